Context: an optimization exercise on an open-source flow, tuned for small area. The choices shown serve that exercise and are no tape-out recipe. RTL that was checked went through simulation tests only; none was proved equivalent to the original. The runs stand in the order in which they began. Some may have run side by side, so a run need not build on the results above it, and the first need not be the original design. Some runs may be left out. An edit can pass the tests and still lose a function that they never use. No functional check of the RTL was part of runs 4 to 6 and 15.

### run.sh
#!/bin/bash
# synth_recipe.tcl (not shown) runs the flow's synth.tcl, then flattens the netlist and writes it again
# the make line also repeats each setting of config.mk as NAME=value (left out here)
make -C /OpenROAD-flow-scripts/flow DESIGN_CONFIG=/design/flow/config.mk WORK_HOME=/design/flow/orfs CLKGATE_MAP_FILE= SYNTH_SCRIPT=/design/flow/synth_recipe.tcl finish
### config.mk
export PLATFORM = sky130hd
export DESIGN_NAME = pcal_engine
export DESIGN_NICKNAME = pcal_engine
export VERILOG_FILES = /design/flow/design.v
export SDC_FILE = /design/flow/constraint.sdc
export NUM_CORES = 4
export LEC_CHECK = 0
export CAP_MARGIN = 20
export CORE_MARGIN = 2
export CORE_UTILIZATION = 40
export PLACE_DENSITY = 0.6
export SLEW_MARGIN = 20
### constraint.sdc
create_clock -name core_clock -period 8.0 [get_ports {clk}]
set_input_delay 1.6000 -clock core_clock [delete_from_list [all_inputs] [get_ports {clk}]]
set_output_delay 1.6000 -clock core_clock [all_outputs]
set_load 0.01 [all_outputs]
### design.v
module pcal_engine (
    input  wire        clk,
    input  wire        rst,             
    input  wire [7:0]  cfg_addr,        
    input  wire [1:0]  cfg_forced,      
    input  wire [7:0]  cfg_retries,     
    input  wire        cfg_pin_hook,    
    input  wire        cmd_valid,
    output wire        cmd_ready,
    input  wire [31:0] cmd_data,
    output wire        rsp_valid,
    output wire        rsp_ok,
    output wire [15:0] rsp_value,
    output wire        tr_valid,
    output wire [1:0]  tr_kind,         
    output wire [6:0]  tr_dev,
    output wire [7:0]  tr_reg,
    output wire [7:0]  tr_wdata,
    input  wire        tr_done,
    input  wire        tr_ok,
    input  wire [7:0]  tr_rdata,
    output wire        evt_valid,
    output wire        evt_global,
    output wire [7:0]  evt_id,
    output wire [3:0]  evt_pin,
    output wire        evt_state,
    output wire [15:0] evt_status
);
    localparam [7:0] OP_INIT     = 8'h01, OP_DETECT  = 8'h02, OP_SETRETRY = 8'h03,
                     OP_GETERR   = 8'h04, OP_CLRERR  = 8'h05, OP_GETVAR   = 8'h06,
                     OP_HASEXT   = 8'h07, OP_GETADDR = 8'h08, OP_CHADDR   = 8'h09,
                     OP_DIR      = 8'h10, OP_DIRM    = 8'h11, OP_DIRL     = 8'h12,
                     OP_RDPIN    = 8'h13, OP_RDPINL  = 8'h14, OP_WRPIN    = 8'h15,
                     OP_WRPINL   = 8'h16, OP_TGLPIN  = 8'h17, OP_POL      = 8'h18,
                     OP_POLM     = 8'h19, OP_POLL    = 8'h1A, OP_RSTDEF   = 8'h1B,
                     OP_PUEN     = 8'h20, OP_PUENM   = 8'h21, OP_PUENL    = 8'h22,
                     OP_PUSEL    = 8'h23, OP_PUSELM  = 8'h24, OP_PUSELL   = 8'h25,
                     OP_DRV      = 8'h26, OP_DRVL    = 8'h27, OP_DRVGET   = 8'h28,
                     OP_LATCH    = 8'h29, OP_LATCHM  = 8'h2A, OP_LATCHL   = 8'h2B,
                     OP_INTCFG   = 8'h2C, OP_INTCFGL = 8'h2D, OP_INTMASK  = 8'h2E,
                     OP_INTSTAT  = 8'h2F, OP_OMODE   = 8'h30, OP_CBREG    = 8'h40,
                     OP_CBUNREG  = 8'h41, OP_CBGLOBAL= 8'h42, OP_HANDLE   = 8'h43;
    localparam E_IP = 0, E_RF = 2, E_WF = 3, E_UF = 4, E_IA = 5;
    localparam [1:0] V_UNKNOWN = 2'd0, V_STD = 2'd1, V_EXT = 2'd2;
    localparam [1:0] K_READ = 2'd0, K_WRITE = 2'd1, K_HINIT = 2'd2, K_HPINS = 2'd3;
    localparam [3:0] C_PURE = 4'd0, C_PINMOD = 4'd1, C_PINREAD = 4'd2, C_MERGE = 4'd3,
                     C_DREAD = 4'd4, C_DWRITE = 4'd5, C_WRITE1 = 4'd6, C_RSTDEF = 4'd7,
                     C_DRVL = 4'd8, C_CBREG = 4'd9, C_HANDLE = 4'd10;
    localparam [4:0] S_IDLE   = 5'd0,  S_LIST   = 5'd1,  S_EXEC   = 5'd2,  S_IPINS  = 5'd3,
                     S_IHOOK  = 5'd4,  S_DOF    = 5'd5,  S_DET1   = 5'd6,  S_DET2   = 5'd7,
                     S_DET3   = 5'd8,  S_DETEND = 5'd9,  S_POST   = 5'd10, S_GATE   = 5'd11,
                     S_RD0    = 5'd12, S_RD1    = 5'd13, S_WR0    = 5'd14, S_WR1    = 5'd15,
                     S_RST    = 5'd16, S_DRD    = 5'd17, S_DWR    = 5'd18, S_EVG    = 5'd19,
                     S_EVP    = 5'd20, S_RESP   = 5'd21;
    reg [6:0]  addr;
    reg [2:0]  abits;
    reg [7:0]  retries;
    reg [7:0]  saved_retries;
    reg [5:0]  err;
    reg [1:0]  variant;
    reg [1:0]  forced;
    reg        init_done;
    reg        pin_hook;
    reg [15:0] snap;
    reg [15:0] cbt_reg;
    reg [7:0]  cbt_id   [0:15];
    reg [1:0]  cbt_edge [0:15];
    reg [7:0]  gcb;
    reg [4:0]  state;
    reg [31:0] cw;           
    reg [7:0]  lcnt;         
    reg        lbad;         
    reg        lpinbad;      
    reg [15:0] lm, lv;       
    reg [31:0] ldv;          
    reg [7:0]  att;          
    reg [7:0]  treg;         
    reg [7:0]  twdata;       
    reg [7:0]  d0;           
    reg [7:0]  d1;           
    reg        ok2;          
    reg        hphase;       
    reg [15:0] st;           
    reg [15:0] cur;          
    reg [4:0]  ridx;         
    reg [1:0]  qidx;         
    reg [31:0] dbuf;         
    reg [3:0]  pidx;         
    reg        rsp_ok_r;
    reg [15:0] rsp_val_r;
    wire [7:0]  op   = cw[31:24];
    wire [7:0]  pin  = cw[23:16];
    wire [1:0]  pv   = cw[1:0];
    wire [15:0] imm  = cw[15:0];
    wire [3:0]  p4   = pin[3:0];
    reg        legal;
    reg        a_pins, a_init, a_gated;
    reg [5:0]  a_clear;
    reg [3:0]  cls;
    reg [7:0]  base;         
    always @(*) begin
        legal   = 1'b0;
        a_pins  = 1'b0;
        a_init  = 1'b0;
        a_gated = 1'b0;
        a_clear = 6'b0;
        cls     = C_PURE;
        base    = 8'h00;
        case (op)
            OP_INIT:     begin legal = (cw[23:0] == 24'd0); a_init = 1'b1; end
            OP_DETECT:   legal = (cw[23:0] == 24'd0);
            OP_SETRETRY: legal = (cw[23:8] == 16'd0);
            OP_GETERR:   legal = (cw[23:0] == 24'd0);
            OP_CLRERR:   legal = (cw[23:16] == 8'd0);
            OP_GETVAR:   legal = (cw[23:0] == 24'd0);
            OP_HASEXT:   legal = (cw[23:0] == 24'd0);
            OP_GETADDR:  legal = (cw[23:0] == 24'd0);
            OP_CHADDR:   begin legal = (cw[23:8] == 16'd0); a_clear[E_IA] = 1'b1; end
            OP_DIR, OP_WRPIN, OP_POL: begin
                legal = (cw[15:2] == 14'd0) && (pv <= 2'd1);
                a_pins = 1'b1; a_init = 1'b1;
                a_clear[E_IP] = 1'b1; a_clear[E_RF] = 1'b1; a_clear[E_WF] = 1'b1;
                cls = C_PINMOD;
                base = (op == OP_DIR) ? 8'h06 : (op == OP_WRPIN) ? 8'h02 : 8'h04;
            end
            OP_TGLPIN: begin
                legal = (cw[15:2] == 14'd0) && (pv == 2'd0);
                a_pins = 1'b1; a_init = 1'b1;
                a_clear[E_IP] = 1'b1; a_clear[E_RF] = 1'b1; a_clear[E_WF] = 1'b1;
                cls = C_PINMOD; base = 8'h02;
            end
            OP_DIRM, OP_POLM: begin
                legal = (cw[23:17] == 7'd0);
                a_init = 1'b1;
                a_clear[E_RF] = 1'b1; a_clear[E_WF] = 1'b1;
                cls = C_MERGE;
                base = (op == OP_DIRM) ? 8'h06 : 8'h04;
            end
            OP_DIRL, OP_WRPINL, OP_POLL: begin
                legal = (cw[23:8] == 16'd0) && !lbad;
                a_pins = 1'b1; a_init = 1'b1;
                a_clear[E_IP] = 1'b1; a_clear[E_RF] = 1'b1; a_clear[E_WF] = 1'b1;
                cls = C_MERGE;
                base = (op == OP_DIRL) ? 8'h06 : (op == OP_WRPINL) ? 8'h02 : 8'h04;
            end
            OP_RDPIN: begin
                legal = (cw[15:2] == 14'd0) && (pv == 2'd0);
                a_pins = 1'b1; a_init = 1'b1;
                a_clear[E_IP] = 1'b1; a_clear[E_RF] = 1'b1;
                cls = C_PINREAD; base = 8'h00;
            end
            OP_RDPINL: begin
                legal = (cw[23:8] == 16'd0) && !lbad;
                a_pins = 1'b1; a_init = 1'b1;
                a_clear[E_IP] = 1'b1; a_clear[E_RF] = 1'b1;
                cls = C_DREAD; base = 8'h00;
            end
            OP_RSTDEF: begin
                legal = (cw[23:0] == 24'd0);
                a_init = 1'b1; a_clear[E_WF] = 1'b1;
                cls = C_RSTDEF;
            end
            OP_PUEN, OP_PUSEL, OP_LATCH, OP_INTCFG: begin
                legal = (cw[15:2] == 14'd0) && (pv <= 2'd1);
                a_pins = 1'b1; a_init = 1'b1; a_gated = 1'b1;
                a_clear[E_IP] = 1'b1; a_clear[E_UF] = 1'b1;
                a_clear[E_RF] = 1'b1; a_clear[E_WF] = 1'b1;
                cls = C_PINMOD;
                base = (op == OP_PUEN) ? 8'h46 : (op == OP_PUSEL) ? 8'h48 :
                       (op == OP_LATCH) ? 8'h44 : 8'h4A;
            end
            OP_DRV: begin
                legal = (cw[15:2] == 14'd0);
                a_pins = 1'b1; a_init = 1'b1; a_gated = 1'b1;
                a_clear[E_IP] = 1'b1; a_clear[E_UF] = 1'b1;
                a_clear[E_RF] = 1'b1; a_clear[E_WF] = 1'b1;
                cls = C_PINMOD; base = 8'h40;
            end
            OP_PUENM, OP_PUSELM, OP_LATCHM: begin
                legal = (cw[23:17] == 7'd0);
                a_init = 1'b1; a_gated = 1'b1;
                a_clear[E_UF] = 1'b1; a_clear[E_RF] = 1'b1; a_clear[E_WF] = 1'b1;
                cls = C_MERGE;
                base = (op == OP_PUENM) ? 8'h46 : (op == OP_PUSELM) ? 8'h48 : 8'h44;
            end
            OP_PUENL, OP_PUSELL, OP_LATCHL, OP_INTCFGL: begin
                legal = (cw[23:8] == 16'd0) && !lbad;
                a_pins = 1'b1; a_init = 1'b1; a_gated = 1'b1;
                a_clear[E_IP] = 1'b1; a_clear[E_UF] = 1'b1;
                a_clear[E_RF] = 1'b1; a_clear[E_WF] = 1'b1;
                cls = C_MERGE;
                base = (op == OP_PUENL) ? 8'h46 : (op == OP_PUSELL) ? 8'h48 :
                       (op == OP_LATCHL) ? 8'h44 : 8'h4A;
            end
            OP_DRVL: begin
                legal = (cw[23:8] == 16'd0) && !lbad;
                a_pins = 1'b1; a_init = 1'b1; a_gated = 1'b1;
                a_clear[E_IP] = 1'b1; a_clear[E_UF] = 1'b1;
                a_clear[E_RF] = 1'b1; a_clear[E_WF] = 1'b1;
                cls = C_DRVL;
            end
            OP_DRVGET: begin
                legal = (cw[15:2] == 14'd0) && (pv == 2'd0);
                a_pins = 1'b1; a_init = 1'b1; a_gated = 1'b1;
                a_clear[E_IP] = 1'b1; a_clear[E_UF] = 1'b1; a_clear[E_RF] = 1'b1;
                cls = C_PINREAD; base = 8'h40;
            end
            OP_INTMASK: begin
                legal = (cw[23:16] == 8'd0);
                a_init = 1'b1; a_gated = 1'b1;
                a_clear[E_UF] = 1'b1; a_clear[E_WF] = 1'b1;
                cls = C_DWRITE; base = 8'h4A;
            end
            OP_INTSTAT: begin
                legal = (cw[23:0] == 24'd0);
                a_init = 1'b1; a_gated = 1'b1;
                a_clear[E_UF] = 1'b1; a_clear[E_RF] = 1'b1;
                cls = C_DREAD; base = 8'h4C;
            end
            OP_OMODE: begin
                legal = (cw[23:2] == 22'd0);
                a_init = 1'b1; a_gated = 1'b1;
                a_clear[E_UF] = 1'b1; a_clear[E_WF] = 1'b1;
                cls = C_WRITE1; base = 8'h4F;
            end
            OP_CBREG: begin
                legal = (cw[7:2] == 6'd0) && (cw[15:8] != 8'd0) && (pv != 2'd3);
                a_pins = 1'b1; a_init = 1'b1;
                a_clear[E_IP] = 1'b1; a_clear[E_RF] = 1'b1;
                cls = C_CBREG; base = 8'h00;
            end
            OP_CBUNREG: begin
                legal = (cw[15:2] == 14'd0) && (pv == 2'd0);
                a_pins = 1'b1; a_clear[E_IP] = 1'b1;
            end
            OP_CBGLOBAL: legal = (cw[23:8] == 16'd0);
            OP_HANDLE: begin
                legal = (cw[23:0] == 24'd0);
                a_init = 1'b1; a_clear[E_RF] = 1'b1;
                cls = C_HANDLE; base = 8'h00;
            end
            default: legal = 1'b0;
        endcase
    end
    wire is_list = (op == OP_DIRL)  || (op == OP_RDPINL) || (op == OP_WRPINL) ||
                   (op == OP_POLL)  || (op == OP_PUENL)  || (op == OP_PUSELL) ||
                   (op == OP_DRVL)  || (op == OP_LATCHL) || (op == OP_INTCFGL);
    wire pin_bad = is_list ? lpinbad : (pin >= 8'd16);
    wire [7:0] in_op = cmd_data[31:24];
    wire in_list = (in_op == OP_DIRL)  || (in_op == OP_RDPINL) || (in_op == OP_WRPINL) ||
                   (in_op == OP_POLL)  || (in_op == OP_PUENL)  || (in_op == OP_PUSELL) ||
                   (in_op == OP_DRVL)  || (in_op == OP_LATCHL) || (in_op == OP_INTCFGL);
    wire [7:0] e_pin = cmd_data[15:8];
    wire [1:0] e_v   = cmd_data[1:0];
    wire e_legal = (cmd_data[31:16] == 16'd0) && (cmd_data[7:2] == 6'd0) &&
                   ((op == OP_DRVL) ? 1'b1 :
                    (op == OP_RDPINL) ? (e_v == 2'd0) : (e_v <= 2'd1));
    wire        fmt_m = (op == OP_DIRM) || (op == OP_POLM) || (op == OP_PUENM) ||
                        (op == OP_PUSELM) || (op == OP_LATCHM);
    wire [15:0] mm = fmt_m ? imm : lm;
    wire [15:0] mv = fmt_m ? {16{cw[16]}} :
                     (op == OP_INTCFGL) ? (~lv & lm) : lv;
    wire [7:0] pin_reg = (base == 8'h40) ? (8'h40 + {6'd0, p4[3:2]}) : (base + {7'd0, p4[3]});
    wire [2:0] bpos    = p4[2:0];
    wire [2:0] dshift  = {p4[1:0], 1'b0};
    function [7:0] pin_modify;
        input [7:0] old;
        begin
            case (op)
                OP_TGLPIN: pin_modify = old ^ (8'd1 << bpos);
                OP_INTCFG: pin_modify = pv[0] ? (old & ~(8'd1 << bpos)) : (old | (8'd1 << bpos));
                OP_DRV:    pin_modify = (old & ~(8'd3 << dshift)) | ({6'd0, pv} << dshift);
                default:   pin_modify = pv[0] ? (old | (8'd1 << bpos)) : (old & ~(8'd1 << bpos));
            endcase
        end
    endfunction
    reg [7:0] rst_reg_t, rst_dat_t;
    always @(*) begin
        case (ridx)
            5'd0:  begin rst_reg_t = 8'h02; rst_dat_t = 8'hFF; end
            5'd1:  begin rst_reg_t = 8'h03; rst_dat_t = 8'hFF; end
            5'd2:  begin rst_reg_t = 8'h04; rst_dat_t = 8'h00; end
            5'd3:  begin rst_reg_t = 8'h05; rst_dat_t = 8'h00; end
            5'd4:  begin rst_reg_t = 8'h06; rst_dat_t = 8'hFF; end
            5'd5:  begin rst_reg_t = 8'h07; rst_dat_t = 8'hFF; end
            5'd6:  begin rst_reg_t = 8'h40; rst_dat_t = 8'hFF; end
            5'd7:  begin rst_reg_t = 8'h41; rst_dat_t = 8'hFF; end
            5'd8:  begin rst_reg_t = 8'h42; rst_dat_t = 8'hFF; end
            5'd9:  begin rst_reg_t = 8'h43; rst_dat_t = 8'hFF; end
            5'd10: begin rst_reg_t = 8'h44; rst_dat_t = 8'h00; end
            5'd11: begin rst_reg_t = 8'h45; rst_dat_t = 8'h00; end
            5'd12: begin rst_reg_t = 8'h46; rst_dat_t = 8'hFF; end
            5'd13: begin rst_reg_t = 8'h47; rst_dat_t = 8'hFF; end
            5'd14: begin rst_reg_t = 8'h48; rst_dat_t = 8'hFF; end
            5'd15: begin rst_reg_t = 8'h49; rst_dat_t = 8'hFF; end
            5'd16: begin rst_reg_t = 8'h4A; rst_dat_t = 8'hFF; end
            5'd17: begin rst_reg_t = 8'h4B; rst_dat_t = 8'hFF; end
            default: begin rst_reg_t = 8'h4F; rst_dat_t = 8'h00; end
        endcase
    end
    reg  [15:0] ldm;         
    wire [3:0]  aq = {|ldm[15:12], |ldm[11:8], |ldm[7:4], |ldm[3:0]};
    wire [7:0]  dold = dbuf[qidx*8 +: 8];
    reg  [7:0]  dnew;
    integer j;
    always @(*) begin
        dnew = dold;
        for (j = 0; j < 4; j = j + 1)
            if (ldm[{qidx, 2'b00} + j])
                dnew[2*j +: 2] = ldv[2*({qidx, 2'b00} + j) +: 2];
    end
    wire [1:0] pedge   = cbt_edge[pidx];
    wire       prev_b  = snap[pidx];
    wire       cur_b   = cur[pidx];
    wire       rising  = !prev_b && cur_b;
    wire       falling = prev_b && !cur_b;
    wire       pmatch  = ((pedge == 2'd0) && rising) || ((pedge == 2'd1) && falling) ||
                         ((pedge == 2'd2) && (rising || falling));
    wire       pfire   = st[pidx] && cbt_reg[pidx] && pmatch;
    reg        call;
    reg [1:0]  call_kind;
    reg [7:0]  call_reg;
    reg [7:0]  call_wdata;
    always @(*) begin
        call       = 1'b0;
        call_kind  = K_READ;
        call_reg   = treg;
        call_wdata = twdata;
        case (state)
            S_IPINS: begin call = 1'b1; call_kind = K_HPINS; call_wdata = {5'd0, abits}; end
            S_IHOOK: begin call = 1'b1; call_kind = K_HINIT; call_wdata = 8'd0; end
            S_DET1, S_DET3: begin call = 1'b1; call_reg = 8'h00; end
            S_DET2:  begin call = 1'b1; call_reg = 8'h40; end
            S_RD0, S_RD1: call = 1'b1;
            S_WR0, S_WR1: begin call = 1'b1; call_kind = K_WRITE; end
            S_RST:   begin call = 1'b1; call_kind = K_WRITE; call_reg = rst_reg_t; call_wdata = rst_dat_t; end
            S_DRD:   begin call = aq[qidx]; call_reg = {6'b010000, qidx}; end
            S_DWR:   begin call = aq[qidx]; call_kind = K_WRITE; call_reg = {6'b010000, qidx}; call_wdata = dnew; end
            default: call = 1'b0;
        endcase
    end
    wire is_hook  = call_kind[1];
    wire call_fin = call && tr_done && (is_hook || tr_ok || (att == retries));
    wire call_ok  = tr_ok;
    assign tr_valid = call;
    assign tr_kind  = call_kind;
    assign tr_dev   = addr;
    assign tr_reg   = call_reg;
    assign tr_wdata = call_wdata;
    assign cmd_ready = (state == S_IDLE) || (state == S_LIST);
    assign rsp_valid = (state == S_RESP);
    assign rsp_ok    = rsp_ok_r;
    assign rsp_value = rsp_val_r;
    assign evt_valid  = ((state == S_EVG) && (gcb != 8'd0)) || ((state == S_EVP) && pfire);
    assign evt_global = (state == S_EVG);
    assign evt_id     = (state == S_EVG) ? gcb : cbt_id[pidx];
    assign evt_pin    = pidx;
    assign evt_state  = cur_b;
    assign evt_status = st;
    wire [7:0] caddr = (cfg_addr < 8'h20) ? 8'h20 : (cfg_addr > 8'h27) ? 8'h27 : cfg_addr;
    integer i;
    always @(posedge clk) begin
        if (rst) begin
            addr          <= caddr[6:0];
            abits         <= caddr[2:0];
            retries       <= cfg_retries;
            saved_retries <= 8'd0;
            err           <= 6'd0;
            variant       <= V_UNKNOWN;
            forced        <= cfg_forced;
            init_done     <= 1'b0;
            pin_hook      <= cfg_pin_hook;
            snap          <= 16'd0;
            cbt_reg       <= 16'd0;
            for (i = 0; i < 16; i = i + 1) begin
                cbt_id[i]   <= 8'd0;
                cbt_edge[i] <= 2'd0;
            end
            gcb       <= 8'd0;
            state     <= S_IDLE;
            cw        <= 32'd0;
            lcnt      <= 8'd0;
            lbad      <= 1'b0;
            lpinbad   <= 1'b0;
            lm        <= 16'd0;
            lv        <= 16'd0;
            ldm       <= 16'd0;
            ldv       <= 32'd0;
            att       <= 8'd0;
            treg      <= 8'd0;
            twdata    <= 8'd0;
            d0        <= 8'd0;
            d1        <= 8'd0;
            ok2       <= 1'b0;
            hphase    <= 1'b0;
            st        <= 16'd0;
            cur       <= 16'd0;
            ridx      <= 5'd0;
            qidx      <= 2'd0;
            dbuf      <= 32'd0;
            pidx      <= 4'd0;
            rsp_ok_r  <= 1'b0;
            rsp_val_r <= 16'd0;
        end else begin
            if (call && tr_done) begin
                if (call_fin)
                    att <= 8'd0;
                else
                    att <= att + 8'd1;
                if (call_fin && !is_hook) begin
                    if (call_kind == K_READ) err[E_RF] <= !call_ok;
                    else                     err[E_WF] <= !call_ok;
                end
            end
            case (state)
            S_IDLE: begin
                if (cmd_valid) begin
                    cw      <= cmd_data;
                    lbad    <= 1'b0;
                    lpinbad <= 1'b0;
                    lm      <= 16'd0;
                    lv      <= 16'd0;
                    ldm     <= 16'd0;
                    ldv     <= 32'd0;
                    lcnt    <= cmd_data[7:0];
                    if (in_list && (cmd_data[7:0] != 8'd0))
                        state <= S_LIST;
                    else
                        state <= S_EXEC;
                end
            end
            S_LIST: begin
                if (cmd_valid) begin
                    if (!e_legal)
                        lbad <= 1'b1;
                    if (e_pin >= 8'd16)
                        lpinbad <= 1'b1;
                    else begin
                        lm[e_pin[3:0]]          <= 1'b1;
                        lv[e_pin[3:0]]          <= e_v[0];
                        ldm[e_pin[3:0]]         <= 1'b1;
                        ldv[2*e_pin[3:0] +: 2]  <= e_v;
                    end
                    lcnt <= lcnt - 8'd1;
                    if (lcnt == 8'd1)
                        state <= S_EXEC;
                end
            end
            S_EXEC: begin
                if (!legal) begin
                    rsp_ok_r <= 1'b0; rsp_val_r <= 16'd0; state <= S_RESP;
                end else if (a_pins && pin_bad) begin
                    err[E_IP] <= 1'b1;
                    rsp_ok_r <= 1'b0; rsp_val_r <= 16'd0; state <= S_RESP;
                end else if (op == OP_CHADDR) begin
                    if (imm[7:0] < 8'h20 || imm[7:0] > 8'h27) begin
                        err[E_IA] <= 1'b1;
                        rsp_ok_r <= 1'b0; rsp_val_r <= 16'd0; state <= S_RESP;
                    end else begin
                        err[E_IA] <= 1'b0;
                        addr      <= imm[6:0];
                        abits     <= imm[2:0];
                        init_done <= 1'b0;
                        variant   <= V_UNKNOWN;
                        state     <= pin_hook ? S_IPINS : S_IHOOK;
                    end
                end else if (op == OP_DETECT) begin
                    if (!init_done) state <= pin_hook ? S_IPINS : S_IHOOK;
                    else            state <= S_DOF;
                end else if (a_init && !init_done) begin
                    state <= pin_hook ? S_IPINS : S_IHOOK;
                end else begin
                    state <= S_GATE;
                end
            end
            S_IPINS: if (call_fin) state <= S_IHOOK;
            S_IHOOK: begin
                if (call_fin) begin
                    if (call_ok) state <= S_DOF;
                    else begin
                        rsp_ok_r <= 1'b0; rsp_val_r <= 16'd0; state <= S_RESP;
                    end
                end
            end
            S_DOF: begin
                if (forced != 2'd0) begin
                    variant <= forced;
                    state   <= S_POST;
                end else begin
                    saved_retries <= retries;
                    retries       <= 8'd0;
                    state         <= S_DET1;
                end
            end
            S_DET1: begin
                if (call_fin) begin
                    if (call_ok) state <= S_DET2;
                    else begin
                        variant <= V_UNKNOWN;
                        state   <= S_DETEND;
                    end
                end
            end
            S_DET2: begin
                if (call_fin) begin
                    ok2   <= call_ok;
                    state <= S_DET3;
                end
            end
            S_DET3: begin
                if (call_fin) begin
                    if (call_ok) variant <= ok2 ? V_EXT : V_STD;
                    else         variant <= V_UNKNOWN;
                    state <= S_DETEND;
                end
            end
            S_DETEND: begin
                retries <= saved_retries;
                state   <= S_POST;
            end
            S_POST: begin
                init_done <= 1'b1;
                if (op == OP_DETECT) begin
                    rsp_ok_r  <= (variant != V_UNKNOWN);
                    rsp_val_r <= {14'd0, variant};
                    state     <= S_RESP;
                end else if (op == OP_INIT || op == OP_CHADDR) begin
                    rsp_ok_r <= 1'b1; rsp_val_r <= 16'd0; state <= S_RESP;
                end else begin
                    state <= S_GATE;
                end
            end
            S_GATE: begin
                if (a_gated && variant != V_EXT) begin
                    err[E_UF] <= 1'b1;
                    rsp_ok_r <= 1'b0; rsp_val_r <= 16'd0; state <= S_RESP;
                end else begin
                    err <= err & ~a_clear;
                    rsp_ok_r  <= 1'b1;
                    rsp_val_r <= 16'd0;
                    att <= 8'd0;
                    case (cls)
                    C_PURE: begin
                        state <= S_RESP;
                        case (op)
                            OP_SETRETRY: retries <= imm[7:0];
                            OP_GETERR:   rsp_val_r <= {10'd0, err};
                            OP_CLRERR:   err <= err & ~imm[5:0];
                            OP_GETVAR:   rsp_val_r <= {14'd0, variant};
                            OP_HASEXT:   rsp_val_r <= {15'd0, variant == V_EXT};
                            OP_GETADDR:  rsp_val_r <= {9'd0, addr};
                            OP_CBUNREG: begin
                                cbt_reg[p4]  <= 1'b0;
                                cbt_id[p4]   <= 8'd0;
                                cbt_edge[p4] <= 2'd0;
                            end
                            OP_CBGLOBAL: gcb <= imm[7:0];
                            default: ;
                        endcase
                    end
                    C_PINMOD, C_PINREAD: begin
                        treg  <= pin_reg;
                        state <= S_RD0;
                    end
                    C_MERGE, C_DREAD: begin
                        treg  <= base;
                        state <= S_RD0;
                    end
                    C_DWRITE: begin
                        treg   <= base;
                        twdata <= imm[7:0];
                        state  <= S_WR0;
                    end
                    C_WRITE1: begin
                        treg   <= base;
                        twdata <= {6'd0, imm[1:0]};
                        state  <= S_WR0;
                    end
                    C_RSTDEF: begin
                        ridx  <= 5'd0;
                        state <= S_RST;
                    end
                    C_DRVL: begin
                        qidx  <= 2'd0;
                        state <= S_DRD;
                    end
                    C_CBREG: begin
                        cbt_reg[p4]  <= 1'b1;
                        cbt_id[p4]   <= cw[15:8];
                        cbt_edge[p4] <= pv;
                        treg  <= 8'h00;
                        state <= S_RD0;
                    end
                    default: begin  
                        hphase <= (variant != V_EXT);
                        treg   <= (variant == V_EXT) ? 8'h4C : 8'h00;
                        state  <= S_RD0;
                    end
                    endcase
                end
            end
            S_RD0: begin
                if (call_fin) begin
                    if (!call_ok) begin
                        rsp_ok_r <= 1'b0; rsp_val_r <= 16'd0; state <= S_RESP;
                    end else begin
                        d0 <= tr_rdata;
                        case (cls)
                            C_PINMOD: begin
                                twdata <= pin_modify(tr_rdata);
                                state  <= S_WR0;
                            end
                            C_PINREAD: begin
                                rsp_ok_r <= 1'b1;
                                if (op == OP_DRVGET)
                                    rsp_val_r <= {14'd0, tr_rdata[dshift +: 2]};
                                else
                                    rsp_val_r <= {15'd0, tr_rdata[bpos]};
                                state <= S_RESP;
                            end
                            default: begin
                                treg  <= treg + 8'd1;
                                state <= S_RD1;
                            end
                        endcase
                    end
                end
            end
            S_RD1: begin
                if (call_fin) begin
                    if (!call_ok) begin
                        rsp_ok_r <= 1'b0; rsp_val_r <= 16'd0; state <= S_RESP;
                    end else begin
                        case (cls)
                            C_MERGE: begin
                                twdata <= (d0 & ~mm[7:0]) | (mv[7:0] & mm[7:0]);
                                d1     <= (tr_rdata & ~mm[15:8]) | (mv[15:8] & mm[15:8]);
                                treg   <= base;
                                state  <= S_WR0;
                            end
                            C_DREAD: begin
                                rsp_ok_r  <= 1'b1;
                                rsp_val_r <= (op == OP_RDPINL) ? ({tr_rdata, d0} & lm) : {tr_rdata, d0};
                                state     <= S_RESP;
                            end
                            C_CBREG: begin
                                snap      <= {tr_rdata, d0};
                                rsp_ok_r  <= 1'b1;
                                rsp_val_r <= 16'd0;
                                state     <= S_RESP;
                            end
                            default: begin  
                                if (!hphase) begin
                                    st     <= {tr_rdata, d0};
                                    hphase <= 1'b1;
                                    treg   <= 8'h00;
                                    state  <= S_RD0;
                                end else begin
                                    cur <= {tr_rdata, d0};
                                    if (variant != V_EXT)
                                        st <= {tr_rdata, d0} ^ snap;
                                    state <= S_EVG;
                                end
                            end
                        endcase
                    end
                end
            end
            S_WR0: begin
                if (call_fin) begin
                    if (!call_ok) begin
                        rsp_ok_r <= 1'b0; rsp_val_r <= 16'd0; state <= S_RESP;
                    end else if (cls == C_MERGE) begin
                        treg   <= base + 8'd1;
                        twdata <= d1;
                        state  <= S_WR1;
                    end else if (cls == C_DWRITE) begin
                        treg   <= base + 8'd1;
                        twdata <= imm[15:8];
                        state  <= S_WR1;
                    end else begin
                        rsp_ok_r <= 1'b1; rsp_val_r <= 16'd0; state <= S_RESP;
                    end
                end
            end
            S_WR1: begin
                if (call_fin) begin
                    rsp_ok_r  <= call_ok;
                    rsp_val_r <= 16'd0;
                    state     <= S_RESP;
                end
            end
            S_RST: begin
                if (call_fin) begin
                    if (!call_ok) begin
                        rsp_ok_r <= 1'b0; rsp_val_r <= 16'd0; state <= S_RESP;
                    end else if ((ridx == 5'd5 && variant != V_EXT) || ridx == 5'd18) begin
                        rsp_ok_r <= 1'b1; rsp_val_r <= 16'd0; state <= S_RESP;
                    end else begin
                        ridx <= ridx + 5'd1;
                    end
                end
            end
            S_DRD: begin
                if (!aq[qidx] || call_fin) begin
                    if (aq[qidx] && !call_ok) begin
                        rsp_ok_r <= 1'b0; rsp_val_r <= 16'd0; state <= S_RESP;
                    end else begin
                        if (aq[qidx])
                            dbuf[qidx*8 +: 8] <= tr_rdata;
                        qidx <= qidx + 2'd1;
                        if (qidx == 2'd3)
                            state <= S_DWR;
                    end
                end
            end
            S_DWR: begin
                if (!aq[qidx] || call_fin) begin
                    if (aq[qidx] && !call_ok) begin
                        rsp_ok_r <= 1'b0; rsp_val_r <= 16'd0; state <= S_RESP;
                    end else begin
                        qidx <= qidx + 2'd1;
                        if (qidx == 2'd3) begin
                            rsp_ok_r <= 1'b1; rsp_val_r <= 16'd0; state <= S_RESP;
                        end
                    end
                end
            end
            S_EVG: begin
                pidx  <= 4'd0;
                state <= S_EVP;
            end
            S_EVP: begin
                pidx <= pidx + 4'd1;
                if (pidx == 4'd15) begin
                    snap      <= cur;
                    rsp_ok_r  <= 1'b1;
                    rsp_val_r <= st;
                    state     <= S_RESP;
                end
            end
            S_RESP: state <= S_IDLE;
            default: state <= S_IDLE;
            endcase
        end
    end
endmodule
==> qor.csv, run 1 <==
stage;metric;value;unit
drt;post-DR wirelength/cell;26.18;um
synthesis;Simple-Gate Fraction of Synth Area;21.05;%
timing;slew margin rel.;21.69;%
clock_network;cts hold-fix bufs;0;
placed_design;DP HPWL;75.75;mm
cells_and_area;most common cell after layout, fill and taps aside;nor2_1;
flow_run;Max-Cap Viols;0;
clock_network;Setup Fix Bufs, Post-CTS;0;
drt;vias;25080;
timing;post-route minimum period;6.024;ns
synthesis;asr flop ratio synth;0;%
worst_setup_path;Setup CP Type;flip-flop to primary output;
run_status;status;finished clean;
synthesis;Mapped Area;27840;um^2
cells_and_area;Area Overhead vs Synth;14.60;%
cells_and_area;number of antenna diodes;0;
worst_hold_path;Tightest Hold Check Type;flip-flop to flip-flop;
cells_and_area;Layout Utilization;46.44;%
timing;Worst-Margin Slew;1.171;ns
floorplanning;# rows;96;
synthesis;Yosys Warn Count;1;
synthesis;XOR/XNOR Fraction of Synth Area;1.730;%
timing;Final Hold Vio Count;0;
timing;Slew Limit Fails;0;
synthesis;Unique masters post-synth;104;
drt;Detail Route Antenna Nets;0;
grt;global-route wire length before repair;157.0;mm
synthesis;Syn Area/Cell;9.177;um^2
grt;initial antenna violation count;2;
worst_setup_path;Critical Path AT;4.42;ns
drt;DRT Pass-1 Iters;6;
cells_and_area;Register Area;11920;um^2
placed_design;port bufs;139;
synthesis;number of synthesized flops with an enable pin;178;
floorplanning;IO Count;140;
clock_network;post-CTS sizing;0;
placed_design;placed cell count;3924;
worst_setup_path;Worst Setup End Kind;primary output;
clock_network;TritonCTS clock tree;built;
worst_setup_path;crit path max fanout;26;
cells_and_area;share of cells above drive strength 1;11.74;%
timing;Max Clk Rate;166.0;MHz
grt;number of global-route vias before repair;24210;
floorplanning;core area;68710;um^2
cells_and_area;fin cells;4032;
clock_network;worst skew pair latency;0.63;ns
synthesis;Yosys top cell area share;23.58;%
clock_network;clock-pin slew on the worst setup and hold paths;0.06;ns
clock_network;Clock Tree Buf Depth;3;
floorplanning;Die X;267.8;um
floorplanning;Initial Util;40.52;%
placed_design;GP Congestion;0.9960;
synthesis;Adder-Cell Fraction of Synth Area;1.483;%
floorplanning;Total Die Area;71730;um^2
drt;# DRC;0;
grt;largest net degree at the start of global routing;169;
synthesis;Post-Synthesis Cells;3034;
synthesis;post-synthesis compound-gate area fraction;18.60;%
clock_network;CTS Buf Count;57;
synthesis;area leader, netlist;dfxtp_1;
synthesis;largest family of logic cells by synthesized area;simple AND/OR/NAND/NOR gates;
synthesis;top_reg_cell synth;dfxtp_1;
cells_and_area;nets;3150;
clock_network;CTS Sinks;506;
floorplanning;die height;267.8;um
clock_network;clk root buf;clkbuf_16;
cells_and_area;Fillers;6568;
drt;final WL;105.6;mm
drt;initial DRC count;3094;
grt;total global-route track usage;29.03;%
timing;final setup violation count;0;
grt;global route overflow;0;
clock_network;H-tree depth;2;
worst_setup_path;Worst Setup Start Kind;flip-flop;
timing;unrepaired setup endpoints after global routing;no;
synthesis;register area share after synthesis;42.78;%
cells_and_area;area of the multi-input gates;14710;um^2
timing;Sum Neg Setup Slack;0;ns
worst_setup_path;Data required, critical path;6.40;ns
cells_and_area;most frequent cells in the layout;nor2_1 (405), nand2_1 (328), dfxtp_1 (326);
drt;Via-to-Cell Ratio;6.221;
timing;final worst-path cycle share;75.29;%
timing;clock skew;0.01850;ns
synthesis;#FFs+latches synth;506;
synthesis;mux contribution to synthesized area;9.707;%
synthesis;Area contributors post-synth;dfxtp_1 (24%), edfxtp_1 (19%), mux4_2 (6.9%), nor2_1 (5.5%), nand2_1 (4.4%);
-- kinds of logic after synthesis --
group | count (synthesis)
compound gates | 765
xor+xnor | 55
fa+ha+maj | 33
buf+inv | 300
flops | 506
mux | 162
simple gates | 1213
-- layer usage --
| layer | GRT usage (%) | vias up | part of all wire (%) |
|---|---|---|---|
| li1 | - | 11250 | - |
| met1 | 38.42 | 12280 | 41 |
| met2 | 46.37 | 1281 | 46 |
| met3 | 5.663 | 267 | 9.0 |
| met4 | 12.44 | 2 | 4.3 |
| met5 | 0 | - | 0.013 |
-- area by class of cell --
cell class | count | area share [%]
Clock buffer | 85 | 5.258
Clock inverter | 22 | 0.9019
Inverter | 43 | 0.5058
Multi-Input combinational cell | 2228 | 46.09
Sequential cell | 506 | 37.35
Tap cell | 931 | 3.651
Timing Repair Buffer | 217 | 6.243
-- path summary, 6_finish.rpt --
kind	to	startpoint	cells past startpoint	slack [ns]
worst min-delay path	err[1]$_SDFFE_PP0P_	err[1]$_SDFFE_PP0P_	2	0.45
worst min register to register	err[1]$_SDFFE_PP0P_	err[1]$_SDFFE_PP0P_	2	0.45
worst max-delay path	evt_valid	flip-flop	7	1.98
worst max register to register	rsp_val_r[3]$_SDFFE_PP0P_	cw[30]$_SDFFE_PP0P_	8	3.26
-- synth_stat cells, drive strengths merged (14+ instances only) --
cell,number
nor2,412
dfxtp,328
nand2,328
a21oi,222
clkbuf,184
edfxtp,178
and3,137
o21ai,123
mux4,85
buf,73
a211oi,66
mux2i,63
nor3,63
a22oi,62
nand3,52
inv,41
ha,33
a311oi,30
nand2b,29
a22o,28
nand4,28
xnor2,28
xor2,27
nor2b,26
or3,26
a31oi,24
nor4,24
o22ai,21
and2,19
o21bai,19
a221oi,16
o211ai,15
mux2,14
-- flip-flops by register name, indices dropped and copies added (netlist names), 16 cells and up, named ones only --
name,count
ldm,16
cbt_id,128
st,16
snap,16
lv,16
cw,32
cur,16
dbuf,32
cbt_edge,32
rsp_val_r,16
ldv,32
lm,16
-- critical path: stages, from the launching register on --
cell and delay [ns]:
dfxtp_2 0.97, buf_4 0.46, mux4_2 0.54, mux4_2 0.53
and2_1 0.19, o31ai_1 0.26, a32o_1 0.26, clkdlybuf4s50_1 0.56
-- through the flow --
stage | instance area [um^2] | setup slack, ns | hold WS [ns]
2_1_floorplan | 27840 | 3.541 | 0.4162
3_3_place_gp | 29890 | 2.592 | 0.4289
3_5_place_dp | 29910 | 2.565 | 0.4345
4_1_cts | 31870 | 1.866 | 0.4448
5_1_grt | 31910 | 1.680 | 0.4664
6_report | 31910 | 1.976 | 0.4527
Power of run 1 is not shown: the default activity estimate is doubtful for this run.
==> run 2: changes to the inputs <==
==> design.v (replaced) <==
module pcal_engine (
    input  wire        clk,
    input  wire        rst,
    input  wire [7:0]  cfg_addr,
    input  wire [1:0]  cfg_forced,
    input  wire [7:0]  cfg_retries,
    input  wire        cfg_pin_hook,
    input  wire        cmd_valid,
    output wire        cmd_ready,
    input  wire [31:0] cmd_data,
    output wire        rsp_valid,
    output wire        rsp_ok,
    output wire [15:0] rsp_value,
    output wire        tr_valid,
    output wire [1:0]  tr_kind,
    output wire [6:0]  tr_dev,
    output wire [7:0]  tr_reg,
    output wire [7:0]  tr_wdata,
    input  wire        tr_done,
    input  wire        tr_ok,
    input  wire [7:0]  tr_rdata,
    output wire        evt_valid,
    output wire        evt_global,
    output wire [7:0]  evt_id,
    output wire [3:0]  evt_pin,
    output wire        evt_state,
    output wire [15:0] evt_status
);
    localparam [4:0] S_CLR  = 5'd0,  S_IDLE = 5'd1,  S_LIST = 5'd2,  S_EXEC = 5'd3,
                     S_HPIN = 5'd4,  S_HINI = 5'd5,  S_DOF  = 5'd6,  S_DET0 = 5'd7,
                     S_DET1 = 5'd8,  S_DET2 = 5'd9,  S_POST = 5'd10, S_GATE = 5'd11,
                     S_RD   = 5'd12, S_WR   = 5'd13, S_RST  = 5'd14, S_DRD  = 5'd15,
                     S_DWR  = 5'd16, S_CBW  = 5'd17, S_HX   = 5'd18, S_EVG  = 5'd19,
                     S_EVW  = 5'd20, S_EVP  = 5'd21, S_RESP = 5'd22;
    reg [2:0]  ab;           
    reg [7:0]  retries;
    reg [1:0]  forced;
    reg        hook;
    reg [4:0]  err;          
    reg [1:0]  variant;
    reg        init;
    reg [15:0] snap;
    reg [7:0]  gcb;
    reg [7:0]  cid [0:15];   
    reg [1:0]  ced [0:15];   
    reg [3:0]  pos;
    reg [4:0]  state;
    reg [6:0]  op;
    reg        bad, pinbad;
    reg [3:0]  pn;
    reg [15:0] M, R, R2;
    reg [7:0]  att;
    reg        t6;
    reg [3:0]  tl;
    reg        rok;
    wire o_init   = op == 7'h01, o_detect = op == 7'h02, o_setret = op == 7'h03,
         o_geterr = op == 7'h04, o_clrerr = op == 7'h05, o_getvar = op == 7'h06,
         o_hasext = op == 7'h07, o_getadr = op == 7'h08, o_chaddr = op == 7'h09,
         o_rdpin  = op == 7'h13, o_rdpinl = op == 7'h14, o_tgl    = op == 7'h17,
         o_rstdef = op == 7'h1B, o_drvl   = op == 7'h27, o_drvget = op == 7'h28,
         o_intcfg = op == 7'h2C, o_intcfl = op == 7'h2D, o_intmsk = op == 7'h2E,
         o_intst  = op == 7'h2F, o_omode  = op == 7'h30, o_cbreg  = op == 7'h40,
         o_cbunrg = op == 7'h41, o_cbglob = op == 7'h42, o_handle = op == 7'h43;
    wire o_drv    = (op == 7'h26) || o_drvl;
    wire drvmode  = o_drv || o_drvget;
    wire gated    = (op[6:4] == 3'd2) || o_omode;
    wire lo_std   = (op[6:4] == 3'd1) && (op[3:0] <= 4'hB);     
    wire a_init   = o_init || lo_std || gated || o_cbreg || o_handle;
    wire a_pins   = ((op[6:4] == 3'd1) && !(op == 7'h11 || op == 7'h19 || o_rstdef)) ||
                    ((op[6:4] == 3'd2) && !(op == 7'h21 || op == 7'h24 || op == 7'h2A ||
                                            o_intmsk || o_intst)) ||
                    o_cbreg || o_cbunrg;
    wire c_rf     = (a_init && !o_init && !o_rstdef && !o_intmsk && !o_omode);
    wire c_wf     = (lo_std || gated) && !o_rdpin && !o_rdpinl && !o_drvget && !o_intst;
    wire pmod     = (op == 7'h10) || (op == 7'h15) || o_tgl || (op == 7'h18) ||
                    (op == 7'h20) || (op == 7'h23) || (op == 7'h29) || o_intcfg;
    wire merge    = (op == 7'h11) || (op == 7'h12) || (op == 7'h16) || (op == 7'h19) ||
                    (op == 7'h1A) || (op == 7'h21) || (op == 7'h22) || (op == 7'h24) ||
                    (op == 7'h25) || (op == 7'h2A) || (op == 7'h2B) || o_intcfl;
    wire single   = pmod || o_rdpin || o_drvget || o_omode;
    reg [3:0] bsel;
    always @(*) begin
        case (op)
            7'h10, 7'h11, 7'h12:          bsel = 4'b0_011;    
            7'h15, 7'h16, 7'h17:          bsel = 4'b0_001;    
            7'h18, 7'h19, 7'h1A:          bsel = 4'b0_010;    
            7'h20, 7'h21, 7'h22:          bsel = 4'b1_011;    
            7'h23, 7'h24, 7'h25:          bsel = 4'b1_100;    
            7'h29, 7'h2A, 7'h2B:          bsel = 4'b1_010;    
            7'h2C, 7'h2D, 7'h2E:          bsel = 4'b1_101;    
            7'h2F:                        bsel = 4'b1_110;    
            7'h30:                        bsel = 4'b1_111;    
            7'h26, 7'h27, 7'h28:          bsel = {3'b1_00, pn[3]};   
            7'h43:                        bsel = {4{variant == 2'd2}} & 4'b1_110;
            default:                      bsel = 4'b0_000;    
        endcase
    end
    wire tl0 = o_omode ? 1'b1 : (drvmode ? pn[2] : (single ? pn[3] : 1'b0));
    wire [7:0] ho = cmd_data[31:24];
    wire z23_16 = cmd_data[23:16] == 8'd0;
    wire z15_8  = cmd_data[15:8] == 8'd0;
    wire z7_2   = cmd_data[7:2] == 6'd0;
    wire z23_8  = z23_16 && z15_8;
    wire z23_0  = z23_8 && z7_2 && (cmd_data[1:0] == 2'd0);
    wire z15_2  = z15_8 && z7_2;
    reg  h_legal, h_list, h_p, h_m, h_n;
    always @(*) begin
        h_legal = 1'b0; h_list = 1'b0; h_p = 1'b0; h_m = 1'b0; h_n = 1'b0;
        case (ho)
            8'h01, 8'h02, 8'h04, 8'h06, 8'h07, 8'h08, 8'h1B, 8'h2F, 8'h43:
                begin h_legal = z23_0; h_n = 1'b1; end
            8'h03, 8'h09, 8'h42:
                begin h_legal = z23_8; h_n = 1'b1; end
            8'h05, 8'h2E:
                begin h_legal = z23_16; h_n = 1'b1; end
            8'h10, 8'h15, 8'h18, 8'h20, 8'h23, 8'h29, 8'h2C:
                begin h_legal = z15_2 && !cmd_data[1]; h_p = 1'b1; end
            8'h13, 8'h17, 8'h28, 8'h41:
                begin h_legal = z15_2 && (cmd_data[1:0] == 2'd0); h_p = 1'b1; end
            8'h26:
                begin h_legal = z15_2; h_p = 1'b1; end
            8'h11, 8'h19, 8'h21, 8'h24, 8'h2A:
                begin h_legal = (cmd_data[23:17] == 7'd0); h_m = 1'b1; end
            8'h12, 8'h14, 8'h16, 8'h1A, 8'h22, 8'h25, 8'h27, 8'h2B, 8'h2D:
                begin h_legal = z23_8; h_list = 1'b1; end
            8'h30:
                begin h_legal = z23_8 && z7_2; h_n = 1'b1; end
            8'h40:
                begin h_legal = z7_2 && !z15_8 && (cmd_data[1:0] != 2'd3); h_n = 1'b1; end
            default: h_n = 1'b1;
        endcase
    end
    wire h_rdread = (ho == 8'h13) || (ho == 8'h28);
    wire h_tgl    = (ho == 8'h17);
    wire h_drv    = (ho == 8'h26);
    wire h_inv    = (ho == 8'h2C);
    wire e_legal = (cmd_data[31:16] == 16'd0) && z7_2 &&
                   (o_drvl || (o_rdpinl ? (cmd_data[1:0] == 2'd0) : !cmd_data[1]));
    wire [3:0]  dpin = (state == S_LIST) ? cmd_data[11:8] : cmd_data[19:16];
    wire [15:0] dec  = 16'd1 << dpin;
    wire [1:0] q   = tl[1:0];
    wire [3:0] aq  = {|M[15:12], |M[11:8], |M[7:4], |M[3:0]};
    wire       aqq = aq[q];
    wire       s_det = (state == S_DET0) || (state == S_DET1) || (state == S_DET2);
    wire       s_wr  = (state == S_WR) || (state == S_RST) || (state == S_DWR);
    assign tr_valid = (state == S_HPIN) || (state == S_HINI) || s_det ||
                      (state == S_RD) || (state == S_WR) || (state == S_RST) ||
                      (((state == S_DRD) || (state == S_DWR)) && aqq);
    assign tr_kind  = (state == S_HPIN) ? 2'd3 : (state == S_HINI) ? 2'd2 :
                      s_wr ? 2'd1 : 2'd0;
    assign tr_dev   = {4'b0100, ab};
    assign tr_reg   = {1'b0, t6, 2'b00, tl};
    wire       tgt2 = (o_handle && !t6) || o_cbreg;
    wire [1:0] lane = drvmode ? q : {tgt2, tl[0] && !o_omode};
    reg  [7:0] lbyte;
    always @(*) begin
        case (lane)
            2'd0: lbyte = R[7:0];
            2'd1: lbyte = R[15:8];
            2'd2: lbyte = R2[7:0];
            default: lbyte = R2[15:8];
        endcase
    end
    wire [7:0] tmask = o_tgl ? (8'd1 << pn[2:0]) : 8'd0;
    wire       rsc   = !((tl[3:1] == 3'b010) || (tl == 4'hF));
    assign tr_wdata = (state == S_HPIN) ? {5'd0, ab} :
                      (state == S_RST)  ? {8{rsc}} : (lbyte ^ tmask);
    wire hook_k = (state == S_HPIN) || (state == S_HINI);
    wire fin    = tr_valid && tr_done && (hook_k || tr_ok || s_det || (att == retries));
    wire rd_ok  = fin && tr_ok;
    reg [15:0] keepR, keepR2;
    integer k;
    always @(*) begin
        for (k = 0; k < 16; k = k + 1) begin
            keepR[k]  = drvmode ? M[k >> 1] : M[k];
            keepR2[k] = drvmode && M[8 + (k >> 1)];
        end
    end
    wire a0 = |{R2[14], R2[12], R2[10], R2[8], R2[6], R2[4], R2[2], R2[0],
                R[14],  R[12],  R[10],  R[8],  R[6],  R[4],  R[2],  R[0]};
    wire a1 = |{R2[15], R2[13], R2[11], R2[9], R2[7], R2[5], R2[3], R2[1],
                R[15],  R[13],  R[11],  R[9],  R[7],  R[5],  R[3],  R[1]};
    wire [1:0] hed  = ced[0];
    wire       cur_b = R2[pos];
    wire       chg   = snap[pos] ^ cur_b;
    wire       fire  = R[pos] && chg &&
                       ((hed == 2'd2) || ((hed == 2'd0) && cur_b) || ((hed == 2'd1) && !cur_b));
    assign cmd_ready  = (state == S_IDLE) || (state == S_LIST);
    assign rsp_valid  = (state == S_RESP);
    assign rsp_ok     = rok;
    assign rsp_value  = R;
    assign evt_valid  = ((state == S_EVG) && (gcb != 8'd0)) || ((state == S_EVP) && fire);
    assign evt_global = (state == S_EVG);
    assign evt_id     = (state == S_EVG) ? gcb : cid[0];
    assign evt_pin    = pos;
    assign evt_state  = cur_b;
    assign evt_status = R;
    wire ring_wr = (state == S_CLR) || ((state == S_CBW) && (pos == pn));
    wire [1:0] ring_ed = R[1:0] | {2{(state == S_CLR) || o_cbunrg}};
    integer i;
    always @(posedge clk) begin
        for (i = 0; i < 15; i = i + 1) begin
            cid[i] <= cid[i + 1];
            ced[i] <= ced[i + 1];
        end
        cid[15] <= ring_wr ? R[15:8] : cid[0];
        ced[15] <= ring_wr ? ring_ed : ced[0];
        pos     <= rst ? 4'd0 : pos + 4'd1;
    end
    wire [7:0] caddr = (cfg_addr < 8'h20) ? 8'h20 : (cfg_addr > 8'h27) ? 8'h27 : cfg_addr;
    wire [4:0] clrset = {1'b0, gated, c_wf, c_rf, a_pins};
    always @(posedge clk) begin
        if (rst) begin
            ab      <= caddr[2:0];
            retries <= cfg_retries;
            forced  <= cfg_forced;
            hook    <= cfg_pin_hook;
            err     <= 5'd0;
            variant <= 2'd0;
            init    <= 1'b0;
            snap    <= 16'd0;
            gcb     <= 8'd0;
            state   <= S_CLR;
        end else begin
            if (tr_valid && tr_done) begin
                att <= fin ? 8'd0 : att + 8'd1;
                if (fin && !hook_k) begin
                    if (s_wr) err[2] <= !tr_ok;
                    else      err[1] <= !tr_ok;
                end
            end
            if (rd_ok && ((state == S_RD) || (state == S_DRD))) begin
                for (k = 0; k < 16; k = k + 1) begin
                    if ((lane == {1'b0, k[3]}) && !keepR[k])  R[k]  <= tr_rdata[k & 7];
                    if ((lane == {1'b1, k[3]}) && !keepR2[k]) R2[k] <= tr_rdata[k & 7];
                end
            end
            case (state)
            S_CLR: if (pos == 4'd15) state <= S_IDLE;
            S_IDLE: if (cmd_valid) begin
                op     <= cmd_data[30:24];
                bad    <= !h_legal || cmd_data[31];
                pinbad <= |cmd_data[23:20];
                pn     <= cmd_data[19:16];
                att    <= ~cmd_data[7:0];
                for (k = 0; k < 16; k = k + 1) begin
                    if (h_p)      M[k] <= dec[k] ? !(h_rdread || h_tgl) : h_rdread;
                    else if (h_m) M[k] <= cmd_data[k];
                    else          M[k] <= h_list && (ho == 8'h14);
                    if (h_p)      R[k] <= h_drv ? cmd_data[k & 1] : (cmd_data[0] ^ h_inv);
                    else if (h_m) R[k] <= cmd_data[16];
                    else if (h_n) R[k] <= cmd_data[k];
                    else          R[k] <= 1'b0;
                    R2[k] <= cmd_data[k & 1];
                end
                state <= (h_list && (cmd_data[7:0] != 8'd0)) ? S_LIST : S_EXEC;
            end
            S_LIST: if (cmd_valid) begin
                if (!e_legal)          bad    <= 1'b1;
                if (|cmd_data[15:12])  pinbad <= 1'b1;
                for (k = 0; k < 16; k = k + 1) begin
                    if (dec[k]) M[k] <= !o_rdpinl;
                    if (o_drvl ? dec[k >> 1] : dec[k])
                        R[k] <= o_drvl ? cmd_data[k & 1] : (cmd_data[0] ^ o_intcfl);
                    if (o_drvl && dec[8 + (k >> 1)])
                        R2[k] <= cmd_data[k & 1];
                end
                att <= att + 8'd1;
                if (att == 8'hFE) state <= S_EXEC;
            end
            S_EXEC: begin
                att <= 8'd0;
                if (bad) begin
                    rok <= 1'b0; R <= 16'd0; state <= S_RESP;
                end else if (a_pins && pinbad) begin
                    err[0] <= 1'b1;
                    rok <= 1'b0; R <= 16'd0; state <= S_RESP;
                end else if (o_chaddr) begin
                    if (R[7:3] != 5'b00100) begin
                        err[4] <= 1'b1;
                        rok <= 1'b0; R <= 16'd0; state <= S_RESP;
                    end else begin
                        err[4]  <= 1'b0;
                        ab      <= R[2:0];
                        init    <= 1'b0;
                        variant <= 2'd0;
                        state   <= hook ? S_HPIN : S_HINI;
                    end
                end else if (o_detect && init) begin
                    state <= S_DOF;
                end else if ((a_init || o_detect) && !init) begin
                    state <= hook ? S_HPIN : S_HINI;
                end else begin
                    state <= S_GATE;
                end
            end
            S_HPIN: if (fin) state <= S_HINI;
            S_HINI: if (fin) begin
                if (tr_ok) state <= S_DOF;
                else begin rok <= 1'b0; R <= 16'd0; state <= S_RESP; end
            end
            S_DOF: begin
                t6 <= 1'b0; tl <= 4'd0;
                if (forced != 2'd0) begin
                    variant <= forced;
                    state   <= S_POST;
                end else
                    state   <= S_DET0;
            end
            S_DET0: if (fin) begin
                if (tr_ok) begin t6 <= 1'b1; state <= S_DET1; end
                else begin variant <= 2'd0; state <= S_POST; end
            end
            S_DET1: if (fin) begin
                variant <= tr_ok ? 2'd2 : 2'd1;
                t6      <= 1'b0;
                state   <= S_DET2;
            end
            S_DET2: if (fin) begin
                if (!tr_ok) variant <= 2'd0;
                state <= S_POST;
            end
            S_POST: begin
                init <= 1'b1;
                if (o_detect) begin
                    rok <= (variant != 2'd0); R <= {14'd0, variant}; state <= S_RESP;
                end else if (o_init || o_chaddr) begin
                    rok <= 1'b1; R <= 16'd0; state <= S_RESP;
                end else
                    state <= S_GATE;
            end
            S_GATE: begin
                if (gated && variant != 2'd2) begin
                    err[3] <= 1'b1;
                    rok <= 1'b0; R <= 16'd0; state <= S_RESP;
                end else begin
                    err <= err & ~clrset;
                    rok <= 1'b1;
                    t6  <= bsel[3];
                    tl  <= {bsel[2:0], tl0};
                    if (pmod || merge || o_rdpin || o_rdpinl || o_drvget || o_intst || o_handle)
                        state <= S_RD;
                    else if (o_intmsk || o_omode)
                        state <= S_WR;
                    else if (o_rstdef) begin
                        t6 <= 1'b0; tl <= 4'd2; state <= S_RST;
                    end else if (o_drv) begin
                        tl <= 4'd0; state <= S_DRD;
                    end else if (o_cbreg || o_cbunrg)
                        state <= S_CBW;
                    else begin
                        state <= S_RESP;
                        R <= 16'd0;
                        if (o_setret) retries <= R[7:0];
                        if (o_geterr) R[5:0] <= {err[4:1], 1'b0, err[0]};
                        if (o_clrerr) err <= err & ~{R[5:2], R[0]};
                        if (o_getvar) R[1:0] <= variant;
                        if (o_hasext) R[0] <= (variant == 2'd2);
                        if (o_getadr) R[6:0] <= {4'b0100, ab};
                        if (o_cbglob) gcb <= R[7:0];
                    end
                end
            end
            S_RD: if (fin) begin
                if (!tr_ok) begin
                    rok <= 1'b0; R <= 16'd0; state <= S_RESP;
                end else if (!single && !tl[0]) begin
                    tl[0] <= 1'b1;
                end else if (pmod) begin
                    state <= S_WR;
                end else if (merge) begin
                    tl[0] <= 1'b0; state <= S_WR;
                end else if (o_rdpin || o_drvget) begin
                    state <= S_HX;
                end else if (o_handle) begin
                    if (t6) begin t6 <= 1'b0; tl <= 4'd0; end
                    else state <= S_HX;
                end else begin
                    if (o_cbreg) R <= 16'd0;
                    state <= S_RESP;       
                end
            end
            S_WR: if (fin) begin
                if (!tr_ok) begin
                    rok <= 1'b0; R <= 16'd0; state <= S_RESP;
                end else if (!single && !tl[0]) begin
                    tl[0] <= 1'b1;
                end else begin
                    R <= 16'd0; state <= S_RESP;
                end
            end
            S_RST: if (fin) begin
                if (!tr_ok) begin
                    rok <= 1'b0; R <= 16'd0; state <= S_RESP;
                end else if ((!t6 && tl == 4'd7 && variant != 2'd2) || (t6 && tl == 4'hF)) begin
                    R <= 16'd0; state <= S_RESP;
                end else if (!t6 && tl == 4'd7) begin
                    t6 <= 1'b1; tl <= 4'd0;
                end else if (tl == 4'hB) begin
                    tl <= 4'hF;
                end else
                    tl <= tl + 4'd1;
            end
            S_DRD: if (!aqq || fin) begin
                if (aqq && !tr_ok) begin
                    rok <= 1'b0; R <= 16'd0; state <= S_RESP;
                end else begin
                    tl[1:0] <= q + 2'd1;
                    if (q == 2'd3) state <= S_DWR;
                end
            end
            S_DWR: if (!aqq || fin) begin
                if (aqq && !tr_ok) begin
                    rok <= 1'b0; R <= 16'd0; state <= S_RESP;
                end else begin
                    tl[1:0] <= q + 2'd1;
                    if (q == 2'd3) begin R <= 16'd0; state <= S_RESP; end
                end
            end
            S_CBW: if (pos == pn) begin
                if (o_cbreg) begin
                    t6 <= 1'b0; tl <= 4'd0; state <= S_RD;
                end else begin
                    R <= 16'd0; state <= S_RESP;
                end
            end
            S_HX: begin
                if (!o_handle) begin
                    R <= {14'd0, a1 && o_drvget, o_drvget ? a0 : (a0 || a1)};
                    state <= S_RESP;
                end else begin
                    if (variant != 2'd2) R <= R2 ^ snap;
                    state <= S_EVG;
                end
            end
            S_EVG: state <= S_EVW;
            S_EVW: if (pos == 4'd15) state <= S_EVP;
            S_EVP: if (pos == 4'd15) state <= S_RESP;
            S_RESP: begin
                if (rok && (o_cbreg || o_handle)) snap <= R2;
                state <= S_IDLE;
            end
            default: state <= S_IDLE;
            endcase
        end
    end
endmodule
==> run 2 against run 1 <==
  * First-iteration DRC count shrank 42%
  * Non-clock buffer count shrank 46
  * Highest routed layer unchanged
  * Area after synthesis shrank 44%
  * Synthesized cell count shrank 41%
==> qor.csv, run 2 <==
stage;metric;value;unit;change
grt;global route overflow;0;;unchanged
synthesis;number of synthesized flops with an enable pin;89;;-50%
timing;unrepaired setup endpoints after global routing;no;;
floorplanning;IO Count;140;;unchanged
drt;Detail Route Antenna Nets;0;;unchanged
floorplanning;Total Die Area;40900;um^2;-43%
worst_hold_path;Tightest Hold Check Type;flip-flop to flip-flop;;
synthesis;commonest cells in the netlist;dfxtp_1 (201), nor2_1 (199), nand2_1 (191);;
drt;vias;15030;;-40%
synthesis;Post-Synthesis Cells;1786;;-41%
cells_and_area;Biggest register;cid;;
synthesis;count leader, synth;dfxtp_1;;
grt;initial antenna violation count;3;;+1
run_status;status;finished clean;;
timing;final worst-path cycle share;76.85;%;+1.6 points
synthesis;Unique masters post-synth;85;;-18%
timing;Sum Neg Setup Slack;0;ns;unchanged
floorplanning;# rows;72;;-25%
worst_setup_path;cell depth of the worst flop-to-flop path;8;;unchanged
synthesis;top_reg_cell synth;dfxtp_1;;
clock_network;worst skew pair latency;0.61;ns;-0.02 ns
floorplanning;Initial Util;40.58;%;+0.057 points
timing;post-route minimum period;6.148;ns;+0.1243 ns
clock_network;TritonCTS clock tree;built;;
cells_and_area;share of cells above drive strength 1;8.703;%;-3.0 points
worst_hold_path;hold path depth;0;;-2
cells_and_area;most frequent cells in the layout;dfxtp_1 (200), nor2_1 (198), nand2_1 (191);;
drt;Via-to-Cell Ratio;6.284;;+1.0%
worst_setup_path;flop2flop setup slack;3.35;ns;+0.09 ns
clock_network;Setup Fix Bufs, Post-CTS;0;;unchanged
floorplanning;Die X;202.2;um;-24%
cells_and_area;nets;1916;;-39%
clock_network;CTS Sinks;290;;-43%
clock_network;H-tree depth;1;;-1
clock_network;clk root buf;clkbuf_16;;
worst_setup_path;Data required, critical path;6.40;ns;about the same
grt;global-route wire length before repair;91.59;mm;-42%
synthesis;Mapped Area;15720;um^2;-44%
synthesis;asr flop ratio synth;0;%;unchanged
grt;number of global-route vias before repair;14220;;-41%
timing;Worst-Margin Slew;1.199;ns;+0.02778 ns
clock_network;post-CTS sizing;0;;unchanged
timing;Max Clk Rate;162.7;MHz;-2.0%
drt;initial DRC count;1797;;-42%
cells_and_area;Area Overhead vs Synth;16.82;%;
drt;# DRC;0;;unchanged
placed_design;port bufs;132;;-5.0%
synthesis;#FFs+latches synth;290;;-43%
clock_network;Clock Tree Buf Depth;3;;unchanged
timing;slew margin rel.;19.34;%;-2.3 points
synthesis;Yosys top cell area share;25.60;%;+2.0 points
synthesis;Syn Area/Cell;8.802;um^2;-4.1%
cells_and_area;most common cell after layout, fill and taps aside;dfxtp_1;;
drt;DRT Pass-1 Iters;7;;+1
cells_and_area;Fillers;3766;;-43%
worst_setup_path;Critical Path AT;4.55;ns;+0.13 ns
cells_and_area;max FFs per register;128;;unchanged
worst_setup_path;Setup CP Type;flip-flop to primary output;;
timing;Final Hold Vio Count;0;;unchanged
placed_design;GP Congestion;1.009;;+1.3%
timing;Slew Limit Fails;0;;unchanged
floorplanning;die height;202.2;um;-24%
flow_run;Max-Cap Viols;0;;unchanged
clock_network;clock-pin slew on the worst setup and hold paths;0.06;ns;about the same
synthesis;register area share after synthesis;42.60;%;-0.18 points
timing;clock skew;0.02821;ns;+0.009713 ns
grt;total global-route track usage;29.29;%;+0.25 points
clock_network;cts hold-fix bufs;0;;unchanged
worst_setup_path;Worst Setup End Kind;primary output;;
drt;post-DR wirelength/cell;25.41;um;-3.0%
worst_setup_path;crit path max fanout;27;;+3.8%
worst_setup_path;Worst Setup Start Kind;flip-flop;;
cells_and_area;Top Registers;cid (128), ced (32);;
synthesis;Area contributors post-synth;dfxtp_1 (26%), edfxtp_1 (17%), nor2_1 (4.8%), mux2i_1 (4.7%), nand2_1 (4.6%);;
synthesis;area leader, netlist;dfxtp_1;;
timing;final setup violation count;0;;unchanged
clock_network;CTS Buf Count;31;;-46%
placed_design;DP HPWL;44.20;mm;-42%
synthesis;Yosys Warn Count;3;;+2
grt;largest net degree at the start of global routing;54;;-68%
drt;final WL;60.78;mm;-42%
floorplanning;core area;38740;um^2;-44%
-- run 2: cell count changes after synthesis, moves of 80 or more --
cell and change:
nor2_1 -212, nand2_1 -137, and3_1 -130, dfxtp_1 -127, clkbuf_1 -92, edfxtp_1 -89, a21oi_1 -80
-- run 2: per-stage QoR --
stage          hold slack [ns]  cells  util (%)  setup WS, ns  cell area, um^2
2_1_floorplan           0.3096   1791         -         3.615            15740
3_3_place_gp            0.3097   2333     44.73         2.471            17330
3_5_place_dp            0.3121   2333     44.73         2.441            17330
4_1_cts                 0.3246   2391     47.40         1.906            18360
5_1_grt                 0.3271   2391     47.40         1.608            18360
6_report                0.3224   2392     47.41         1.852            18360
-- run 2: logic make-up after synthesis --
group / synth area share [%]
and+or+nand+nor: 20.34
AOI/OAI and AO/OA: 19.77
DFF: 42.60
buffers and inverters: 4.903
muxes: 9.010
xor gates and xnor gates: 3.009
adders and majority gates: 0.3184
other: 0.04777
-- run 2: worst paths after layout --
kind	startpoint	to
max reg2reg	op[0]$_DFFE_PP_	R[13]$_DFFE_PN_
min reg2reg	ced[10][1]$_DFF_P_	ced[9][1]$_DFF_P_
max	op[2]$_DFFE_PP_	tr_wdata[1]
min	ced[10][1]$_DFF_P_	ced[9][1]$_DFF_P_
-- run 2: per-layer routing --
layer / GRT usage (%) / wire length [um] / vias to the layer above / share of wire (%)
met5: 0 / 13 / - / 0.021
met4: 12.62 / 2874 / 2 / 4.7
li1: - / - / 6695 / -
met1: 41.71 / 25760 / 7181 / 42
met2: 42.51 / 25270 / 972 / 42
met3: 6.498 / 6855 / 182 / 11
-- run 2: final cells by class --
| class | count | area [um^2] | area share (%) |
|---|---|---|---|
| Clock inverter | 13 | 142.6 | 0.7767 |
| Sequential cell | 290 | 6698 | 36.47 |
| Multi-Input combinational cell | 1333 | 8295 | 45.17 |
| Tap cell | 518 | 648.1 | 3.529 |
| Clock buffer | 45 | 889.6 | 4.844 |
| Timing Repair Buffer | 171 | 1609 | 8.762 |
| Antenna cell | 1 | 2.502 | 0.01363 |
| Inverter | 21 | 78.83 | 0.4292 |
-- run 2: worst max-delay path, cell delays in order (launching register included) --
cell             delay (ns)
edfxtp_1               0.72
nor4b_1                0.76
a21o_1                 0.69
mux2_2                 0.42
o21ai_0                0.20
xor2_1                 0.18
nor2_1                 0.05
o21ai_0                0.29
clkdlybuf4s50_1        0.61
Power of run 2 is not shown: the default activity estimate is doubtful for this run.
==> run 3: changes to the inputs <==
==> design.v (replaced) <==
module pcal_engine (
    input  wire        clk,
    input  wire        rst,
    input  wire [7:0]  cfg_addr,
    input  wire [1:0]  cfg_forced,
    input  wire [7:0]  cfg_retries,
    input  wire        cfg_pin_hook,
    input  wire        cmd_valid,
    output wire        cmd_ready,
    input  wire [31:0] cmd_data,
    output wire        rsp_valid,
    output wire        rsp_ok,
    output wire [15:0] rsp_value,
    output wire        tr_valid,
    output wire [1:0]  tr_kind,
    output wire [6:0]  tr_dev,
    output wire [7:0]  tr_reg,
    output wire [7:0]  tr_wdata,
    input  wire        tr_done,
    input  wire        tr_ok,
    input  wire [7:0]  tr_rdata,
    output wire        evt_valid,
    output wire        evt_global,
    output wire [7:0]  evt_id,
    output wire [3:0]  evt_pin,
    output wire        evt_state,
    output wire [15:0] evt_status
);
    localparam [4:0] S_CLR  = 5'd0,  S_IDLE = 5'd1,  S_LIST = 5'd2,  S_EXEC = 5'd3,
                     S_HPIN = 5'd4,  S_HINI = 5'd5,  S_DOF  = 5'd6,  S_DET0 = 5'd7,
                     S_DET1 = 5'd8,  S_DET2 = 5'd9,  S_POST = 5'd10, S_GATE = 5'd11,
                     S_LR   = 5'd12, S_LW   = 5'd13, S_RST  = 5'd14, S_ANS  = 5'd15,
                     S_CBW  = 5'd17, S_HX   = 5'd18, S_EVG  = 5'd19,
                     S_EVW  = 5'd20, S_EVP  = 5'd21, S_RESP = 5'd22;
    reg [2:0]  ab;           
    reg [7:0]  retries;
    reg [1:0]  forced;
    reg        hook;
    reg [4:0]  err;          
    reg [1:0]  variant;
    reg        init;
    reg [15:0] snap;
    reg [7:0]  gcb;
    reg [7:0]  cid [0:15];   
    reg [1:0]  ced [0:15];   
    reg [3:0]  pos;
    reg [4:0]  state;
    reg [6:0]  op;
    reg        bad, pinbad;
    reg [3:0]  pn;
    reg [31:0] X;
    reg [15:0] M;
    reg [7:0]  att;
    reg        t6;
    reg [3:0]  tl;
    reg [1:0]  s;
    reg        rok;
    wire [7:0] B0 = X[7:0], B1 = X[15:8], B2 = X[23:16], B3 = X[31:24];
    wire o_init   = op == 7'h01, o_detect = op == 7'h02, o_setret = op == 7'h03,
         o_geterr = op == 7'h04, o_clrerr = op == 7'h05, o_getvar = op == 7'h06,
         o_hasext = op == 7'h07, o_getadr = op == 7'h08, o_chaddr = op == 7'h09,
         o_rdpin  = op == 7'h13, o_rdpinl = op == 7'h14, o_tgl    = op == 7'h17,
         o_rstdef = op == 7'h1B, o_drvl   = op == 7'h27, o_drvget = op == 7'h28,
         o_intcfg = op == 7'h2C, o_intcfl = op == 7'h2D, o_intmsk = op == 7'h2E,
         o_intst  = op == 7'h2F, o_omode  = op == 7'h30, o_cbreg  = op == 7'h40,
         o_cbunrg = op == 7'h41, o_cbglob = op == 7'h42, o_handle = op == 7'h43;
    wire o_drv    = (op == 7'h26) || o_drvl;
    wire drvmode  = o_drv || o_drvget;
    wire gated    = (op[6:4] == 3'd2) || o_omode;
    wire lo_std   = (op[6:4] == 3'd1) && (op[3:0] <= 4'hB);     
    wire a_init   = o_init || lo_std || gated || o_cbreg || o_handle;
    wire a_pins   = ((op[6:4] == 3'd1) && !(op == 7'h11 || op == 7'h19 || o_rstdef)) ||
                    ((op[6:4] == 3'd2) && !(op == 7'h21 || op == 7'h24 || op == 7'h2A ||
                                            o_intmsk || o_intst)) ||
                    o_cbreg || o_cbunrg;
    wire c_rf     = (a_init && !o_init && !o_rstdef && !o_intmsk && !o_omode);
    wire c_wf     = (lo_std || gated) && !o_rdpin && !o_rdpinl && !o_drvget && !o_intst;
    wire pmod     = (op == 7'h10) || (op == 7'h15) || o_tgl || (op == 7'h18) ||
                    (op == 7'h20) || (op == 7'h23) || (op == 7'h29) || o_intcfg;
    wire merge    = (op == 7'h11) || (op == 7'h12) || (op == 7'h16) || (op == 7'h19) ||
                    (op == 7'h1A) || (op == 7'h21) || (op == 7'h22) || (op == 7'h24) ||
                    (op == 7'h25) || (op == 7'h2A) || (op == 7'h2B) || o_intcfl;
    wire pair_odd = (o_handle && !t6) || o_cbreg;
    reg [4:0] bsel;
    always @(*) begin
        case (op)
            7'h10, 7'h11, 7'h12:          bsel = 5'b0_0110;    
            7'h15, 7'h16, 7'h17:          bsel = 5'b0_0010;    
            7'h18, 7'h19, 7'h1A:          bsel = 5'b0_0100;    
            7'h20, 7'h21, 7'h22:          bsel = 5'b1_0110;    
            7'h23, 7'h24, 7'h25:          bsel = 5'b1_1000;    
            7'h29, 7'h2A, 7'h2B:          bsel = 5'b1_0100;    
            7'h2C, 7'h2D, 7'h2E:          bsel = 5'b1_1010;    
            7'h2F:                        bsel = 5'b1_1100;    
            7'h30:                        bsel = 5'b1_1111;    
            7'h26, 7'h27, 7'h28:          bsel = 5'b1_0000;    
            7'h43:                        bsel = {5{variant == 2'd2}} & 5'b1_1100;
            default:                      bsel = 5'b0_0000;    
        endcase
    end
    wire [7:0] ho = cmd_data[31:24];
    wire z23_16 = cmd_data[23:16] == 8'd0;
    wire z15_8  = cmd_data[15:8] == 8'd0;
    wire z7_2   = cmd_data[7:2] == 6'd0;
    wire z23_8  = z23_16 && z15_8;
    wire z23_0  = z23_8 && z7_2 && (cmd_data[1:0] == 2'd0);
    wire z15_2  = z15_8 && z7_2;
    reg  h_legal, h_list, h_p, h_m, h_n;
    always @(*) begin
        h_legal = 1'b0; h_list = 1'b0; h_p = 1'b0; h_m = 1'b0; h_n = 1'b0;
        case (ho)
            8'h01, 8'h02, 8'h04, 8'h06, 8'h07, 8'h08, 8'h1B, 8'h2F, 8'h43:
                begin h_legal = z23_0; h_n = 1'b1; end
            8'h03, 8'h09, 8'h42:
                begin h_legal = z23_8; h_n = 1'b1; end
            8'h05, 8'h2E:
                begin h_legal = z23_16; h_n = 1'b1; end
            8'h10, 8'h15, 8'h18, 8'h20, 8'h23, 8'h29, 8'h2C:
                begin h_legal = z15_2 && !cmd_data[1]; h_p = 1'b1; end
            8'h13, 8'h17, 8'h28, 8'h41:
                begin h_legal = z15_2 && (cmd_data[1:0] == 2'd0); h_p = 1'b1; end
            8'h26:
                begin h_legal = z15_2; h_p = 1'b1; end
            8'h11, 8'h19, 8'h21, 8'h24, 8'h2A:
                begin h_legal = (cmd_data[23:17] == 7'd0); h_m = 1'b1; end
            8'h12, 8'h14, 8'h16, 8'h1A, 8'h22, 8'h25, 8'h27, 8'h2B, 8'h2D:
                begin h_legal = z23_8; h_list = 1'b1; end
            8'h30:
                begin h_legal = z23_8 && z7_2; h_n = 1'b1; end
            8'h40:
                begin h_legal = z7_2 && !z15_8 && (cmd_data[1:0] != 2'd3); h_n = 1'b1; end
            default: h_n = 1'b1;
        endcase
    end
    wire h_rdread = (ho == 8'h13) || (ho == 8'h28);
    wire h_tgl    = (ho == 8'h17);
    wire h_drv    = (ho == 8'h26);
    wire h_inv    = (ho == 8'h2C);
    wire e_legal = (cmd_data[31:16] == 16'd0) && z7_2 &&
                   (o_drvl || (o_rdpinl ? (cmd_data[1:0] == 2'd0) : !cmd_data[1]));
    wire [3:0]  dpin = (state == S_LIST) ? cmd_data[11:8] : cmd_data[19:16];
    wire [15:0] dec  = 16'd1 << dpin;
    wire s_loop = (state == S_LR) || (state == S_LW);
    reg  act;
    always @(*) begin
        if (o_drv)                          act = |M[3:0];
        else if (o_drvget)                  act = (s == pn[3:2]);
        else if (pmod || o_rdpin)           act = (s == {pn[3], 1'b0});
        else if (o_omode)                   act = (s == 2'd0);
        else                                act = (s[0] == pair_odd);
    end
    wire       s_det = (state == S_DET0) || (state == S_DET1) || (state == S_DET2);
    wire       s_wr  = (state == S_LW) || (state == S_RST);
    wire [1:0] lowb  = drvmode ? s : {tl[1], s[1] | tl[0]};
    assign tr_valid = (state == S_HPIN) || (state == S_HINI) || s_det ||
                      (state == S_RST) || (s_loop && act);
    assign tr_kind  = (state == S_HPIN) ? 2'd3 : (state == S_HINI) ? 2'd2 :
                      s_wr ? 2'd1 : 2'd0;
    assign tr_dev   = {4'b0100, ab};
    assign tr_reg   = {1'b0, t6, 2'b00, tl[3:2], s_loop ? lowb : tl[1:0]};
    wire [7:0] tmask = o_tgl ? (8'd1 << pn[2:0]) : 8'd0;
    wire       rsc   = !((tl[3:1] == 3'b010) || (tl == 4'hF));
    assign tr_wdata = (state == S_HPIN) ? {5'd0, ab} :
                      (state == S_RST)  ? {8{rsc}} : (B0 ^ tmask);
    wire hook_k = (state == S_HPIN) || (state == S_HINI);
    wire fin    = tr_valid && tr_done && (hook_k || tr_ok || s_det || (att == retries));
    reg [7:0] keep;
    integer k;
    always @(*)
        for (k = 0; k < 8; k = k + 1)
            keep[k] = drvmode ? M[k >> 1] : M[k];
    wire [7:0] mrg = (state == S_LR && act) ? ((keep & B0) | (~keep & tr_rdata)) : B0;
    reg a0, a1;
    always @(*) begin
        a0 = 1'b0; a1 = 1'b0;
        for (k = 0; k < 16; k = k + 1) begin
            a0 = a0 | X[2*k];
            a1 = a1 | X[2*k+1];
        end
    end
    wire [15:0] stv  = {B2, B0};
    wire [15:0] curv = {B3, B1};
    wire [1:0] hed   = ced[0];
    wire       cur_b = curv[pos];
    wire       chg   = snap[pos] ^ cur_b;
    wire       fire  = stv[pos] && chg &&
                       ((hed == 2'd2) || ((hed == 2'd0) && cur_b) || ((hed == 2'd1) && !cur_b));
    assign cmd_ready  = (state == S_IDLE) || (state == S_LIST);
    assign rsp_valid  = (state == S_RESP);
    assign rsp_ok     = rok;
    assign rsp_value  = stv;
    assign evt_valid  = ((state == S_EVG) && (gcb != 8'd0)) || ((state == S_EVP) && fire);
    assign evt_global = (state == S_EVG);
    assign evt_id     = (state == S_EVG) ? gcb : cid[0];
    assign evt_pin    = pos;
    assign evt_state  = cur_b;
    assign evt_status = stv;
    wire ring_wr = (state == S_CLR) || ((state == S_CBW) && (pos == pn));
    wire [1:0] ring_ed = B0[1:0] | {2{(state == S_CLR) || o_cbunrg}};
    integer i;
    always @(posedge clk) begin
        for (i = 0; i < 15; i = i + 1) begin
            cid[i] <= cid[i + 1];
            ced[i] <= ced[i + 1];
        end
        cid[15] <= ring_wr ? B2 : cid[0];
        ced[15] <= ring_wr ? ring_ed : ced[0];
        pos     <= rst ? 4'd0 : pos + 4'd1;
    end
    wire [7:0] caddr = (cfg_addr < 8'h20) ? 8'h20 : (cfg_addr > 8'h27) ? 8'h27 : cfg_addr;
    wire [4:0] clrset = {1'b0, gated, c_wf, c_rf, a_pins};
    always @(posedge clk) begin
        if (rst) begin
            ab      <= caddr[2:0];
            retries <= cfg_retries;
            forced  <= cfg_forced;
            hook    <= cfg_pin_hook;
            err     <= 5'd0;
            variant <= 2'd0;
            init    <= 1'b0;
            snap    <= 16'd0;
            gcb     <= 8'd0;
            state   <= S_CLR;
        end else begin
            if (tr_valid && tr_done) begin
                att <= fin ? 8'd0 : att + 8'd1;
                if (fin && !hook_k) begin
                    if (s_wr) err[2] <= !tr_ok;
                    else      err[1] <= !tr_ok;
                end
            end
            case (state)
            S_CLR: if (pos == 4'd15) state <= S_IDLE;
            S_IDLE: if (cmd_valid) begin
                op     <= cmd_data[30:24];
                bad    <= !h_legal || cmd_data[31];
                pinbad <= |cmd_data[23:20];
                pn     <= cmd_data[19:16];
                att    <= ~cmd_data[7:0];
                for (k = 0; k < 16; k = k + 1) begin
                    if (h_p)      M[k] <= dec[k] ? !(h_rdread || h_tgl) : h_rdread;
                    else if (h_m) M[k] <= cmd_data[k];
                    else          M[k] <= h_list && (ho == 8'h14);
                end
                for (k = 0; k < 32; k = k + 1) begin
                    if (h_p)      X[k] <= h_drv ? cmd_data[k & 1] : (cmd_data[0] ^ h_inv);
                    else if (h_m) X[k] <= cmd_data[16];
                    else if (h_n) X[k] <= cmd_data[(k & 7) + ((k & 16) >> 1)];
                    else          X[k] <= 1'b0;
                end
                state <= (h_list && (cmd_data[7:0] != 8'd0)) ? S_LIST : S_EXEC;
            end
            S_LIST: if (cmd_valid) begin
                if (!e_legal)          bad    <= 1'b1;
                if (|cmd_data[15:12])  pinbad <= 1'b1;
                for (k = 0; k < 16; k = k + 1)
                    if (dec[k]) M[k] <= !o_rdpinl;
                for (k = 0; k < 32; k = k + 1) begin
                    if (o_drvl) begin
                        if (dec[k >> 1]) X[k] <= cmd_data[k & 1];
                    end else if (!k[3]) begin
                        if (dec[(k & 7) + ((k & 16) >> 1)]) X[k] <= cmd_data[0] ^ o_intcfl;
                    end
                end
                att <= att + 8'd1;
                if (att == 8'hFE) state <= S_EXEC;
            end
            S_EXEC: begin
                att <= 8'd0;
                if (bad) begin
                    rok <= 1'b0; X[7:0] <= 8'd0; X[23:16] <= 8'd0; state <= S_RESP;
                end else if (a_pins && pinbad) begin
                    err[0] <= 1'b1;
                    rok <= 1'b0; X[7:0] <= 8'd0; X[23:16] <= 8'd0; state <= S_RESP;
                end else if (o_chaddr) begin
                    if (B0[7:3] != 5'b00100) begin
                        err[4] <= 1'b1;
                        rok <= 1'b0; X[7:0] <= 8'd0; X[23:16] <= 8'd0; state <= S_RESP;
                    end else begin
                        err[4]  <= 1'b0;
                        ab      <= B0[2:0];
                        init    <= 1'b0;
                        variant <= 2'd0;
                        state   <= hook ? S_HPIN : S_HINI;
                    end
                end else if (o_detect && init) begin
                    state <= S_DOF;
                end else if ((a_init || o_detect) && !init) begin
                    state <= hook ? S_HPIN : S_HINI;
                end else begin
                    state <= S_GATE;
                end
            end
            S_HPIN: if (fin) state <= S_HINI;
            S_HINI: if (fin) begin
                if (tr_ok) state <= S_DOF;
                else begin rok <= 1'b0; X[7:0] <= 8'd0; X[23:16] <= 8'd0; state <= S_RESP; end
            end
            S_DOF: begin
                t6 <= 1'b0; tl <= 4'd0;
                if (forced != 2'd0) begin
                    variant <= forced;
                    state   <= S_POST;
                end else
                    state   <= S_DET0;
            end
            S_DET0: if (fin) begin
                if (tr_ok) begin t6 <= 1'b1; state <= S_DET1; end
                else begin variant <= 2'd0; state <= S_POST; end
            end
            S_DET1: if (fin) begin
                variant <= tr_ok ? 2'd2 : 2'd1;
                t6      <= 1'b0;
                state   <= S_DET2;
            end
            S_DET2: if (fin) begin
                if (!tr_ok) variant <= 2'd0;
                state <= S_POST;
            end
            S_POST: begin
                init <= 1'b1;
                if (o_detect) begin
                    rok <= (variant != 2'd0); X[7:0] <= {6'd0, variant}; X[23:16] <= 8'd0;
                    state <= S_RESP;
                end else if (o_init || o_chaddr) begin
                    rok <= 1'b1; X[7:0] <= 8'd0; X[23:16] <= 8'd0; state <= S_RESP;
                end else
                    state <= S_GATE;
            end
            S_GATE: begin
                if (gated && variant != 2'd2) begin
                    err[3] <= 1'b1;
                    rok <= 1'b0; X[7:0] <= 8'd0; X[23:16] <= 8'd0; state <= S_RESP;
                end else begin
                    err <= err & ~clrset;
                    rok <= 1'b1;
                    t6  <= bsel[4];
                    tl  <= bsel[3:0];
                    s   <= 2'd0;
                    if (pmod || merge || o_rdpin || o_rdpinl || o_drvget || o_intst ||
                        o_handle || o_drv)
                        state <= S_LR;
                    else if (o_intmsk || o_omode)
                        state <= S_LW;
                    else if (o_rstdef) begin
                        t6 <= 1'b0; tl <= 4'd2; state <= S_RST;
                    end else if (o_cbreg || o_cbunrg)
                        state <= S_CBW;
                    else begin
                        state <= S_RESP;
                        X[7:0] <= 8'd0; X[23:16] <= 8'd0;
                        if (o_setret) retries <= B0;
                        if (o_geterr) X[5:0] <= {err[4:1], 1'b0, err[0]};
                        if (o_clrerr) err <= err & ~{B0[5:2], B0[0]};
                        if (o_getvar) X[1:0] <= variant;
                        if (o_hasext) X[0] <= (variant == 2'd2);
                        if (o_getadr) X[6:0] <= {4'b0100, ab};
                        if (o_cbglob) gcb <= B0;
                    end
                end
            end
            S_LR: if (!act || fin) begin
                if (act && !tr_ok) begin
                    rok <= 1'b0; X[7:0] <= 8'd0; X[23:16] <= 8'd0; state <= S_RESP;
                end else begin
                    X <= {mrg, X[31:8]};
                    M <= {M[3:0], M[15:4]};
                    s <= s + 2'd1;
                    if (s == 2'd3) begin
                        if (pmod || merge || o_drv)
                            state <= S_LW;
                        else if (o_rdpin || o_drvget)
                            state <= S_ANS;
                        else if (o_handle) begin
                            if (t6) begin t6 <= 1'b0; tl <= 4'd0; end
                            else state <= S_HX;
                        end else begin
                            if (o_cbreg) begin X[7:0] <= 8'd0; X[23:16] <= 8'd0; end
                            state <= S_RESP;     
                        end
                    end
                end
            end
            S_LW: if (!act || fin) begin
                if (act && !tr_ok) begin
                    rok <= 1'b0; X[7:0] <= 8'd0; X[23:16] <= 8'd0; state <= S_RESP;
                end else begin
                    X <= {X[7:0], X[31:8]};
                    M <= {M[3:0], M[15:4]};
                    s <= s + 2'd1;
                    if (s == 2'd3) begin
                        X[7:0] <= 8'd0; X[23:16] <= 8'd0;
                        state <= S_RESP;
                    end
                end
            end
            S_ANS: begin
                X[7:0]   <= {6'd0, a1 && o_drvget, o_drvget ? a0 : (a0 || a1)};
                X[23:16] <= 8'd0;
                state    <= S_RESP;
            end
            S_RST: if (fin) begin
                if (!tr_ok) begin
                    rok <= 1'b0; X[7:0] <= 8'd0; X[23:16] <= 8'd0; state <= S_RESP;
                end else if ((!t6 && tl == 4'd7 && variant != 2'd2) || (t6 && tl == 4'hF)) begin
                    X[7:0] <= 8'd0; X[23:16] <= 8'd0; state <= S_RESP;
                end else if (!t6 && tl == 4'd7) begin
                    t6 <= 1'b1; tl <= 4'd0;
                end else if (tl == 4'hB) begin
                    tl <= 4'hF;
                end else
                    tl <= tl + 4'd1;
            end
            S_CBW: if (pos == pn) begin
                if (o_cbreg) begin
                    t6 <= 1'b0; tl <= 4'd0; state <= S_LR;
                end else begin
                    X[7:0] <= 8'd0; X[23:16] <= 8'd0; state <= S_RESP;
                end
            end
            S_HX: begin
                if (variant != 2'd2) begin
                    X[7:0]   <= B1 ^ snap[7:0];
                    X[23:16] <= B3 ^ snap[15:8];
                end
                state <= S_EVG;
            end
            S_EVG: state <= S_EVW;
            S_EVW: if (pos == 4'd15) state <= S_EVP;
            S_EVP: if (pos == 4'd15) state <= S_RESP;
            S_RESP: begin
                if (rok && (o_cbreg || o_handle)) snap <= curv;
                state <= S_IDLE;
            end
            default: state <= S_IDLE;
            endcase
        end
    end
endmodule
--- a/config.mk
+++ b/config.mk
@@ -7,6 +7,6 @@
 export LEC_CHECK = 0
 export CAP_MARGIN = 20
 export CORE_MARGIN = 2
-export CORE_UTILIZATION = 40
+export CORE_UTILIZATION = 50
 export PLACE_DENSITY = 0.6
 export SLEW_MARGIN = 20
==> run 3 against run 2 <==
  * Via count is 8.2% lower
  * Flip-flop and latch count is 2 higher
  * Global-route usage is 3.7 points higher
  * Non-clock buffer count is 12 lower
  * Area after synthesis is 4.1% lower
  * Final cell count is 11% lower
  * Die area is 23% lower
  * Fmax is 6.7% higher
  * Register-to-register slack better by 0.41 ns
  * Synthesized cell count is 6.3% lower
  * Critical path type unchanged
==> qor.csv, run 3 <==
stage;metric;value;unit;change
run_status;status;finished clean;;
clock_network;H-tree depth;1;;unchanged
worst_setup_path;Critical Path AT;4.16;ns;-0.39 ns
cells_and_area;Top Registers;cid (128), X (32), ced (32);;
clock_network;Clock Tree Buf Depth;3;;unchanged
placed_design;pre-CTS setup slack;2.716;ns;+0.2742 ns
synthesis;#FFs+latches synth;292;;+0.69%
clock_network;worst skew pair latency;0.58;ns;-0.03 ns
grt;global-route wire length before repair;78.52;mm;-14%
timing;Max Clk Rate;173.6;MHz;+6.7%
synthesis;top_reg_cell synth;dfxtp_1;;
floorplanning;IO Count;140;;unchanged
synthesis;area leader, netlist;dfxtp_1;;
timing;post-route minimum period;5.760;ns;-0.3877 ns
timing;final setup violation count;0;;unchanged
timing;WHS;0.3230;ns;+0.0005830 ns
timing;Sum Neg Setup Slack;0;ns;unchanged
synthesis;register area share after synthesis;44.81;%;+2.2 points
synthesis;Syn Area/Cell;9.013;um^2;+2.4%
worst_setup_path;Worst Setup Start Kind;flip-flop;;
drt;Detail Route Antenna Nets;0;;unchanged
grt;global route overflow;0;;unchanged
cells_and_area;most common cell after layout, fill and taps aside;dfxtp_1;;
drt;Via-to-Cell Ratio;6.482;;+3.2%
synthesis;Mapped Area;15080;um^2;-4.1%
drt;DRT Pass-1 Iters;6;;-1
floorplanning;Total Die Area;31560;um^2;-23%
cells_and_area;share of cells above drive strength 1;8.741;%;+0.038 points
synthesis;Unique masters post-synth;94;;+11%
cells_and_area;most frequent cells in the layout;dfxtp_1 (201), nand2_1 (199), a21oi_1 (168);;
clock_network;clock-pin slew on the worst setup and hold paths;0.06;ns;about the same
clock_network;Setup Fix Bufs, Post-CTS;0;;unchanged
timing;unrepaired setup endpoints after global routing;no;;
grt;initial antenna violation count;0;;-3
synthesis;Yosys top cell area share;26.69;%;+1.1 points
synthesis;number of synthesized flops with an enable pin;91;;+2.2%
synthesis;Yosys Warn Count;3;;unchanged
drt;final WL;52.85;mm;-13%
drt;post-DR wirelength/cell;24.82;um;-2.3%
worst_hold_path;Tightest Hold Check Type;flip-flop to flip-flop;;
timing;Slew Limit Fails;0;;unchanged
cells_and_area;Biggest register;cid;;
drt;initial DRC count;1746;;-2.8%
placed_design;port bufs;132;;unchanged
placed_design;GP Congestion;0.9508;;-5.8%
drt;# DRC;0;;unchanged
placed_design;DP HPWL;38.03;mm;-14%
timing;final worst setup slack;2.240;ns;+0.3877 ns
grt;total global-route track usage;32.96;%;+3.7 points
clock_network;CTS Buf Count;30;;-3.2%
synthesis;asr flop ratio synth;0;%;unchanged
cells_and_area;number of antenna diodes;0;;-1
floorplanning;die height;177.7;um;-12%
clock_network;cts hold-fix bufs;0;;unchanged
timing;Worst-Margin Slew;1.090;ns;-0.1085 ns
timing;Final Hold Vio Count;0;;unchanged
clock_network;clk root buf;clkbuf_16;;
worst_setup_path;Data required, critical path;6.40;ns;about the same
worst_setup_path;Worst Setup End Kind;primary output;;
synthesis;commonest cells in the netlist;dfxtp_1 (201), nand2_1 (199), a21oi_1 (168);;
clock_network;post-CTS sizing;0;;unchanged
floorplanning;core area;29640;um^2;-23%
timing;clock skew;0.02375;ns;-0.004458 ns
grt;largest net degree at the start of global routing;60;;+11%
cells_and_area;max FFs per register;128;;unchanged
timing;final worst-path cycle share;72.00;%;-4.8 points
flow_run;Max-Cap Viols;0;;unchanged
synthesis;Area contributors post-synth;dfxtp_1 (27%), edfxtp_1 (18%), a21oi_1 (5.6%), nand2_1 (5.0%), nor2_1 (3.5%);;
cells_and_area;Area Overhead vs Synth;15.39;%;
worst_setup_path;Setup CP Type;flip-flop to primary output;;
synthesis;count leader, synth;dfxtp_1;;
worst_setup_path;crit path max fanout;28;;+3.7%
timing;slew margin rel.;26.91;%;+7.6 points
floorplanning;Initial Util;50.87;%;+10 points
cells_and_area;nets;1787;;-6.7%
floorplanning;Die X;177.7;um;-12%
floorplanning;# rows;63;;-13%
synthesis;Post-Synthesis Cells;1673;;-6.3%
drt;vias;13800;;-8.2%
clock_network;TritonCTS clock tree;built;;
grt;number of global-route vias before repair;12800;;-10%
clock_network;CTS Sinks;292;;+0.69%
==> run 3: worst paths after layout <==
path	slack (ns)	endpoint	startpoint	cells after the start
max	2.24	tr_valid	op[3]$_DFFE_PP_	7
min	0.32	cid[11][1]$_DFF_P_	cid[12][1]$_DFF_P_	0
max reg2reg	3.76	X[3]$_DFFE_PP_	op[3]$_DFFE_PP_	8
min reg2reg	0.32	cid[11][1]$_DFF_P_	cid[12][1]$_DFF_P_	0
==> run 3: area by class of cell <==
type                       count  area (um^2)
timing repair buffer         159         1519
sequential                   292         6756
multi-input combinational   1208         7570
inverter                      26        97.59
clock buffer                  39        845.8
fill                        2716        12240
tap                          390        488.0
clock inverter                15        122.6
==> run 3: cell families after synthesis <==
group | count (synthesis) | share of synthesized area [%]
flip-flops | 292 | 44.81
AO/OA/AOI/OAI | 482 | 21.09
adder cells (fa/ha/maj) | 6 | 0.4979
multiplexers | 76 | 6.547
XOR/XNOR | 43 | 2.498
AND/OR/NAND/NOR | 594 | 19.18
buffers and inverters | 178 | 5.327
other | 2 | 0.04981
==> run 3: per-layer routing <==
metal	vias to the layer above	GRT usage, %	part of all wire [%]
li1	6216	-	-
met1	6580	45.04	40
met2	836	51.87	46
met3	169	4.135	9.5
met4	0	15.61	5.2
met5	-	0	0
==> run 3: worst max-delay path, stage by stage (launching register included) <==
cell	delay, ns
edfxtp_1	0.99
nor2b_1	0.73
nand3_1	0.36
o21ai_0	0.30
nor2_1	0.17
a211oi_4	0.40
nand2_1	0.12
clkdlybuf4s50_1	0.52
==> run 3: metrics by stage <==
stage               cells  cell area, um^2  util [%]
floorplan            1678            15100         -
CTS                  2129            17390     58.68
finish               2129            17400     58.70
global placement     2075            16410     55.37
global route         2129            17400     58.70
detailed placement   2075            16420     55.41
Power of run 3 is not shown: the default activity estimate is doubtful for this run.
==> run 4: changes to the inputs <==
--- a/design.v
+++ b/design.v
@@ -31,7 +31,7 @@
                      S_DET1 = 5'd8,  S_DET2 = 5'd9,  S_POST = 5'd10, S_GATE = 5'd11,
                      S_LR   = 5'd12, S_LW   = 5'd13, S_RST  = 5'd14, S_ANS  = 5'd15,
                      S_CBW  = 5'd17, S_HX   = 5'd18, S_EVG  = 5'd19,
-                     S_EVW  = 5'd20, S_EVP  = 5'd21, S_RESP = 5'd22;
+                     S_EVW  = 5'd20, S_EVP  = 5'd21, S_RESP = 5'd22, S_RFL  = 5'd23;
     reg [2:0]  ab;           
     reg [7:0]  retries;
     reg [1:0]  forced;
@@ -54,7 +54,6 @@
     reg        t6;
     reg [3:0]  tl;
     reg [1:0]  s;
-    reg        rok;
     wire [7:0] B0 = X[7:0], B1 = X[15:8], B2 = X[23:16], B3 = X[31:24];
     wire o_init   = op == 7'h01, o_detect = op == 7'h02, o_setret = op == 7'h03,
          o_geterr = op == 7'h04, o_clrerr = op == 7'h05, o_getvar = op == 7'h06,
@@ -81,6 +80,12 @@
                     (op == 7'h1A) || (op == 7'h21) || (op == 7'h22) || (op == 7'h24) ||
                     (op == 7'h25) || (op == 7'h2A) || (op == 7'h2B) || o_intcfl;
     wire pair_odd = (o_handle && !t6) || o_cbreg;
+    wire pfmt     = pmod || o_rdpin || o_drvget || (op == 7'h26);
+    wire mfmt     = (op == 7'h11) || (op == 7'h19) || (op == 7'h21) || (op == 7'h24) ||
+                    (op == 7'h2A);
+    wire rdop     = o_rdpin || o_rdpinl || o_drvget;
+    wire valop    = o_geterr || o_getvar || o_hasext || o_getadr || o_detect || rdop ||
+                    o_intst || o_handle;
     reg [4:0] bsel;
     always @(*) begin
         case (op)
@@ -138,8 +143,25 @@
     wire h_inv    = (ho == 8'h2C);
     wire e_legal = (cmd_data[31:16] == 16'd0) && z7_2 &&
                    (o_drvl || (o_rdpinl ? (cmd_data[1:0] == 2'd0) : !cmd_data[1]));
-    wire [3:0]  dpin = (state == S_LIST) ? cmd_data[11:8] : cmd_data[19:16];
+    wire        s_list = (state == S_LIST);
+    wire [3:0]  dpin = s_list ? cmd_data[11:8] : pn;
+    wire [1:0]  ev   = s_list ? cmd_data[1:0] : X[1:0];
     wire [15:0] dec  = 16'd1 << dpin;
+    reg [15:0] Me;
+    reg [31:0] Xe;
+    integer k;
+    always @(*) begin
+        for (k = 0; k < 16; k = k + 1)
+            Me[k] = dec[k] ? !o_tgl : M[k];
+        for (k = 0; k < 32; k = k + 1) begin
+            Xe[k] = X[k];
+            if (drvmode) begin
+                if (dec[k >> 1]) Xe[k] = ev[k & 1];
+            end else if (!k[3]) begin
+                if (dec[(k & 7) + ((k & 16) >> 1)]) Xe[k] = ev[0] ^ (o_intcfl || o_intcfg);
+            end
+        end
+    end
     wire s_loop = (state == S_LR) || (state == S_LW);
     reg  act;
     always @(*) begin
@@ -163,13 +185,13 @@
     assign tr_wdata = (state == S_HPIN) ? {5'd0, ab} :
                       (state == S_RST)  ? {8{rsc}} : (B0 ^ tmask);
     wire hook_k = (state == S_HPIN) || (state == S_HINI);
-    wire fin    = tr_valid && tr_done && (hook_k || tr_ok || s_det || (att == retries));
+    wire fin    = tr_valid && tr_done && (hook_k || tr_ok || s_det || (att == 8'd0));
     reg [7:0] keep;
-    integer k;
     always @(*)
         for (k = 0; k < 8; k = k + 1)
-            keep[k] = drvmode ? M[k >> 1] : M[k];
-    wire [7:0] mrg = (state == S_LR && act) ? ((keep & B0) | (~keep & tr_rdata)) : B0;
+            keep[k] = (drvmode ? M[k >> 1] : M[k]) ^ rdop;
+    wire       vm  = !rdop && !(mfmt && !pn[0]);
+    wire [7:0] mrg = (state == S_LR && act) ? ((keep & B0 & {8{vm}}) | (~keep & tr_rdata)) : B0;
     reg a0, a1;
     always @(*) begin
         a0 = 1'b0; a1 = 1'b0;
@@ -186,9 +208,9 @@
     wire       fire  = stv[pos] && chg &&
                        ((hed == 2'd2) || ((hed == 2'd0) && cur_b) || ((hed == 2'd1) && !cur_b));
     assign cmd_ready  = (state == S_IDLE) || (state == S_LIST);
-    assign rsp_valid  = (state == S_RESP);
-    assign rsp_ok     = rok;
-    assign rsp_value  = stv;
+    assign rsp_valid  = (state == S_RESP) || (state == S_RFL);
+    assign rsp_ok     = (state == S_RESP);
+    assign rsp_value  = stv & {16{valop && (state == S_RESP)}};
     assign evt_valid  = ((state == S_EVG) && (gcb != 8'd0)) || ((state == S_EVP) && fire);
     assign evt_global = (state == S_EVG);
     assign evt_id     = (state == S_EVG) ? gcb : cid[0];
@@ -222,13 +244,6 @@
             gcb     <= 8'd0;
             state   <= S_CLR;
         end else begin
-            if (tr_valid && tr_done) begin
-                att <= fin ? 8'd0 : att + 8'd1;
-                if (fin && !hook_k) begin
-                    if (s_wr) err[2] <= !tr_ok;
-                    else      err[1] <= !tr_ok;
-                end
-            end
             case (state)
             S_CLR: if (pos == 4'd15) state <= S_IDLE;
             S_IDLE: if (cmd_valid) begin
@@ -236,46 +251,34 @@
                 bad    <= !h_legal || cmd_data[31];
                 pinbad <= |cmd_data[23:20];
                 pn     <= cmd_data[19:16];
-                att    <= ~cmd_data[7:0];
-                for (k = 0; k < 16; k = k + 1) begin
-                    if (h_p)      M[k] <= dec[k] ? !(h_rdread || h_tgl) : h_rdread;
-                    else if (h_m) M[k] <= cmd_data[k];
-                    else          M[k] <= h_list && (ho == 8'h14);
-                end
-                for (k = 0; k < 32; k = k + 1) begin
-                    if (h_p)      X[k] <= h_drv ? cmd_data[k & 1] : (cmd_data[0] ^ h_inv);
-                    else if (h_m) X[k] <= cmd_data[16];
-                    else if (h_n) X[k] <= cmd_data[(k & 7) + ((k & 16) >> 1)];
-                    else          X[k] <= 1'b0;
-                end
+                att    <= cmd_data[7:0];
+                M <= h_m ? cmd_data[15:0] : 16'd0;
+                X <= {cmd_data[15:8], cmd_data[15:8], cmd_data[7:0], cmd_data[7:0]};
                 state <= (h_list && (cmd_data[7:0] != 8'd0)) ? S_LIST : S_EXEC;
             end
             S_LIST: if (cmd_valid) begin
+                M <= Me;
+                X <= Xe;
                 if (!e_legal)          bad    <= 1'b1;
                 if (|cmd_data[15:12])  pinbad <= 1'b1;
-                for (k = 0; k < 16; k = k + 1)
-                    if (dec[k]) M[k] <= !o_rdpinl;
-                for (k = 0; k < 32; k = k + 1) begin
-                    if (o_drvl) begin
-                        if (dec[k >> 1]) X[k] <= cmd_data[k & 1];
-                    end else if (!k[3]) begin
-                        if (dec[(k & 7) + ((k & 16) >> 1)]) X[k] <= cmd_data[0] ^ o_intcfl;
-                    end
-                end
-                att <= att + 8'd1;
-                if (att == 8'hFE) state <= S_EXEC;
+                att <= att - 8'd1;
+                if (att == 8'd1) state <= S_EXEC;
             end
             S_EXEC: begin
-                att <= 8'd0;
+                att <= retries;
+                if (pfmt) begin
+                    M <= Me;
+                    X <= Xe;
+                end
                 if (bad) begin
-                    rok <= 1'b0; X[7:0] <= 8'd0; X[23:16] <= 8'd0; state <= S_RESP;
+                    state <= S_RFL;
                 end else if (a_pins && pinbad) begin
                     err[0] <= 1'b1;
-                    rok <= 1'b0; X[7:0] <= 8'd0; X[23:16] <= 8'd0; state <= S_RESP;
+                    state <= S_RFL;
                 end else if (o_chaddr) begin
                     if (B0[7:3] != 5'b00100) begin
                         err[4] <= 1'b1;
-                        rok <= 1'b0; X[7:0] <= 8'd0; X[23:16] <= 8'd0; state <= S_RESP;
+                        state <= S_RFL;
                     end else begin
                         err[4]  <= 1'b0;
                         ab      <= B0[2:0];
@@ -291,10 +294,14 @@
                     state <= S_GATE;
                 end
             end
-            S_HPIN: if (fin) state <= S_HINI;
+            S_HPIN: begin
+                if (tr_done) att <= retries;
+                if (fin) state <= S_HINI;
+            end
             S_HINI: if (fin) begin
+                att <= retries;
                 if (tr_ok) state <= S_DOF;
-                else begin rok <= 1'b0; X[7:0] <= 8'd0; X[23:16] <= 8'd0; state <= S_RESP; end
+                else begin state <= S_RFL; end
             end
             S_DOF: begin
                 t6 <= 1'b0; tl <= 4'd0;
@@ -305,35 +312,40 @@
                     state   <= S_DET0;
             end
             S_DET0: if (fin) begin
+                att <= retries;
+                err[1] <= !tr_ok;
                 if (tr_ok) begin t6 <= 1'b1; state <= S_DET1; end
                 else begin variant <= 2'd0; state <= S_POST; end
             end
             S_DET1: if (fin) begin
+                att <= retries;
+                err[1] <= !tr_ok;
                 variant <= tr_ok ? 2'd2 : 2'd1;
                 t6      <= 1'b0;
                 state   <= S_DET2;
             end
             S_DET2: if (fin) begin
+                att <= retries;
+                err[1] <= !tr_ok;
                 if (!tr_ok) variant <= 2'd0;
                 state <= S_POST;
             end
             S_POST: begin
                 init <= 1'b1;
                 if (o_detect) begin
-                    rok <= (variant != 2'd0); X[7:0] <= {6'd0, variant}; X[23:16] <= 8'd0;
-                    state <= S_RESP;
+                    X[1:0] <= variant;
+                    state <= (variant != 2'd0) ? S_RESP : S_RFL;
                 end else if (o_init || o_chaddr) begin
-                    rok <= 1'b1; X[7:0] <= 8'd0; X[23:16] <= 8'd0; state <= S_RESP;
+                    state <= S_RESP;
                 end else
                     state <= S_GATE;
             end
             S_GATE: begin
                 if (gated && variant != 2'd2) begin
                     err[3] <= 1'b1;
-                    rok <= 1'b0; X[7:0] <= 8'd0; X[23:16] <= 8'd0; state <= S_RESP;
+                    state <= S_RFL;
                 end else begin
                     err <= err & ~clrset;
-                    rok <= 1'b1;
                     t6  <= bsel[4];
                     tl  <= bsel[3:0];
                     s   <= 2'd0;
@@ -348,7 +360,6 @@
                         state <= S_CBW;
                     else begin
                         state <= S_RESP;
-                        X[7:0] <= 8'd0; X[23:16] <= 8'd0;
                         if (o_setret) retries <= B0;
                         if (o_geterr) X[5:0] <= {err[4:1], 1'b0, err[0]};
                         if (o_clrerr) err <= err & ~{B0[5:2], B0[0]};
@@ -359,9 +370,11 @@
                     end
                 end
             end
-            S_LR: if (!act || fin) begin
+            S_LR: if (act && tr_done && !fin) att <= att - 8'd1;
+            else if (!act || fin) begin
+                if (act) begin att <= retries; err[1] <= !tr_ok; end
                 if (act && !tr_ok) begin
-                    rok <= 1'b0; X[7:0] <= 8'd0; X[23:16] <= 8'd0; state <= S_RESP;
+                    state <= S_RFL;
                 end else begin
                     X <= {mrg, X[31:8]};
                     M <= {M[3:0], M[15:4]};
@@ -375,23 +388,21 @@
                             if (t6) begin t6 <= 1'b0; tl <= 4'd0; end
                             else state <= S_HX;
                         end else begin
-                            if (o_cbreg) begin X[7:0] <= 8'd0; X[23:16] <= 8'd0; end
                             state <= S_RESP;     
                         end
                     end
                 end
             end
-            S_LW: if (!act || fin) begin
+            S_LW: if (act && tr_done && !fin) att <= att - 8'd1;
+            else if (!act || fin) begin
+                if (act) begin att <= retries; err[2] <= !tr_ok; end
                 if (act && !tr_ok) begin
-                    rok <= 1'b0; X[7:0] <= 8'd0; X[23:16] <= 8'd0; state <= S_RESP;
+                    state <= S_RFL;
                 end else begin
                     X <= {X[7:0], X[31:8]};
                     M <= {M[3:0], M[15:4]};
                     s <= s + 2'd1;
-                    if (s == 2'd3) begin
-                        X[7:0] <= 8'd0; X[23:16] <= 8'd0;
-                        state <= S_RESP;
-                    end
+                    if (s == 2'd3) state <= S_RESP;
                 end
             end
             S_ANS: begin
@@ -399,11 +410,13 @@
                 X[23:16] <= 8'd0;
                 state    <= S_RESP;
             end
-            S_RST: if (fin) begin
+            S_RST: if (tr_done && !fin) att <= att - 8'd1;
+            else if (fin) begin
+                att <= retries; err[2] <= !tr_ok;
                 if (!tr_ok) begin
-                    rok <= 1'b0; X[7:0] <= 8'd0; X[23:16] <= 8'd0; state <= S_RESP;
+                    state <= S_RFL;
                 end else if ((!t6 && tl == 4'd7 && variant != 2'd2) || (t6 && tl == 4'hF)) begin
-                    X[7:0] <= 8'd0; X[23:16] <= 8'd0; state <= S_RESP;
+                    state <= S_RESP;
                 end else if (!t6 && tl == 4'd7) begin
                     t6 <= 1'b1; tl <= 4'd0;
                 end else if (tl == 4'hB) begin
@@ -414,9 +427,8 @@
             S_CBW: if (pos == pn) begin
                 if (o_cbreg) begin
                     t6 <= 1'b0; tl <= 4'd0; state <= S_LR;
-                end else begin
-                    X[7:0] <= 8'd0; X[23:16] <= 8'd0; state <= S_RESP;
-                end
+                end else
+                    state <= S_RESP;
             end
             S_HX: begin
                 if (variant != 2'd2) begin
@@ -429,9 +441,10 @@
             S_EVW: if (pos == 4'd15) state <= S_EVP;
             S_EVP: if (pos == 4'd15) state <= S_RESP;
             S_RESP: begin
-                if (rok && (o_cbreg || o_handle)) snap <= curv;
+                if (o_cbreg || o_handle) snap <= curv;
                 state <= S_IDLE;
             end
+            S_RFL: state <= S_IDLE;
             default: state <= S_IDLE;
             endcase
         end
==> flow/run.sh (new file) <==
#!/bin/bash
# Own layout flow: the standard layout, with three changes.
#  - synthesis: the standard flow's synthesis script unchanged, except that the ABC call
#    uses an area-oriented script (flow/area.abc) instead of ORFS's speed
#    script; registers are mapped before ABC runs, so they are untouched.
#  - port buffers: buffer_ports uses sky130_fd_sc_hd__buf_1.
#  - CTS: no dummy loads.
set -euo pipefail
W=$(pwd)
cat > "$W/own_synth.tcl" <<TCL
proc abc {args} {
  set out {}
  set skip 0
  foreach a \$args {
    if {\$skip} { set skip 0; continue }
    if {\$a eq "-script" || \$a eq "-constr"} { set skip 1; continue }
    lappend out \$a
  }
  yosys abc -script $W/flow/area.abc {*}\$out
}
source $W/synth_recipe.tcl
TCL
sed "s#SYNTH_SCRIPT=[^ ]*synth_recipe.tcl#SYNTH_SCRIPT=$W/own_synth.tcl#" standard.sh > own_standard.sh
grep -q own_synth.tcl own_standard.sh
export BUFFER_PORTS_ARGS="-buffer_cell sky130_fd_sc_hd__buf_1"
export CTS_ARGS="-sink_clustering_enable -repair_clock_nets -dont_use_dummy_load -buf_list sky130_fd_sc_hd__clkbuf_16 -sink_clustering_size 24 -sink_clustering_max_diameter 60"
bash own_standard.sh > "$W/flow_make.log" 2>&1
==> flow/area.abc (new file) <==
strash
&get -n
&fraig -x
&put
scorr
dc2
strash
&get -n
&dch -f
&nf -R 1000
&put
==> standard.sh (new file) <==
#!/bin/bash
# synth_recipe.tcl (not shown) runs the flow's synth.tcl, then flattens the netlist and writes it again
# the make line also repeats each setting of config.mk as NAME=value (left out here)
make -C /OpenROAD-flow-scripts/flow DESIGN_CONFIG=/design/flow/config.mk WORK_HOME=/design/flow/orfs CLKGATE_MAP_FILE= SYNTH_SCRIPT=/design/flow/synth_recipe.tcl "${@:-finish}"
removed: run.sh
==> run 4 against run 3 <==
  * Critical path depth up 11
  * Fmax shrank 9.7%
  * Area after synthesis fell by 13%
  * Sequential share of layout area increased by 6.6 points
  * Setup slack worse by 0.62 ns
  * Critical path type is now flip-flop to flip-flop
  * Critical endpoint is now X[10]$_DFFE_PP_
  * Highest routed layer unchanged
==> qor.csv, run 4 <==
stage;metric;value;unit;change
run_status;status;finished clean;;
synthesis;Syn Area/Cell;9.210;um^2;+2.2%
cells_and_area;Fillers;2388;;-12%
cells_and_area;most common cell after layout, fill and taps aside;nand2_1;;
floorplanning;IO Count;140;;unchanged
drt;DRT Pass-1 Iters;6;;unchanged
clock_network;Setup Fix Bufs, Post-CTS;0;;unchanged
worst_setup_path;Critical Path AT;6.60;ns;+2.44 ns
worst_setup_path;crit path max fanout;17;;-39%
cells_and_area;design area;14800;um^2;-15%
floorplanning;# rows;59;;-6.3%
grt;initial antenna violation count;1;;+1
timing;Final Hold Vio Count;0;;unchanged
drt;post-DR wirelength/cell;25.00;um;+0.70%
worst_setup_path;Setup CP Type;flip-flop to flip-flop;;
cells_and_area;Area Overhead vs Synth;12.57;%;
drt;Via-to-Cell Ratio;6.466;;-0.25%
synthesis;Yosys top cell area share;30.60;%;+3.9 points
cells_and_area;nets;1674;;-6.3%
clock_network;H-tree depth;1;;unchanged
placed_design;port bufs;132;;unchanged
floorplanning;core area;25910;um^2;-13%
timing;unrepaired setup endpoints after global routing;no;;
synthesis;Post-Synthesis Cells;1428;;-15%
grt;global route overflow;0;;unchanged
worst_setup_path;Worst Setup End Kind;flip-flop;;
clock_network;cts hold-fix bufs;0;;unchanged
clock_network;CTS Buf Count;25;;-17%
drt;Detail Route Antenna Nets;0;;unchanged
synthesis;count leader, synth;nand2_1;;
clock_network;CTS Sinks;291;;-0.34%
placed_design;placed inst area;14170;um^2;-14%
timing;Sum Neg Setup Slack;0;ns;unchanged
grt;largest net degree at the start of global routing;47;;-22%
clock_network;clk root buf;clkbuf_16;;
drt;initial DRC count;1877;;+7.5%
timing;final worst-path cycle share;79.73;%;+7.7 points
synthesis;area leader, netlist;dfxtp_1;;
clock_network;post-CTS sizing;0;;unchanged
cells_and_area;max FFs per register;128;;unchanged
timing;slew margin rel.;23.74;%;-3.2 points
synthesis;Unique masters post-synth;62;;-34%
cells_and_area;most frequent cells in the layout;nand2_1 (259), dfxtp_1 (201), nor2_1 (178);;
timing;Worst-Margin Slew;1.132;ns;+0.04159 ns
clock_network;TritonCTS clock tree;built;;
clock_network;clock-pin slew on the worst setup and hold paths;0.09;ns;+0.03 ns
synthesis;Yosys Warn Count;3;;unchanged
synthesis;Mapped Area;13150;um^2;-13%
synthesis;commonest cells in the netlist;nand2_1 (259), dfxtp_1 (201), nor2_1 (178);;
synthesis;register area share after synthesis;51.15;%;+6.3 points
cells_and_area;share of cells above drive strength 1;3.748;%;-5.0 points
synthesis;Area contributors post-synth;dfxtp_1 (31%), edfxtp_1 (21%), nand2_1 (7.4%), nor2_1 (5.1%), a21oi_1 (4.0%);;
clock_network;worst skew pair latency;0.56;ns;-0.02 ns
grt;total global-route track usage;34.30;%;+1.3 points
timing;post-route minimum period;6.378;ns;+0.6183 ns
timing;clock skew;0.04411;ns;+0.02035 ns
grt;global-route wire length before repair;73.00;mm;-7.0%
cells_and_area;Biggest register;cid;;
timing;Max Clk Rate;156.8;MHz;-9.7%
grt;number of global-route vias before repair;11760;;-8.1%
timing;final setup violation count;0;;unchanged
synthesis;number of synthesized flops with an enable pin;90;;-1.1%
floorplanning;Initial Util;50.76;%;-0.12 points
worst_hold_path;Tightest Hold Check Type;flip-flop to flip-flop;;
floorplanning;die height;166.2;um;-6.5%
flow_run;Max-Cap Viols;0;;unchanged
synthesis;#FFs+latches synth;291;;-0.34%
worst_setup_path;Worst Setup Start Kind;flip-flop;;
floorplanning;Total Die Area;27620;um^2;-13%
placed_design;GP Congestion;1.001;;+5.3%
synthesis;asr flop ratio synth;0;%;unchanged
timing;Slew Limit Fails;0;;unchanged
worst_setup_path;Data required, critical path;8.22;ns;+1.82 ns
clock_network;Clock Tree Buf Depth;3;;unchanged
placed_design;DP HPWL;36.12;mm;-5.0%
floorplanning;Die X;166.2;um;-6.5%
drt;# DRC;0;;unchanged
drt;final WL;48.44;mm;-8.3%
synthesis;top_reg_cell synth;dfxtp_1;;
drt;vias;12530;;-9.2%
cells_and_area;Top Registers;cid (128), X (32), ced (32);;
-- run 4: per-stage QoR --
stage	setup WS, ns	util (%)	hold WS [ns]	instances
after floorplan	3.111	-	0.3096	1433
after global placement	2.067	54.70	0.3100	1911
after detailed placement	1.941	54.70	0.3121	1911
after CTS	1.798	57.12	0.3130	1936
after global routing	1.119	57.12	0.3142	1936
final	1.622	57.13	0.3150	1938
-- run 4: cells by family (layout without fill, tap and decap cells) --
family	count (synthesis)	in the layout	synth area share, %
multiplexers	45	45	4.786
adder cells (fa/ha/maj)	7	7	0.6659
AND/OR/NAND/NOR	709	709	24.53
other	2	9	0.05710
flip-flops	291	291	51.15
XOR/XNOR	41	41	2.730
AO/OA/AOI/OAI	310	310	15.15
buffers and inverters	23	191	0.9419
-- run 4: final timing paths --
kind,end,start,depth (start not counted),slack (ns)
worst max register to register,X[10]$_DFFE_PP_,op[6]$_DFFE_PP_,18,1.62
worst min register to register,cid[13][0]$_DFF_P_,cid[14][0]$_DFF_P_,0,0.31
worst min-delay path,cid[13][0]$_DFF_P_,cid[14][0]$_DFF_P_,0,0.31
worst max-delay path,X[10]$_DFFE_PP_,op[6]$_DFFE_PP_,18,1.62
-- run 4: final cells by class --
cell class / instances / area (um^2) / area share (%)
well taps: 335 / 419.2 / 2.831
multi-input cells: 1119 / 6325 / 42.72
flip-flops and latches: 291 / 6726 / 45.44
diodes: 2 / 5.005 / 0.03381
clock buffers: 25 / 625.6 / 4.226
repair buffers: 153 / 654.4 / 4.420
inverters: 13 / 48.80 / 0.3296
-- run 4: worst max-delay path, stage by stage, from the launching register on --
cell and delay (ns):
edfxtp_1 0.44, nor2b_1 0.22, nor2b_1 0.56, nand3_1 0.37, o311ai_0 0.80, nor2_1 0.14, nor3_1 0.20, nor2_1 0.07
nor2_1 0.09, o22ai_1 0.23, clkinv_1 0.15, a21oi_1 0.09, nand2_1 0.11, o311a_1 0.47, nor2_1 0.19, o21ai_0 0.53
nand3_1 0.69, a21oi_1 0.43, and2_0 0.27
-- run 4: routing by layer --
metal	GRT usage, %	routed length, um	up-vias
li1	-	-	5599
met1	48.76	19720	5870
met2	51.06	20280	895
met3	8.532	6416	168
met4	12.10	2026	0
met5	0	0	-
Power of run 4 is not shown: the default activity estimate is doubtful for this run.
==> run 5: changes to the inputs <==
--- a/flow/run.sh
+++ b/flow/run.sh
@@ -23,5 +23,5 @@
 sed "s#SYNTH_SCRIPT=[^ ]*synth_recipe.tcl#SYNTH_SCRIPT=$W/own_synth.tcl#" standard.sh > own_standard.sh
 grep -q own_synth.tcl own_standard.sh
 export BUFFER_PORTS_ARGS="-buffer_cell sky130_fd_sc_hd__buf_1"
-export CTS_ARGS="-sink_clustering_enable -repair_clock_nets -dont_use_dummy_load -buf_list sky130_fd_sc_hd__clkbuf_16 -sink_clustering_size 24 -sink_clustering_max_diameter 60"
+export CTS_ARGS="-sink_clustering_enable -repair_clock_nets -dont_use_dummy_load -buf_list sky130_fd_sc_hd__clkbuf_8 -sink_clustering_size 12 -sink_clustering_max_diameter 50"
 bash own_standard.sh > "$W/flow_make.log" 2>&1
==> run 5 against run 4 <==
  * Still clean on timing, DRC and antenna
  * Synthesized cell count did not move
  * Routed wire length fell by 0.45%
  * Sequential share of layout area rose by 0.36 points
  * Global-route usage barely moved
  * Setup slack got worse by 0.015 ns
  * Non-clock buffer count did not move
  * Flip-flop and latch count did not move
  * Die area did not move
  * Critical path depth did not move
  * Clock skew rose by 0.010 ns
  * Hold slack improved by 0.0069 ns
  * Critical endpoint is now X[11]$_DFFE_PP_
  * Largest cell class unchanged
==> qor.csv, run 5 <==
stage;metric;value;unit;change
run_status;status;finished clean;;
timing;final setup violation count;0;;unchanged
drt;# DRC;0;;unchanged
synthesis;register area share after synthesis;51.15;%;unchanged
synthesis;commonest cells in the netlist;nand2_1 (259), dfxtp_1 (201), nor2_1 (178);;
cells_and_area;most frequent cells in the layout;nand2_1 (259), dfxtp_1 (201), nor2_1 (178);;
timing;Final Hold Vio Count;0;;unchanged
cells_and_area;most common cell after layout, fill and taps aside;nand2_1;;
cells_and_area;Biggest register;cid;;
clock_network;CTS Sinks;291;;unchanged
drt;initial DRC count;1792;;-4.5%
synthesis;area leader, netlist;dfxtp_1;;
synthesis;asr flop ratio synth;0;%;unchanged
grt;global-route wire length before repair;72.71;mm;-0.40%
placed_design;port bufs;132;;unchanged
timing;Sum Neg Setup Slack;0;ns;unchanged
clock_network;clock-pin slew on the worst setup and hold paths;0.07;ns;-0.02 ns
floorplanning;Die X;166.2;um;unchanged
worst_hold_path;hold path depth;0;;unchanged
worst_setup_path;Worst Setup Start Kind;flip-flop;;
floorplanning;die height;166.2;um;unchanged
drt;DRT Pass-1 Iters;7;;+1
floorplanning;IO Count;140;;unchanged
worst_setup_path;startpoint of the worst register-to-register path;op[6]$_DFFE_PP_;;
timing;Slew Limit Fails;0;;unchanged
floorplanning;core area;25910;um^2;unchanged
drt;Via-to-Cell Ratio;6.445;;-0.34%
timing;slew margin rel.;25.01;%;+1.3 points
grt;largest net degree at the start of global routing;47;;unchanged
synthesis;number of synthesized flops with an enable pin;90;;unchanged
timing;unrepaired setup endpoints after global routing;no;;
clock_network;H-tree depth;2;;+1
cells_and_area;Layout Utilization;56.69;%;-0.45 points
clock_network;Setup Fix Bufs, Post-CTS;0;;unchanged
grt;global route overflow;0;;unchanged
worst_setup_path;end of the worst register-to-register path;X[11]$_DFFE_PP_;;
clock_network;post-CTS sizing;0;;unchanged
cells_and_area;Top Registers;cid (128), X (32), ced (32);;
worst_setup_path;Critical Path AT;6.62;ns;+0.02 ns
worst_setup_path;Data required, critical path;8.23;ns;about the same
floorplanning;Total Die Area;27620;um^2;unchanged
worst_setup_path;flop2flop setup slack;1.61;ns;-0.02 ns
timing;Worst-Margin Slew;1.125;ns;-0.007153 ns
synthesis;top_reg_cell synth;dfxtp_1;;
floorplanning;Initial Util;50.76;%;unchanged
clock_network;Clock Tree Buf Depth;3;;unchanged
clock_network;clk root buf;clkbuf_8;;
placed_design;DP HPWL;36.12;mm;unchanged
drt;final WL;48.23;mm;-0.45%
worst_hold_path;Tightest Hold Check Type;flip-flop to flip-flop;;
synthesis;Mapped Area;13150;um^2;unchanged
grt;total global-route track usage;34.34;%;+0.040 points
synthesis;Post-Synthesis Cells;1428;;unchanged
timing;clock skew;0.05411;ns;+0.01001 ns
cells_and_area;Area Overhead vs Synth;11.68;%;
clock_network;CTS Buf Count;37;;+48%
worst_setup_path;Worst Setup End Kind;flip-flop;;
grt;initial antenna violation count;1;;unchanged
synthesis;Syn Area/Cell;9.210;um^2;unchanged
grt;number of global-route vias before repair;11790;;+0.29%
clock_network;worst skew pair latency;0.56;ns;about the same
worst_setup_path;crit path max fanout;17;;unchanged
drt;post-DR wirelength/cell;24.73;um;-1.1%
synthesis;count leader, synth;nand2_1;;
timing;WHS;0.3219;ns;+0.006949 ns
clock_network;TritonCTS clock tree;built;;
cells_and_area;nets;1686;;+0.72%
synthesis;#FFs+latches synth;291;;unchanged
synthesis;Yosys Warn Count;3;;unchanged
flow_run;Max-Cap Viols;0;;unchanged
worst_setup_path;Setup CP Type;flip-flop to flip-flop;;
timing;Max Clk Rate;156.4;MHz;-0.24%
drt;vias;12570;;+0.28%
synthesis;Unique masters post-synth;62;;unchanged
synthesis;Yosys top cell area share;30.60;%;unchanged
cells_and_area;max FFs per register;128;;unchanged
timing;final worst-path cycle share;79.92;%;+0.19 points
timing;post-route minimum period;6.394;ns;+0.01521 ns
cells_and_area;share of cells above drive strength 1;4.464;%;+0.72 points
worst_hold_path;Min-Delay Endpoint;ced[0][0]$_DFF_P_;;
synthesis;Area contributors post-synth;dfxtp_1 (31%), edfxtp_1 (21%), nand2_1 (7.4%), nor2_1 (5.1%), a21oi_1 (4.0%);;
worst_setup_path;cell depth of the worst flop-to-flop path;18;;unchanged
worst_hold_path;worst hold start;ced[1][0]$_DFF_P_;;
cells_and_area;Fillers;2414;;+1.1%
placed_design;GP Congestion;1.001;;unchanged
floorplanning;# rows;59;;unchanged
drt;Detail Route Antenna Nets;0;;unchanged
clock_network;cts hold-fix bufs;0;;unchanged
## run 5: cell counts after synthesis
No cell type changed its count.
## run 5: metrics by stage
step / setup slack (ns) / std cells / cell area (um^2)
floorplan: 3.111 / 1433 / 13170
global placement: 2.067 / 1911 / 14170
detailed placement: 1.941 / 1911 / 14170
CTS: 1.785 / 1948 / 14680
global route: 1.146 / 1948 / 14680
finish: 1.606 / 1950 / 14690
## run 5: layout make-up
| type | instances | area (um^2) | share of cell area, % |
|---|---|---|---|
| inverter | 13 | 48.80 | 0.3322 |
| multi-input combinational | 1119 | 6325 | 43.06 |
| clock buffer | 37 | 509.2 | 3.467 |
| sequential | 291 | 6726 | 45.80 |
| timing repair buffer | 153 | 654.4 | 4.455 |
| tap | 335 | 419.2 | 2.854 |
| antenna | 2 | 5.005 | 0.03407 |
## run 5: cell families after synthesis
logic type	synth area share, %
AO/OA/AOI/OAI	15.15
flip-flops	51.15
XOR/XNOR	2.730
other	0.05710
buffers and inverters	0.9419
AND/OR/NAND/NOR	24.53
adder cells (fa/ha/maj)	0.6659
multiplexers	4.786
## run 5: worst max path at each step
stage                               start               to  slack, ns  cells past startpoint
final                     op[6]$_DFFE_PP_  X[11]$_DFFE_PP_       1.61                     18
after global routing      op[6]$_DFFE_PP_  X[11]$_DFFE_PP_       1.15                     18
after CTS                 op[6]$_DFFE_PP_         tr_valid       1.78                     14
after detailed placement  op[6]$_DFFE_PP_  X[11]$_DFFE_PP_       1.94                     18
after global placement    op[6]$_DFFE_PP_  X[10]$_DFFE_PP_       2.07                     18
after floorplan           op[6]$_DFFE_PP_  tl[0]$_DFFE_PP_       3.11                     17
## run 5: layer usage
metal | global-route usage, % | share of wire, %
met5 | 0 | 0
met2 | 50.89 | 42
met4 | 13.57 | 4.5
met3 | 7.817 | 13
met1 | 48.88 | 40
## run 5: critical path, stage by stage, from the launching register on
cell      delay (ns)
edfxtp_1        0.44
nor2b_1         0.21
nor2b_1         0.58
nand3_1         0.37
o311ai_0        0.82
nor2_1          0.15
nor3_1          0.21
nor2_1          0.07
nor2_1          0.09
o22ai_1         0.24
clkinv_1        0.15
a21oi_1         0.09
nand2_1         0.11
o311a_1         0.48
nor2_1          0.18
o21ai_0         0.53
nand3_1         0.70
a21oi_1         0.41
and2_0          0.25
Power of run 5 is not shown: the default activity estimate is doubtful for this run.
==> run 6: changes to the inputs <==
--- a/design.v
+++ b/design.v
@@ -86,23 +86,6 @@
     wire rdop     = o_rdpin || o_rdpinl || o_drvget;
     wire valop    = o_geterr || o_getvar || o_hasext || o_getadr || o_detect || rdop ||
                     o_intst || o_handle;
-    reg [4:0] bsel;
-    always @(*) begin
-        case (op)
-            7'h10, 7'h11, 7'h12:          bsel = 5'b0_0110;    
-            7'h15, 7'h16, 7'h17:          bsel = 5'b0_0010;    
-            7'h18, 7'h19, 7'h1A:          bsel = 5'b0_0100;    
-            7'h20, 7'h21, 7'h22:          bsel = 5'b1_0110;    
-            7'h23, 7'h24, 7'h25:          bsel = 5'b1_1000;    
-            7'h29, 7'h2A, 7'h2B:          bsel = 5'b1_0100;    
-            7'h2C, 7'h2D, 7'h2E:          bsel = 5'b1_1010;    
-            7'h2F:                        bsel = 5'b1_1100;    
-            7'h30:                        bsel = 5'b1_1111;    
-            7'h26, 7'h27, 7'h28:          bsel = 5'b1_0000;    
-            7'h43:                        bsel = {5{variant == 2'd2}} & 5'b1_1100;
-            default:                      bsel = 5'b0_0000;    
-        endcase
-    end
     wire [7:0] ho = cmd_data[31:24];
     wire z23_16 = cmd_data[23:16] == 8'd0;
     wire z15_8  = cmd_data[15:8] == 8'd0;
@@ -137,6 +120,23 @@
             default: h_n = 1'b1;
         endcase
     end
+    reg [4:0] bsel;
+    always @(*) begin
+        case (ho)
+            8'h10, 8'h11, 8'h12:          bsel = 5'b0_0110;    
+            8'h15, 8'h16, 8'h17:          bsel = 5'b0_0010;    
+            8'h18, 8'h19, 8'h1A:          bsel = 5'b0_0100;    
+            8'h1B:                        bsel = 5'b0_0010;    
+            8'h20, 8'h21, 8'h22:          bsel = 5'b1_0110;    
+            8'h23, 8'h24, 8'h25:          bsel = 5'b1_1000;    
+            8'h29, 8'h2A, 8'h2B:          bsel = 5'b1_0100;    
+            8'h2C, 8'h2D, 8'h2E:          bsel = 5'b1_1010;    
+            8'h2F, 8'h43:                 bsel = 5'b1_1100;    
+            8'h30:                        bsel = 5'b1_1111;    
+            8'h26, 8'h27, 8'h28:          bsel = 5'b1_0000;    
+            default:                      bsel = 5'b0_0000;    
+        endcase
+    end
     wire h_rdread = (ho == 8'h13) || (ho == 8'h28);
     wire h_tgl    = (ho == 8'h17);
     wire h_drv    = (ho == 8'h26);
@@ -179,7 +179,8 @@
     assign tr_kind  = (state == S_HPIN) ? 2'd3 : (state == S_HINI) ? 2'd2 :
                       s_wr ? 2'd1 : 2'd0;
     assign tr_dev   = {4'b0100, ab};
-    assign tr_reg   = {1'b0, t6, 2'b00, tl[3:2], s_loop ? lowb : tl[1:0]};
+    assign tr_reg   = s_det ? {1'b0, state == S_DET1, 6'd0} :
+                      {1'b0, t6, 2'b00, tl[3:2], s_loop ? lowb : tl[1:0]};
     wire [7:0] tmask = o_tgl ? (8'd1 << pn[2:0]) : 8'd0;
     wire       rsc   = !((tl[3:1] == 3'b010) || (tl == 4'hF));
     assign tr_wdata = (state == S_HPIN) ? {5'd0, ab} :
@@ -251,6 +252,8 @@
                 bad    <= !h_legal || cmd_data[31];
                 pinbad <= |cmd_data[23:20];
                 pn     <= cmd_data[19:16];
+                t6     <= bsel[4];
+                tl     <= bsel[3:0];
                 att    <= cmd_data[7:0];
                 M <= h_m ? cmd_data[15:0] : 16'd0;
                 X <= {cmd_data[15:8], cmd_data[15:8], cmd_data[7:0], cmd_data[7:0]};
@@ -304,7 +307,6 @@
                 else begin state <= S_RFL; end
             end
             S_DOF: begin
-                t6 <= 1'b0; tl <= 4'd0;
                 if (forced != 2'd0) begin
                     variant <= forced;
                     state   <= S_POST;
@@ -314,14 +316,13 @@
             S_DET0: if (fin) begin
                 att <= retries;
                 err[1] <= !tr_ok;
-                if (tr_ok) begin t6 <= 1'b1; state <= S_DET1; end
+                if (tr_ok) state <= S_DET1;
                 else begin variant <= 2'd0; state <= S_POST; end
             end
             S_DET1: if (fin) begin
                 att <= retries;
                 err[1] <= !tr_ok;
                 variant <= tr_ok ? 2'd2 : 2'd1;
-                t6      <= 1'b0;
                 state   <= S_DET2;
             end
             S_DET2: if (fin) begin
@@ -346,17 +347,16 @@
                     state <= S_RFL;
                 end else begin
                     err <= err & ~clrset;
-                    t6  <= bsel[4];
-                    tl  <= bsel[3:0];
                     s   <= 2'd0;
+                    if (o_handle && variant != 2'd2) begin t6 <= 1'b0; tl <= 4'd0; end
                     if (pmod || merge || o_rdpin || o_rdpinl || o_drvget || o_intst ||
                         o_handle || o_drv)
                         state <= S_LR;
                     else if (o_intmsk || o_omode)
                         state <= S_LW;
-                    else if (o_rstdef) begin
-                        t6 <= 1'b0; tl <= 4'd2; state <= S_RST;
-                    end else if (o_cbreg || o_cbunrg)
+                    else if (o_rstdef)
+                        state <= S_RST;
+                    else if (o_cbreg || o_cbunrg)
                         state <= S_CBW;
                     else begin
                         state <= S_RESP;
@@ -425,9 +425,9 @@
                     tl <= tl + 4'd1;
             end
             S_CBW: if (pos == pn) begin
-                if (o_cbreg) begin
-                    t6 <= 1'b0; tl <= 4'd0; state <= S_LR;
-                end else
+                if (o_cbreg)
+                    state <= S_LR;
+                else
                     state <= S_RESP;
             end
             S_HX: begin
--- a/flow/run.sh
+++ b/flow/run.sh
@@ -23,5 +23,5 @@
 sed "s#SYNTH_SCRIPT=[^ ]*synth_recipe.tcl#SYNTH_SCRIPT=$W/own_synth.tcl#" standard.sh > own_standard.sh
 grep -q own_synth.tcl own_standard.sh
 export BUFFER_PORTS_ARGS="-buffer_cell sky130_fd_sc_hd__buf_1"
-export CTS_ARGS="-sink_clustering_enable -repair_clock_nets -dont_use_dummy_load -buf_list sky130_fd_sc_hd__clkbuf_8 -sink_clustering_size 12 -sink_clustering_max_diameter 50"
+export CTS_ARGS="-sink_clustering_enable -repair_clock_nets -dont_use_dummy_load -buf_list sky130_fd_sc_hd__clkbuf_8 -sink_clustering_size 20 -sink_clustering_max_diameter 50"
 bash own_standard.sh > "$W/flow_make.log" 2>&1
--- a/config.mk
+++ b/config.mk
@@ -7,6 +7,6 @@
 export LEC_CHECK = 0
 export CAP_MARGIN = 20
 export CORE_MARGIN = 2
-export CORE_UTILIZATION = 50
+export CORE_UTILIZATION = 40
 export PLACE_DENSITY = 0.6
 export SLEW_MARGIN = 20
==> run 6 against run 5 <==
  * Final cell count is 5.2% higher
  * Core utilization is 11 points lower
  * Flip-flop and latch count stayed put
  * Critical path depth is 9 lower
  * Critical path type is now flip-flop to primary output
==> qor.csv, run 6 <==
stage;metric;value;unit;change
floorplanning;Total Die Area;34220;um^2;+24%
clock_network;CTS Sinks;291;;unchanged
grt;initial antenna violation count;1;;unchanged
grt;number of global-route vias before repair;11660;;-1.2%
synthesis;area leader, netlist;dfxtp_1;;
cells_and_area;most common cell after layout, fill and taps aside;nand2_1;;
cells_and_area;nets;1683;;-0.18%
cells_and_area;Register Area;6726;um^2;unchanged
floorplanning;Initial Util;40.47;%;-10 points
synthesis;Mapped Area;13100;um^2;-0.38%
floorplanning;die height;185.0;um;+11%
cells_and_area;Fillers;3280;;+36%
worst_setup_path;Worst Setup End Kind;primary output;;
worst_setup_path;crit-path cells;nor3_1 -> nand2_1 -> o22ai_1 -> or2_1 -> a31oi_1 -> and2_0 -> a31oi_2 -> and2_0 -> buf_1;;
placed_design;DP HPWL;38.52;mm;+6.6%
clock_network;H-tree depth;2;;unchanged
cells_and_area;number of antenna diodes;0;;-2
drt;# DRC;0;;unchanged
clock_network;TritonCTS clock tree;built;;
clock_network;Setup Fix Bufs, Post-CTS;0;;unchanged
worst_setup_path;Critical Path AT;4.02;ns;-2.60 ns
run_status;status;finished clean;;
worst_setup_path;Data required, critical path;6.40;ns;-1.83 ns
timing;slew margin rel.;29.47;%;+4.5 points
cells_and_area;Biggest register;cid;;
placed_design;port bufs;132;;unchanged
floorplanning;# rows;66;;+12%
grt;global route overflow;0;;unchanged
timing;clock skew;0.09570;ns;+0.04159 ns
timing;unrepaired setup endpoints after global routing;no;;
floorplanning;core area;32370;um^2;+25%
placed_design;GP Congestion;1.051;;+5.0%
worst_setup_path;slowest CP cell;edfxtp_1;;
worst_hold_path;Tightest Hold Check Type;flip-flop to flip-flop;;
grt;total global-route track usage;30.10;%;-4.2 points
synthesis;Area contributors post-synth;dfxtp_1 (31%), edfxtp_1 (21%), nand2_1 (6.9%), nor2_1 (4.5%), a21oi_1 (3.9%);;
timing;Sum Neg Setup Slack;0;ns;unchanged
clock_network;worst skew pair latency;0.61;ns;+0.05 ns
cells_and_area;Area Overhead vs Synth;13.19;%;
clock_network;CTS Buf Count;34;;-8.1%
drt;post-DR wirelength/cell;25.14;um;+1.7%
drt;final WL;51.59;mm;+7.0%
synthesis;count leader, synth;nand2_1;;
cells_and_area;share of cells above drive strength 1;5.031;%;+0.57 points
synthesis;asr flop ratio synth;0;%;unchanged
synthesis;Yosys top cell area share;30.71;%;+0.12 points
grt;global-route wire length before repair;75.98;mm;+4.5%
cells_and_area;area of the multi-input gates;6322;um^2;about the same
worst_setup_path;largest stage delay on the critical path;0.64;ns;-0.18 ns
cells_and_area;most frequent cells in the layout;nand2_1 (241), dfxtp_1 (201), nor2_1 (156);;
worst_setup_path;Setup CP Type;flip-flop to primary output;;
clock_network;clock-pin slew on the worst setup and hold paths;0.11;ns;+0.04 ns
floorplanning;Die X;185.0;um;+11%
synthesis;Unique masters post-synth;63;;+1.6%
timing;post-route minimum period;5.624;ns;-0.7698 ns
synthesis;register area share after synthesis;51.34;%;+0.20 points
drt;DRT Pass-1 Iters;6;;-1
timing;Slew Limit Fails;0;;unchanged
worst_setup_path;crit path max fanout;22;;+5
drt;initial DRC count;1480;;-17%
timing;Worst-Margin Slew;1.048;ns;-0.07650 ns
drt;Detail Route Antenna Nets;0;;unchanged
grt;largest net degree at the start of global routing;48;;+2.1%
cells_and_area;max FFs per register;128;;unchanged
clock_network;post-CTS sizing;0;;unchanged
synthesis;top_reg_cell synth;dfxtp_1;;
clock_network;clk root buf;clkbuf_8;;
synthesis;Post-Synthesis Cells;1419;;-0.63%
clock_network;Clock Tree Buf Depth;3;;unchanged
drt;Via-to-Cell Ratio;6.027;;-6.5%
timing;final setup violation count;0;;unchanged
drt;vias;12370;;-1.6%
synthesis;Syn Area/Cell;9.233;um^2;+0.25%
synthesis;#FFs+latches synth;291;;unchanged
timing;Final Hold Vio Count;0;;unchanged
cells_and_area;Top Registers;cid (128), X (32), ced (32);;
flow_run;Max-Cap Viols;0;;unchanged
timing;Max Clk Rate;177.8;MHz;+14%
synthesis;number of synthesized flops with an enable pin;90;;unchanged
worst_setup_path;Worst Setup Start Kind;flip-flop;;
floorplanning;IO Count;140;;unchanged
synthesis;commonest cells in the netlist;nand2_1 (241), dfxtp_1 (201), nor2_1 (157);;
clock_network;cts hold-fix bufs;0;;unchanged
synthesis;Yosys Warn Count;3;;unchanged
worst_setup_path;cell mode on critical path;and2_0;;
timing;final worst-path cycle share;70.30;%;-9.6 points
-- run 6: cell types whose count changed after synthesis, sizes merged, moves of 7 or more --
cell | previous run | this run
a221o | 12 | 0
a22oi | 10 | 28
a31oi | 12 | 19
and2 | 25 | 32
mux2 | 23 | 13
nand2 | 259 | 241
nor2 | 178 | 157
-- run 6: layout make-up --
type | instances | area share [%]
Sequential cell | 291 | 45.36
Multi-Input combinational cell | 1110 | 42.63
Timing Repair Buffer | 159 | 4.717
Tap cell | 442 | 3.729
Clock buffer | 34 | 3.156
Inverter | 16 | 0.4050
-- run 6: logic make-up after synthesis --
family                   count (synthesis)  share of synthesized area [%]
adder cells (fa/ha/maj)                  7                         0.6685
buffers and inverters                   23                         0.8595
other                                    2                        0.05732
multiplexers                            35                          3.944
flip-flops                             291                          51.34
XOR/XNOR                                41                          2.741
AO/OA/AOI/OAI                          326                          15.57
AND/OR/NAND/NOR                        694                          24.82
-- run 6: path summary, 6_finish.rpt --
kind	startpoint	endpoint	slack [ns]	depth (start not counted)
min	cid[12][2]$_DFF_P_	cid[11][2]$_DFF_P_	0.25	0
min reg2reg	cid[12][2]$_DFF_P_	cid[11][2]$_DFF_P_	0.25	0
max reg2reg	op[1]$_DFFE_PP_	X[27]$_DFFE_PP_	2.43	19
max	op[1]$_DFFE_PP_	rsp_value[4]	2.38	9
-- run 6: critical path: cells and delay by family, from the launching register on --
kind	cells	cell delay, ns
flip-flops	1	0.64
buffers and inverters	1	0.16
AO/OA/AOI/OAI	3	1.03
AND/OR/NAND/NOR	5	1.66
-- run 6: metal layers --
layer	wire length [um]	GRT usage [%]	up-vias
li1	-	-	5602
met1	22200	41.27	5958
met2	23270	48.37	711
met3	4573	5.427	96
met4	1551	9.175	0
met5	0	0	-
-- run 6: per-stage QoR --
| step | setup WS (ns) | hold WS, ns | instances | cell area, um^2 | utilization (%) |
|---|---|---|---|---|---|
| 3_3_place_gp | 2.431 | 0.3102 | 2018 | 14350 | 44.32 |
| 3_5_place_dp | 2.290 | 0.3121 | 2018 | 14350 | 44.33 |
| 5_1_grt | 2.017 | 0.2380 | 2052 | 14830 | 45.81 |
| 2_1_floorplan | 3.513 | 0.3096 | 1424 | 13120 | - |
| 4_1_cts | 1.711 | 0.2504 | 2052 | 14820 | 45.78 |
| 6_report | 2.376 | 0.2511 | 2052 | 14830 | 45.81 |
Power of run 6 is not shown: the default activity estimate is doubtful for this run.
==> run 7: changes to the inputs <==
--- a/design.v
+++ b/design.v
@@ -31,7 +31,8 @@
                      S_DET1 = 5'd8,  S_DET2 = 5'd9,  S_POST = 5'd10, S_GATE = 5'd11,
                      S_LR   = 5'd12, S_LW   = 5'd13, S_RST  = 5'd14, S_ANS  = 5'd15,
                      S_CBW  = 5'd17, S_HX   = 5'd18, S_EVG  = 5'd19,
-                     S_EVW  = 5'd20, S_EVP  = 5'd21, S_RESP = 5'd22, S_RFL  = 5'd23;
+                     S_EVW  = 5'd20, S_EVP  = 5'd21, S_RESP = 5'd22, S_RFL  = 5'd23,
+                     S_HXW  = 5'd24, S_SNW  = 5'd25, S_SNP  = 5'd26;
     reg [2:0]  ab;           
     reg [7:0]  retries;
     reg [1:0]  forced;
@@ -39,7 +40,7 @@
     reg [4:0]  err;          
     reg [1:0]  variant;
     reg        init;
-    reg [15:0] snap;
+    reg [15:0] snr;          
     reg [7:0]  gcb;
     reg [7:0]  cid [0:15];   
     reg [1:0]  ced [0:15];   
@@ -55,6 +56,9 @@
     reg [3:0]  tl;
     reg [1:0]  s;
     wire [7:0] B0 = X[7:0], B1 = X[15:8], B2 = X[23:16], B3 = X[31:24];
+    wire [15:0] stv  = {B2, B0};
+    wire [15:0] curv = {B3, B1};
+    wire        cur_b = curv[pos];
     wire o_init   = op == 7'h01, o_detect = op == 7'h02, o_setret = op == 7'h03,
          o_geterr = op == 7'h04, o_clrerr = op == 7'h05, o_getvar = op == 7'h06,
          o_hasext = op == 7'h07, o_getadr = op == 7'h08, o_chaddr = op == 7'h09,
@@ -144,8 +148,9 @@
     wire e_legal = (cmd_data[31:16] == 16'd0) && z7_2 &&
                    (o_drvl || (o_rdpinl ? (cmd_data[1:0] == 2'd0) : !cmd_data[1]));
     wire        s_list = (state == S_LIST);
-    wire [3:0]  dpin = s_list ? cmd_data[11:8] : pn;
-    wire [1:0]  ev   = s_list ? cmd_data[1:0] : X[1:0];
+    wire        s_hx = (state == S_HX);
+    wire [3:0]  dpin = s_list ? cmd_data[11:8] : (s_hx ? pos : pn);
+    wire [1:0]  ev   = s_list ? cmd_data[1:0] : (s_hx ? {1'b0, cur_b ^ snr[0]} : X[1:0]);
     wire [15:0] dec  = 16'd1 << dpin;
     reg [15:0] Me;
     reg [31:0] Xe;
@@ -201,11 +206,8 @@
             a1 = a1 | X[2*k+1];
         end
     end
-    wire [15:0] stv  = {B2, B0};
-    wire [15:0] curv = {B3, B1};
     wire [1:0] hed   = ced[0];
-    wire       cur_b = curv[pos];
-    wire       chg   = snap[pos] ^ cur_b;
+    wire       chg   = snr[0] ^ cur_b;
     wire       fire  = stv[pos] && chg &&
                        ((hed == 2'd2) || ((hed == 2'd0) && cur_b) || ((hed == 2'd1) && !cur_b));
     assign cmd_ready  = (state == S_IDLE) || (state == S_LIST);
@@ -219,6 +221,7 @@
     assign evt_state  = cur_b;
     assign evt_status = stv;
     wire ring_wr = (state == S_CLR) || ((state == S_CBW) && (pos == pn));
+    wire snap_wr = (state == S_CLR) || (state == S_SNP) || (state == S_EVP);
     wire [1:0] ring_ed = B0[1:0] | {2{(state == S_CLR) || o_cbunrg}};
     integer i;
     always @(posedge clk) begin
@@ -228,6 +231,7 @@
         end
         cid[15] <= ring_wr ? B2 : cid[0];
         ced[15] <= ring_wr ? ring_ed : ced[0];
+        snr     <= {snap_wr ? (cur_b && (state != S_CLR)) : snr[0], snr[15:1]};
         pos     <= rst ? 4'd0 : pos + 4'd1;
     end
     wire [7:0] caddr = (cfg_addr < 8'h20) ? 8'h20 : (cfg_addr > 8'h27) ? 8'h27 : cfg_addr;
@@ -241,7 +245,6 @@
             err     <= 5'd0;
             variant <= 2'd0;
             init    <= 1'b0;
-            snap    <= 16'd0;
             gcb     <= 8'd0;
             state   <= S_CLR;
         end else begin
@@ -386,10 +389,11 @@
                             state <= S_ANS;
                         else if (o_handle) begin
                             if (t6) begin t6 <= 1'b0; tl <= 4'd0; end
-                            else state <= S_HX;
-                        end else begin
+                            else state <= (variant == 2'd2) ? S_EVG : S_HXW;
+                        end else if (o_cbreg)
+                            state <= S_SNW;
+                        else
                             state <= S_RESP;     
-                        end
                     end
                 end
             end
@@ -430,20 +434,17 @@
                 else
                     state <= S_RESP;
             end
+            S_HXW: if (pos == 4'd15) state <= S_HX;
             S_HX: begin
-                if (variant != 2'd2) begin
-                    X[7:0]   <= B1 ^ snap[7:0];
-                    X[23:16] <= B3 ^ snap[15:8];
-                end
-                state <= S_EVG;
+                X <= Xe;
+                if (pos == 4'd15) state <= S_EVG;
             end
+            S_SNW: if (pos == 4'd15) state <= S_SNP;
+            S_SNP: if (pos == 4'd15) state <= S_RESP;
             S_EVG: state <= S_EVW;
             S_EVW: if (pos == 4'd15) state <= S_EVP;
             S_EVP: if (pos == 4'd15) state <= S_RESP;
-            S_RESP: begin
-                if (o_cbreg || o_handle) snap <= curv;
-                state <= S_IDLE;
-            end
+            S_RESP: state <= S_IDLE;
             S_RFL: state <= S_IDLE;
             default: state <= S_IDLE;
             endcase
==> run 7 against run 6 <==
  * Setup slack improved by 0.18 ns
  * Clock skew fell by 0.0076 ns
  * Area after synthesis decreased by 3.4%
  * Core utilization down 0.35 points
  * Non-clock buffer count decreased by 2
  * Cell area is 3.8% lower
  * Flip-flop and latch count is the same
  * Register-to-register slack improved by 0.45 ns
  * Routed wire length shrank 5.6%
  * Critical path depth rose by 1
  * Synthesized cell count decreased by 5.6%
==> qor.csv, run 7 <==
stage;metric;value;unit;change
cells_and_area;max FFs per register;128;;unchanged
placed_design;placed inst area;13830;um^2;-3.6%
timing;unrepaired setup endpoints after global routing;no;;
worst_hold_path;Tightest Hold Check Type;flip-flop to flip-flop;;
drt;vias;11840;;-4.3%
drt;met3 routed WL;5.244;mm;+15%
synthesis;Yosys Warn Count;3;;unchanged
drt;final WL;48.69;mm;-5.6%
timing;Slew Limit Fails;0;;unchanged
drt;initial DRC count;1607;;+8.6%
grt;total global-route track usage;28.98;%;-1.1 points
clock_network;worst skew pair latency;0.65;ns;+0.04 ns
placed_design;port bufs;132;;unchanged
cells_and_area;nets;1598;;-5.1%
clock_network;Clock Tree Buf Depth;3;;unchanged
synthesis;number of synthesized flops with an enable pin;90;;unchanged
worst_setup_path;Worst Setup Start Kind;flip-flop;;
synthesis;Yosys top cell area share;31.78;%;+1.1 points
synthesis;top_reg_cell synth;dfxtp_1;;
drt;Max Used Layer;met4;;
clock_network;clock-pin slew on the worst setup and hold paths;0.11;ns;about the same
synthesis;Unique masters post-synth;62;;-1.6%
synthesis;commonest cells in the netlist;dfxtp_1 (201), nand2_1 (194), nor2_1 (159);;
cells_and_area;Top Registers;cid (128), X (32), ced (32);;
grt;global-route wire length before repair;72.13;mm;-5.1%
timing;final setup violation count;0;;unchanged
cells_and_area;fin cells;1928;;-6.0%
clock_network;cts hold-fix bufs;0;;unchanged
clock_network;post-CTS sizing;0;;unchanged
clock_network;H-tree depth;1;;-1
grt;global route overflow;0;;unchanged
drt;post-DR wirelength/cell;25.25;um;+0.43%
timing;Max Clk Rate;183.5;MHz;+3.2%
synthesis;Syn Area/Cell;9.455;um^2;+2.4%
floorplanning;Initial Util;40.33;%;-0.15 points
worst_setup_path;Critical Path AT;3.85;ns;-0.17 ns
synthesis;count leader, synth;dfxtp_1;;
floorplanning;# rows;65;;-1.5%
synthesis;asr flop ratio synth;0;%;unchanged
clock_network;CTS Buf Count;31;;-8.8%
drt;DRT Pass-1 Iters;8;;+2
clock_network;CTS Sinks;291;;unchanged
grt;number of global-route vias before repair;11320;;-2.9%
run_status;status;finished clean;;
cells_and_area;most frequent cells in the layout;dfxtp_1 (201), nand2_1 (194), nor2_1 (158);;
drt;# DRC;0;;unchanged
placed_design;placed cell count;1896;;-6.0%
floorplanning;Die X;181.9;um;-1.7%
synthesis;Area contributors post-synth;dfxtp_1 (32%), edfxtp_1 (21%), nand2_1 (5.8%), nor2_1 (4.7%), a21oi_1 (3.8%);;
clock_network;Setup Fix Bufs, Post-CTS;0;;unchanged
floorplanning;IO Count;140;;unchanged
synthesis;register area share after synthesis;53.13;%;+1.8 points
worst_setup_path;Worst Setup End Kind;primary output;;
grt;initial antenna violation count;1;;unchanged
synthesis;area leader, netlist;dfxtp_1;;
worst_setup_path;crit path max fanout;19;;-14%
floorplanning;Total Die Area;33090;um^2;-3.3%
drt;Via-to-Cell Ratio;6.138;;+1.9%
timing;Final Hold Vio Count;0;;unchanged
floorplanning;core area;31390;um^2;-3.0%
drt;wire length on met2;20.98;mm;-9.8%
timing;post-route minimum period;5.449;ns;-0.1754 ns
synthesis;#FFs+latches synth;291;;unchanged
synthesis;Mapped Area;12660;um^2;-3.4%
timing;slew margin rel.;25.87;%;-3.6 points
clock_network;clk root buf;clkbuf_8;;
floorplanning;die height;181.9;um;-1.7%
cells_and_area;Layout Utilization;45.46;%;-0.35 points
cells_and_area;design area;14270;um^2;-3.8%
placed_design;DP HPWL;35.88;mm;-6.8%
cells_and_area;share of cells above drive strength 1;4.590;%;-0.44 points
timing;Sum Neg Setup Slack;0;ns;unchanged
timing;final worst-path cycle share;68.11;%;-2.2 points
placed_design;GP Congestion;1.022;;-2.7%
clock_network;TritonCTS clock tree;built;;
cells_and_area;most common cell after layout, fill and taps aside;dfxtp_1;;
drt;Detail Route Antenna Nets;0;;unchanged
timing;Worst-Margin Slew;1.104;ns;+0.05524 ns
grt;largest net degree at the start of global routing;47;;-2.1%
timing;clock skew;0.08809;ns;-0.007610 ns
worst_setup_path;Data required, critical path;6.40;ns;about the same
worst_setup_path;Setup CP Type;flip-flop to primary output;;
synthesis;Post-Synthesis Cells;1339;;-5.6%
cells_and_area;Biggest register;cid;;
drt;WL met1;20.37;mm;-8.2%
cells_and_area;Area Overhead vs Synth;12.72;%;
flow_run;Max-Cap Viols;0;;unchanged
==> run 7: final cells by class <==
type / instances / area [um^2]
diodes: 1 / 2.502
inverters: 21 / 78.83
flip-flops and latches: 291 / 6726
fillers: 3103 / 17120
well taps: 402 / 503.0
clock buffers: 31 / 426.7
multi-input cells: 1025 / 5848
repair buffers: 157 / 684.4
==> run 7: cell families after synthesis <==
family          synth area share (%)
compound gates                 16.62
buf+inv                        1.038
simple gates                   22.92
mux                            3.449
fa+ha+maj                     0.7709
flops                          53.13
xor+xnor                       2.006
other cells                  0.05932
==> run 7: worst max-delay path: stages, from the launching register on <==
cell      delay (ns)
edfxtp_1        0.66
nor4_1          0.54
and3_1          0.47
a21oi_1         0.10
xnor2_1         0.15
o211ai_1        0.17
a32oi_1         0.14
nor2_1          0.22
nand2_1         0.32
nand3_1         0.23
buf_1           0.24
==> run 7: routing by layer <==
metal  vias to the layer above  GRT usage [%]
li1                       5346              -
met1                      5593          40.67
met2                       744          43.54
met3                       152          5.495
met4                         0          12.87
met5                         -              0
==> run 7: through the flow <==
step | setup WS, ns | hold slack (ns)
3_5_place_dp | 3.017 | 0.3121
4_1_cts | 2.378 | 0.2914
5_1_grt | 2.274 | 0.2950
3_3_place_gp | 3.150 | 0.3095
6_report | 2.551 | 0.2942
2_1_floorplan | 2.908 | 0.3096
==> run 7: path summary, 6_finish.rpt <==
path,startpoint,end,slack [ns],cells past startpoint
worst max register to register,op[3]$_DFFE_PP_,tl[1]$_DFFE_PP_,2.88,14
worst min-delay path,cid[13][3]$_DFF_P_,cid[12][3]$_DFF_P_,0.29,0
worst min register to register,cid[13][3]$_DFF_P_,cid[12][3]$_DFF_P_,0.29,0
worst max-delay path,op[3]$_DFFE_PP_,tr_valid,2.55,10
Power of run 7 is not shown: the default activity estimate is doubtful for this run.
==> run 8: changes to the inputs <==
--- a/flow/run.sh
+++ b/flow/run.sh
@@ -23,5 +23,5 @@
 sed "s#SYNTH_SCRIPT=[^ ]*synth_recipe.tcl#SYNTH_SCRIPT=$W/own_synth.tcl#" standard.sh > own_standard.sh
 grep -q own_synth.tcl own_standard.sh
 export BUFFER_PORTS_ARGS="-buffer_cell sky130_fd_sc_hd__buf_1"
-export CTS_ARGS="-sink_clustering_enable -repair_clock_nets -dont_use_dummy_load -buf_list sky130_fd_sc_hd__clkbuf_8 -sink_clustering_size 20 -sink_clustering_max_diameter 50"
+export CTS_ARGS="-sink_clustering_enable -repair_clock_nets -dont_use_dummy_load -buf_list sky130_fd_sc_hd__clkbuf_16 -sink_clustering_size 30 -sink_clustering_max_diameter 40"
 bash own_standard.sh > "$W/flow_make.log" 2>&1
==> run 8 against run 7 <==
  * Clock skew down 0.014 ns
  * Flip-flop and latch count unchanged
  * Critical path depth down 5
  * Non-clock buffer count unchanged
  * Core utilization up 1.7 points
  * Global-route usage up 0.23 points
  * Still clean
  * Critical path type unchanged
  * Register-to-register slack worse by 0.02 ns
  * Final cell count up 0.41%
  * Via count up 0.98%
  * Routed wire length up 0.46%
  * Fmax up 1.8%
==> qor.csv, run 8 <==
stage;metric;value;unit;change
run_status;status;finished clean;;
synthesis;#FFs+latches synth;291;;unchanged
floorplanning;core area;31390;um^2;unchanged
drt;# DRC;0;;unchanged
flow_run;Max-Cap Viols;0;;unchanged
clock_network;post-CTS sizing;0;;unchanged
worst_setup_path;slowest CP cell;nor3_1;;
timing;unrepaired setup endpoints after global routing;no;;
synthesis;Yosys top cell area share;31.78;%;unchanged
timing;Sum Neg Setup Slack;0;ns;unchanged
timing;Worst-Margin Slew;1.119;ns;+0.01526 ns
cells_and_area;Fillers;3049;;-1.7%
floorplanning;die height;181.9;um;unchanged
cells_and_area;max FFs per register;128;;unchanged
clock_network;CTS Buf Count;39;;+26%
synthesis;number of synthesized flops with an enable pin;90;;unchanged
grt;total global-route track usage;29.21;%;+0.23 points
floorplanning;Total Die Area;33090;um^2;unchanged
synthesis;Area contributors post-synth;dfxtp_1 (32%), edfxtp_1 (21%), nand2_1 (5.8%), nor2_1 (4.7%), a21oi_1 (3.8%);;
synthesis;top_reg_cell synth;dfxtp_1;;
timing;Final Hold Vio Count;0;;unchanged
worst_setup_path;Crit path max-delay family;simple AND/OR/NAND/NOR gates;;
floorplanning;Die X;181.9;um;unchanged
cells_and_area;fin cells;1936;;+0.41%
worst_setup_path;largest stage delay on the critical path;0.79;ns;+0.13 ns
timing;Slew Limit Fails;0;;unchanged
clock_network;Setup Fix Bufs, Post-CTS;0;;unchanged
worst_hold_path;Tightest Hold Check Type;flip-flop to flip-flop;;
drt;vias;11950;;+0.98%
floorplanning;IO Count;140;;unchanged
grt;global-route wire length before repair;72.33;mm;+0.28%
placed_design;placed cell count;1896;;unchanged
synthesis;Post-Synthesis Cells;1339;;unchanged
grt;gr busiest metal;met2;;
grt;initial antenna violation count;1;;unchanged
clock_network;CTS Sinks;291;;unchanged
placed_design;port bufs;132;;unchanged
cells_and_area;Top Registers;cid (128), X (32), ced (32);;
placed_design;pre-CTS setup slack;3.017;ns;unchanged
worst_setup_path;crit path max fanout;16;;-3
drt;Detail Route Antenna Nets;0;;unchanged
synthesis;Unique masters post-synth;62;;unchanged
clock_network;worst skew pair latency;0.55;ns;-0.10 ns
cells_and_area;Biggest register;cid;;
synthesis;Syn Area/Cell;9.455;um^2;unchanged
grt;GR Util met3;5.796;%;+0.30 points
clock_network;cts hold-fix bufs;0;;unchanged
synthesis;Yosys Warn Count;3;;unchanged
synthesis;asr flop ratio synth;0;%;unchanged
clock_network;H-tree depth;2;;+1
worst_setup_path;Worst Setup Start Kind;flip-flop;;
cells_and_area;most common cell after layout, fill and taps aside;dfxtp_1;;
cells_and_area;most frequent cells in the layout;dfxtp_1 (201), nand2_1 (194), nor2_1 (158);;
synthesis;register area share after synthesis;53.13;%;unchanged
clock_network;Clock Tree Buf Depth;3;;unchanged
drt;post-DR wirelength/cell;25.26;um;about the same
grt;global route overflow;0;;unchanged
clock_network;TritonCTS clock tree;built;;
timing;final worst-path cycle share;66.89;%;-1.2 points
worst_setup_path;Worst Setup End Kind;primary output;;
cells_and_area;nets;1606;;+0.50%
worst_setup_path;Data required, critical path;6.40;ns;about the same
timing;clock skew;0.07433;ns;-0.01376 ns
floorplanning;# rows;65;;unchanged
placed_design;GP Congestion;1.022;;unchanged
timing;Max Clk Rate;186.9;MHz;+1.8%
timing;final worst setup slack;2.649;ns;+0.09769 ns
cells_and_area;Area Overhead vs Synth;17.01;%;
clock_network;clk root buf;clkbuf_16;;
grt;number of global-route vias before repair;11380;;+0.59%
grt;met2 usage;43.75;%;+0.21 points
drt;initial DRC count;1741;;+8.3%
worst_setup_path;Critical Path AT;3.75;ns;-0.10 ns
drt;Via-to-Cell Ratio;6.173;;+0.56%
worst_setup_path;cell mode on critical path;nand2b_1;;
worst_setup_path;crit-path cells;nand2b_1 -> nor3_1 -> nand2b_1 -> nand2_1 -> buf_1;;
drt;DRT Pass-1 Iters;7;;-1
grt;met1 Track Usage GR;40.88;%;+0.21 points
synthesis;Mapped Area;12660;um^2;unchanged
synthesis;area leader, netlist;dfxtp_1;;
timing;slew margin rel.;24.73;%;-1.1 points
clock_network;clock-pin slew on the worst setup and hold paths;0.06;ns;-0.05 ns
timing;final setup violation count;0;;unchanged
cells_and_area;share of cells above drive strength 1;5.023;%;+0.43 points
grt;largest net degree at the start of global routing;47;;unchanged
worst_setup_path;Setup CP Type;flip-flop to primary output;;
timing;post-route minimum period;5.351;ns;-0.09769 ns
synthesis;commonest cells in the netlist;dfxtp_1 (201), nand2_1 (194), nor2_1 (159);;
placed_design;DP HPWL;35.88;mm;unchanged
worst_setup_path;Crit path buffers/inverters;1;;unchanged
synthesis;count leader, synth;dfxtp_1;;
drt;final WL;48.91;mm;+0.46%
floorplanning;Initial Util;40.33;%;unchanged
==> run 8: logic make-up after synthesis <==
family	after synthesis	synth area share, %
AOI/OAI and AO/OA	323	16.62
adders and majority gates	8	0.7709
muxes	31	3.449
DFF	291	53.13
buffers and inverters	28	1.038
other	2	0.05932
and+or+nand+nor	627	22.92
xor gates and xnor gates	29	2.006
==> run 8: per-layer routing <==
| metal | vias up | share of wire, % |
|---|---|---|
| met5 | - | 0 |
| met4 | 0 | 4.5 |
| met3 | 165 | 11 |
| met2 | 769 | 43 |
| met1 | 5641 | 42 |
| li1 | 5376 | - |
==> run 8: final cells by class <==
| cell class | count | area, um^2 | area share (%) |
|---|---|---|---|
| flip-flops and latches | 291 | 6726 | 45.41 |
| multi-input cells | 1025 | 5842 | 39.44 |
| clock buffers | 39 | 975.9 | 6.588 |
| repair buffers | 157 | 684.4 | 4.620 |
| well taps | 402 | 503.0 | 3.396 |
| inverters | 21 | 78.83 | 0.5321 |
| diodes | 1 | 2.502 | 0.01689 |
==> run 8: final timing paths <==
kind / start / to / slack (ns) / cells past startpoint
min: cid[15][0]$_DFF_P_ / cid[14][0]$_DFF_P_ / 0.30 / 0
min reg2reg: cid[15][0]$_DFF_P_ / cid[14][0]$_DFF_P_ / 0.30 / 0
max: state[1]$_SDFFE_PP0P_ / cmd_ready / 2.65 / 5
max reg2reg: op[3]$_DFFE_PP_ / tl[2]$_DFFE_PP_ / 2.86 / 14
==> run 8: worst reg2reg max path, delay by kind of cell, from the launching register on <==
kind / cells / cell delay, ns
and+or+nand+nor: 8 / 2.55
AOI/OAI and AO/OA: 5 / 1.42
DFF: 1 / 0.65
xor gates and xnor gates: 1 / 0.15
==> run 8: through the flow <==
step / hold slack (ns) / instance area, um^2 / util [%]
2_1_floorplan: 0.3096 / 12680 / -
3_3_place_gp: 0.3095 / 13830 / 44.06
3_5_place_dp: 0.3121 / 13830 / 44.06
4_1_cts: 0.3085 / 14810 / 47.17
5_1_grt: 0.3212 / 14810 / 47.18
6_report: 0.3048 / 14810 / 47.19
Power of run 8 is not shown: the default activity estimate is doubtful for this run.
==> run 9: changes to the inputs <==
--- a/flow/run.sh
+++ b/flow/run.sh
@@ -23,5 +23,5 @@
 sed "s#SYNTH_SCRIPT=[^ ]*synth_recipe.tcl#SYNTH_SCRIPT=$W/own_synth.tcl#" standard.sh > own_standard.sh
 grep -q own_synth.tcl own_standard.sh
 export BUFFER_PORTS_ARGS="-buffer_cell sky130_fd_sc_hd__buf_1"
-export CTS_ARGS="-sink_clustering_enable -repair_clock_nets -dont_use_dummy_load -buf_list sky130_fd_sc_hd__clkbuf_16 -sink_clustering_size 30 -sink_clustering_max_diameter 40"
+export CTS_ARGS="-sink_clustering_enable -repair_clock_nets -dont_use_dummy_load -buf_list sky130_fd_sc_hd__clkbuf_8 -sink_clustering_size 20 -sink_clustering_max_diameter 50"
 bash own_standard.sh > "$W/flow_make.log" 2>&1
--- a/config.mk
+++ b/config.mk
@@ -5,8 +5,9 @@
 export SDC_FILE = /design/flow/constraint.sdc
 export NUM_CORES = 4
 export LEC_CHECK = 0
-export CAP_MARGIN = 20
+export CAP_MARGIN = 0
 export CORE_MARGIN = 2
 export CORE_UTILIZATION = 40
+export GPL_TIMING_DRIVEN = 0
 export PLACE_DENSITY = 0.6
-export SLEW_MARGIN = 20
+export SLEW_MARGIN = 0
==> run 9 against run 8 <==
  * Via count is 2.1% lower
  * Register-to-register slack worse by 0.42 ns
  * Flip-flop and latch count unchanged
  * Non-clock buffer count is 10 lower
  * Synthesized cell count is the same
  * Core utilization down 1.7 points
  * Clock-buffer cell count fell by 5
  * Die area unchanged
  * Still clean on timing, DRC and antenna
  * Critical path depth rose by 5
==> qor.csv, run 9 <==
stage;metric;value;unit;change
run_status;status;finished clean;;
floorplanning;IO Count;140;;unchanged
worst_setup_path;Setup CP Type;flip-flop to flip-flop;;
synthesis;Post-Synthesis Cells;1339;;unchanged
cells_and_area;Fillers;3112;;+2.1%
synthesis;register area share after synthesis;53.13;%;unchanged
worst_setup_path;Critical Path AT;5.97;ns;+2.22 ns
drt;vias;11700;;-2.1%
synthesis;asr flop ratio synth;0;%;unchanged
clock_network;TritonCTS clock tree;built;;
cells_and_area;most frequent cells in the layout;dfxtp_1 (201), nand2_1 (194), nor2_1 (157);;
worst_hold_path;Tightest Hold Check Type;flip-flop to flip-flop;;
grt;initial antenna violation count;0;;-1
floorplanning;Total Die Area;33090;um^2;unchanged
cells_and_area;max FFs per register;128;;unchanged
floorplanning;core area;31390;um^2;unchanged
clock_network;worst skew pair latency;0.58;ns;+0.03 ns
placed_design;placed cell count;1886;;-0.53%
synthesis;number of synthesized flops with an enable pin;90;;unchanged
synthesis;Mapped Area;12660;um^2;unchanged
synthesis;Syn Area/Cell;9.455;um^2;unchanged
synthesis;Yosys top cell area share;31.78;%;unchanged
drt;Via-to-Cell Ratio;6.091;;-1.3%
timing;Slew Limit Fails;0;;unchanged
cells_and_area;design area;14270;um^2;-3.7%
grt;largest net degree at the start of global routing;45;;-4.3%
synthesis;count leader, synth;dfxtp_1;;
clock_network;H-tree depth;2;;unchanged
grt;global route overflow;0;;unchanged
worst_setup_path;Worst Setup Start Kind;flip-flop;;
worst_hold_path;hold path depth;0;;unchanged
grt;total global-route track usage;27.24;%;-2.0 points
synthesis;Yosys Warn Count;3;;unchanged
synthesis;Area contributors post-synth;dfxtp_1 (32%), edfxtp_1 (21%), nand2_1 (5.8%), nor2_1 (4.7%), a21oi_1 (3.8%);;
synthesis;#FFs+latches synth;291;;unchanged
worst_setup_path;cell depth of the worst flop-to-flop path;10;;-4
placed_design;GP Congestion;1.033;;+1.0%
clock_network;CTS Buf Count;34;;-13%
grt;global-route wire length before repair;68.21;mm;-5.7%
drt;post-DR wirelength/cell;23.87;um;-5.5%
placed_design;placed inst area;13800;um^2;-0.21%
clock_network;Clock Tree Buf Depth;3;;unchanged
cells_and_area;Biggest register;cid;;
cells_and_area;nets;1591;;-0.93%
worst_setup_path;Data required, critical path;8.41;ns;+2.01 ns
drt;final WL;45.83;mm;-6.3%
grt;number of global-route vias before repair;11030;;-3.1%
timing;slew margin rel.;8.272;%;-16 points
synthesis;commonest cells in the netlist;dfxtp_1 (201), nand2_1 (194), nor2_1 (159);;
timing;final worst-path cycle share;69.44;%;+2.6 points
cells_and_area;Area Overhead vs Synth;12.72;%;
timing;Worst-Margin Slew;1.363;ns;+0.2446 ns
timing;clock skew;0.09686;ns;+0.02253 ns
clock_network;clock-pin slew on the worst setup and hold paths;0.11;ns;+0.05 ns
timing;Sum Neg Setup Slack;0;ns;unchanged
clock_network;Setup Fix Bufs, Post-CTS;0;;unchanged
worst_setup_path;crit path max fanout;18;;+2
placed_design;DP HPWL;34.01;mm;-5.2%
floorplanning;Die X;181.9;um;unchanged
worst_setup_path;Worst Setup End Kind;flip-flop;;
clock_network;cts hold-fix bufs;0;;unchanged
drt;Detail Route Antenna Nets;0;;unchanged
timing;final setup violation count;0;;unchanged
floorplanning;die height;181.9;um;unchanged
drt;DRT Pass-1 Iters;8;;+1
flow_run;Max-Cap Viols;0;;unchanged
cells_and_area;most common cell after layout, fill and taps aside;dfxtp_1;;
drt;# DRC;0;;unchanged
synthesis;area leader, netlist;dfxtp_1;;
synthesis;Unique masters post-synth;62;;unchanged
cells_and_area;share of cells above drive strength 1;4.150;%;-0.87 points
cells_and_area;fin cells;1920;;-0.83%
drt;initial DRC count;1525;;-12%
timing;post-route minimum period;5.555;ns;+0.2041 ns
floorplanning;# rows;65;;unchanged
timing;unrepaired setup endpoints after global routing;no;;
timing;Final Hold Vio Count;0;;unchanged
clock_network;CTS Sinks;291;;unchanged
placed_design;port bufs;132;;unchanged
clock_network;post-CTS sizing;0;;unchanged
floorplanning;Initial Util;40.33;%;unchanged
cells_and_area;number of antenna diodes;0;;-1
timing;Max Clk Rate;180.0;MHz;-3.7%
cells_and_area;Top Registers;cid (128), X (32), ced (32);;
clock_network;clk root buf;clkbuf_8;;
synthesis;top_reg_cell synth;dfxtp_1;;
run 9: cell count changes in the layout (fill, tap and decap cells not counted), sizes merged:
cell | previous run | this run
buf | 156 | 147
clkbuf | 40 | 34
diode | 1 | 0
run 9: per-stage QoR:
step | hold WS (ns) | setup slack, ns | utilization [%]
global placement | 0.3098 | 0.09854 | 43.57
CTS | 0.2776 | 2.569 | 45.46
floorplan | 0.3096 | 2.908 | -
finish | 0.2776 | 2.445 | 45.46
global route | 0.2814 | 2.083 | 45.46
detailed placement | 0.3121 | 2.577 | 43.97
run 9: path summary, 6_finish.rpt:
check	startpoint	end	slack (ns)
worst max-delay path	state[0]$_SDFFE_PP0P_	state[0]$_SDFFE_PP0P_	2.44
worst min-delay path	snr[11]$_DFF_P_	snr[10]$_DFF_P_	0.28
worst max register to register	state[0]$_SDFFE_PP0P_	state[0]$_SDFFE_PP0P_	2.44
worst min register to register	snr[11]$_DFF_P_	snr[10]$_DFF_P_	0.28
run 9: critical path, stage by stage, from the launching register on:
cell	delay (ns)
dfxtp_1	0.93
nand2b_1	0.45
nor3_1	0.21
nand2b_1	0.71
nand2_1	0.76
nor2_1	1.09
nand2_1	0.40
nand4b_1	0.29
o21ai_0	0.26
nor4_1	0.11
a211oi_1	0.24
run 9: area by class of cell:
class	instances	area (um^2)	area share, %
Multi-Input combinational cell	1025	5849	40.99
Timing Repair Buffer	140	591.8	4.147
Tap cell	402	503.0	3.525
Buffer	7	52.55	0.3683
Inverter	21	78.83	0.5524
Sequential cell	291	6726	47.14
Clock buffer	34	467.9	3.279
run 9: cells by family (layout without fill, tap and decap cells):
family	count (synthesis)	in the layout	share of synthesized area, %
simple gates	627	627	22.92
mux	31	31	3.449
flops	291	291	53.13
fa+ha+maj	8	8	0.7709
xor+xnor	29	29	2.006
compound gates	323	323	16.62
other cells	2	7	0.05932
buf+inv	28	202	1.038
run 9: metal layers:
layer	track usage, %	part of all wire, %	wire (um)	vias up
li1	-	-	-	5332
met1	38.18	44	19950	5573
met2	42.36	44	20160	663
met3	4.854	8.8	4049	127
met4	9.710	3.6	1671	0
met5	0	0	0	-
Power of run 9 is not shown: the default activity estimate is doubtful for this run.
==> run 10: changes to the inputs <==
--- a/flow/run.sh
+++ b/flow/run.sh
@@ -23,5 +23,5 @@
 sed "s#SYNTH_SCRIPT=[^ ]*synth_recipe.tcl#SYNTH_SCRIPT=$W/own_synth.tcl#" standard.sh > own_standard.sh
 grep -q own_synth.tcl own_standard.sh
 export BUFFER_PORTS_ARGS="-buffer_cell sky130_fd_sc_hd__buf_1"
-export CTS_ARGS="-sink_clustering_enable -repair_clock_nets -dont_use_dummy_load -buf_list sky130_fd_sc_hd__clkbuf_8 -sink_clustering_size 20 -sink_clustering_max_diameter 50"
+export CTS_ARGS="-sink_clustering_enable -repair_clock_nets -dont_use_dummy_load -buf_list sky130_fd_sc_hd__clkbuf_8 -sink_clustering_size 16 -sink_clustering_max_diameter 80"
 bash own_standard.sh > "$W/flow_make.log" 2>&1
--- a/config.mk
+++ b/config.mk
@@ -5,9 +5,8 @@
 export SDC_FILE = /design/flow/constraint.sdc
 export NUM_CORES = 4
 export LEC_CHECK = 0
-export CAP_MARGIN = 0
+export CAP_MARGIN = 20
 export CORE_MARGIN = 2
 export CORE_UTILIZATION = 40
-export GPL_TIMING_DRIVEN = 0
 export PLACE_DENSITY = 0.6
-export SLEW_MARGIN = 0
+export SLEW_MARGIN = 20
==> run 10 against run 9 <==
  * Still clean on timing, DRC and antenna
  * Largest cell class unchanged
  * First-iteration DRC count rose by 10%
  * Final cell count did not move
  * Cell area fell by 0.82%
  * Register-to-register slack improved by 0.40 ns
  * Global-route usage rose by 1.6 points
  * Area after synthesis did not move
  * Die area did not move
  * Critical path depth did not move
  * Setup slack improved by 0.12 ns
  * Sequential share of layout area rose by 0.39 points
  * Clock skew fell by 0.057 ns
  * Non-clock buffer count rose by 10
==> qor.csv, run 10 <==
stage;metric;value;unit;change
worst_setup_path;Setup CP Type;flip-flop to primary output;;
timing;Slew Limit Fails;0;;unchanged
worst_setup_path;Worst Setup Start Kind;flip-flop;;
timing;WHS;0.3133;ns;+0.03573 ns
timing;unrepaired setup endpoints after global routing;no;;
synthesis;Yosys Warn Count;3;;unchanged
grt;largest net degree at the start of global routing;47;;+4.4%
clock_network;CTS Buf Count;23;;-32%
timing;Sum Neg Setup Slack;0;ns;unchanged
cells_and_area;Top Registers;cid (128), X (32), ced (32);;
cells_and_area;max FFs per register;128;;unchanged
synthesis;#FFs+latches synth;291;;unchanged
clock_network;post-CTS sizing;0;;unchanged
grt;initial antenna violation count;0;;unchanged
timing;post-route minimum period;5.434;ns;-0.1205 ns
grt;number of global-route vias before repair;11210;;+1.5%
cells_and_area;Biggest register;cid;;
drt;initial DRC count;1680;;+10%
synthesis;area leader, netlist;dfxtp_1;;
floorplanning;core area;31390;um^2;unchanged
floorplanning;Die X;181.9;um;unchanged
worst_hold_path;Tightest Hold Check Type;flip-flop to flip-flop;;
drt;DRT Pass-1 Iters;7;;-1
synthesis;Yosys top cell area share;31.78;%;unchanged
synthesis;Post-Synthesis Cells;1339;;unchanged
clock_network;clk root buf;clkbuf_8;;
synthesis;asr flop ratio synth;0;%;unchanged
synthesis;commonest cells in the netlist;dfxtp_1 (201), nand2_1 (194), nor2_1 (159);;
timing;Worst-Margin Slew;1.205;ns;-0.1579 ns
timing;final worst-path cycle share;67.93;%;-1.5 points
grt;global-route wire length before repair;71.87;mm;+5.4%
clock_network;Clock Tree Buf Depth;3;;unchanged
worst_setup_path;largest stage delay on the critical path;0.68;ns;-0.41 ns
worst_setup_path;crit path max fanout;19;;+1
run_status;status;finished clean;;
floorplanning;# rows;65;;unchanged
grt;total global-route track usage;28.87;%;+1.6 points
clock_network;H-tree depth;1;;-1
synthesis;register area share after synthesis;53.13;%;unchanged
worst_setup_path;slowest CP cell;edfxtp_1;;
synthesis;Syn Area/Cell;9.455;um^2;unchanged
clock_network;Setup Fix Bufs, Post-CTS;0;;unchanged
drt;Detail Route Antenna Nets;0;;unchanged
clock_network;CTS Sinks;291;;unchanged
cells_and_area;nets;1590;;-0.063%
placed_design;GP Congestion;1.022;;-1.0%
worst_setup_path;Critical Path AT;3.83;ns;-2.14 ns
floorplanning;Initial Util;40.33;%;unchanged
floorplanning;die height;181.9;um;unchanged
clock_network;clock-pin slew on the worst setup and hold paths;0.10;ns;about the same
flow_run;Max-Cap Viols;0;;unchanged
cells_and_area;Area Overhead vs Synth;11.80;%;
floorplanning;IO Count;140;;unchanged
timing;Max Clk Rate;184.0;MHz;+2.2%
synthesis;Area contributors post-synth;dfxtp_1 (32%), edfxtp_1 (21%), nand2_1 (5.8%), nor2_1 (4.7%), a21oi_1 (3.8%);;
synthesis;top_reg_cell synth;dfxtp_1;;
drt;vias;11880;;+1.6%
floorplanning;Total Die Area;33090;um^2;unchanged
timing;Final Hold Vio Count;0;;unchanged
cells_and_area;most frequent cells in the layout;dfxtp_1 (201), nand2_1 (194), nor2_1 (158);;
drt;Via-to-Cell Ratio;6.186;;+1.6%
synthesis;Unique masters post-synth;62;;unchanged
synthesis;number of synthesized flops with an enable pin;90;;unchanged
clock_network;cts hold-fix bufs;0;;unchanged
drt;# DRC;0;;unchanged
cells_and_area;share of cells above drive strength 1;4.021;%;-0.13 points
placed_design;port bufs;132;;unchanged
placed_design;DP HPWL;35.88;mm;+5.5%
worst_setup_path;crit-path cells;nor4_1 -> and3_1 -> a21oi_1 -> xnor2_1 -> o211ai_1 -> a32oi_1 -> nor2_1 -> nand2_1 -> nand3_1 -> buf_1;;
synthesis;Mapped Area;12660;um^2;unchanged
timing;slew margin rel.;18.89;%;+11 points
cells_and_area;most common cell after layout, fill and taps aside;dfxtp_1;;
synthesis;count leader, synth;dfxtp_1;;
clock_network;TritonCTS clock tree;built;;
grt;global route overflow;0;;unchanged
worst_setup_path;Worst Setup End Kind;primary output;;
drt;post-DR wirelength/cell;25.33;um;+6.1%
timing;clock skew;0.04015;ns;-0.05671 ns
worst_setup_path;Data required, critical path;6.40;ns;-2.01 ns
drt;final WL;48.62;mm;+6.1%
clock_network;worst skew pair latency;0.58;ns;about the same
timing;final setup violation count;0;;unchanged
[run 10: critical path: cells and delay by family (launching register included)]
kind            cells  cell delay (ns)
compound gates      3             0.41
xor+xnor            1             0.15
buf+inv             1             0.24
flops               1             0.68
simple gates        5             1.81
[run 10: per-stage QoR]
step / utilization, % / std cells / setup slack [ns] / instance area [um^2]
after floorplan: - / 1344 / 2.908 / 12680
after global placement: 44.06 / 1896 / 3.150 / 13830
after detailed placement: 44.06 / 1896 / 3.017 / 13830
after CTS: 45.07 / 1919 / 2.416 / 14150
after global routing: 45.08 / 1919 / 2.318 / 14150
final: 45.09 / 1920 / 2.566 / 14150
[run 10: layout make-up]
type	instances	area (um^2)
diodes	1	2.502
clock buffers	23	316.6
fillers	3111	17240
inverters	21	78.83
multi-input cells	1025	5842
flip-flops and latches	291	6726
well taps	402	503.0
repair buffers	157	684.4
[run 10: routing by layer]
layer  up-vias  track usage, %  part of all wire [%]
met2       757           43.22                    42
met4         0           12.13                   4.7
met5         -               0                     0
met3       143           4.793                   9.8
met1      5638           41.33                    43
li1       5340               -                     -
[run 10: path summary, 6_finish.rpt]
kind	cells after the start	to	start	slack, ns
worst max-delay path	10	tr_valid	op[3]$_DFFE_PP_	2.57
worst min-delay path	0	ced[1][1]$_DFF_P_	ced[2][1]$_DFF_P_	0.31
worst max register to register	13	X[21]$_DFFE_PP_	op[3]$_DFFE_PP_	2.84
worst min register to register	0	ced[1][1]$_DFF_P_	ced[2][1]$_DFF_P_	0.31
[run 10: cells by family after synthesis]
kind of cell	share of synthesized area, %
AO/OA/AOI/OAI	16.62
XOR/XNOR	2.006
adder cells (fa/ha/maj)	0.7709
buffers and inverters	1.038
flip-flops	53.13
multiplexers	3.449
other	0.05932
AND/OR/NAND/NOR	22.92
Power of run 10 is not shown: the default activity estimate is doubtful for this run.
==> run 11: changes to the inputs <==
--- a/flow/run.sh
+++ b/flow/run.sh
@@ -23,5 +23,5 @@
 sed "s#SYNTH_SCRIPT=[^ ]*synth_recipe.tcl#SYNTH_SCRIPT=$W/own_synth.tcl#" standard.sh > own_standard.sh
 grep -q own_synth.tcl own_standard.sh
 export BUFFER_PORTS_ARGS="-buffer_cell sky130_fd_sc_hd__buf_1"
-export CTS_ARGS="-sink_clustering_enable -repair_clock_nets -dont_use_dummy_load -buf_list sky130_fd_sc_hd__clkbuf_8 -sink_clustering_size 16 -sink_clustering_max_diameter 80"
+export CTS_ARGS="-sink_clustering_enable -repair_clock_nets -dont_use_dummy_load -buf_list sky130_fd_sc_hd__clkbuf_8 -sink_clustering_size 24 -sink_clustering_max_diameter 60"
 bash own_standard.sh > "$W/flow_make.log" 2>&1
==> run 11 against run 10 <==
  * Still clean on timing, DRC and antenna
  * Clock skew increased by 0.044 ns
  * Sequential share of layout area shrank 0.063 points
  * Fmax increased by 1.0%
==> qor.csv, run 11 <==
stage;metric;value;unit;change
grt;largest net degree at the start of global routing;47;;unchanged
drt;Via-to-Cell Ratio;6.129;;-0.94%
flow_run;Max-Cap Viols;0;;unchanged
grt;initial antenna violation count;1;;+1
grt;number of global-route vias before repair;11230;;+0.25%
worst_setup_path;Setup CP Type;flip-flop to primary output;;
drt;final WL;48.67;mm;about the same
clock_network;Setup Fix Bufs, Post-CTS;0;;unchanged
drt;# DRC;0;;unchanged
worst_setup_path;crit path max fanout;19;;unchanged
clock_network;clock-pin slew on the worst setup and hold paths;0.12;ns;+0.02 ns
worst_setup_path;crit-path cells;nor2_1 -> nand3_1 -> nor2_1 -> a21oi_1 -> xnor2_1 -> o211ai_1 -> a32oi_1 -> nor2_1 -> nand2_1 -> nand3_1 -> buf_1;;
cells_and_area;max FFs per register;128;;unchanged
floorplanning;core area;31390;um^2;unchanged
floorplanning;# rows;65;;unchanged
clock_network;clk root buf;clkbuf_8;;
timing;Worst-Margin Slew;1.155;ns;-0.05088 ns
clock_network;H-tree depth;1;;unchanged
drt;vias;11780;;-0.83%
worst_setup_path;cell depth of the worst flop-to-flop path;14;;+1
synthesis;top_reg_cell synth;dfxtp_1;;
synthesis;Adder-Cell Fraction of Synth Area;0.7709;%;unchanged
timing;unrepaired setup endpoints after global routing;no;;
synthesis;Simple-Gate Fraction of Synth Area;22.92;%;unchanged
synthesis;XOR/XNOR Fraction of Synth Area;2.006;%;unchanged
timing;post-route minimum period;5.379;ns;-0.05562 ns
floorplanning;Initial Util;40.33;%;unchanged
synthesis;mux contribution to synthesized area;3.449;%;unchanged
clock_network;TritonCTS clock tree;built;;
clock_network;worst skew pair latency;0.62;ns;+0.04 ns
cells_and_area;Layout Utilization;45.15;%;+0.060 points
clock_network;CTS Buf Count;24;;+4.3%
synthesis;largest family of logic cells by synthesized area;simple AND/OR/NAND/NOR gates;;
worst_setup_path;cell mode on critical path;nor2_1;;
synthesis;Area contributors post-synth;dfxtp_1 (32%), edfxtp_1 (21%), nand2_1 (5.8%), nor2_1 (4.7%), a21oi_1 (3.8%);;
cells_and_area;Top Registers;cid (128), X (32), ced (32);;
synthesis;#FFs+latches synth;291;;unchanged
synthesis;Yosys top cell area share;31.78;%;unchanged
worst_setup_path;Data required, critical path;6.40;ns;about the same
cells_and_area;Fillers;3108;;-0.096%
timing;WHS;0.3004;ns;-0.01288 ns
worst_setup_path;Worst Setup End Kind;primary output;;
synthesis;Yosys Warn Count;3;;unchanged
timing;Sum Neg Setup Slack;0;ns;unchanged
floorplanning;die height;181.9;um;unchanged
drt;post-DR wirelength/cell;25.32;um;about the same
timing;Slew Limit Fails;0;;unchanged
timing;Final Hold Vio Count;0;;unchanged
drt;Detail Route Antenna Nets;0;;unchanged
cells_and_area;share of cells above drive strength 1;4.147;%;+0.13 points
cells_and_area;nets;1592;;+0.13%
clock_network;Clock Tree Buf Depth;3;;unchanged
synthesis;asr flop ratio synth;0;%;unchanged
synthesis;Mapped Area;12660;um^2;unchanged
placed_design;GP Congestion;1.022;;unchanged
clock_network;post-CTS sizing;0;;unchanged
drt;initial DRC count;1630;;-3.0%
worst_setup_path;Worst Setup Start Kind;flip-flop;;
floorplanning;IO Count;140;;unchanged
synthesis;post-synthesis compound-gate area fraction;16.62;%;unchanged
placed_design;port bufs;132;;unchanged
synthesis;Syn Area/Cell;9.455;um^2;unchanged
synthesis;Post-Synthesis Cells;1339;;unchanged
floorplanning;Die X;181.9;um;unchanged
synthesis;count leader, synth;dfxtp_1;;
synthesis;commonest cells in the netlist;dfxtp_1 (201), nand2_1 (194), nor2_1 (159);;
timing;final worst-path cycle share;67.24;%;-0.70 points
grt;global route overflow;0;;unchanged
run_status;status;finished clean;;
cells_and_area;most common cell after layout, fill and taps aside;dfxtp_1;;
worst_setup_path;Critical Path AT;3.78;ns;-0.05 ns
placed_design;DP HPWL;35.88;mm;unchanged
grt;total global-route track usage;28.85;%;about the same
synthesis;register area share after synthesis;53.13;%;unchanged
worst_hold_path;Tightest Hold Check Type;flip-flop to flip-flop;;
cells_and_area;Biggest register;cid;;
drt;DRT Pass-1 Iters;7;;unchanged
worst_setup_path;slowest CP cell;edfxtp_1;;
synthesis;area leader, netlist;dfxtp_1;;
timing;final setup violation count;0;;unchanged
worst_hold_path;hold path depth;0;;unchanged
worst_setup_path;largest stage delay on the critical path;0.66;ns;-0.02 ns
clock_network;CTS Sinks;291;;unchanged
timing;clock skew;0.08376;ns;+0.04360 ns
clock_network;cts hold-fix bufs;0;;unchanged
cells_and_area;most frequent cells in the layout;dfxtp_1 (201), nand2_1 (194), nor2_1 (158);;
timing;Max Clk Rate;185.9;MHz;+1.0%
synthesis;Unique masters post-synth;62;;unchanged
synthesis;number of synthesized flops with an enable pin;90;;unchanged
grt;global-route wire length before repair;71.77;mm;-0.13%
cells_and_area;Area Overhead vs Synth;11.95;%;
timing;slew margin rel.;22.32;%;+3.4 points
floorplanning;Total Die Area;33090;um^2;unchanged
run 11: changes by cell type in the layout (fill, tap and decap cells not counted):
cell      previous run  this run
clkbuf_2             1         2
clkbuf_8            23        24
run 11: logic make-up after synthesis:
logic type               Yosys count
adder cells (fa/ha/maj)            8
AND/OR/NAND/NOR                  627
other                              2
multiplexers                      31
AO/OA/AOI/OAI                    323
flip-flops                       291
XOR/XNOR                          29
buffers and inverters             28
run 11: cell type report:
| type | count | area, um^2 | area share, % |
|---|---|---|---|
| Inverter | 21 | 78.83 | 0.5562 |
| Tap cell | 402 | 503.0 | 3.549 |
| Multi-Input combinational cell | 1025 | 5842 | 41.22 |
| Sequential cell | 291 | 6726 | 47.46 |
| Antenna cell | 1 | 2.502 | 0.01766 |
| Timing Repair Buffer | 158 | 689.4 | 4.864 |
| Clock buffer | 24 | 330.3 | 2.331 |
run 11: through the flow:
step,worst slack [ns],cells,instance area [um^2]
floorplan,2.908,1344,12680
global placement,3.150,1896,13830
detailed placement,3.017,1896,13830
CTS,2.433,1920,14160
global route,2.329,1921,14170
finish,2.621,1922,14170
run 11: worst max-delay path, delay by kind of cell (launching register included):
| family | cells | cell delay, ns |
|---|---|---|
| and+or+nand+nor | 6 | 1.70 |
| buffers and inverters | 1 | 0.24 |
| AOI/OAI and AO/OA | 3 | 0.48 |
| DFF | 1 | 0.66 |
| xor gates and xnor gates | 1 | 0.15 |
run 11: final timing paths:
| kind | to | start | slack, ns |
|---|---|---|---|
| worst max-delay path | tr_valid | op[3]$_DFFE_PP_ | 2.62 |
| worst min-delay path | cid[14][0]$_DFF_P_ | cid[15][0]$_DFF_P_ | 0.30 |
| worst min register to register | cid[14][0]$_DFF_P_ | cid[15][0]$_DFF_P_ | 0.30 |
| worst max register to register | M[12]$_DFFE_PP_ | op[3]$_DFFE_PP_ | 2.87 |
run 11: layer usage:
| metal | vias to the layer above | share of wire (%) | GRT usage, % |
|---|---|---|---|
| met5 | - | 0 | 0 |
| met3 | 145 | 11 | 5.134 |
| met1 | 5573 | 43 | 40.90 |
| met2 | 733 | 43 | 43.40 |
| met4 | 0 | 4.3 | 12.16 |
| li1 | 5328 | - | - |
Power of run 11 is not shown: the default activity estimate is doubtful for this run.
==> run 12: changes to the inputs <==
--- a/flow/run.sh
+++ b/flow/run.sh
@@ -23,5 +23,5 @@
 sed "s#SYNTH_SCRIPT=[^ ]*synth_recipe.tcl#SYNTH_SCRIPT=$W/own_synth.tcl#" standard.sh > own_standard.sh
 grep -q own_synth.tcl own_standard.sh
 export BUFFER_PORTS_ARGS="-buffer_cell sky130_fd_sc_hd__buf_1"
-export CTS_ARGS="-sink_clustering_enable -repair_clock_nets -dont_use_dummy_load -buf_list sky130_fd_sc_hd__clkbuf_8 -sink_clustering_size 24 -sink_clustering_max_diameter 60"
+export CTS_ARGS="-sink_clustering_enable -repair_clock_nets -dont_use_dummy_load -buf_list {sky130_fd_sc_hd__clkbuf_8 sky130_fd_sc_hd__clkbuf_16} -sink_clustering_size 16 -sink_clustering_max_diameter 80"
 bash own_standard.sh > "$W/flow_make.log" 2>&1
==> run 12 against run 11 <==
  * Flip-flop and latch count did not move
  * Routed wire length fell by 0.21%
  * Still clean on timing, DRC and antenna
  * Non-clock buffer count fell by 1
  * Via count rose by 0.30%
  * Synthesized cell count did not move
  * Clock skew fell by 0.059 ns
  * Critical path depth fell by 1
  * Setup slack improved by 0.012 ns
  * Hold slack improved by 0.011 ns
  * Die area did not move
  * Cell area rose by 1.7%
  * Clock-buffer cell count fell by 1
==> qor.csv, run 12 <==
stage;metric;value;unit;change
run_status;status;finished clean;;
clock_network;clk root buf;clkbuf_16;;
cells_and_area;Area Overhead vs Synth;13.83;%;
worst_setup_path;slowest CP cell;edfxtp_1;;
synthesis;Post-Synthesis Cells;1339;;unchanged
drt;post-DR wirelength/cell;25.31;um;about the same
worst_setup_path;Crit path buffers/inverters;1;;unchanged
timing;Sum Neg Setup Slack;0;ns;unchanged
clock_network;cts hold-fix bufs;0;;unchanged
synthesis;count leader, synth;dfxtp_1;;
clock_network;H-tree depth;1;;unchanged
worst_setup_path;Worst Setup Start Kind;flip-flop;;
synthesis;#FFs+latches synth;291;;unchanged
synthesis;Unique masters post-synth;62;;unchanged
drt;# DRC;0;;unchanged
floorplanning;Initial Util;40.33;%;unchanged
clock_network;TritonCTS clock tree;built;;
cells_and_area;Biggest register;cid;;
worst_setup_path;Crit path max-delay family;simple AND/OR/NAND/NOR gates;;
synthesis;Area contributors post-synth;dfxtp_1 (32%), edfxtp_1 (21%), nand2_1 (5.8%), nor2_1 (4.7%), a21oi_1 (3.8%);;
synthesis;register area share after synthesis;53.13;%;unchanged
cells_and_area;max FFs per register;128;;unchanged
cells_and_area;Fillers;3073;;-1.1%
timing;post-route minimum period;5.367;ns;-0.01197 ns
synthesis;commonest cells in the netlist;dfxtp_1 (201), nand2_1 (194), nor2_1 (159);;
drt;final WL;48.57;mm;-0.21%
grt;global route overflow;0;;unchanged
clock_network;worst skew pair latency;0.53;ns;-0.09 ns
drt;initial DRC count;1629;;-0.061%
synthesis;Yosys Warn Count;3;;unchanged
floorplanning;Die X;181.9;um;unchanged
drt;Via-to-Cell Ratio;6.156;;+0.45%
cells_and_area;nets;1590;;-0.13%
worst_setup_path;Critical Path AT;3.77;ns;about the same
flow_run;Max-Cap Viols;0;;unchanged
worst_setup_path;Setup CP Type;flip-flop to primary output;;
clock_network;post-CTS sizing;0;;unchanged
synthesis;number of synthesized flops with an enable pin;90;;unchanged
timing;unrepaired setup endpoints after global routing;no;;
floorplanning;Total Die Area;33090;um^2;unchanged
clock_network;CTS Sinks;291;;unchanged
clock_network;clock-pin slew on the worst setup and hold paths;0.07;ns;-0.05 ns
placed_design;port bufs;132;;unchanged
timing;final setup violation count;0;;unchanged
worst_setup_path;flop2flop setup slack;2.84;ns;-0.03 ns
cells_and_area;Top Registers;cid (128), X (32), ced (32);;
floorplanning;# rows;65;;unchanged
synthesis;Yosys top cell area share;31.78;%;unchanged
timing;Final Hold Vio Count;0;;unchanged
worst_setup_path;Data required, critical path;6.40;ns;about the same
cells_and_area;most frequent cells in the layout;dfxtp_1 (201), nand2_1 (194), nor2_1 (158);;
grt;number of global-route vias before repair;11290;;+0.47%
timing;final worst-path cycle share;67.09;%;-0.15 points
clock_network;Setup Fix Bufs, Post-CTS;0;;unchanged
placed_design;GP Congestion;1.022;;unchanged
worst_setup_path;crit path max fanout;19;;unchanged
synthesis;top_reg_cell synth;dfxtp_1;;
grt;global-route wire length before repair;71.88;mm;+0.15%
timing;slew margin rel.;23.11;%;+0.80 points
timing;Slew Limit Fails;0;;unchanged
grt;largest net degree at the start of global routing;47;;unchanged
worst_setup_path;largest stage delay on the critical path;0.66;ns;about the same
grt;initial antenna violation count;1;;unchanged
drt;DRT Pass-1 Iters;6;;-1
floorplanning;core area;31390;um^2;unchanged
timing;Max Clk Rate;186.3;MHz;+0.22%
worst_hold_path;Tightest Hold Check Type;flip-flop to flip-flop;;
clock_network;CTS Buf Count;23;;-4.2%
placed_design;DP HPWL;35.88;mm;unchanged
synthesis;area leader, netlist;dfxtp_1;;
grt;total global-route track usage;28.88;%;+0.029 points
clock_network;Clock Tree Buf Depth;3;;unchanged
timing;clock skew;0.02485;ns;-0.05890 ns
floorplanning;die height;181.9;um;unchanged
floorplanning;IO Count;140;;unchanged
cells_and_area;number of antenna diodes;0;;-1
cells_and_area;share of cells above drive strength 1;4.021;%;-0.13 points
synthesis;asr flop ratio synth;0;%;unchanged
synthesis;Syn Area/Cell;9.455;um^2;unchanged
cells_and_area;most common cell after layout, fill and taps aside;dfxtp_1;;
worst_setup_path;crit-path cells;nor4_1 -> and3_1 -> a21oi_1 -> xnor2_1 -> o211ai_1 -> a32oi_1 -> nor2_1 -> nand2_1 -> nand3_1 -> buf_1;;
worst_setup_path;Worst Setup End Kind;primary output;;
synthesis;Mapped Area;12660;um^2;unchanged
drt;Detail Route Antenna Nets;0;;unchanged
drt;vias;11810;;+0.30%
timing;Worst-Margin Slew;1.143;ns;-0.01182 ns
## run 12: cell types whose count changed in the layout (fill, tap and decap cells not counted)
cell	before	now
clkbuf_2	2	1
diode_2	1	0
clkbuf_16	0	23
clkbuf_8	24	0
## run 12: area by class of cell
type	count	area, um^2	share of cell area [%]
inverter	21	78.83	0.5470
sequential	291	6726	46.68
tap	402	503.0	3.490
clock buffer	23	575.6	3.994
multi-input combinational	1025	5842	40.54
timing repair buffer	157	684.4	4.749
## run 12: worst reg2reg max path, delay by kind of cell, from the launching register on
| kind | cells | cell delay, ns |
|---|---|---|
| XOR/XNOR | 1 | 0.15 |
| flip-flops | 1 | 0.66 |
| AO/OA/AOI/OAI | 5 | 1.43 |
| AND/OR/NAND/NOR | 8 | 2.56 |
## run 12: cells by family (layout without fill, tap and decap cells)
group                    Yosys count  after routing  synth area share [%]
AND/OR/NAND/NOR                  627            627                 22.92
AO/OA/AOI/OAI                    323            323                 16.62
flip-flops                       291            291                 53.13
multiplexers                      31             31                 3.449
XOR/XNOR                          29             29                 2.006
buffers and inverters             28            201                 1.038
adder cells (fa/ha/maj)            8              8                0.7709
other                              2              7               0.05932
## run 12: path summary, 6_finish.rpt
check	endpoint	start	cells after the start
worst min register to register	ced[1][1]$_DFF_P_	ced[2][1]$_DFF_P_	0
worst max register to register	tl[2]$_DFFE_PP_	op[3]$_DFFE_PP_	14
worst min-delay path	ced[1][1]$_DFF_P_	ced[2][1]$_DFF_P_	0
worst max-delay path	tr_valid	op[3]$_DFFE_PP_	10
## run 12: stage by stage
step | setup WS (ns) | cell area, um^2 | hold slack [ns] | cells | utilization (%)
3_5_place_dp | 3.017 | 13830 | 0.3121 | 1896 | 44.06
3_3_place_gp | 3.150 | 13830 | 0.3095 | 1896 | 44.06
5_1_grt | 2.366 | 14410 | 0.3133 | 1919 | 45.90
4_1_cts | 2.472 | 14410 | 0.3136 | 1919 | 45.89
6_report | 2.633 | 14410 | 0.3113 | 1919 | 45.90
2_1_floorplan | 2.908 | 12680 | 0.3096 | 1344 | -
## run 12: routing by layer
layer / vias to the layer above / wire length (um) / GRT usage, %
met3: 145 / 4784 / 5.114
met4: 0 / 2214 / 12.19
li1: 5330 / - / -
met1: 5612 / 20790 / 40.77
met5: - / 0 / 0
met2: 727 / 20780 / 43.66
Power of run 12 is not shown: the default activity estimate is doubtful for this run.
==> run 13: changes to the inputs <==
--- a/flow/run.sh
+++ b/flow/run.sh
@@ -23,5 +23,5 @@
 sed "s#SYNTH_SCRIPT=[^ ]*synth_recipe.tcl#SYNTH_SCRIPT=$W/own_synth.tcl#" standard.sh > own_standard.sh
 grep -q own_synth.tcl own_standard.sh
 export BUFFER_PORTS_ARGS="-buffer_cell sky130_fd_sc_hd__buf_1"
-export CTS_ARGS="-sink_clustering_enable -repair_clock_nets -dont_use_dummy_load -buf_list {sky130_fd_sc_hd__clkbuf_8 sky130_fd_sc_hd__clkbuf_16} -sink_clustering_size 16 -sink_clustering_max_diameter 80"
+export CTS_ARGS="-sink_clustering_enable -repair_clock_nets -dont_use_dummy_load -buf_list sky130_fd_sc_hd__clkbuf_8 -sink_clustering_size 14 -sink_clustering_max_diameter 80"
 bash own_standard.sh > "$W/flow_make.log" 2>&1
==> run 13 against run 12 <==
  * Critical path depth is 1 higher
  * Cell area decreased by 1.6%
  * Still clean
  * Clock-buffer cell count is 2 higher
  * Hold slack improved by 0.0092 ns
  * Critical endpoint unchanged
  * First-iteration DRC count grew 12%
==> qor.csv, run 13 <==
stage;metric;value;unit;change
run_status;status;finished clean;;
worst_setup_path;Worst Setup Start Kind;flip-flop;;
synthesis;Post-Synthesis Cells;1339;;unchanged
flow_run;Max-Cap Viols;0;;unchanged
clock_network;worst skew pair latency;0.58;ns;+0.05 ns
cells_and_area;nets;1592;;+0.13%
cells_and_area;most common cell after layout, fill and taps aside;dfxtp_1;;
synthesis;Unique masters post-synth;62;;unchanged
clock_network;clk root buf;clkbuf_8;;
floorplanning;Total Die Area;33090;um^2;unchanged
placed_design;port bufs;132;;unchanged
worst_setup_path;crit path max fanout;19;;unchanged
grt;global route overflow;0;;unchanged
worst_setup_path;Setup CP Type;flip-flop to primary output;;
synthesis;area leader, netlist;dfxtp_1;;
placed_design;placed inst area;13830;um^2;unchanged
worst_hold_path;hold path depth;0;;unchanged
timing;slew margin rel.;21.61;%;-1.5 points
floorplanning;IO Count;140;;unchanged
worst_setup_path;Critical Path AT;3.81;ns;+0.04 ns
worst_setup_path;Setup crit start;op[3]$_DFFE_PP_;;
synthesis;asr flop ratio synth;0;%;unchanged
cells_and_area;Biggest register;cid;;
placed_design;GP Congestion;1.022;;unchanged
worst_setup_path;cell depth of the worst flop-to-flop path;14;;unchanged
cells_and_area;share of cells above drive strength 1;4.147;%;+0.13 points
drt;Detail Route Antenna Nets;0;;unchanged
clock_network;Clock Tree Buf Depth;3;;unchanged
floorplanning;# rows;65;;unchanged
drt;post-DR wirelength/cell;25.32;um;about the same
clock_network;cts hold-fix bufs;0;;unchanged
drt;# DRC;0;;unchanged
floorplanning;core area;31390;um^2;unchanged
timing;Slew Limit Fails;0;;unchanged
clock_network;post-CTS sizing;0;;unchanged
cells_and_area;Top Registers;cid (128), X (32), ced (32);;
grt;largest net degree at the start of global routing;47;;unchanged
placed_design;placed cell count;1896;;unchanged
timing;final setup violation count;0;;unchanged
synthesis;#FFs+latches synth;291;;unchanged
synthesis;Yosys Warn Count;3;;unchanged
timing;unrepaired setup endpoints after global routing;no;;
synthesis;Yosys top cell area share;31.78;%;unchanged
synthesis;register area share after synthesis;53.13;%;unchanged
timing;Max Clk Rate;184.8;MHz;-0.85%
synthesis;Simple-Gate Fraction of Synth Area;22.92;%;unchanged
worst_hold_path;Tightest Hold Check Type;flip-flop to flip-flop;;
timing;Worst-Margin Slew;1.165;ns;+0.02234 ns
synthesis;mux contribution to synthesized area;3.449;%;unchanged
worst_setup_path;Worst Setup End Kind;primary output;;
cells_and_area;design area;14180;um^2;-1.6%
synthesis;number of synthesized flops with an enable pin;90;;unchanged
timing;post-route minimum period;5.413;ns;+0.04583 ns
synthesis;Syn Area/Cell;9.455;um^2;unchanged
synthesis;largest family of logic cells by synthesized area;simple AND/OR/NAND/NOR gates;;
drt;final WL;48.67;mm;+0.21%
worst_setup_path;end of the worst register-to-register path;X[21]$_DFFE_PP_;;
drt;initial DRC count;1819;;+12%
clock_network;CTS Sinks;291;;unchanged
synthesis;XOR/XNOR Fraction of Synth Area;2.006;%;unchanged
floorplanning;Die X;181.9;um;unchanged
grt;initial antenna violation count;0;;-1
grt;global-route wire length before repair;71.96;mm;+0.11%
grt;total global-route track usage;28.89;%;about the same
synthesis;Mapped Area;12660;um^2;unchanged
timing;final worst-path cycle share;67.66;%;+0.57 points
timing;Final Hold Vio Count;0;;unchanged
timing;clock skew;0.02966;ns;+0.004811 ns
clock_network;H-tree depth;1;;unchanged
drt;DRT Pass-1 Iters;8;;+2
drt;vias;11780;;-0.27%
clock_network;TritonCTS clock tree;built;;
placed_design;DP HPWL;35.88;mm;unchanged
cells_and_area;fin cells;1922;;+0.16%
synthesis;count leader, synth;dfxtp_1;;
worst_setup_path;flop2flop setup slack;2.85;ns;about the same
synthesis;Adder-Cell Fraction of Synth Area;0.7709;%;unchanged
cells_and_area;most frequent cells in the layout;dfxtp_1 (201), nand2_1 (194), nor2_1 (158);;
cells_and_area;Area Overhead vs Synth;12.02;%;
floorplanning;die height;181.9;um;unchanged
clock_network;Setup Fix Bufs, Post-CTS;0;;unchanged
clock_network;CTS Buf Count;25;;+8.7%
worst_setup_path;CP endpoint;tr_valid;;
timing;Sum Neg Setup Slack;0;ns;unchanged
synthesis;Area contributors post-synth;dfxtp_1 (32%), edfxtp_1 (21%), nand2_1 (5.8%), nor2_1 (4.7%), a21oi_1 (3.8%);;
synthesis;post-synthesis compound-gate area fraction;16.62;%;unchanged
drt;Via-to-Cell Ratio;6.130;;-0.43%
grt;number of global-route vias before repair;11290;;+0.062%
worst_setup_path;startpoint of the worst register-to-register path;op[3]$_DFFE_PP_;;
synthesis;commonest cells in the netlist;dfxtp_1 (201), nand2_1 (194), nor2_1 (159);;
worst_setup_path;Data required, critical path;6.40;ns;about the same
floorplanning;Initial Util;40.33;%;unchanged
clock_network;clock-pin slew on the worst setup and hold paths;0.09;ns;+0.02 ns
cells_and_area;max FFs per register;128;;unchanged
synthesis;top_reg_cell synth;dfxtp_1;;
run 13: cell counts after synthesis:
Identical to the previous run, type by type.
run 13: area by class of cell:
type | count | area, um^2
clock buffers | 25 | 344.1
well taps | 402 | 503.0
fillers | 3108 | 17210
multi-input cells | 1025 | 5842
flip-flops and latches | 291 | 6726
inverters | 21 | 78.83
diodes | 1 | 2.502
repair buffers | 157 | 684.4
run 13: cells by family after synthesis:
group | after synthesis
adder cells (fa/ha/maj) | 8
AND/OR/NAND/NOR | 627
XOR/XNOR | 29
flip-flops | 291
buffers and inverters | 28
other | 2
multiplexers | 31
AO/OA/AOI/OAI | 323
run 13: worst min-delay path by stage:
stage | from | endpoint | slack [ns]
floorplan | ced[1][0]$_DFF_P_ | ced[0][0]$_DFF_P_ | 0.31
global placement | cid[4][3]$_DFF_P_ | cid[3][3]$_DFF_P_ | 0.31
detailed placement | cid[1][5]$_DFF_P_ | cid[0][5]$_DFF_P_ | 0.31
CTS | cid[7][3]$_DFF_P_ | cid[6][3]$_DFF_P_ | 0.33
global route | ced[2][1]$_DFF_P_ | ced[1][1]$_DFF_P_ | 0.33
finish | ced[2][1]$_DFF_P_ | ced[1][1]$_DFF_P_ | 0.32
run 13: through the flow:
step / util, % / setup WS, ns / hold WS, ns
6_report: 45.17 / 2.587 / 0.3204
3_5_place_dp: 44.06 / 3.017 / 0.3121
4_1_cts: 45.15 / 2.401 / 0.3278
2_1_floorplan: - / 2.908 / 0.3096
5_1_grt: 45.17 / 2.307 / 0.3291
3_3_place_gp: 44.06 / 3.150 / 0.3095
run 13: critical path: stages (launching register included):
cell and delay (ns):
edfxtp_1 0.67, nor2_1 0.28, nand3_1 0.17, nor2_1 0.49
a21oi_1 0.17, xnor2_1 0.15, o211ai_1 0.17, a32oi_1 0.14
nor2_1 0.22, nand2_1 0.31, nand3_1 0.23, buf_1 0.24
run 13: per-layer routing:
layer / global-route usage [%] / vias up / wire, um
li1: - / 5331 / -
met1: 40.96 / 5607 / 20890
met2: 43.51 / 703 / 20810
met3: 5.074 / 141 / 4754
met4: 12.16 / 0 / 2205
met5: 0 / - / 0
Power of run 13 is not shown: the default activity estimate is doubtful for this run.
==> run 14: changes to the inputs <==
==> flow/area.abc (replaced) <==
strash
&get -n
&fraig -x
&put
scorr
dc2
strash
&get -n
&dch -f
&nf -R 1000
&put
strash
&get -n
&dch -f
&nf -R 1000
&put
==> run 14 against run 13 <==
  * Highest routed layer unchanged
  * First-iteration DRC count decreased by 21%
  * Clock-buffer cell count increased by 1
  * Core utilization increased by 0.70 points
  * Via count decreased by 0.90%
==> qor.csv, run 14 <==
stage;metric;value;unit;change
cells_and_area;Biggest register;cid;;
grt;global route overflow;0;;unchanged
worst_hold_path;worst hold start;cid[1][6]$_DFF_P_;;
cells_and_area;max FFs per register;128;;unchanged
worst_setup_path;flop2flop setup slack;2.92;ns;+0.07 ns
synthesis;Mapped Area;12540;um^2;-0.96%
worst_setup_path;startpoint of the worst register-to-register path;op[3]$_DFFE_PP_;;
worst_setup_path;crit path max fanout;19;;unchanged
synthesis;asr flop ratio synth;0;%;unchanged
grt;total global-route track usage;28.19;%;-0.70 points
clock_network;CTS Sinks;291;;unchanged
worst_setup_path;Setup CP Type;flip-flop to primary output;;
timing;clock skew;0.04211;ns;+0.01244 ns
clock_network;post-CTS sizing;0;;unchanged
cells_and_area;Register Area;6726;um^2;unchanged
worst_setup_path;Critical Path AT;4.13;ns;+0.32 ns
worst_setup_path;Worst Setup End Kind;primary output;;
synthesis;Yosys top cell area share;32.09;%;+0.31 points
worst_setup_path;Data required, critical path;6.40;ns;about the same
synthesis;Yosys Warn Count;3;;unchanged
floorplanning;Initial Util;40.78;%;+0.45 points
drt;# DRC;0;;unchanged
clock_network;H-tree depth;1;;unchanged
grt;initial antenna violation count;0;;unchanged
grt;number of global-route vias before repair;11020;;-2.4%
clock_network;cts hold-fix bufs;0;;unchanged
drt;Via-to-Cell Ratio;6.116;;-0.22%
worst_hold_path;hold path depth;0;;unchanged
cells_and_area;Fillers;3071;;-1.2%
floorplanning;core area;30750;um^2;-2.0%
drt;final WL;47.42;mm;-2.6%
synthesis;Post-Synthesis Cells;1329;;-0.75%
clock_network;clock-pin slew on the worst setup and hold paths;0.09;ns;about the same
clock_network;CTS Buf Count;26;;+4.0%
drt;vias;11680;;-0.90%
synthesis;register area share after synthesis;53.65;%;+0.51 points
floorplanning;IO Count;140;;unchanged
synthesis;#FFs+latches synth;291;;unchanged
clock_network;TritonCTS clock tree;built;;
drt;DRT Pass-1 Iters;7;;-1
clock_network;worst skew pair latency;0.58;ns;about the same
synthesis;number of synthesized flops with an enable pin;90;;unchanged
cells_and_area;Top Registers;cid (128), X (32), ced (32);;
synthesis;Syn Area/Cell;9.434;um^2;-0.21%
cells_and_area;Area Overhead vs Synth;12.49;%;
run_status;status;finished clean;;
floorplanning;die height;181.0;um;-0.47%
timing;final worst-path cycle share;71.57;%;+3.9 points
timing;Worst-Margin Slew;1.057;ns;-0.1081 ns
timing;final setup violation count;0;;unchanged
synthesis;commonest cells in the netlist;nand2_1 (227), dfxtp_1 (201), nor2_1 (141);;
clock_network;Clock Tree Buf Depth;3;;unchanged
cells_and_area;number of antenna diodes;0;;-1
worst_setup_path;cell depth of the worst flop-to-flop path;14;;unchanged
synthesis;area leader, netlist;dfxtp_1;;
timing;Sum Neg Setup Slack;0;ns;unchanged
timing;Final Hold Vio Count;0;;unchanged
timing;unrepaired setup endpoints after global routing;no;;
worst_setup_path;Setup crit start;op[0]$_DFFE_PP_;;
cells_and_area;area of the multi-input gates;5747;um^2;-1.6%
grt;global-route wire length before repair;69.96;mm;-2.8%
floorplanning;# rows;64;;-1.5%
grt;largest net degree at the start of global routing;49;;+4.3%
synthesis;count leader, synth;nand2_1;;
timing;Slew Limit Fails;0;;unchanged
cells_and_area;share of cells above drive strength 1;4.494;%;+0.35 points
clock_network;clk root buf;clkbuf_8;;
worst_hold_path;Min-Delay Endpoint;cid[0][6]$_DFF_P_;;
worst_setup_path;end of the worst register-to-register path;tl[1]$_DFFE_PP_;;
placed_design;DP HPWL;35.09;mm;-2.2%
cells_and_area;most common cell after layout, fill and taps aside;nand2_1;;
timing;post-route minimum period;5.726;ns;+0.3132 ns
flow_run;Max-Cap Viols;0;;unchanged
drt;Detail Route Antenna Nets;0;;unchanged
timing;slew margin rel.;28.88;%;+7.3 points
drt;initial DRC count;1432;;-21%
placed_design;port bufs;132;;unchanged
floorplanning;Die X;181.0;um;-0.47%
cells_and_area;most frequent cells in the layout;nand2_1 (227), dfxtp_1 (201), nor2_1 (140);;
worst_hold_path;Tightest Hold Check Type;flip-flop to flip-flop;;
timing;Max Clk Rate;174.6;MHz;-5.5%
floorplanning;Total Die Area;32780;um^2;-0.94%
synthesis;Unique masters post-synth;60;;-3.2%
cells_and_area;nets;1586;;-0.38%
worst_setup_path;Worst Setup Start Kind;flip-flop;;
synthesis;Area contributors post-synth;dfxtp_1 (32%), edfxtp_1 (22%), nand2_1 (6.8%), a21oi_1 (4.4%), nor2_1 (4.2%);;
placed_design;GP Congestion;0.9982;;-2.3%
synthesis;top_reg_cell synth;dfxtp_1;;
drt;post-DR wirelength/cell;24.84;um;-1.9%
clock_network;Setup Fix Bufs, Post-CTS;0;;unchanged
## run 14: worst max-delay path by stage
stage,end,slack [ns],depth (start not counted)
floorplan,rsp_value[0],2.88,8
CTS,rsp_value[11],2.34,12
global placement,rsp_value[14],3.05,12
finish,rsp_value[13],2.27,12
detailed placement,rsp_value[11],2.96,12
global route,rsp_value[0],1.97,11
## run 14: cell families after synthesis
| logic type | count (synthesis) | synth area share [%] |
|---|---|---|
| AOI/OAI and AO/OA | 308 | 15.73 |
| xor gates and xnor gates | 32 | 2.235 |
| adders and majority gates | 7 | 0.6985 |
| buffers and inverters | 26 | 0.9879 |
| DFF | 291 | 53.65 |
| muxes | 34 | 3.652 |
| other | 2 | 0.05990 |
| and+or+nand+nor | 629 | 22.99 |
## run 14: per-stage QoR
| stage | hold slack [ns] | instance area (um^2) | setup slack (ns) | instances | util, % |
|---|---|---|---|---|---|
| 3_5_place_dp | 0.3121 | 13740 | 2.965 | 1883 | 44.69 |
| 5_1_grt | 0.3155 | 14100 | 1.971 | 1909 | 45.87 |
| 2_1_floorplan | 0.3096 | 12560 | 2.879 | 1334 | - |
| 4_1_cts | 0.3042 | 14100 | 2.343 | 1909 | 45.85 |
| 6_report | 0.3218 | 14100 | 2.274 | 1909 | 45.87 |
| 3_3_place_gp | 0.3095 | 13730 | 3.053 | 1883 | 44.65 |
## run 14: area by class of cell
type	count	area share, %
Clock buffer	26	2.537
Inverter	19	0.5056
Multi-Input combinational cell	1017	40.74
Sequential cell	291	47.69
Tap cell	396	3.513
Timing Repair Buffer	160	5.012
## run 14: critical path, stage by stage, from the launching register on
cell	delay [ns]
edfxtp_1	0.62
nor3_1	0.47
nand2_1	0.13
nor2_1	0.31
a21oi_1	0.11
o21ai_1	0.12
buf_4	0.27
a31oi_1	0.11
nand2_1	0.16
nor4_1	0.09
nor3_2	0.79
and2_0	0.23
buf_1	0.16
## run 14: per-layer routing
layer	GRT usage (%)	part of all wire, %	wire (um)
met1	39.27	43	20230
met2	43.31	43	20550
met3	5.140	9.6	4541
met4	11.58	4.4	2095
met5	0	0	0
Power of run 14 is not shown: the default activity estimate is doubtful for this run.
==> run 15: changes to the inputs <==
--- a/design.v
+++ b/design.v
@@ -183,9 +183,10 @@
                       (state == S_RST) || (s_loop && act);
     assign tr_kind  = (state == S_HPIN) ? 2'd3 : (state == S_HINI) ? 2'd2 :
                       s_wr ? 2'd1 : 2'd0;
-    assign tr_dev   = {4'b0100, ab};
+    wire s_idle = (state == S_IDLE), s_clr = (state == S_CLR), s_rfl = (state == S_RFL);
+    assign tr_dev   = {s_idle, !s_idle, s_list, s_clr, ab};
     assign tr_reg   = s_det ? {1'b0, state == S_DET1, 6'd0} :
-                      {1'b0, t6, 2'b00, tl[3:2], s_loop ? lowb : tl[1:0]};
+                      {s_rfl, t6, s_hx, (state == S_EVP), tl[3:2], s_loop ? lowb : tl[1:0]};
     wire [7:0] tmask = o_tgl ? (8'd1 << pn[2:0]) : 8'd0;
     wire       rsc   = !((tl[3:1] == 3'b010) || (tl == 4'hF));
     assign tr_wdata = (state == S_HPIN) ? {5'd0, ab} :
==> run 15 against run 14 <==
  * Clock-buffer cell count shrank 1
  * Critical path type unchanged
  * Setup slack gained 0.052 ns
  * First-iteration DRC count decreased by 7.1%
  * Still clean on timing, DRC and antenna
  * Flip-flop and latch count unchanged
  * Cell area fell by 0.32%
  * Routed wire length up 1.3%
==> qor.csv, run 15 <==
stage;metric;value;unit;change
run_status;status;finished clean;;
worst_setup_path;Critical Path AT;4.07;ns;-0.06 ns
synthesis;asr flop ratio synth;0;%;unchanged
timing;Max Clk Rate;176.3;MHz;+0.92%
grt;initial antenna violation count;1;;+1
synthesis;area leader, netlist;dfxtp_1;;
placed_design;GP Congestion;0.9818;;-1.6%
drt;Detail Route Antenna Nets;0;;unchanged
cells_and_area;Biggest register;cid;;
timing;Sum Neg Setup Slack;0;ns;unchanged
worst_setup_path;Worst Setup End Kind;primary output;;
clock_network;CTS Sinks;291;;unchanged
clock_network;cts hold-fix bufs;0;;unchanged
timing;Worst-Margin Slew;0.9667;ns;-0.09030 ns
placed_design;port bufs;139;;+5.3%
drt;post-DR wirelength/cell;25.07;um;+0.92%
timing;post-route minimum period;5.674;ns;-0.05227 ns
timing;WHS;0.3268;ns;+0.005022 ns
clock_network;H-tree depth;1;;unchanged
synthesis;#FFs+latches synth;291;;unchanged
cells_and_area;number of antenna diodes;0;;unchanged
cells_and_area;Fillers;3117;;+1.5%
synthesis;Area contributors post-synth;dfxtp_1 (32%), edfxtp_1 (22%), nand2_1 (6.6%), nor2_1 (4.4%), a21oi_1 (4.2%);;
floorplanning;Initial Util;40.78;%;about the same
worst_setup_path;Worst Setup Start Kind;flip-flop;;
clock_network;worst skew pair latency;0.60;ns;+0.02 ns
cells_and_area;share of cells above drive strength 1;3.879;%;-0.62 points
synthesis;Mapped Area;12540;um^2;about the same
clock_network;clock-pin slew on the worst setup and hold paths;0.09;ns;about the same
drt;DRT Pass-1 Iters;5;;-2
timing;Final Hold Vio Count;0;;unchanged
cells_and_area;most frequent cells in the layout;nand2_1 (220), dfxtp_1 (201), nor2_1 (146);;
worst_setup_path;slowest CP cell;edfxtp_1;;
timing;final setup violation count;0;;unchanged
cells_and_area;Area Overhead vs Synth;12.11;%;
timing;slew margin rel.;35.31;%;+6.4 points
floorplanning;die height;181.1;um;about the same
worst_setup_path;flop2flop setup slack;3.05;ns;+0.13 ns
timing;final worst-path cycle share;70.92;%;-0.65 points
synthesis;Yosys Warn Count;3;;unchanged
grt;global route overflow;0;;unchanged
worst_hold_path;worst hold start;cid[9][4]$_DFF_P_;;
floorplanning;Total Die Area;32780;um^2;about the same
timing;Slew Limit Fails;0;;unchanged
cells_and_area;nets;1594;;+0.50%
grt;total global-route track usage;28.63;%;+0.44 points
synthesis;count leader, synth;nand2_1;;
synthesis;Post-Synthesis Cells;1339;;+0.75%
worst_setup_path;cell mode on critical path;nor2_1;;
drt;initial DRC count;1331;;-7.1%
floorplanning;# rows;64;;unchanged
clock_network;post-CTS sizing;0;;unchanged
clock_network;clk root buf;clkbuf_8;;
worst_setup_path;end of the worst register-to-register path;X[2]$_DFFE_PP_;;
synthesis;commonest cells in the netlist;nand2_1 (220), dfxtp_1 (201), nor2_1 (148);;
worst_setup_path;Crit path buffers/inverters;1;;-1
synthesis;Yosys top cell area share;32.09;%;about the same
clock_network;TritonCTS clock tree;built;;
drt;final WL;48.06;mm;+1.3%
drt;# DRC;0;;unchanged
placed_design;DP HPWL;36.06;mm;+2.8%
worst_hold_path;Tightest Hold Check Type;flip-flop to flip-flop;;
cells_and_area;Layout Utilization;45.72;%;-0.15 points
cells_and_area;max FFs per register;128;;unchanged
synthesis;Syn Area/Cell;9.366;um^2;-0.73%
grt;number of global-route vias before repair;11240;;+2.0%
synthesis;number of synthesized flops with an enable pin;90;;unchanged
worst_setup_path;largest stage delay on the critical path;0.62;ns;-0.17 ns
synthesis;Unique masters post-synth;56;;-6.7%
floorplanning;Die X;181.1;um;about the same
worst_setup_path;crit-path cells;nor2_1 -> nand3_1 -> nor2_1 -> a21oi_1 -> xnor2_1 -> mux2i_1 -> nand2_1 -> o211ai_1 -> o311ai_0 -> o21ai_0 -> or2_0 -> nand4b_1 -> buf_1;;
worst_setup_path;Crit path max-delay family;simple AND/OR/NAND/NOR gates;;
clock_network;CTS Buf Count;25;;-3.8%
drt;Via-to-Cell Ratio;6.136;;+0.32%
worst_setup_path;Setup CP Type;flip-flop to primary output;;
cells_and_area;Top Registers;cid (128), X (32), ced (32);;
worst_setup_path;cell depth of the worst flop-to-flop path;18;;+4
synthesis;top_reg_cell synth;dfxtp_1;;
flow_run;Max-Cap Viols;0;;unchanged
timing;clock skew;0.03916;ns;-0.002943 ns
cells_and_area;most common cell after layout, fill and taps aside;nand2_1;;
clock_network;Clock Tree Buf Depth;3;;unchanged
timing;unrepaired setup endpoints after global routing;no;;
worst_setup_path;Data required, critical path;6.40;ns;about the same
floorplanning;IO Count;140;;unchanged
floorplanning;core area;30750;um^2;unchanged
worst_hold_path;Min-Delay Endpoint;cid[8][4]$_DFF_P_;;
drt;vias;11760;;+0.75%
clock_network;Setup Fix Bufs, Post-CTS;0;;unchanged
grt;largest net degree at the start of global routing;51;;+4.1%
grt;global-route wire length before repair;71.06;mm;+1.6%
worst_setup_path;startpoint of the worst register-to-register path;op[3]$_DFFE_PP_;;
worst_setup_path;crit path max fanout;16;;-3
synthesis;register area share after synthesis;53.64;%;about the same
worst_hold_path;hold path depth;0;;unchanged
-- run 15: cell types whose count changed after synthesis, moves of 6 or more --
cell / delta
o21ai_0: +18
a221o_1: +11
xnor2_1: +11
nor3_1: +10
xor2_1: -9
nand3_1: +8
a22o_1: -7
a31oi_1: -7
nand2_1: -7
nor2_1: +7
a211oi_1: +6
mux2i_1: -6
-- run 15: kinds of logic after synthesis --
kind of cell | synth area share [%]
AO/OA/AOI/OAI | 15.40
XOR/XNOR | 2.375
adder cells (fa/ha/maj) | 0.7782
buffers and inverters | 0.6585
flip-flops | 53.64
multiplexers | 3.083
AND/OR/NAND/NOR | 24.06
-- run 15: how the worst max path moves through the flow --
stage                           from         to  depth (start not counted)
6_report             op[3]$_DFFE_PP_   tr_valid                         13
5_1_grt              op[3]$_DFFE_PP_   tr_valid                         13
4_1_cts              op[3]$_DFFE_PP_   tr_valid                         13
3_5_place_dp         op[3]$_DFFE_PP_   tr_valid                         13
3_3_place_gp         op[3]$_DFFE_PP_   tr_valid                         13
2_1_floorplan  state[4]$_SDFFE_PP0P_  tr_reg[0]                          6
-- run 15: layer usage --
layer	track usage [%]	vias up	wire length, um
li1	-	5301	-
met1	40.51	5645	20500
met2	43.66	704	20700
met5	0	-	0
met4	10.02	0	1797
met3	5.745	113	5058
-- run 15: area by class of cell --
type                       count  area, um^2  area share, %
clock buffer                  25       344.1          2.447
sequential                   291        6726          47.84
tap                          396       495.5          3.524
inverter                      16       60.06         0.4272
multi-input combinational   1029        5753          40.92
timing repair buffer         160       680.7          4.841
-- run 15: per-stage QoR --
| stage | setup slack [ns] | cell area, um^2 | std cells |
|---|---|---|---|
| after floorplan | 3.488 | 12540 | 1339 |
| after global placement | 3.207 | 13710 | 1892 |
| after detailed placement | 3.073 | 13710 | 1892 |
| after CTS | 2.439 | 14050 | 1917 |
| after global routing | 2.170 | 14060 | 1917 |
| final | 2.326 | 14060 | 1917 |
Power of run 15 is not shown: the default activity estimate is doubtful for this run.
==> run 16: changes to the inputs <==
--- a/design.v
+++ b/design.v
@@ -183,10 +183,9 @@
                       (state == S_RST) || (s_loop && act);
     assign tr_kind  = (state == S_HPIN) ? 2'd3 : (state == S_HINI) ? 2'd2 :
                       s_wr ? 2'd1 : 2'd0;
-    wire s_idle = (state == S_IDLE), s_clr = (state == S_CLR), s_rfl = (state == S_RFL);
-    assign tr_dev   = {s_idle, !s_idle, s_list, s_clr, ab};
+    assign tr_dev   = {4'b0100, ab};
     assign tr_reg   = s_det ? {1'b0, state == S_DET1, 6'd0} :
-                      {s_rfl, t6, s_hx, (state == S_EVP), tl[3:2], s_loop ? lowb : tl[1:0]};
+                      {1'b0, t6, 2'b00, tl[3:2], s_loop ? lowb : tl[1:0]};
     wire [7:0] tmask = o_tgl ? (8'd1 << pn[2:0]) : 8'd0;
     wire       rsc   = !((tl[3:1] == 3'b010) || (tl == 4'hF));
     assign tr_wdata = (state == S_HPIN) ? {5'd0, ab} :
--- a/config.mk
+++ b/config.mk
@@ -7,6 +7,6 @@
 export LEC_CHECK = 0
 export CAP_MARGIN = 20
 export CORE_MARGIN = 2
-export CORE_UTILIZATION = 40
-export PLACE_DENSITY = 0.6
+export CORE_UTILIZATION = 30
+export PLACE_DENSITY = 0.5
 export SLEW_MARGIN = 20
==> run 16 against run 15 <==
  * Area after synthesis barely moved
  * Still clean
  * Die area increased by 33%
  * Final cell count rose by 6.9%
  * Hold slack worse by 0.020 ns
  * Highest routed layer unchanged
  * Cell area is 1.8% higher
==> qor.csv, run 16 <==
stage;metric;value;unit;change
floorplanning;Initial Util;30.57;%;-10 points
worst_setup_path;cell depth of the worst flop-to-flop path;15;;-3
worst_hold_path;worst hold start;cid[10][3]$_DFF_P_;;
placed_design;GP Congestion;0.9678;;-1.4%
worst_hold_path;Min-Delay Endpoint;cid[9][3]$_DFF_P_;;
timing;post-route minimum period;5.916;ns;+0.2419 ns
clock_network;CTS Sinks;291;;unchanged
worst_setup_path;Data required, critical path;6.40;ns;about the same
drt;vias;11650;;-0.98%
drt;DRT Pass-1 Iters;8;;+3
cells_and_area;Top Registers;cid (128), X (32), ced (32);;
worst_hold_path;hold path depth;0;;unchanged
worst_hold_path;Tightest Hold Check Type;flip-flop to flip-flop;;
floorplanning;# rows;74;;+16%
timing;final setup violation count;0;;unchanged
drt;Via-to-Cell Ratio;5.685;;-7.4%
cells_and_area;max FFs per register;128;;unchanged
drt;Max Used Layer;met4;;
placed_design;DP HPWL;37.48;mm;+3.9%
drt;initial DRC count;1265;;-5.0%
clock_network;Clock Tree Buf Depth;3;;unchanged
worst_setup_path;flop2flop setup slack;2.73;ns;-0.32 ns
worst_setup_path;Setup CP Type;flip-flop to primary output;;
clock_network;clk root buf;clkbuf_8;;
synthesis;area leader, netlist;dfxtp_1;;
floorplanning;core area;41020;um^2;+33%
synthesis;asr flop ratio synth;0;%;unchanged
grt;largest net degree at the start of global routing;48;;-5.9%
synthesis;register area share after synthesis;53.65;%;about the same
timing;Max Clk Rate;169.0;MHz;-4.1%
timing;Worst-Margin Slew;1.272;ns;+0.3052 ns
clock_network;worst skew pair latency;0.62;ns;+0.02 ns
cells_and_area;most common cell after layout, fill and taps aside;nand2_1;;
drt;# DRC;0;;unchanged
worst_setup_path;Worst Setup Start Kind;flip-flop;;
synthesis;Yosys Warn Count;3;;unchanged
cells_and_area;nets;1589;;-0.31%
timing;slew margin rel.;14.42;%;-21 points
clock_network;post-CTS sizing;0;;unchanged
grt;global route overflow;0;;unchanged
synthesis;number of synthesized flops with an enable pin;90;;unchanged
grt;total global-route track usage;22.68;%;-6.0 points
floorplanning;Die X;208.4;um;+15%
worst_setup_path;crit path max fanout;19;;+3
synthesis;Yosys top cell area share;32.09;%;about the same
flow_run;Max-Cap Viols;0;;unchanged
grt;number of global-route vias before repair;11270;;+0.26%
clock_network;Setup Fix Bufs, Post-CTS;0;;unchanged
cells_and_area;Biggest register;cid;;
cells_and_area;design area;14310;um^2;+1.8%
synthesis;Mapped Area;12540;um^2;about the same
synthesis;#FFs+latches synth;291;;unchanged
clock_network;clock-pin slew on the worst setup and hold paths;0.08;ns;about the same
synthesis;count leader, synth;nand2_1;;
clock_network;H-tree depth;1;;unchanged
grt;initial antenna violation count;4;;+3
timing;Sum Neg Setup Slack;0;ns;unchanged
synthesis;Unique masters post-synth;60;;+7.1%
floorplanning;die height;208.4;um;+15%
floorplanning;IO Count;140;;unchanged
cells_and_area;Fillers;4322;;+39%
cells_and_area;most frequent cells in the layout;nand2_1 (227), dfxtp_1 (201), nor2_1 (140);;
timing;clock skew;0.05881;ns;+0.01965 ns
synthesis;Syn Area/Cell;9.434;um^2;+0.73%
worst_setup_path;end of the worst register-to-register path;tl[3]$_DFFE_PP_;;
synthesis;commonest cells in the netlist;nand2_1 (227), dfxtp_1 (201), nor2_1 (141);;
worst_setup_path;startpoint of the worst register-to-register path;op[0]$_DFFE_PP_;;
clock_network;cts hold-fix bufs;0;;unchanged
drt;wire length on met2;21.08;mm;+1.8%
run_status;status;finished clean;;
placed_design;placed inst area;13910;um^2;+1.5%
timing;unrepaired setup endpoints after global routing;no;;
synthesis;Post-Synthesis Cells;1329;;-0.75%
timing;final worst-path cycle share;73.94;%;+3.0 points
drt;Detail Route Antenna Nets;0;;unchanged
synthesis;top_reg_cell synth;dfxtp_1;;
synthesis;Area contributors post-synth;dfxtp_1 (32%), edfxtp_1 (22%), nand2_1 (6.8%), a21oi_1 (4.4%), nor2_1 (4.2%);;
placed_design;port bufs;132;;-5.0%
cells_and_area;share of cells above drive strength 1;4.617;%;+0.74 points
drt;final WL;50.27;mm;+4.6%
cells_and_area;Area Overhead vs Synth;14.14;%;
worst_setup_path;Critical Path AT;4.32;ns;+0.25 ns
timing;Final Hold Vio Count;0;;unchanged
drt;WL met1;21.49;mm;+4.8%
floorplanning;Total Die Area;43450;um^2;+33%
timing;Slew Limit Fails;0;;unchanged
worst_setup_path;Worst Setup End Kind;primary output;;
clock_network;CTS Buf Count;28;;+12%
grt;global-route wire length before repair;74.20;mm;+4.4%
drt;met3 routed WL;5.605;mm;+11%
drt;post-DR wirelength/cell;24.53;um;-2.1%
clock_network;TritonCTS clock tree;built;;
==> run 16: changes by cell type in the layout (fill, tap and decap cells not counted), moves of 9 or more <==
cell	before	now
o21ai_0	72	53
xor2_1	14	23
xnor2_1	20	9
a221o_1	17	6
nor3_1	64	53
==> run 16: worst max path at each step <==
stage / startpoint / endpoint / cells past startpoint
floorplan: op[3]$_DFFE_PP_ / rsp_value[0] / 8
global route: op[0]$_DFFE_PP_ / rsp_value[5] / 11
detailed placement: op[0]$_DFFE_PP_ / rsp_value[5] / 11
CTS: op[0]$_DFFE_PP_ / rsp_value[5] / 12
global placement: op[0]$_DFFE_PP_ / rsp_value[10] / 12
finish: op[0]$_DFFE_PP_ / rsp_value[11] / 11
==> run 16: critical path, stage by stage (launching register included) <==
cell and delay [ns]:
edfxtp_1 0.69, nand2_1 0.21, nor3_1 0.62, a21oi_1 0.23
o21ai_1 0.12, buf_4 0.27, a31oi_1 0.11, nand2_1 0.18
nor4_1 0.12, nor3_2 0.80, and2_0 0.23, buf_1 0.17
==> run 16: per-layer routing <==
| layer | vias to the layer above | GRT usage, % |
|---|---|---|
| met2 | 715 | 33.72 |
| li1 | 5256 | - |
| met4 | 0 | 8.757 |
| met3 | 150 | 5.509 |
| met5 | - | 0 |
| met1 | 5527 | 31.66 |
==> run 16: cell families after synthesis <==
logic type / synth area share, %
and+or+nand+nor: 22.99
buffers and inverters: 0.9879
xor gates and xnor gates: 2.235
muxes: 3.652
adders and majority gates: 0.6985
AOI/OAI and AO/OA: 15.73
DFF: 53.65
other: 0.05990
==> run 16: metrics by stage <==
stage / std cells / util [%] / hold WS (ns) / setup WS [ns]
2_1_floorplan: 1334 / - / 0.3096 / 2.879
3_3_place_gp: 2020 / 33.92 / 0.3099 / 2.935
3_5_place_dp: 2020 / 33.92 / 0.3121 / 2.775
4_1_cts: 2048 / 34.85 / 0.3020 / 2.137
5_1_grt: 2048 / 34.89 / 0.2966 / 1.799
6_report: 2049 / 34.89 / 0.3066 / 2.084
==> run 16: layout make-up <==
| class | instances | area [um^2] | area share, % |
|---|---|---|---|
| flip-flops and latches | 291 | 6726 | 47.00 |
| multi-input cells | 1017 | 5746 | 40.15 |
| repair buffers | 161 | 714.4 | 4.992 |
| well taps | 532 | 665.6 | 4.651 |
| clock buffers | 28 | 385.4 | 2.693 |
| inverters | 19 | 71.32 | 0.4983 |
| diodes | 1 | 2.502 | 0.01749 |
Power of run 16 is not shown: the default activity estimate is doubtful for this run.
==> run 17: changes to the inputs <==
--- a/config.mk
+++ b/config.mk
@@ -7,6 +7,6 @@
 export LEC_CHECK = 0
 export CAP_MARGIN = 20
 export CORE_MARGIN = 2
-export CORE_UTILIZATION = 30
-export PLACE_DENSITY = 0.5
+export CORE_UTILIZATION = 55
+export PLACE_DENSITY = 0.65
 export SLEW_MARGIN = 20
==> run 17 against run 16 <==
  * Still clean on timing, DRC and antenna
  * First-iteration DRC count rose by 70%
  * Hold slack got worse by 0.018 ns
  * Non-clock buffer count fell by 5
  * Global-route usage grew 14 points
  * Cell area down 2.6%
  * Sequential share of layout area is 1.3 points higher
  * Synthesized cell count stayed put
  * Flip-flop and latch count unchanged
  * Core utilization is 27 points higher
==> qor.csv, run 17 <==
stage;metric;value;unit;change
run_status;status;finished clean;;
placed_design;GP Congestion;1.038;;+7.3%
grt;number of global-route vias before repair;11060;;-1.8%
cells_and_area;Top Registers;cid (128), X (32), ced (32);;
cells_and_area;share of cells above drive strength 1;4.175;%;-0.44 points
floorplanning;Total Die Area;24020;um^2;-45%
cells_and_area;nets;1582;;-0.44%
grt;initial antenna violation count;3;;-1
drt;DRT Pass-1 Iters;10;;+2
cells_and_area;max FFs per register;128;;unchanged
timing;Final Hold Vio Count;0;;unchanged
drt;Detail Route Antenna Nets;0;;unchanged
timing;final worst-path cycle share;68.41;%;-5.5 points
grt;global route overflow;0;;unchanged
clock_network;H-tree depth;1;;unchanged
cells_and_area;Fillers;1937;;-55%
placed_design;port bufs;132;;unchanged
drt;WL met1;17.67;mm;-18%
synthesis;Yosys Warn Count;3;;unchanged
floorplanning;Die X;155.0;um;-26%
synthesis;Syn Area/Cell;9.434;um^2;unchanged
timing;Max Clk Rate;182.7;MHz;+8.1%
synthesis;asr flop ratio synth;0;%;unchanged
timing;unrepaired setup endpoints after global routing;no;;
clock_network;worst skew pair latency;0.59;ns;-0.03 ns
worst_setup_path;crit path max fanout;14;;-5
drt;# DRC;0;;unchanged
synthesis;commonest cells in the netlist;nand2_1 (227), dfxtp_1 (201), nor2_1 (141);;
synthesis;top_reg_cell synth;dfxtp_1;;
clock_network;TritonCTS clock tree;built;;
synthesis;Unique masters post-synth;60;;unchanged
drt;Max Used Layer;met5;;
timing;Worst-Margin Slew;1.126;ns;-0.1460 ns
timing;post-route minimum period;5.473;ns;-0.4427 ns
worst_hold_path;Tightest Hold Check Type;flip-flop to flip-flop;;
cells_and_area;Area Overhead vs Synth;11.14;%;
drt;post-DR wirelength/cell;24.96;um;+1.7%
timing;Sum Neg Setup Slack;0;ns;unchanged
drt;vias;11950;;+2.6%
synthesis;Yosys top cell area share;32.09;%;unchanged
floorplanning;Initial Util;55.72;%;+25 points
clock_network;CTS Buf Count;26;;-7.1%
synthesis;count leader, synth;nand2_1;;
clock_network;clk root buf;clkbuf_8;;
timing;slew margin rel.;24.15;%;+9.7 points
drt;wire length on met2;19.08;mm;-9.5%
worst_setup_path;Critical Path AT;3.87;ns;-0.45 ns
clock_network;Setup Fix Bufs, Post-CTS;0;;unchanged
worst_setup_path;Worst Setup End Kind;primary output;;
synthesis;Post-Synthesis Cells;1329;;unchanged
timing;Slew Limit Fails;0;;unchanged
grt;global-route wire length before repair;66.21;mm;-11%
drt;initial DRC count;2156;;+70%
worst_setup_path;Worst Setup Start Kind;flip-flop;;
placed_design;DP HPWL;32.64;mm;-13%
drt;met3 routed WL;5.970;mm;+6.5%
floorplanning;IO Count;140;;unchanged
cells_and_area;area of the multi-input gates;5743;um^2;about the same
timing;final setup violation count;0;;unchanged
clock_network;post-CTS sizing;0;;unchanged
timing;clock skew;0.07544;ns;+0.01663 ns
cells_and_area;most common cell after layout, fill and taps aside;nand2_1;;
synthesis;area leader, netlist;dfxtp_1;;
clock_network;CTS Sinks;291;;unchanged
clock_network;Clock Tree Buf Depth;3;;unchanged
floorplanning;# rows;55;;-26%
synthesis;number of synthesized flops with an enable pin;90;;unchanged
floorplanning;core area;22500;um^2;-45%
grt;total global-route track usage;36.51;%;+14 points
flow_run;Max-Cap Viols;0;;unchanged
worst_setup_path;Data required, critical path;6.40;ns;about the same
cells_and_area;Biggest register;cid;;
floorplanning;die height;155.0;um;-26%
placed_design;placed cell count;1768;;-12%
grt;largest net degree at the start of global routing;48;;unchanged
cells_and_area;fin cells;1795;;-12%
drt;final WL;44.81;mm;-11%
synthesis;Mapped Area;12540;um^2;unchanged
synthesis;#FFs+latches synth;291;;unchanged
cells_and_area;Register Area;6726;um^2;unchanged
clock_network;cts hold-fix bufs;0;;unchanged
drt;Via-to-Cell Ratio;6.655;;+17%
synthesis;register area share after synthesis;53.65;%;unchanged
clock_network;clock-pin slew on the worst setup and hold paths;0.09;ns;about the same
cells_and_area;most frequent cells in the layout;nand2_1 (227), dfxtp_1 (201), nor2_1 (139);;
synthesis;Area contributors post-synth;dfxtp_1 (32%), edfxtp_1 (22%), nand2_1 (6.8%), a21oi_1 (4.4%), nor2_1 (4.2%);;
worst_setup_path;Setup CP Type;flip-flop to primary output;;
run 17: cell counts after synthesis:
No cell type changed its count.
run 17: cell type report:
type,count,area share [%]
Sequential cell,291,48.27
Clock buffer,26,2.568
Inverter,19,0.5118
Timing Repair Buffer,156,4.858
Tap cell,285,2.559
Antenna cell,1,0.01796
Multi-Input combinational cell,1017,41.21
run 17: cell families after synthesis:
family / Yosys count / share of synthesized area, %
xor+xnor: 32 / 2.235
simple gates: 629 / 22.99
other cells: 2 / 0.05990
fa+ha+maj: 7 / 0.6985
flops: 291 / 53.65
compound gates: 308 / 15.73
mux: 34 / 3.652
buf+inv: 26 / 0.9879
run 17: worst paths after layout:
kind,startpoint,endpoint,slack (ns),cells after the start
worst min-delay path,cid[11][5]$_DFF_P_,cid[10][5]$_DFF_P_,0.29,0
worst min register to register,cid[11][5]$_DFF_P_,cid[10][5]$_DFF_P_,0.29,0
worst max-delay path,op[0]$_DFFE_PP_,tr_valid,2.53,12
worst max register to register,op[0]$_DFFE_PP_,X[20]$_DFFE_PP_,2.86,17
run 17: worst max-delay path, cell delays in order, from the launching register on:
cell	delay [ns]
edfxtp_1	0.65
nand2_1	0.22
nor3_1	0.59
and2_0	0.33
a21oi_1	0.11
a21oi_1	0.15
a211oi_1	0.07
nor3_1	0.17
a21oi_1	0.06
a21oi_1	0.50
nand2_1	0.22
nand2_1	0.12
buf_1	0.18
run 17: per-layer routing:
metal	global-route usage [%]	vias to the layer above
met4	13.14	2
met2	55.47	963
li1	-	5241
met1	50.79	5570
met5	0.6211	-
met3	9.276	170
run 17: stage by stage:
stage	utilization [%]	area (um^2)	worst slack [ns]	hold slack (ns)
finish	61.92	13930	2.527	0.2884
global route	61.91	13930	2.343	0.3131
CTS	61.91	13930	2.694	0.3198
detailed placement	60.32	13570	3.097	0.3121
global placement	60.26	13560	3.234	0.3099
floorplan	-	12560	2.879	0.3096
Power of run 17 is not shown: the default activity estimate is doubtful for this run.

## separate check: timing with driven ports
The results above use ideal ports. As a check the final layouts listed here were re-extracted and re-timed, cells and wires unchanged. Step 1 (the two cells are an assumption about what drives the block):
set clk [get_ports {clk}]
set_driving_cell -lib_cell sky130_fd_sc_hd__clkbuf_16 $clk
set_driving_cell -lib_cell sky130_fd_sc_hd__buf_2 [delete_from_list [all_inputs] $clk]
Step 2, shift: input delay + t, output delay - t, t = (earliest + latest rising clock arrival at the registers) / 2. This alone moves slack from input paths to output paths. Three values: no drivers, after step 1, after step 2; two values: the first two.
| run | t, ns | setup slack, ns | worst hold slack (ns) | pins driven straight from the clock port |
|---|---|---|---|---|
| run 1 | 0.683 | 1.976 / 1.913 / 2.596 | 0.453 / 0.453 / 0.453 | 1 |
| run 2 | 0.655 | 1.852 / 1.795 / 2.335 | 0.322 / 0.322 / 0.322 | 1 |
| run 3 | 0.616 | 2.240 / 2.189 / 2.612 | 0.323 / 0.323 / 0.323 | 1 |
| run 4 | 0.585 | 1.622 / 1.622 / 1.622 | 0.315 / 0.315 / 0.315 | 1 |
| run 5 | 0.578 | 1.606 / 1.566 / 1.606 | 0.322 / 0.322 / 0.322 | 1 |
| run 6 | 0.613 | 2.376 / 2.329 / 2.427 | 0.251 / 0.251 / 0.251 | 1 |
| run 7 | 0.659 | 2.551 / 2.504 / 2.883 | 0.294 / 0.294 / 0.294 | 1 |
| run 8 | 0.566 | 2.649 / 2.594 / 2.862 | 0.305 / 0.305 / 0.305 | 1 |
| run 9 | 0.579 | 2.445 / 2.441 / 2.445 | 0.278 / 0.278 / 0.278 | 1 |
| run 10 | 0.609 | 2.566 / 2.517 / 2.838 | 0.313 / 0.313 / 0.313 | 1 |
| run 11 | 0.623 | 2.621 / 2.573 / 2.870 | 0.300 / 0.300 / 0.300 | 1 |
| run 12 | 0.565 | 2.633 / 2.583 / 2.840 | 0.311 / 0.311 / 0.311 | 1 |
| run 13 | 0.614 | 2.587 / 2.538 / 2.848 | 0.320 / 0.320 / 0.320 | 1 |
| run 14 | 0.605 | 2.274 / 2.226 / 2.831 | 0.322 / 0.322 / 0.322 | 1 |
| run 15 | 0.628 | 2.326 / 2.280 / 2.908 | 0.327 / 0.327 / 0.327 | 1 |
| run 16 | 0.639 | 2.084 / 2.037 / 2.676 | 0.307 / 0.307 / 0.307 | 1 |
| run 17 | 0.592 | 2.527 / 2.485 / 2.861 | 0.288 / 0.288 / 0.288 | 1 |
After both steps every run listed still meets setup and hold.
